Background: an optimization exercise with open tools, aiming at small area, a short achievable clock period and few clock cycles. Do not read the settings as production practice. Where RTL was checked, it was by simulation tests only, not by an equivalence proof against the original. Order is by start time. A run may have started before the one above it ended, and the first run may already hold edits. The series may have gaps, and a smaller design here may also do less where the tests do not look. The RTL of runs 5 to 10, 17, 18, 22, 23 and 26 to 29 was laid out without a check of its function.

==> design.v <==
module frame_engine (
    input  wire        clk,
    input  wire        rst,           
    input  wire        cmd_valid,
    output wire        cmd_ready,
    input  wire [31:0] cmd_data,
    output reg         rsp_valid,
    output wire [31:0] rsp_data,
    output wire        frm_valid,
    input  wire        frm_ready,
    output wire [7:0]  frm_data,
    output wire        frm_first,
    output wire        frm_last
);
    localparam [7:0] P_MARKER0 = 8'hA5;
    localparam [7:0] P_MARKER1 = 8'h5A;
    localparam [7:0] P_VERSION = 8'h01;
    localparam [7:0] P_TYPE    = 8'h01;
    function [15:0] crc_step;
        input [15:0] r;
        input [7:0]  b;
        integer      n;
        reg   [15:0] t;
        begin
            t = r ^ {b, 8'h00};
            for (n = 0; n < 8; n = n + 1)
                t = t[15] ? ((t << 1) ^ 16'h1021) : (t << 1);
            crc_step = t;
        end
    endfunction
    wire [7:0] op = cmd_data[31:24];
    wire is_nop    = (cmd_data == 32'h00000000);
    wire is_init   = (cmd_data == 32'h01000000);
    wire is_seed   = (op == 8'h02) && (cmd_data[23:16] == 8'h00);
    wire is_update = (op == 8'h03) && (cmd_data[23:8]  == 16'h0000);
    wire is_read   = (cmd_data == 32'h04000000);
    wire is_hdr    = (op == 8'h08);
    wire is_feed   = (op == 8'h10) && (cmd_data[23:8]  == 16'h0000);
    wire is_status = (cmd_data == 32'h20000000);
    wire is_legal  = is_nop | is_init | is_seed | is_update | is_read |
                     is_hdr | is_feed | is_status;
    reg [7:0]  ring [0:127];
    reg [7:0]  qhead;       
    reg [7:0]  vtail;       
    reg [7:0]  qtail;       
    reg [6:0]  blen;        
    reg [15:0] pcrc;        
    reg        hdr_ok;      
    reg [3:0]  cnt;         
    reg        big;         
    reg [7:0]  prev;        
    reg        nm_v;        
    reg [6:0]  nm_off;
    reg        busy;
    reg        cmode;       
    reg [6:0]  rd;          
    reg [6:0]  rend;        
    reg [6:0]  cdst;        
    reg [6:0]  jstart;      
    reg [2:0]  nframes;
    reg [15:0] crc_reg;
    reg        illegal;
    reg        feed_ok;
    reg        rk_ones, rk_crc, rk_stat;
    reg [2:0]  rsmall;
    reg [7:0]  h_d, n_d;
    reg        h_v, n_v;
    reg [6:0]  hoff;        
    reg [6:0]  hlast;       
    wire [7:0] level = vtail - qhead;
    wire [7:0] fa    = qhead + {6'd0, h_v & n_v, h_v ^ n_v};
    wire [6:0] raddr = busy ? rd : fa[6:0];
    wire [7:0] rdata = ring[raddr];
    wire       fire = cmd_valid && cmd_ready;
    wire       feed_fire = fire && is_feed;
    wire       st_act = feed_fire || (busy && !cmode);
    wire [7:0] x = busy ? rdata : cmd_data[7:0];
    wire       cand   = (blen >= 7'd2);
    wire [6:0] lastoff = {1'b0, cnt, 2'b11} + 7'd4;           
    wire       crc_en  = (blen <= 7'd4) || (blen + 7'd1 < lastoff);
    wire       mk      = (prev == P_MARKER0) && (x == P_MARKER1);
    wire       x_a5    = (x == P_MARKER0);
    wire       x_5a    = (x == P_MARKER1);
    wire       done_big = (blen == 7'd7) && big;
    wire       at_last  = (blen == lastoff) && !big;
    wire       good     = hdr_ok && (cnt != 4'd0) && (pcrc == {x, prev});
    wire       s_acc    = cand && at_last && good;
    wire       s_rej    = cand && (done_big || (at_last && !good));
    wire       st_v   = nm_v || mk || x_a5;
    wire [6:0] st_off = nm_v ? nm_off : (mk ? blen - 7'd1 : blen);
    wire [6:0] woff  = (blen == 7'd1) ? {6'd0, x_5a} : blen;
    wire       we    = st_act || (busy && cmode);
    wire [6:0] waddr = (busy && cmode) ? cdst : (qtail[6:0] + woff);
    always @(posedge clk) begin
        if (we)
            ring[waddr] <= x;
    end
    assign cmd_ready = !busy && !(is_feed && !feed_ok);
    wire [31:0] status = {illegal, 1'b0, (level != 8'd0), feed_ok,
                          4'b0, level, 5'b0, 4'b0, blen};
    assign rsp_data = rk_ones ? 32'hFFFFFFFF :
                      rk_crc  ? {16'h0, crc_reg} :
                      rk_stat ? status : {29'h0, rsmall};
    assign frm_valid = h_v;
    assign frm_data  = h_d;
    assign frm_first = (hoff == 7'd0);
    assign frm_last  = (hoff == hlast);
    wire   pop       = h_v && frm_ready;
    wire   fetch     = !busy && (fa != vtail) && !(h_v && n_v && !pop);
    wire last = (rd + 7'd1 == rend);
    reg [7:0] qtail_n, qhead_n, vtail_n;
    reg [6:0] blen_n;
    always @(*) begin
        qhead_n = qhead + {7'd0, pop};
        qtail_n = qtail;
        blen_n  = blen;
        if (st_act) begin
            if (!cand)
                blen_n = (blen == 7'd1 && x_5a) ? 7'd2 : {6'd0, x_a5};
            else if (s_acc) begin
                qtail_n = qtail + {1'b0, blen} + 8'd1;
                blen_n  = 7'd0;
            end else if (s_rej)
                blen_n = 7'd0;
            else
                blen_n = blen + 7'd1;
        end
        vtail_n = vtail;
        if ((feed_fire && !(s_rej && st_v)) ||
            (busy && !cmode && !(s_rej && st_v) && last))
            vtail_n = qtail_n;
    end
    always @(posedge clk) begin
        if (rst) begin
            qhead     <= 8'd0;
            qtail     <= 8'd0;
            vtail     <= 8'd0;
            blen      <= 7'd0;
            busy      <= 1'b0;
            cmode     <= 1'b0;
            crc_reg   <= 16'hFFFF;
            illegal   <= 1'b0;
            feed_ok   <= 1'b1;
            rsp_valid <= 1'b0;
            h_v       <= 1'b0;
            n_v       <= 1'b0;
            hoff      <= 7'd0;
            hlast     <= 7'd127;
            nm_v      <= 1'b0;
        end else begin
            rsp_valid <= 1'b0;
            qhead <= qhead_n;
            qtail <= qtail_n;
            blen  <= blen_n;
            if (fire) begin
                rk_ones <= !is_legal;
                rk_crc  <= is_read;
                rk_stat <= is_status;
                rsmall  <= 3'd0;
                if (!is_legal)
                    illegal <= 1'b1;
                else if (is_init)
                    crc_reg <= 16'hFFFF;
                else if (is_seed)
                    crc_reg <= cmd_data[15:0];
                else if (is_update)
                    crc_reg <= crc_step(crc_reg, cmd_data[7:0]);
                else if (is_hdr)
                    rsmall <= {2'b0, (cmd_data[23:16] == P_VERSION) &&
                                     (cmd_data[15:8]  == P_TYPE) &&
                                     (cmd_data[7:0]   != 8'h00)};
                if (!is_feed) begin
                    rsp_valid <= 1'b1;
                end
            end
            if (st_act) begin
                prev <= x;
                if (!cand) begin
                    pcrc <= 16'hFFFF;
                    nm_v <= 1'b0;
                end else begin
                    if (crc_en)
                        pcrc <= crc_step(pcrc, x);
                    if (blen == 7'd2)
                        hdr_ok <= (x == P_VERSION);
                    if (blen == 7'd3)
                        hdr_ok <= hdr_ok && (x == P_TYPE);
                    if (blen == 7'd4) begin
                        cnt <= x[3:0];
                        big <= (x[7:4] != 4'd0);
                    end
                    if (mk && !nm_v) begin
                        nm_v   <= 1'b1;
                        nm_off <= blen - 7'd1;
                    end
                end
            end
            if (feed_fire) begin
                nframes <= {2'b0, s_acc};
                if (s_rej && st_v) begin
                    busy  <= 1'b1;
                    cmode <= 1'b0;
                    rd    <= qtail[6:0] + st_off;
                    rend  <= qtail[6:0] + blen + 7'd1;
                end else begin
                    rsp_valid <= 1'b1;
                    rsmall    <= {2'b0, s_acc};
                    vtail     <= qtail_n;
                end
            end else if (busy && !cmode) begin
                rd <= rd + 7'd1;
                if (s_acc)
                    nframes <= nframes + 3'd1;
                if (s_rej && st_v) begin
                    if (last) begin
                        rd   <= qtail[6:0] + st_off;
                        rend <= qtail[6:0] + blen + 7'd1;
                    end else begin
                        cmode  <= 1'b1;
                        cdst   <= qtail[6:0] + blen + 7'd1;
                        jstart <= qtail[6:0] + st_off;
                    end
                end else if (last) begin
                    busy      <= 1'b0;
                    rsp_valid <= 1'b1;
                    rsmall    <= nframes + {2'b0, s_acc};
                    vtail     <= qtail_n;
                end
            end else if (busy && cmode) begin
                rd   <= rd + 7'd1;
                cdst <= cdst + 7'd1;
                if (last) begin
                    cmode <= 1'b0;
                    rd    <= jstart;
                    rend  <= cdst + 7'd1;
                end
            end
            feed_ok <= (vtail_n - qhead_n) <= 8'd60;
            if (pop) begin
                hoff <= frm_last ? 7'd0 : hoff + 7'd1;
                if (hoff == 7'd4)
                    hlast <= {1'b0, h_d[3:0], 2'b11} + 7'd4;
                if (n_v) begin
                    h_d <= n_d;
                    h_v <= 1'b1;
                    n_d <= rdata;
                    n_v <= fetch;
                end else begin
                    h_d <= rdata;
                    h_v <= fetch;
                    n_v <= 1'b0;
                end
            end else if (fetch) begin
                if (!h_v) begin
                    h_d <= rdata;
                    h_v <= 1'b1;
                end else begin
                    n_d <= rdata;
                    n_v <= 1'b1;
                end
            end
        end
    end
endmodule
==> run.sh <==
#!/bin/bash
# synth_recipe.tcl (not shown) runs the flow's synth.tcl, then flattens the netlist and writes it again
# the make line also repeats each setting of config.mk as NAME=value (left out here)
make -C /OpenROAD-flow-scripts/flow DESIGN_CONFIG=/design/flow/config.mk WORK_HOME=/design/flow/orfs CLKGATE_MAP_FILE= SYNTH_SCRIPT=/design/flow/synth_recipe.tcl finish
==> config.mk <==
export PLATFORM = sky130hd
export DESIGN_NAME = frame_engine
export DESIGN_NICKNAME = frame_engine
export VERILOG_FILES = /design/flow/design.v
export SDC_FILE = /design/flow/constraint.sdc
export NUM_CORES = 4
export LEC_CHECK = 0
export CAP_MARGIN = 20
export CELL_PAD_IN_SITES_DETAIL_PLACEMENT = 1
export CELL_PAD_IN_SITES_GLOBAL_PLACEMENT = 2
export CORE_MARGIN = 2
export CORE_UTILIZATION = 30
export SLEW_MARGIN = 20
==> constraint.sdc <==
create_clock -name core_clock -period 11.0 [get_ports {clk}]
set_input_delay 2.2000 -clock core_clock [delete_from_list [all_inputs] [get_ports {clk}]]
set_output_delay 2.2000 -clock core_clock [all_outputs]
set_load 0.01 [all_outputs]
==> results.yml, run 1 <==
setup_path:
  crit_slowest_cell: "a221oi_1"
  cp_max_fo: 44
  crit_arrival_ns: 11.04
  reg2reg_from: "h_v$_SDFFE_PP0P_"
  slowest_delay_ns: 0.83
  start_kind: "flip-flop"
  critical_path_class: "flip-flop to flip-flop"
  worstPathRequired_ns: 11.69
  critPathCaptureType: "flip-flop"
  r2r-end: "feed_ok$_SDFF_PP1_"
  path_common_cell: "ha_1"
  r2r_cells: 31
  r2r_slack_ns: 0.65
sta:
  fin_crit_sh_pct: 94.10
  fmax_ghz: 0.09661
  slew_headroom_pct: 19.65
  finalSetupViolations: 0
  finalWorstPathRequiredPeriod_ns: 10.35
  setup_tns_ns: 0
  hold_viol_final: 0
  rsz0062_at_grt: "no"
  slew_viol_final: 0
  fin_worst_skew_ns: 0.04122
  worst_slew_pin_slew_ns: 1.202
finish:
  multi_input_area_sq_um: 16830
  n_fill_cell: 18380
  largest_reg_flops: 1024
  drive_gt1_share_pct: 15.23
  syn2layout_area_growth_pct: 16.71
  nets: 4197
  seqCellArea_sq_um: 34800
logic_synthesis:
  synthesis.area_sq_um: 53120
  ys_types: 105
  async_reset_ff_share_pct: 0
  synthCells: 3863
  yosysSeqAreaShare_pct: 65.50
  synth_top_cells_by_area: "edfxtp_1, mux4_2, nand2_1, dfxtp_1, mux2i_1"
  avgSynthCellArea_sq_um: 13.75
  synth-warning-count: 1
  synth_top_area_share_pct: 62.97
  synth_common_cells: "edfxtp_1, nand2_1, nor2_1"
  synth.most_common_cell: "edfxtp_1"
  syn_nets: 3962
  synth_seq_cells: 1181
  synth_edf_count: 1114
  yosysTopAreaCell: "edfxtp_1"
  synth_top_flop_cell: "edfxtp_1"
min_path:
  hp-class: "flip-flop to flip-flop"
  worstHoldEndpoint: "hoff[1]$_SDFFE_PP0P_"
  min_from: "hoff[1]$_SDFFE_PP0P_"
  whs_path_depth: 2
clock_network:
  cts_hold_buf: 0
  cts_made_buffers: 138
  cts_resized: 0
  cts_max_level: 4
  cts_setup_buffers: 0
  clock_sinks: 1181
  cts_tree: "done"
  cts_root_buffer: "clkbuf_16"
  clockBufferDepth: 3
  clkSlewWorstSetupHoldPaths_ns: 0.06
  insertion_delay_ns: 0.81
die:
  die_area_sq_um: 180500
  io_pins: 81
  dieWidth_um: 424.8
  rows: 154
  start_util_pct: 30.16
  core_area_sq_um: 176100
  die_h_um: 424.8
placement:
  gp_congestion: 0.8187
  io_buffer_count: 80
  dp_hpwl_um: 125100
grt:
  grt_pass1_vias: 35450
  grt.total_usage_pct: 20.83
  antenna_found_initial: 11
  grt_max_degree: 97
  overflow: 0
  grt_pass1_wl_um: 271100
detailed_routing:
  vias: 34980
  drcViolationCount: 0
  avgRoutedWirePerCell_um: 28.98
  postRouteAntennaNets: 0
  viasPerCell: 5.344
  drt_iter0_drc: 3229
  first_pass_iters: 6
  wirelength_um: 189700
flow_run:
  maxCapViolCount: 0
status:
  status: "timing/DRC/antenna clean"
-- layout by cell type (no fill, tap or decap), types with 41 or more instances in the layout --
cell                n
mux2i_1           102
nand3_1           122
nor2_1            255
a21oi_1           100
a32oi_1            47
clkdlybuf4s50_1    80
a21o_1             41
nor2b_1           119
dfxtp_1            66
xor2_1             68
o22ai_1            59
inv_1              54
and3_1             63
mux4_2            111
xnor2_1            85
nand2_1           450
edfxtp_1         1114
a22oi_1            58
o21ai_0           157
buf_4             239
clkbuf_16         138
ha_1               57
-- layout make-up --
cell class	count	share of cell area, %
Clock buffer	179	5.867
Tap cell	2340	4.722
Inverter	63	0.4097
Sequential cell	1181	56.12
Antenna cell	3	0.01211
Multi-Input combinational cell	2382	27.14
Clock inverter	65	1.096
Timing Repair Buffer	332	4.629
-- cell families (layout without fill, tap and decap cells) --
family                   Yosys count  after routing  share of synthesized area, %
flip-flops                      1181           1181                         65.50
multiplexers                     245            245                         7.370
buffers and inverters            300            639                         3.041
AO/OA/AOI/OAI                    721            721                         9.341
AND/OR/NAND/NOR                 1199           1199                         10.64
other                              0              3                             0
XOR/XNOR                         154            154                         2.553
adder cells (fa/ha/maj)           63             63                         1.555
-- metrics by stage --
step                utilization, %  hold slack (ns)  cell area (sq um)  worst slack [ns]  std cells
floorplan                        -           0.4375              53120             1.171       3863
global placement             32.71           0.4825              57610            0.7175       6296
detailed placement           32.71           0.4980              57610            0.7234       6296
CTS                          35.17           0.5062              61930            0.6820       6540
global route                 35.20           0.5257              61990           0.02773       6542
finish                       35.20           0.4973              62000            0.6495       6545
-- worst max path at each step --
stage	startpoint	end	slack (ns)	depth (start not counted)
final	h_v$_SDFFE_PP0P_	feed_ok$_SDFF_PP1_	0.65	31
after global routing	h_v$_SDFFE_PP0P_	feed_ok$_SDFF_PP1_	0.03	31
after CTS	h_v$_SDFFE_PP0P_	feed_ok$_SDFF_PP1_	0.68	31
after detailed placement	h_v$_SDFFE_PP0P_	feed_ok$_SDFF_PP1_	0.72	31
after global placement	h_v$_SDFFE_PP0P_	feed_ok$_SDFF_PP1_	0.72	31
after floorplan	h_v$_SDFFE_PP0P_	feed_ok$_SDFF_PP1_	1.17	34
-- per-layer routing --
metal / global-route usage (%) / up-vias / share of wire [%]
met2: 32.93 / 972 / 46
met4: 5.916 / 0 / 2.5
li1: - / 15280 / -
met3: 2.865 / 220 / 5.0
met1: 29.81 / 18510 / 46
met5: 0 / - / 0
-- worst max-delay path: cells and delay by family, from the launching register on --
| family | cells | cell delay, ns |
|---|---|---|
| XOR/XNOR | 2 | 0.51 |
| AND/OR/NAND/NOR | 9 | 3.27 |
| multiplexers | 2 | 0.59 |
| flip-flops | 1 | 0.46 |
| AO/OA/AOI/OAI | 10 | 3.10 |
| buffers and inverters | 3 | 0.52 |
| adder cells (fa/ha/maj) | 5 | 1.73 |
Testbench counts, summed over its fixed seeds: cycles 35,252.
Power of run 1 is not shown: the default activity estimate is doubtful for this run.
==> run 2: changes to the inputs <==
==> design.v (replaced) <==
module frame_engine (
    input  wire        clk,
    input  wire        rst,           
    input  wire        cmd_valid,
    output wire        cmd_ready,
    input  wire [31:0] cmd_data,
    output reg         rsp_valid,
    output wire [31:0] rsp_data,
    output wire        frm_valid,
    input  wire        frm_ready,
    output wire [7:0]  frm_data,
    output wire        frm_first,
    output wire        frm_last
);
    localparam [7:0] P_MARKER0 = 8'hA5;
    localparam [7:0] P_MARKER1 = 8'h5A;
    localparam [7:0] P_VERSION = 8'h01;
    localparam [7:0] P_TYPE    = 8'h01;
    function [15:0] crc_step;
        input [15:0] r;
        input [7:0]  b;
        integer      n;
        reg   [15:0] t;
        begin
            t = r ^ {b, 8'h00};
            for (n = 0; n < 8; n = n + 1)
                t = t[15] ? ((t << 1) ^ 16'h1021) : (t << 1);
            crc_step = t;
        end
    endfunction
    wire [7:0] op = cmd_data[31:24];
    wire is_nop    = (cmd_data == 32'h00000000);
    wire is_init   = (cmd_data == 32'h01000000);
    wire is_seed   = (op == 8'h02) && (cmd_data[23:16] == 8'h00);
    wire is_update = (op == 8'h03) && (cmd_data[23:8]  == 16'h0000);
    wire is_read   = (cmd_data == 32'h04000000);
    wire is_hdr    = (op == 8'h08);
    wire is_feed   = (op == 8'h10) && (cmd_data[23:8]  == 16'h0000);
    wire is_status = (cmd_data == 32'h20000000);
    wire is_legal  = is_nop | is_init | is_seed | is_update | is_read |
                     is_hdr | is_feed | is_status;
    reg [7:0]  ring [0:127];
    reg [7:0]  qhead;       
    reg [7:0]  vtail;       
    reg [7:0]  qtail;       
    reg [6:0]  blen;        
    reg [6:0]  bend;        
    reg [7:0]  level;       
    reg        feed_ok;     
    reg        avail;       
    reg [15:0] pcrc;        
    reg        hdr_ok;      
    reg [3:0]  cnt;         
    reg        big;         
    reg [7:0]  prev;        
    reg        nm_v;        
    reg [6:0]  nm_a;
    reg        busy;
    reg        cmode;       
    reg [6:0]  rd;          
    reg [6:0]  rend;        
    reg [6:0]  jstart;      
    reg [7:0]  xr;
    reg        xv;
    reg [2:0]  nframes;
    reg [15:0] crc_reg;
    reg        illegal;
    reg        rk_ones, rk_crc, rk_stat;
    reg [2:0]  rsmall;
    reg [7:0]  h_d, n_d;
    reg        h_v, n_v;
    reg [6:0]  hoff;        
    reg [6:0]  hlast;       
    wire [7:0] fa    = qhead + {6'd0, h_v & n_v, h_v ^ n_v};
    wire [6:0] raddr = busy ? rd : fa[6:0];
    wire [7:0] rdata = ring[raddr];
    assign cmd_ready = !busy && !(is_feed && !feed_ok);
    wire       fire      = cmd_valid && cmd_ready;
    wire       feed_fire = fire && is_feed;
    wire       rp_act    = busy && !cmode && xv;
    wire       st_act    = feed_fire || rp_act;
    wire [7:0] x = busy ? xr : cmd_data[7:0];
    wire       last = (rd == rend);           
    wire       cand    = (blen >= 7'd2);
    wire [6:0] lastoff = {1'b0, cnt, 2'b11} + 7'd4;           
    wire       crc_en  = (blen <= 7'd4) || (blen + 7'd1 < lastoff);
    wire       mk      = (prev == P_MARKER0) && (x == P_MARKER1);
    wire       x_a5    = (x == P_MARKER0);
    wire       x_5a    = (x == P_MARKER1);
    wire       done_big = (blen == 7'd7) && big;
    wire       at_last  = (blen == lastoff) && !big;
    wire       good_pre = hdr_ok && (cnt != 4'd0) && (pcrc[7:0] == prev);
    wire       good     = good_pre && (pcrc[15:8] == x);
    wire       s_acc    = cand && at_last && good;
    wire       s_rej    = cand && (done_big || (at_last && !good));
    wire [6:0] bend_p1 = bend + 7'd1;
    wire [6:0] bend_m1 = bend - 7'd1;
    wire       st_v    = nm_v || mk || x_a5;
    wire [6:0] st_a    = nm_v ? nm_a : (mk ? bend_m1 : bend);
    wire       restart = s_rej && st_v;
    wire       we = busy ? xv : feed_ok;
    always @(posedge clk) begin
        if (we)
            ring[bend] <= x;
    end
    wire [31:0] status = {illegal, 1'b0, avail, feed_ok,
                          4'b0, level, 5'b0, 4'b0, blen};
    assign rsp_data = rk_ones ? 32'hFFFFFFFF :
                      rk_crc  ? {16'h0, crc_reg} :
                      rk_stat ? status : {29'h0, rsmall};
    assign frm_valid = h_v;
    assign frm_data  = h_d;
    assign frm_first = (hoff == 7'd0);
    assign frm_last  = (hoff == hlast);
    wire   pop       = h_v && frm_ready;
    wire   fetch     = !busy && (fa != vtail) && !(h_v && n_v && !pop);
    wire       acc      = st_act && s_acc;
    wire       resp_now = (feed_fire && !restart) ||
                          (rp_act && last && !restart);
    wire [7:0] qt_acc   = qtail + {1'b0, blen} + 8'd1;
    wire [7:0] qtail_n  = acc ? qt_acc : qtail;
    wire [7:0] vtail_n  = resp_now ? qtail_n : vtail;
    wire [7:0] l_a  = level + (qtail - vtail);
    wire [7:0] l_b  = l_a + {1'b0, blen} + 8'd1;
    wire [7:0] l_s  = !resp_now ? level : (acc ? l_b : l_a);
    wire [7:0] l_sm = !resp_now ? level - 8'd1 : (acc ? l_b - 8'd1 : l_a - 8'd1);
    wire [7:0] level_n = pop ? l_sm : l_s;
    reg [6:0] blen_n, bend_n;
    always @(*) begin
        blen_n = blen;
        bend_n = bend;
        if (st_act) begin
            if (!cand) begin
                if (blen == 7'd1 && x_5a) begin
                    blen_n = 7'd2;
                    bend_n = qtail[6:0] + 7'd2;
                end else if (x_a5) begin
                    blen_n = 7'd1;
                    bend_n = qtail[6:0] + 7'd1;
                end else begin
                    blen_n = 7'd0;
                    bend_n = qtail[6:0];
                end
            end else if (s_acc) begin
                blen_n = 7'd0;
                bend_n = bend_p1;
            end else if (s_rej) begin
                blen_n = 7'd0;
                bend_n = (busy && !last && st_v) ? bend_p1 : qtail[6:0];
            end else begin
                blen_n = blen + 7'd1;
                bend_n = bend_p1;
            end
        end else if (busy && cmode && xv) begin
            bend_n = last ? qtail[6:0] : bend_p1;
        end
    end
    always @(posedge clk) begin
        if (rst) begin
            qhead     <= 8'd0;
            qtail     <= 8'd0;
            vtail     <= 8'd0;
            blen      <= 7'd0;
            bend      <= 7'd0;
            level     <= 8'd0;
            feed_ok   <= 1'b1;
            avail     <= 1'b0;
            busy      <= 1'b0;
            cmode     <= 1'b0;
            xv        <= 1'b0;
            crc_reg   <= 16'hFFFF;
            illegal   <= 1'b0;
            rsp_valid <= 1'b0;
            h_v       <= 1'b0;
            n_v       <= 1'b0;
            hoff      <= 7'd0;
            hlast     <= 7'd127;
            nm_v      <= 1'b0;
        end else begin
            rsp_valid <= resp_now || (fire && !is_feed);
            qhead   <= qhead + {7'd0, pop};
            qtail   <= qtail_n;
            vtail   <= vtail_n;
            blen    <= blen_n;
            bend    <= bend_n;
            level   <= level_n;
            feed_ok <= (level_n <= 8'd60);
            avail   <= (level_n != 8'd0);
            if (fire) begin
                rk_ones <= !is_legal;
                rk_crc  <= is_read;
                rk_stat <= is_status;
                rsmall  <= 3'd0;
                if (!is_legal)
                    illegal <= 1'b1;
                else if (is_init)
                    crc_reg <= 16'hFFFF;
                else if (is_seed)
                    crc_reg <= cmd_data[15:0];
                else if (is_update)
                    crc_reg <= crc_step(crc_reg, cmd_data[7:0]);
                else if (is_hdr)
                    rsmall <= {2'b0, (cmd_data[23:16] == P_VERSION) &&
                                     (cmd_data[15:8]  == P_TYPE) &&
                                     (cmd_data[7:0]   != 8'h00)};
                else if (is_feed)
                    rsmall <= {2'b0, s_acc};
            end
            if (st_act) begin
                prev <= x;
                if (!cand) begin
                    pcrc <= 16'hFFFF;
                    nm_v <= 1'b0;
                end else begin
                    if (crc_en)
                        pcrc <= crc_step(pcrc, x);
                    if (blen == 7'd2)
                        hdr_ok <= (x == P_VERSION);
                    if (blen == 7'd3)
                        hdr_ok <= hdr_ok && (x == P_TYPE);
                    if (blen == 7'd4) begin
                        cnt <= x[3:0];
                        big <= (x[7:4] != 4'd0);
                    end
                    if (mk && !nm_v) begin
                        nm_v <= 1'b1;
                        nm_a <= bend_m1;
                    end
                end
            end
            if (busy) begin
                if (rd != rend) begin
                    xr <= rdata;
                    rd <= rd + 7'd1;
                    xv <= 1'b1;
                end else
                    xv <= 1'b0;
            end
            if (feed_fire) begin
                nframes <= {2'b0, s_acc};
                if (restart) begin
                    busy  <= 1'b1;
                    cmode <= 1'b0;
                    rd    <= st_a;
                    rend  <= bend_p1;
                    xv    <= 1'b0;
                end
            end else if (rp_act) begin
                if (s_acc)
                    nframes <= nframes + 3'd1;
                if (restart) begin
                    if (last) begin
                        rd   <= st_a;
                        rend <= bend_p1;
                        xv   <= 1'b0;
                    end else begin
                        cmode  <= 1'b1;
                        jstart <= st_a;
                    end
                end else if (last) begin
                    busy   <= 1'b0;
                    rsmall <= nframes + {2'b0, s_acc};
                end
            end else if (busy && cmode && xv && last) begin
                cmode <= 1'b0;
                rd    <= jstart;
                rend  <= bend_p1;
                xv    <= 1'b0;
            end
            if (pop) begin
                hoff <= frm_last ? 7'd0 : hoff + 7'd1;
                if (hoff == 7'd4)
                    hlast <= {1'b0, h_d[3:0], 2'b11} + 7'd4;
                if (n_v) begin
                    h_d <= n_d;
                    h_v <= 1'b1;
                    n_d <= rdata;
                    n_v <= fetch;
                end else begin
                    h_d <= rdata;
                    h_v <= fetch;
                    n_v <= 1'b0;
                end
            end else if (fetch) begin
                if (!h_v) begin
                    h_d <= rdata;
                    h_v <= 1'b1;
                end else begin
                    n_d <= rdata;
                    n_v <= 1'b1;
                end
            end
        end
    end
endmodule
==> run 2 against run 1 <==
Against the previous run: clock-buffer cell count fell by 5; sequential share of layout area rose by 3.3 points; via count fell by 19%; register-to-register slack improved by 4.2 ns; setup slack improved by 3.7 ns; die area fell by 3.1%; clock skew fell by 0.0091 ns; flip-flop and latch count rose by 18; utilization fell by 0.61 points; critical endpoint is now cmd_ready; highest routed layer unchanged.
==> results.yml, run 2 <==
logic_synthesis:
  async_reset_ff_share_pct: 0
  yosysTopAreaCell: "edfxtp_1"
  synth_top_cells_by_area: "edfxtp_1, mux4_2, dfxtp_1, nand2_1, nor2_1"
  synth_edf_count: 1115
  synth-warning-count: 1
  ys_types: 91
  synthesis.area_sq_um: 51480
  synth_seq_cells: 1199
  synth_top_area_share_pct: 65.04
  avgSynthCellArea_sq_um: 16.17
  syn_nets: 3278
  synth_common_cells: "edfxtp_1, nand2_1, mux4_2"
  yosysSeqAreaShare_pct: 68.31
  synth_top_flop_cell: "edfxtp_1"
  synth.most_common_cell: "edfxtp_1"
  synthCells: 3183
clock_network:
  cts_hold_buf: 0
  cts_root_buffer: "clkbuf_16"
  cts_setup_buffers: 0
  cts_made_buffers: 137
  clockBufferDepth: 3
  cts_tree: "done"
  cts_max_level: 4
  insertion_delay_ns: 0.77
  clock_sinks: 1199
  clkSlewWorstSetupHoldPaths_ns: 0.06
  cts_resized: 0
sta:
  finalSetupViolations: 0
  slew_headroom_pct: 27.44
  setup_tns_ns: 0
  worst_slew_pin_slew_ns: 1.088
  slew_viol_final: 0
  fmax_ghz: 0.1494
  hold_viol_final: 0
  finalWorstPathRequiredPeriod_ns: 6.693
  fin_crit_sh_pct: 60.84
  fin_worst_skew_ns: 0.03216
  rsz0062_at_grt: "no"
setup_path:
  crit_slowest_cell: "or4_1"
  slowest_delay_ns: 0.55
  critPathTopFamily: "simple AND/OR/NAND/NOR gates"
  start_kind: "input pin"
  critPathCaptureType: "output pin"
  path_common_cell: "nor2_1"
  worstPathCellList: "clkdlybuf4s50_1 > or4_1 > nand2b_1 > nor2_1 > nand2_1 > nor2_1 > nor2_1 > clkdlybuf4s50_1"
  worstSetupStartpoint: "cmd_data[12]"
  crit_buf_inv: 2
  reg2reg_from: "h_v$_SDFFE_PP0P_"
  crit_arrival_ns: 4.49
  cp_max_fo: 5
  worstPathRequired_ns: 8.80
  critical_path_class: "input pin to output pin"
grt:
  grt_use_met1_pct: 21.80
  grt_max_degree: 120
  grt_pass1_vias: 30090
  antenna_found_initial: 4
  overflow: 0
  grt.total_usage_pct: 16.43
  top_usage_layer: "met2"
  met3_usage_pct: 3.158
  grt_pass1_wl_um: 211200
  grt_use_met2_pct: 27.63
finish:
  nets: 3372
  most-common-layout-cells: "edfxtp_1, nand2_1, mux4_2"
  drive_gt1_share_pct: 16.84
  syn2layout_area_growth_pct: 14.92
  instances_no_fill: 5618
  multi_input_area_sq_um: 15330
  largest_reg_flops: 1024
  seqCellArea_sq_um: 35170
  n_fill_cell: 17300
  final_common_cell: "edfxtp_1"
detailed_routing:
  drcViolationCount: 0
  first_pass_iters: 5
  avgRoutedWirePerCell_um: 25.53
  vias: 28490
  wirelength_um: 143400
  drt_iter0_drc: 2201
  viasPerCell: 5.071
  postRouteAntennaNets: 0
die:
  dieWidth_um: 418.2
  io_pins: 81
  core_area_sq_um: 171000
  die_h_um: 418.2
  die_area_sq_um: 174900
  start_util_pct: 30.11
  rows: 152
placement:
  placed_cells: 5370
  io_buffer_count: 80
  dp_hpwl_um: 88050
  gp_congestion: 0.7608
status:
  status: "timing/DRC/antenna clean"
flow_run:
  maxCapViolCount: 0
min_path:
  hp-class: "flip-flop to flip-flop"
  min_from: "hoff[1]$_SDFFE_PP0P_"
==> run 2: logic make-up (layout without fill, tap and decap cells) <==
kind of cell,Yosys count,count (layout),synth area share [%]
xor+xnor,155,155,2.666
flops,1199,1199,68.31
compound gates,380,380,4.983
simple gates,805,805,7.280
mux,344,344,13.06
other cells,0,1,0
buf+inv,241,442,2.124
fa+ha+maj,59,59,1.580
==> run 2: path summary, 6_finish.rpt <==
check | to | slack [ns] | cells past startpoint
setup / recovery | cmd_ready | 4.31 | 8
hold / removal | hoff[1]$_SDFFE_PP0P_ | 0.49 | 2
setup reg to reg | h_d[1]$_DFFE_PP_ | 4.81 | 15
hold reg to reg | hoff[1]$_SDFFE_PP0P_ | 0.49 | 2
==> run 2: metal layers <==
metal	share of wire [%]	vias up
met2	49	647
met1	44	15050
li1	-	12610
met3	4.7	180
met4	1.9	0
met5	0	-
==> run 2: metrics by stage <==
stage	instance area, sq um	worst slack (ns)	utilization (%)	hold WS [ns]
after floorplan	51480	4.708	-	0.4375
after global placement	54770	3.969	32.04	0.4769
after detailed placement	54780	3.980	32.04	0.4823
after CTS	59150	4.306	34.59	0.4975
after global routing	59160	4.090	34.60	0.5277
final	59160	4.308	34.60	0.4887
==> run 2: final cells by class <==
class	count	area share [%]
Timing Repair Buffer	133	2.109
Sequential cell	1199	59.45
Inverter	63	0.4230
Tap cell	2233	4.723
Antenna cell	1	0.004230
Clock inverter	72	1.127
Multi-Input combinational cell	1743	25.92
Clock buffer	174	6.246
==> run 2: worst min-delay path, stage by stage (launching register included) <==
cell	delay [ns]
dfxtp_1	0.33
nand2_1	0.06
a21oi_1	0.05
Testbench counts for the RTL of run 2, summed over its fixed seeds: cycles 35,368.
Power of run 2 is not shown: the default activity estimate is doubtful for this run.
==> run 3: changes to the inputs <==
--- a/config.mk
+++ b/config.mk
@@ -9,5 +9,6 @@
 export CELL_PAD_IN_SITES_DETAIL_PLACEMENT = 1
 export CELL_PAD_IN_SITES_GLOBAL_PLACEMENT = 2
 export CORE_MARGIN = 2
-export CORE_UTILIZATION = 30
+export CORE_UTILIZATION = 50
+export SETUP_SLACK_MARGIN = 5
 export SLEW_MARGIN = 20
==> run 3 against run 2 <==
Against the previous run: final cell count is 16% lower; final area is 2.0% lower; area after synthesis stayed put; via count is 1.9% higher; critical path type unchanged.
==> results.yml, run 3 <==
detailed_routing:
  drt_iter0_drc: 2399
  avgRoutedWirePerCell_um: 29.71
  viasPerCell: 6.121
  first_pass_iters: 5
  postRouteAntennaNets: 0
  drcViolationCount: 0
  wirelength_um: 140900
  vias: 29030
placement:
  dp_hpwl_um: 85520
  io_buffer_count: 80
  gp_congestion: 0.8153
setup_path:
  r2r_cells: 13
  critical_path_class: "input pin to output pin"
  critPathCaptureType: "output pin"
  slowest_delay_ns: 0.55
  crit_slowest_cell: "or4_4"
  start_kind: "input pin"
  crit_buf_inv: 2
  worstPathRequired_ns: 8.80
  crit_arrival_ns: 3.70
  worstPathCellList: "dlygate4sd2_1 > or4_4 > nand2b_4 > nor2_4 > nand2_2 > nor2_1 > nor2_1 > buf_2"
  path_common_cell: "nor2_1"
  path_depth: 8
  critPathTopFamily: "simple AND/OR/NAND/NOR gates"
  cp_max_fo: 3
sta:
  slew_viol_final: 0
  fin_worst_skew_ns: 0.03145
  hold_viol_final: 0
  finalWorstPathRequiredPeriod_ns: 5.896
  setup_tns_ns: 0
  fmax_ghz: 0.1696
  rsz0062_at_grt: "yes"
  worst_slew_pin_slew_ns: 1.083
  slew_headroom_pct: 27.78
  finalSetupViolations: 0
  fin_crit_sh_pct: 53.60
finish:
  largest_reg_flops: 1024
  syn2layout_area_growth_pct: 12.61
  nets: 3368
  insertedDiodeCount: 0
  most-common-layout-cells: "edfxtp_1, nand2_1, mux4_2"
  n_fill_cell: 9290
  final_common_cell: "edfxtp_1"
  drive_gt1_share_pct: 17.48
logic_synthesis:
  async_reset_ff_share_pct: 0
  yosysSeqAreaShare_pct: 68.31
  synth-warning-count: 1
  synth.most_common_cell: "edfxtp_1"
  synth_top_area_share_pct: 65.04
  syn_nets: 3278
  synth_seq_cells: 1199
  synthesis.area_sq_um: 51480
  avgSynthCellArea_sq_um: 16.17
  synth_common_cells: "edfxtp_1, nand2_1, mux4_2"
  yosysTopAreaCell: "edfxtp_1"
  synth_top_cells_by_area: "edfxtp_1, mux4_2, dfxtp_1, nand2_1, nor2_1"
  synth_top_flop_cell: "edfxtp_1"
  synthCells: 3183
  ys_types: 91
  synth_edf_count: 1115
die:
  die_h_um: 324.9
  die_area_sq_um: 105500
  dieWidth_um: 324.9
  start_util_pct: 50.52
  core_area_sq_um: 101900
  rows: 117
  io_pins: 81
clock_network:
  cts_root_buffer: "clkbuf_16"
  clockBufferDepth: 3
  insertion_delay_ns: 0.75
  cts_made_buffers: 130
  cts_tree: "done"
  cts_max_level: 4
  clkSlewWorstSetupHoldPaths_ns: 0.06
  clock_sinks: 1199
  cts_hold_buf: 0
grt:
  antenna_found_initial: 1
  grt_pass1_wl_um: 207400
  grt.total_usage_pct: 26.63
  grt_max_degree: 126
  overflow: 0
  grt_pass1_vias: 30760
min_path:
  hp-class: "flip-flop to flip-flop"
  whs_path_depth: 2
flow_run:
  maxCapViolCount: 0
status:
  status: "timing/DRC/antenna clean"
-- run 3: cell counts after synthesis --
Identical to the previous run, type by type.
-- run 3: final timing paths --
path,end,start,slack [ns]
worst max-delay path,cmd_ready,cmd_data[14],5.10
worst min-delay path,illegal$_SDFFE_PP0P_,illegal$_SDFFE_PP0P_,0.48
worst max register to register,h_d[3]$_DFFE_PP_,h_v$_SDFFE_PP0P_,5.20
worst min register to register,illegal$_SDFFE_PP0P_,illegal$_SDFFE_PP0P_,0.48
-- run 3: cell families after synthesis --
group,Yosys count,synth area share (%)
AOI/OAI and AO/OA,380,4.983
xor gates and xnor gates,155,2.666
adders and majority gates,59,1.580
buffers and inverters,241,2.124
DFF,1199,68.31
muxes,344,13.06
and+or+nand+nor,805,7.280
-- run 3: layer usage --
metal | GRT usage, % | share of wire (%)
met2 | 45.25 | 50
met5 | 0 | 0
met1 | 35.52 | 42
met4 | 9.239 | 3.1
met3 | 3.561 | 4.5
-- run 3: per-stage QoR --
stage | util, % | worst slack (ns) | cell area, sq um | hold slack (ns) | std cells
global route | 56.90 | 4.954 | 57970 | 0.5098 | 4743
detailed placement | 52.62 | 3.801 | 53620 | 0.4684 | 4495
finish | 56.90 | 5.104 | 57970 | 0.4838 | 4743
floorplan | - | 5.155 | 51480 | 0.4375 | 3183
global placement | 52.62 | 3.890 | 53620 | 0.4468 | 4495
CTS | 56.65 | 5.014 | 57720 | 0.4875 | 4736
-- run 3: tightest hold or removal path: stages, from the launching register on --
cell	delay [ns]
dfxtp_1	0.33
a21oi_1	0.04
nor2_1	0.07
-- run 3: area by class of cell --
cell class | count | area [sq um] | area share, %
clock inverter | 69 | 528.0 | 0.9108
tap | 1368 | 1712 | 2.953
timing repair buffer | 131 | 1295 | 2.234
inverter | 63 | 250.2 | 0.4317
multi-input combinational | 1748 | 15570 | 26.86
sequential | 1199 | 35170 | 60.66
clock buffer | 165 | 3448 | 5.949
-- run 3: timing repair --
action	CTS	global route
resized for setup	24	26
pin swaps	2	4
endpoints found under the setup margin	29	11
setup buffers	6	1
cloned	1	5
Power of run 3 is not shown: the default activity estimate is doubtful for this run.
==> run 4: changes to the inputs <==
--- a/config.mk
+++ b/config.mk
@@ -9,6 +9,6 @@
 export CELL_PAD_IN_SITES_DETAIL_PLACEMENT = 1
 export CELL_PAD_IN_SITES_GLOBAL_PLACEMENT = 2
 export CORE_MARGIN = 2
-export CORE_UTILIZATION = 50
+export CORE_UTILIZATION = 30
 export SETUP_SLACK_MARGIN = 5
 export SLEW_MARGIN = 20
==> run 4 against run 3 <==
Against the previous run: still clean on timing, DRC and antenna; final cell count increased by 19%; non-clock buffer count increased by 11; flip-flop and latch count unchanged; first-iteration DRC count decreased by 9.0%; hold slack got worse by 0.0091 ns; highest routed layer is now met5.
==> results.yml, run 4 <==
logic_synthesis:
  synth.most_common_cell: "edfxtp_1"
  yosysSeqAreaShare_pct: 68.31
  synth_edf_count: 1115
  async_reset_ff_share_pct: 0
  synthesis.area_sq_um: 51480
  synth_top_area_share_pct: 65.04
  synth_common_cells: "edfxtp_1, nand2_1, mux4_2"
  synth-warning-count: 1
  synth_top_cells_by_area: "edfxtp_1, mux4_2, dfxtp_1, nand2_1, nor2_1"
  synth_top_flop_cell: "edfxtp_1"
  synth_seq_cells: 1199
  ys_types: 91
  avgSynthCellArea_sq_um: 16.17
  synthCells: 3183
  yosysTopAreaCell: "edfxtp_1"
  syn_nets: 3278
setup_path:
  endpoint: "cmd_ready"
  r2r_slack_ns: 5.33
  worstSetupStartpoint: "cmd_data[8]"
  start_kind: "input pin"
  r2r-end: "h_d[5]$_DFFE_PP_"
  worstPathCellList: "clkdlybuf4s50_1 > nor4_2 > nand2b_4 > nor2_4 > nand2_4 > nor2_2 > nor2_1 > buf_2"
  path_depth: 8
  critPathCaptureType: "output pin"
  crit_buf_inv: 2
  crit_arrival_ns: 3.70
  reg2reg_from: "h_v$_SDFFE_PP0P_"
  cp_max_fo: 5
  worstPathRequired_ns: 8.80
  crit_slowest_cell: "clkdlybuf4s50_1"
  critPathTopFamily: "simple AND/OR/NAND/NOR gates"
  critical_path_class: "input pin to output pin"
  slowest_delay_ns: 0.47
  r2r_cells: 14
grt:
  overflow: 0
  grt.total_usage_pct: 16.68
  antenna_found_initial: 3
  grt_max_degree: 93
  grt_pass1_vias: 30260
  grt_pass1_wl_um: 213900
die:
  io_pins: 81
  die_h_um: 418.2
  rows: 152
  dieWidth_um: 418.2
  die_area_sq_um: 174900
  start_util_pct: 30.11
  core_area_sq_um: 171000
sta:
  rsz0062_at_grt: "yes"
  slew_viol_final: 0
  slew_headroom_pct: 25.16
  hold_viol_final: 0
  fin_crit_sh_pct: 53.61
  fin_worst_skew_ns: 0.02543
  finalSetupViolations: 0
  fmax_ghz: 0.1696
  worst_slew_pin_slew_ns: 1.123
  finalWorstPathRequiredPeriod_ns: 5.897
  setup_tns_ns: 0
detailed_routing:
  drt_iter0_drc: 2182
  vias: 28500
  highest_layer: "met5"
  first_pass_iters: 7
  met2_length_um: 71890
  wl_met3_um: 6594
  drt-met1-wl_um: 64860
  avgRoutedWirePerCell_um: 26.06
  drcViolationCount: 0
  viasPerCell: 5.061
  wirelength_um: 146700
  postRouteAntennaNets: 0
finish:
  drive_gt1_share_pct: 18.08
  largest_reg_flops: 1024
  most-common-layout-cells: "edfxtp_1, nand2_1, mux4_2"
  syn2layout_area_growth_pct: 15.41
  nets: 3386
  final_common_cell: "edfxtp_1"
clock_network:
  cts_root_buffer: "clkbuf_16"
  cts_made_buffers: 138
  clockBufferDepth: 3
  insertion_delay_ns: 0.77
  cts_max_level: 4
  cts_hold_buf: 0
  cts_tree: "done"
  clkSlewWorstSetupHoldPaths_ns: 0.06
  clock_sinks: 1199
placement:
  gp_congestion: 0.7693
  io_buffer_count: 80
  dp_hpwl_um: 88430
flow_run:
  maxCapViolCount: 0
min_path:
  hp-class: "flip-flop to flip-flop"
status:
  status: "timing/DRC/antenna clean"
run 4: cell count changes in the layout (fill, tap and decap cells not counted), sizes merged, moves of 2 or more:
cell	change
clkbuf	+4
dlygate4sd2	-3
clkdlybuf4s50	+2
clkinv	+5
bufinv	+3
buf	+12
run 4: repair_timing:
item	4_1_cts	5_1_grt
cloned	1	4
pin swaps	1	4
setup buffers	1	7
setup endpoints to repair	13	9
resized for setup	21	28
run 4: routing by layer:
metal	GRT usage, %	vias to the layer above
li1	-	12640
met1	22.34	15040
met2	27.87	615
met3	2.822	200
met4	4.626	2
met5	0	-
run 4: final cells by class:
type	instances	area, sq um
antenna	1	2.502
fill	17290	111600
clock buffer	169	3612
inverter	63	250.2
clock inverter	76	700.7
timing repair buffer	142	1349
multi-input combinational	1747	15540
sequential	1199	35170
tap	2233	2794
run 4: logic make-up (layout without fill, tap and decap cells):
kind of cell / Yosys count / after routing / synth area share, %
AO/OA/AOI/OAI: 380 / 381 / 4.983
XOR/XNOR: 155 / 155 / 2.666
adder cells (fa/ha/maj): 59 / 59 / 1.580
AND/OR/NAND/NOR: 805 / 805 / 7.280
flip-flops: 1199 / 1199 / 68.31
other: 0 / 1 / 0
buffers and inverters: 241 / 450 / 2.124
multiplexers: 344 / 347 / 13.06
run 4: how the worst min path moves through the flow:
stage | cells after the start | slack, ns | endpoint | startpoint
6_report | 2 | 0.47 | illegal$_SDFFE_PP0P_ | illegal$_SDFFE_PP0P_
5_1_grt | 2 | 0.52 | hoff[1]$_SDFFE_PP0P_ | hoff[1]$_SDFFE_PP0P_
4_1_cts | 2 | 0.49 | illegal$_SDFFE_PP0P_ | illegal$_SDFFE_PP0P_
3_5_place_dp | 2 | 0.47 | illegal$_SDFFE_PP0P_ | illegal$_SDFFE_PP0P_
3_3_place_gp | 2 | 0.47 | illegal$_SDFFE_PP0P_ | illegal$_SDFFE_PP0P_
2_1_floorplan | 2 | 0.44 | illegal$_SDFFE_PP0P_ | illegal$_SDFFE_PP0P_
run 4: worst register-to-register path, cell delays in order (launching register included):
cell and delay (ns):
dfxtp_1 0.56, ha_1 0.31, ha_1 0.22, fa_1 0.48, xor2_2 0.23, mux2i_4 0.39, buf_8 0.40, buf_8 0.46
mux4_2 0.58, a211oi_1 0.29, a211oi_1 0.15, a21oi_1 0.46, a211oi_1 0.26, a31o_2 0.36, mux2_2 0.28
run 4: through the flow:
| stage | instance area (sq um) | setup slack [ns] | hold slack, ns | utilization (%) | instances |
|---|---|---|---|---|---|
| after global placement | 54770 | 3.645 | 0.4680 | 32.03 | 5371 |
| final | 59410 | 5.103 | 0.4747 | 34.75 | 5630 |
| after global routing | 59410 | 4.980 | 0.5216 | 34.75 | 5629 |
| after detailed placement | 54780 | 3.583 | 0.4685 | 32.04 | 5371 |
| after floorplan | 51480 | 5.155 | 0.4375 | - | 3183 |
| after CTS | 59180 | 4.930 | 0.4855 | 34.61 | 5618 |
Power of run 4 is not shown: the default activity estimate is doubtful for this run.
==> run 5: changes to the inputs <==
--- a/design.v
+++ b/design.v
@@ -74,7 +74,10 @@
     wire [7:0] fa    = qhead + {6'd0, h_v & n_v, h_v ^ n_v};
     wire [6:0] raddr = busy ? rd : fa[6:0];
     wire [7:0] rdata = ring[raddr];
-    assign cmd_ready = !busy && !(is_feed && !feed_ok);
+    wire       rdy_any  = !busy;
+    wire       rdy_feed = !busy && feed_ok;
+    wire       not_feed = (cmd_data[31:8] != 24'h100000);
+    assign cmd_ready = rdy_feed || (rdy_any && not_feed);
     wire       fire      = cmd_valid && cmd_ready;
     wire       feed_fire = fire && is_feed;
     wire       rp_act    = busy && !cmode && xv;
@@ -267,7 +270,10 @@
                 rend  <= bend_p1;
                 xv    <= 1'b0;
             end
-            if (pop) begin
+            if (resp_now && !avail && (qtail_n != vtail)) begin
+                h_d <= P_MARKER0;
+                h_v <= 1'b1;
+            end else if (pop) begin
                 hoff <= frm_last ? 7'd0 : hoff + 7'd1;
                 if (hoff == 7'd4)
                     hlast <= {1'b0, h_d[3:0], 2'b11} + 7'd4;
--- a/config.mk
+++ b/config.mk
@@ -9,6 +9,8 @@
 export CELL_PAD_IN_SITES_DETAIL_PLACEMENT = 1
 export CELL_PAD_IN_SITES_GLOBAL_PLACEMENT = 2
 export CORE_MARGIN = 2
-export CORE_UTILIZATION = 30
+export CORE_UTILIZATION = 50
+export CTS_BUF_LIST = sky130_fd_sc_hd__clkbuf_8
+export CTS_CLUSTER_SIZE = 30
 export SETUP_SLACK_MARGIN = 5
 export SLEW_MARGIN = 20
==> run 5 against run 4 <==
Against the previous run: area after synthesis grew 2.9%; synthesized cell count increased by 32%; highest routed layer unchanged; hold slack got worse by 0.0071 ns; largest cell class unchanged; via count increased by 25%; final area shrank 1.2%; critical endpoint is now h_d[6]$_SDFFCE_PP0P_.
==> results.yml, run 5 <==
setup_path:
  critPathTopFamily: "buffers and inverters"
  worstPathCellList: "buf_4 > nand2b_1 > o21ai_4 > buf_12 > buf_4 > nand2_1 > and3_1 > a311oi_1 > a311oi_1 > o31ai_1 > o22ai_1 > mux2i_2 > o211a_1"
  critical_path_class: "flip-flop to flip-flop"
  r2r_cells: 13
  critPathCaptureType: "flip-flop"
  start_kind: "flip-flop"
  cp_max_fo: 133
  path_depth: 13
  crit_slowest_cell: "buf_4"
  crit_buf_inv: 3
  crit_arrival_ns: 6.80
  slowest_delay_ns: 0.72
  worstPathRequired_ns: 11.73
logic_synthesis:
  synth_top_flop_cell: "edfxtp_1"
  yosysTopAreaCell: "edfxtp_1"
  yosysSeqAreaShare_pct: 66.38
  synth_common_cells: "edfxtp_1, nand2_1, nor2_1"
  synth-warning-count: 1
  synth.most_common_cell: "edfxtp_1"
  synthSimpleGateAreaFrac_pct: 14.47
  ys_types: 92
  synth_edf_count: 1115
  syn_nets: 4290
  avgSynthCellArea_sq_um: 12.63
  synthCells: 4195
  synthesis.area_sq_um: 52970
  synthMuxAreaShare_pct: 4.200
  yosys.area_share.xor_xnor_pct: 2.627
  synthAdderAreaFrac_pct: 1.535
  async_reset_ff_share_pct: 0
  synth_seq_cells: 1199
  synth-compound-area-share_pct: 7.950
  synth_comb_area_leader: "simple AND/OR/NAND/NOR gates"
  synth_top_area_share_pct: 63.21
  synth_top_cells_by_area: "edfxtp_1, nand2_1, dfxtp_1, mux4_2, a311oi_1"
grt:
  grt_pass1_vias: 37190
  grt.total_usage_pct: 29.97
  grt_max_degree: 138
  antenna_found_initial: 6
  grt_pass1_wl_um: 241400
  overflow: 0
finish:
  seqCellArea_sq_um: 35170
  largest_reg_flops: 1024
  syn2layout_area_growth_pct: 10.85
  multi_input_area_sq_um: 16580
  most-common-layout-cells: "edfxtp_1, nand2_1, nor2_1"
  instances_no_fill: 5822
  drive_gt1_share_pct: 10.72
  n_fill_cell: 10520
  final_common_cell: "edfxtp_1"
  nets: 4366
  fin_util_pct: 55.86
clock_network:
  clkSlewWorstSetupHoldPaths_ns: 0.06
  cts_made_buffers: 196
  cts_tree: "done"
  insertion_delay_ns: 0.87
  cts_root_buffer: "clkbuf_8"
  clock_sinks: 1199
  clockBufferDepth: 3
  cts_max_level: 4
sta:
  whs_ns: 0.4677
  hold_viol_final: 0
  slew_viol_final: 0
  fin_worst_skew_ns: 0.04599
  fmax_ghz: 0.1648
  fin_crit_sh_pct: 55.18
  finalSetupViolations: 0
  slew_headroom_pct: 27.44
  setup_tns_ns: 0
  rsz0062_at_grt: "yes"
  worst_slew_pin_slew_ns: 1.084
  finalWorstPathRequiredPeriod_ns: 6.069
detailed_routing:
  first_pass_iters: 6
  drt_iter0_drc: 3119
  postRouteAntennaNets: 0
  viasPerCell: 6.105
  wirelength_um: 162600
  avgRoutedWirePerCell_um: 27.93
  drcViolationCount: 0
  vias: 35540
placement:
  io_buffer_count: 80
  placed_cells: 5456
  dp_hpwl_um: 100000
  gp_congestion: 0.8981
flow_run:
  maxCapViolCount: 0
min_path:
  hp-class: "flip-flop to flip-flop"
  whs_path_depth: 2
die:
  die_h_um: 329.5
  dieWidth_um: 329.5
  io_pins: 81
  die_area_sq_um: 108600
  start_util_pct: 50.39
  core_area_sq_um: 105100
  rows: 119
status:
  status: "timing/DRC/antenna clean"
==> run 5: timing repair <==
item                       CTS  global route
setup endpoints to repair   52            38
pin swaps                    3             5
setup buffers                5             1
hold buffers                 0             0
gates cloned                 0             1
resized for setup           24            16
==> run 5: logic make-up after synthesis <==
family / after synthesis
buf+inv: 351
mux: 133
flops: 1199
compound gates: 568
xor+xnor: 158
fa+ha+maj: 59
simple gates: 1727
==> run 5: routing by layer <==
metal	share of wire (%)	up-vias	GRT usage (%)
li1	-	15790	-
met1	42	18270	41.29
met2	49	1224	49.14
met3	6.4	258	4.715
met4	2.8	2	9.407
met5	0.0080	-	0
==> run 5: tightest hold or removal path, stage by stage, from the launching register on <==
cell and delay, ns:
dfxtp_1 0.31, nand2_1 0.05, a21oi_1 0.06
==> run 5: cell type report <==
type                            count  area share (%)
Clock buffer                      203           4.758
Antenna cell                        2        0.008523
Tap cell                         1391           2.964
Multi-Input combinational cell   2646           28.23
Sequential cell                  1199           59.88
Inverter                           78          0.5284
Timing Repair Buffer              150           2.406
Clock inverter                    153           1.221
==> run 5: per-stage QoR <==
| step | instance area, sq um | setup WS, ns |
|---|---|---|
| after floorplan | 52980 | 5.374 |
| after global routing | 58720 | 4.793 |
| after CTS | 58600 | 4.842 |
| after detailed placement | 54970 | 3.317 |
| after global placement | 54970 | 3.538 |
| final | 58720 | 4.931 |
==> run 5: final timing paths <==
check / start / endpoint / slack (ns)
setup / recovery: busy$_SDFFE_PP0P_ / h_d[6]$_SDFFCE_PP0P_ / 4.93
hold reg to reg: cmode$_SDFFE_PP0P_ / cmode$_SDFFE_PP0P_ / 0.47
setup reg to reg: busy$_SDFFE_PP0P_ / h_d[6]$_SDFFCE_PP0P_ / 4.93
hold / removal: cmode$_SDFFE_PP0P_ / cmode$_SDFFE_PP0P_ / 0.47
Power of run 5 is not shown: the default activity estimate is doubtful for this run.
==> run 6: changes to the inputs <==
--- a/config.mk
+++ b/config.mk
@@ -10,7 +10,6 @@
 export CELL_PAD_IN_SITES_GLOBAL_PLACEMENT = 2
 export CORE_MARGIN = 2
 export CORE_UTILIZATION = 50
-export CTS_BUF_LIST = sky130_fd_sc_hd__clkbuf_8
-export CTS_CLUSTER_SIZE = 30
+export CTS_BUF_LIST = sky130_fd_sc_hd__clkbuf_4
 export SETUP_SLACK_MARGIN = 5
 export SLEW_MARGIN = 20
==> run 6 against run 5 <==
Against the previous run: hold slack improved by 0.00097 ns; critical endpoint is now cmd_ready; clock skew rose by 0.082 ns; utilization rose by 0.55 points; routed wire length rose by 0.56%; clock-buffer cell count rose by 282; still clean on timing, DRC and antenna; highest routed layer unchanged.
==> results.yml, run 6 <==
min_path:
  whs_path_depth: 2
  min_from: "cmode$_SDFFE_PP0P_"
  worstHoldEndpoint: "cmode$_SDFFE_PP0P_"
  hp-class: "flip-flop to flip-flop"
die:
  die_h_um: 329.5
  core_area_sq_um: 105100
  io_pins: 81
  start_util_pct: 50.39
  rows: 119
  dieWidth_um: 329.5
  die_area_sq_um: 108600
clock_network:
  cts_root_buffer: "clkbuf_4"
  clockBufferDepth: 4
  cts_made_buffers: 330
  clock_sinks: 1199
  insertion_delay_ns: 1.24
  cts_max_level: 5
  clkSlewWorstSetupHoldPaths_ns: 0.06
  cts_tree: "done"
  cts_hold_buf: 0
finish:
  multi_input_area_sq_um: 16560
  seqCellArea_sq_um: 35170
  drive_gt1_share_pct: 16.00
  most-common-layout-cells: "edfxtp_1, nand2_1, clkbuf_4"
  largest_reg_flops: 1024
  fin_util_pct: 56.41
  n_fill_cell: 10620
  syn2layout_area_growth_pct: 11.94
  nets: 4502
  final_common_cell: "edfxtp_1"
  fin_area_sq_um: 59290
logic_synthesis:
  avgSynthCellArea_sq_um: 12.63
  synth-warning-count: 1
  synthCells: 4195
  synthesis.area_sq_um: 52970
  synth_top_cells_by_area: "edfxtp_1, nand2_1, dfxtp_1, mux4_2, a311oi_1"
  yosysTopAreaCell: "edfxtp_1"
  synth_common_cells: "edfxtp_1, nand2_1, nor2_1"
  ys_types: 92
  async_reset_ff_share_pct: 0
  synth_edf_count: 1115
  synth_top_flop_cell: "edfxtp_1"
  syn_nets: 4290
  yosysSeqAreaShare_pct: 66.38
  synth_seq_cells: 1199
  synth.most_common_cell: "edfxtp_1"
  synth_top_area_share_pct: 63.21
detailed_routing:
  viasPerCell: 6.050
  vias: 36460
  drt_iter0_drc: 2966
  drcViolationCount: 0
  postRouteAntennaNets: 0
  first_pass_iters: 8
  avgRoutedWirePerCell_um: 27.14
  wirelength_um: 163500
setup_path:
  reg2reg_from: "busy$_SDFFE_PP0P_"
  start_kind: "input pin"
  r2r_cells: 13
  r2r_slack_ns: 5.14
  r2r-end: "h_d[3]$_SDFFCE_PP0P_"
  crit_arrival_ns: 3.74
  critPathCaptureType: "output pin"
  critical_path_class: "input pin to output pin"
  worstPathRequired_ns: 8.80
  cp_max_fo: 2
placement:
  io_buffer_count: 80
  dp_hpwl_um: 100000
  placed_area_sq_um: 54970
  gp_congestion: 0.8981
grt:
  grt_max_degree: 138
  overflow: 0
  grt_pass1_vias: 38490
  grt_pass1_wl_um: 243500
  antenna_found_initial: 6
  grt.total_usage_pct: 30.18
sta:
  slew_viol_final: 0
  fin_worst_skew_ns: 0.1277
  worst_slew_pin_slew_ns: 1.105
  setup_tns_ns: 0
  hold_viol_final: 0
  fin_crit_sh_pct: 54.01
  slew_headroom_pct: 26.09
  finalSetupViolations: 0
  finalWorstPathRequiredPeriod_ns: 5.941
  rsz0062_at_grt: "yes"
  fmax_ghz: 0.1683
status:
  status: "timing/DRC/antenna clean"
flow_run:
  maxCapViolCount: 0
## run 6: kinds of logic (layout without fill, tap and decap cells)
group	after synthesis	in the layout	synth area share, %
and+or+nand+nor	1727	1727	14.47
DFF	1199	1199	66.38
AOI/OAI and AO/OA	568	569	7.951
adders and majority gates	59	59	1.535
other	0	5	0
buffers and inverters	351	785	2.834
muxes	133	133	4.200
xor gates and xnor gates	158	158	2.627
## run 6: what timing repair did
item                       4_1_cts  5_1_grt
setup buffers                    5        2
pin swaps                        3        5
cloned                           0        1
setup endpoints to repair       43       39
gates resized for setup         20       24
hold endpoints to repair         0        0
## run 6: worst max path at each step
stage | slack (ns) | startpoint | cells after the start | to
global route | 4.95 | h_v$_SDFFE_PP0P_ | 16 | h_d[4]$_SDFFCE_PP0P_
CTS | 4.84 | cmd_data[15] | 7 | cmd_ready
global placement | 3.54 | cmd_data[2] | 15 | feed_ok$_SDFF_PP1_
detailed placement | 3.32 | cmd_data[2] | 15 | avail$_SDFF_PP0_
finish | 5.06 | cmd_data[9] | 6 | cmd_ready
floorplan | 5.37 | cmd_data[0] | 15 | avail$_SDFF_PP0_
## run 6: through the flow
step | worst slack [ns] | cells | hold WS (ns)
after floorplan | 5.374 | 4195 | 0.4316
after global placement | 3.538 | 5456 | 0.4422
after detailed placement | 3.317 | 5456 | 0.4598
after CTS | 4.842 | 6016 | 0.4681
after global routing | 4.954 | 6026 | 0.5233
final | 5.059 | 6026 | 0.4686
## run 6: routing by layer
layer / track usage (%) / vias to the layer above / share of wire (%)
li1: - / 16210 / -
met2: 49.52 / 1337 / 49
met4: 11.33 / 4 / 3.2
met1: 40.37 / 18590 / 42
met5: 0 / - / 0.014
met3: 5.353 / 317 / 6.6
## run 6: worst max-delay path, cell delays in order
cell,delay [ns]
clkdlybuf4s50_1,0.45
nor3_2,0.27
nand4_1,0.25
nor4_4,0.29
a21oi_1,0.10
buf_2,0.17
## run 6: cell type report
class | instances | share of cell area, %
antenna | 5 | 0.02110
tap | 1391 | 2.935
sequential | 1199 | 59.31
inverter | 78 | 0.5233
timing repair buffer | 152 | 2.465
clock buffer | 485 | 6.141
multi-input combinational | 2646 | 27.93
clock inverter | 70 | 0.6795
Power of run 6 is not shown: the default activity estimate is doubtful for this run.
==> run 7: changes to the inputs <==
--- a/design.v
+++ b/design.v
@@ -71,13 +71,11 @@
     reg        h_v, n_v;
     reg [6:0]  hoff;        
     reg [6:0]  hlast;       
-    wire [7:0] fa    = qhead + {6'd0, h_v & n_v, h_v ^ n_v};
+    reg  [7:0] fa;          
     wire [6:0] raddr = busy ? rd : fa[6:0];
     wire [7:0] rdata = ring[raddr];
-    wire       rdy_any  = !busy;
-    wire       rdy_feed = !busy && feed_ok;
-    wire       not_feed = (cmd_data[31:8] != 24'h100000);
-    assign cmd_ready = rdy_feed || (rdy_any && not_feed);
+    reg        rdy;
+    assign cmd_ready = rdy;
     wire       fire      = cmd_valid && cmd_ready;
     wire       feed_fire = fire && is_feed;
     wire       rp_act    = busy && !cmode && xv;
@@ -113,8 +111,9 @@
                       rk_stat ? status : {29'h0, rsmall};
     assign frm_valid = h_v;
     assign frm_data  = h_d;
-    assign frm_first = (hoff == 7'd0);
-    assign frm_last  = (hoff == hlast);
+    reg    first_r, last_r;   
+    assign frm_first = first_r;
+    assign frm_last  = last_r;
     wire   pop       = h_v && frm_ready;
     wire   fetch     = !busy && (fa != vtail) && !(h_v && n_v && !pop);
     wire       acc      = st_act && s_acc;
@@ -128,6 +127,12 @@
     wire [7:0] l_s  = !resp_now ? level : (acc ? l_b : l_a);
     wire [7:0] l_sm = !resp_now ? level - 8'd1 : (acc ? l_b - 8'd1 : l_a - 8'd1);
     wire [7:0] level_n = pop ? l_sm : l_s;
+    wire f_s  = !resp_now ? (level <= 8'd60) : (acc ? (l_b <= 8'd60) : (l_a <= 8'd60));
+    wire f_sm = !resp_now ? (level <= 8'd61) : (acc ? (l_b <= 8'd61) : (l_a <= 8'd61));
+    wire a_s  = !resp_now ? (level != 8'd0) : (acc ? (l_b != 8'd0) : (l_a != 8'd0));
+    wire a_sm = !resp_now ? (level != 8'd1) : (acc ? (l_b != 8'd1) : (l_a != 8'd1));
+    wire a5ld = resp_now && !avail && (qtail_n != vtail);
+    wire busy_n = (feed_fire && restart) || (busy && !(rp_act && last && !restart));
     reg [6:0] blen_n, bend_n;
     always @(*) begin
         blen_n = blen;
@@ -166,7 +171,9 @@
             blen      <= 7'd0;
             bend      <= 7'd0;
             level     <= 8'd0;
+            fa        <= 8'd0;
             feed_ok   <= 1'b1;
+            rdy       <= 1'b1;
             avail     <= 1'b0;
             busy      <= 1'b0;
             cmode     <= 1'b0;
@@ -178,6 +185,8 @@
             n_v       <= 1'b0;
             hoff      <= 7'd0;
             hlast     <= 7'd127;
+            first_r   <= 1'b1;
+            last_r    <= 1'b0;
             nm_v      <= 1'b0;
         end else begin
             rsp_valid <= resp_now || (fire && !is_feed);
@@ -187,8 +196,12 @@
             blen    <= blen_n;
             bend    <= bend_n;
             level   <= level_n;
-            feed_ok <= (level_n <= 8'd60);
-            avail   <= (level_n != 8'd0);
+            feed_ok <= pop ? f_sm : f_s;
+            rdy     <= !busy_n && ((pop ? f_sm : f_s) ||
+                                   (cmd_valid && !is_feed && !fire));
+            avail   <= pop ? a_sm : a_s;
+            if (a5ld || fetch)
+                fa <= fa + 8'd1;
             if (fire) begin
                 rk_ones <= !is_legal;
                 rk_crc  <= is_read;
@@ -270,11 +283,13 @@
                 rend  <= bend_p1;
                 xv    <= 1'b0;
             end
-            if (resp_now && !avail && (qtail_n != vtail)) begin
+            if (a5ld) begin
                 h_d <= P_MARKER0;
                 h_v <= 1'b1;
             end else if (pop) begin
-                hoff <= frm_last ? 7'd0 : hoff + 7'd1;
+                hoff    <= last_r ? 7'd0 : hoff + 7'd1;
+                first_r <= last_r;
+                last_r  <= !last_r && (hoff != 7'd4) && (hoff + 7'd1 == hlast);
                 if (hoff == 7'd4)
                     hlast <= {1'b0, h_d[3:0], 2'b11} + 7'd4;
                 if (n_v) begin
==> flow/run.sh (new file) <==
#!/bin/bash
set -euo pipefail
bash standard.sh SETUP_SLACK_MARGIN=6.5 finish > standard_flow.log 2>&1
==> standard.sh (new file) <==
#!/bin/bash
# synth_recipe.tcl (not shown) runs the flow's synth.tcl, then flattens the netlist and writes it again
# the make line also repeats each setting of config.mk as NAME=value (left out here)
make -C /OpenROAD-flow-scripts/flow DESIGN_CONFIG=/design/flow/config.mk WORK_HOME=/design/flow/orfs CLKGATE_MAP_FILE= SYNTH_SCRIPT=/design/flow/synth_recipe.tcl "${@:-finish}"
--- a/config.mk
+++ b/config.mk
@@ -10,6 +10,4 @@
 export CELL_PAD_IN_SITES_GLOBAL_PLACEMENT = 2
 export CORE_MARGIN = 2
 export CORE_UTILIZATION = 50
-export CTS_BUF_LIST = sky130_fd_sc_hd__clkbuf_4
-export SETUP_SLACK_MARGIN = 5
 export SLEW_MARGIN = 20
removed: run.sh
==> run 7 against run 6 <==
Against the previous run: sequential share of layout area is 0.77 points lower; critical path depth is 5 higher; non-clock buffer count is 40 higher; final cell count is 17% lower; die area is 1.1% lower; clock skew is 0.10 ns lower; routed wire length is 6.6% lower; via count is 14% lower; fmax is 33% higher; synthesized cell count is 19% lower; largest cell class unchanged; highest routed layer unchanged.
==> results.yml, run 7 <==
status:
  status: "timing/DRC/antenna clean"
logic_synthesis:
  synth_common_cells: "edfxtp_1, nand2_1, mux4_2"
  syn_nets: 3503
  synthesis.area_sq_um: 52400
  synth_top_cells_by_area: "edfxtp_1, mux4_2, dfxtp_1, nand2_1, nor2_1"
  ys_types: 93
  yosysTopAreaCell: "edfxtp_1"
  synth.most_common_cell: "edfxtp_1"
  synthCells: 3407
  async_reset_ff_share_pct: 0
  yosysSeqAreaShare_pct: 67.22
  synth_top_area_share_pct: 63.90
  avgSynthCellArea_sq_um: 15.38
  synth_edf_count: 1115
  synth_seq_cells: 1202
  synth_top_flop_cell: "edfxtp_1"
  synth-warning-count: 1
sta:
  fmax_ghz: 0.2232
  rsz0062_at_grt: "yes"
  fin_crit_sh_pct: 40.73
  finalSetupViolations: 0
  setup_slack_ns: 6.520
  setup_tns_ns: 0
  finalWorstPathRequiredPeriod_ns: 4.480
  slew_headroom_pct: 21.87
  fin_worst_skew_ns: 0.02615
  worst_slew_pin_slew_ns: 1.169
  hold_viol_final: 0
  slew_viol_final: 0
detailed_routing:
  vias: 31190
  postRouteAntennaNets: 0
  wirelength_um: 152800
  first_pass_iters: 5
  drt_iter0_drc: 2546
  drcViolationCount: 0
  viasPerCell: 6.200
  avgRoutedWirePerCell_um: 30.37
finish:
  drive_gt1_share_pct: 19.90
  nets: 3641
  syn2layout_area_growth_pct: 14.93
  most-common-layout-cells: "edfxtp_1, nand2_1, mux4_2"
  final_common_cell: "edfxtp_1"
  largest_reg_flops: 1024
clock_network:
  cts_tree: "done"
  clock_sinks: 1202
  insertion_delay_ns: 0.75
  cts_made_buffers: 131
  cts_max_level: 4
  cts_hold_buf: 0
  cts_root_buffer: "clkbuf_16"
  clkSlewWorstSetupHoldPaths_ns: 0.06
  clockBufferDepth: 3
setup_path:
  crit_slowest_cell: "or4_4"
  worstPathRequired_ns: 11.62
  critPathCaptureType: "flip-flop"
  cp_max_fo: 7
  start_kind: "input pin"
  r2r_slack_ns: 6.56
  reg2reg_from: "vtail[2]$_SDFFE_PP0N_"
  worstSetupStartpoint: "cmd_data[26]"
  slowest_delay_ns: 0.63
  r2r_cells: 17
  endpoint: "fa[6]$_SDFFE_PP0P_"
  worstPathCellList: "clkdlybuf4s15_2 > or4_4 > or4_4 > buf_12 > o21ai_4 > nand2b_4 > o21a_4 > o311a_4 > buf_12 > o2111ai_4 > mux2_4"
  critical_path_class: "input pin to flip-flop"
  r2r-end: "level[7]$_SDFFE_PP0P_"
  crit_arrival_ns: 5.10
die:
  start_util_pct: 50.48
  core_area_sq_um: 103800
  dieWidth_um: 327.7
  rows: 118
  die_h_um: 327.7
  io_pins: 81
  die_area_sq_um: 107400
placement:
  place_ws_ns: 4.231
  io_buffer_count: 80
  dp_hpwl_um: 89880
  gp_congestion: 0.8480
grt:
  antenna_found_initial: 4
  grt_pass1_wl_um: 224800
  grt_pass1_vias: 33070
  grt.total_usage_pct: 28.70
  grt_max_degree: 92
  overflow: 0
flow_run:
  maxCapViolCount: 0
min_path:
  hp-class: "flip-flop to flip-flop"
-- run 7: final cells by class --
type	instances	area (sq um)
antenna	2	5.005
clock buffer	169	3558
clock inverter	68	491.7
multi-input combinational	1953	16980
sequential	1202	35250
timing repair buffer	192	1947
fill	9471	43570
inverter	65	265.3
tap	1380	1727
-- run 7: through the flow --
step	hold slack (ns)	utilization, %	std cells	cell area (sq um)
6_report	0.4843	58.02	5031	60220
5_1_grt	0.5179	58.02	5030	60220
4_1_cts	0.4846	57.74	5020	59930
3_5_place_dp	0.4703	52.67	4707	54670
3_3_place_gp	0.4673	52.65	4706	54640
2_1_floorplan	0.4375	-	3407	52670
-- run 7: worst min-delay path by stage --
stage	start	end	depth (start not counted)
6_report	illegal$_SDFFE_PP0P_	illegal$_SDFFE_PP0P_	2
5_1_grt	illegal$_SDFFE_PP0P_	illegal$_SDFFE_PP0P_	2
4_1_cts	illegal$_SDFFE_PP0P_	illegal$_SDFFE_PP0P_	2
3_5_place_dp	illegal$_SDFFE_PP0P_	illegal$_SDFFE_PP0P_	2
3_3_place_gp	illegal$_SDFFE_PP0P_	illegal$_SDFFE_PP0P_	2
2_1_floorplan	illegal$_SDFFE_PP0P_	illegal$_SDFFE_PP0P_	2
-- run 7: what timing repair did --
| action | CTS | global route |
|---|---|---|
| endpoints found under the hold margin | 0 | 0 |
| pin swaps | 22 | 22 |
| resized for setup | 174 | 66 |
| gates cloned | 19 | 2 |
| setup buffers | 57 | 7 |
| endpoints found under the setup margin | 196 | 101 |
-- run 7: layer usage --
| metal | GRT usage (%) | vias up | share of wire [%] |
|---|---|---|---|
| met1 | 38.37 | 16500 | 42 |
| met3 | 3.967 | 254 | 4.9 |
| met2 | 48.60 | 922 | 50 |
| met4 | 9.842 | 4 | 3.4 |
| met5 | 0 | - | 0.017 |
| li1 | - | 13520 | - |
-- run 7: worst max-delay path: cells and delay by family --
family                 cells  cell delay (ns)
buffers and inverters      3             0.55
multiplexers               1             0.32
AO/OA/AOI/OAI              4             0.89
AND/OR/NAND/NOR            3             1.14
-- run 7: cells by family (layout without fill, tap and decap cells) --
family,after synthesis,count (layout),share of synthesized area [%]
XOR/XNOR,164,164,2.770
multiplexers,304,316,11.98
AND/OR/NAND/NOR,971,973,8.608
flip-flops,1202,1202,67.22
AO/OA/AOI/OAI,439,440,5.600
adder cells (fa/ha/maj),60,60,1.562
buffers and inverters,267,494,2.256
other,0,2,0
Power of run 7 is not shown: the default activity estimate is doubtful for this run.
==> run 8: changes to the inputs <==
==> run.sh (new file) <==
#!/bin/bash
# synth_recipe.tcl (not shown) runs the flow's synth.tcl, then flattens the netlist and writes it again
# the make line also repeats each setting of config.mk as NAME=value (left out here)
make -C /OpenROAD-flow-scripts/flow DESIGN_CONFIG=/design/flow/config.mk WORK_HOME=/design/flow/orfs CLKGATE_MAP_FILE= SYNTH_SCRIPT=/design/flow/synth_recipe.tcl finish
--- a/config.mk
+++ b/config.mk
@@ -10,4 +10,5 @@
 export CELL_PAD_IN_SITES_GLOBAL_PLACEMENT = 2
 export CORE_MARGIN = 2
 export CORE_UTILIZATION = 50
+export SETUP_SLACK_MARGIN = 5
 export SLEW_MARGIN = 20
removed: flow/run.sh
removed: standard.sh
==> run 8 against run 7 <==
Against the previous run: sequential share of layout area increased by 1.5 points; final cell count fell by 2.0%; register-to-register slack got worse by 1.2 ns; die area unchanged; area after synthesis is the same; first-iteration DRC count is 5.1% higher; clock-buffer cell count shrank 30; routed wire length fell by 5.5%; via count down 2.1%.
==> results.yml, run 8 <==
die:
  rows: 118
  io_pins: 81
  start_util_pct: 50.48
  die_h_um: 327.7
  die_area_sq_um: 107400
  core_area_sq_um: 103800
  dieWidth_um: 327.7
logic_synthesis:
  async_reset_ff_share_pct: 0
  synth_seq_cells: 1202
  synthCells: 3407
  synth-warning-count: 1
  yosysTopAreaCell: "edfxtp_1"
  avgSynthCellArea_sq_um: 15.38
  synth_top_flop_cell: "edfxtp_1"
  synth_top_area_share_pct: 63.90
  synth_top_cells_by_area: "edfxtp_1, mux4_2, dfxtp_1, nand2_1, nor2_1"
  synthesis.area_sq_um: 52400
  ys_types: 93
  synth_common_cells: "edfxtp_1, nand2_1, mux4_2"
  synth.most_common_cell: "edfxtp_1"
  yosysSeqAreaShare_pct: 67.22
  syn_nets: 3503
  synth_edf_count: 1115
clock_network:
  clkSlewWorstSetupHoldPaths_ns: 0.06
  cts_made_buffers: 120
  cts_hold_buf: 0
  cts_root_buffer: "clkbuf_16"
  cts_max_level: 3
  cts_setup_buffers: 0
  clockBufferDepth: 3
  cts_tree: "done"
  clock_sinks: 1202
  insertion_delay_ns: 0.73
sta:
  slew_headroom_pct: 26.15
  fin_crit_sh_pct: 52.22
  finalSetupViolations: 0
  fmax_ghz: 0.1741
  rsz0062_at_grt: "yes"
  worst_slew_pin_slew_ns: 1.108
  fin_worst_skew_ns: 0.03777
  slew_viol_final: 0
  hold_viol_final: 0
  setup_tns_ns: 0
  finalWorstPathRequiredPeriod_ns: 5.744
setup_path:
  worstPathCellList: "clkdlybuf4s50_1 > mux2_8 > xor2_1 > nor4_2 > nand4_2 > o31a_1 > a211oi_2 > o311a_4 > nor2_1 > nor2_2"
  crit_arrival_ns: 6.12
  start_kind: "input pin"
  crit_slowest_cell: "clkdlybuf4s50_1"
  cp_max_fo: 35
  worstPathRequired_ns: 11.38
  critPathCaptureType: "flip-flop"
  slowest_delay_ns: 0.58
  critical_path_class: "input pin to flip-flop"
finish:
  largest_reg_flops: 1024
  drive_gt1_share_pct: 15.46
  n_fill_cell: 9530
  final_common_cell: "edfxtp_1"
  syn2layout_area_growth_pct: 11.94
  insertedDiodeCount: 0
  nets: 3547
  most-common-layout-cells: "edfxtp_1, nand2_1, mux4_2"
grt:
  grt_pass1_wl_um: 215300
  overflow: 0
  grt.total_usage_pct: 27.01
  antenna_found_initial: 4
  grt_pass1_vias: 32180
  grt_max_degree: 143
detailed_routing:
  viasPerCell: 6.189
  wirelength_um: 144300
  avgRoutedWirePerCell_um: 29.26
  drt_iter0_drc: 2677
  vias: 30530
  first_pass_iters: 5
  postRouteAntennaNets: 0
  drcViolationCount: 0
placement:
  gp_congestion: 0.8965
  dp_hpwl_um: 90690
  io_buffer_count: 80
status:
  status: "timing/DRC/antenna clean"
flow_run:
  maxCapViolCount: 0
min_path:
  hp-class: "flip-flop to flip-flop"
-- run 8: cells by family after synthesis --
group           after synthesis  synth area share [%]
flops                      1202                 67.22
simple gates                971                 8.608
buf+inv                     267                 2.256
xor+xnor                    164                 2.770
fa+ha+maj                    60                 1.562
compound gates              439                 5.600
mux                         304                 11.98
-- run 8: routing by layer --
| layer | share of wire [%] | wire length [um] | global-route usage [%] | vias to the layer above |
|---|---|---|---|---|
| li1 | - | - | - | 13300 |
| met1 | 44 | 63700 | 38.78 | 16110 |
| met2 | 47 | 68560 | 43.35 | 870 |
| met3 | 5.1 | 7382 | 3.460 | 247 |
| met4 | 3.2 | 4659 | 8.536 | 4 |
| met5 | 0.021 | 31 | 0 | - |
-- run 8: worst max-delay path, delay by kind of cell --
| family | cells | cell delay, ns |
|---|---|---|
| simple gates | 4 | 1.26 |
| xor+xnor | 1 | 0.27 |
| compound gates | 3 | 1.28 |
| buf+inv | 1 | 0.58 |
| mux | 1 | 0.50 |
-- run 8: path summary, 6_finish.rpt --
path,from,endpoint,slack [ns],cells after the start
hold / removal,illegal$_SDFFE_PP0P_,illegal$_SDFFE_PP0P_,0.48,2
setup reg to reg,busy$_SDFFE_PP0P_,xr[2]$_DFFE_PP_,5.35,10
setup / recovery,cmd_data[7],h_d[0]$_SDFFCE_PP1P_,5.26,10
hold reg to reg,illegal$_SDFFE_PP0P_,illegal$_SDFFE_PP0P_,0.48,2
-- run 8: per-stage QoR --
| step | std cells | instance area (sq um) | setup slack, ns | utilization, % | hold WS, ns |
|---|---|---|---|---|---|
| 5_1_grt | 4932 | 58660 | 4.984 | 56.51 | 0.5091 |
| 3_3_place_gp | 4705 | 54470 | 3.392 | 52.48 | 0.4622 |
| 2_1_floorplan | 3407 | 52410 | 5.006 | - | 0.4375 |
| 4_1_cts | 4929 | 58530 | 5.066 | 56.40 | 0.4873 |
| 6_report | 4932 | 58660 | 5.256 | 56.51 | 0.4824 |
| 3_5_place_dp | 4705 | 54470 | 3.215 | 52.48 | 0.4708 |
-- run 8: what timing repair did --
| item | 4_1_cts | 5_1_grt |
|---|---|---|
| pin swaps | 0 | 1 |
| resized for setup | 5 | 7 |
| gates cloned | 1 | 1 |
| endpoints found under the setup margin | 39 | 17 |
-- run 8: cell type report --
cell class / count / area (sq um) / share of cell area [%]
Inverter: 65 / 254.0 / 0.4330
Timing Repair Buffer: 122 / 1239 / 2.112
Clock buffer: 139 / 3074 / 5.241
Sequential cell: 1202 / 35230 / 60.05
Clock inverter: 84 / 949.7 / 1.619
Multi-Input combinational cell: 1940 / 16190 / 27.60
Tap cell: 1380 / 1727 / 2.944
Power of run 8 is not shown: the default activity estimate is doubtful for this run.
==> run 9: changes to the inputs <==
==> flow/run.sh (new file) <==
#!/bin/bash
set -euo pipefail
bash standard.sh SETUP_SLACK_MARGIN=7 finish > standard_flow.log 2>&1
==> standard.sh (new file) <==
#!/bin/bash
# synth_recipe.tcl (not shown) runs the flow's synth.tcl, then flattens the netlist and writes it again
# the make line also repeats each setting of config.mk as NAME=value (left out here)
make -C /OpenROAD-flow-scripts/flow DESIGN_CONFIG=/design/flow/config.mk WORK_HOME=/design/flow/orfs CLKGATE_MAP_FILE= SYNTH_SCRIPT=/design/flow/synth_recipe.tcl "${@:-finish}"
--- a/config.mk
+++ b/config.mk
@@ -10,5 +10,4 @@
 export CELL_PAD_IN_SITES_GLOBAL_PLACEMENT = 2
 export CORE_MARGIN = 2
 export CORE_UTILIZATION = 50
-export SETUP_SLACK_MARGIN = 5
 export SLEW_MARGIN = 20
removed: run.sh
==> run 9 against run 8 <==
Against the previous run: flip-flop and latch count unchanged; synthesized cell count unchanged; hold slack better by 0.0030 ns; first-iteration DRC count down 4.5%; clock skew down 0.023 ns; final cell count up 3.8%; non-clock buffer count up 159; critical endpoint unchanged.
==> results.yml, run 9 <==
grt:
  top_usage_layer: "met2"
  grt_pass1_wl_um: 229100
  overflow: 0
  grt.total_usage_pct: 29.30
  antenna_found_initial: 0
  grt_use_met2_pct: 49.52
  met3_usage_pct: 4.100
  grt_max_degree: 129
  grt_use_met1_pct: 38.65
  grt_pass1_vias: 33700
detailed_routing:
  first_pass_iters: 5
  wirelength_um: 156300
  postRouteAntennaNets: 0
  vias: 31830
  avgRoutedWirePerCell_um: 30.52
  drcViolationCount: 0
  viasPerCell: 6.215
  drt_iter0_drc: 2557
min_path:
  whs_path_depth: 2
  hp-class: "flip-flop to flip-flop"
setup_path:
  reg2reg_from: "qtail[1]$_SDFF_PP0_"
  cp_max_fo: 8
  worstPathCellList: "buf_6 > nor4_4 > nand4_1 > or4_4 > o21a_4 > buf_6 > buf_6 > a211o_1 > nand2_2 > o311a_4 > buf_12 > nor2_4 > nor2_4"
  crit_slowest_cell: "or4_4"
  endpoint: "h_d[0]$_SDFFCE_PP1P_"
  worstPathRequired_ns: 11.42
  critPathCaptureType: "flip-flop"
  path_depth: 13
  crit_buf_inv: 4
  crit_arrival_ns: 4.98
  slowest_delay_ns: 0.66
  critical_path_class: "input pin to flip-flop"
  start_kind: "input pin"
  critPathTopFamily: "simple AND/OR/NAND/NOR gates"
  r2r_slack_ns: 6.69
  r2r-end: "rdy$_SDFF_PP1_"
  path_common_cell: "buf_6"
  worstSetupStartpoint: "cmd_data[19]"
  r2r_cells: 18
sta:
  rsz0062_at_grt: "yes"
  finalSetupViolations: 0
  setup_slack_ns: 6.438
  slew_headroom_pct: 33.79
  fin_worst_skew_ns: 0.01434
  worst_slew_pin_slew_ns: 0.9895
  slew_viol_final: 0
  fin_crit_sh_pct: 41.47
  whs_ns: 0.4854
  setup_tns_ns: 0
  finalWorstPathRequiredPeriod_ns: 4.562
  fmax_ghz: 0.2192
  hold_viol_final: 0
finish:
  most-common-layout-cells: "edfxtp_1, nand2_1, mux4_2"
  n_fill_cell: 9320
  syn2layout_area_growth_pct: 18.52
  drive_gt1_share_pct: 24.55
  final_common_cell: "edfxtp_1"
  nets: 3733
  largest_reg_flops: 1024
clock_network:
  clkSlewWorstSetupHoldPaths_ns: 0.06
  insertion_delay_ns: 0.74
  cts_made_buffers: 131
  clockBufferDepth: 3
  cts_tree: "done"
  cts_hold_buf: 0
  cts_root_buffer: "clkbuf_16"
  clock_sinks: 1202
  cts_max_level: 4
placement:
  io_buffer_count: 80
  place_ws_ns: 3.485
  gp_congestion: 0.8571
  dp_hpwl_um: 86820
logic_synthesis:
  ys_types: 93
  synthSimpleGateAreaFrac_pct: 8.608
  syn_nets: 3503
  synthMuxAreaShare_pct: 11.98
  synth-warning-count: 1
  synthAdderAreaFrac_pct: 1.562
  synth_common_cells: "edfxtp_1, nand2_1, mux4_2"
  synthesis.area_sq_um: 52400
  avgSynthCellArea_sq_um: 15.38
  synth_comb_area_leader: "multiplexers"
  yosysTopAreaCell: "edfxtp_1"
  synth-compound-area-share_pct: 5.599
  yosysSeqAreaShare_pct: 67.22
  synth_top_area_share_pct: 63.90
  synth_edf_count: 1115
  synth_top_cells_by_area: "edfxtp_1, mux4_2, dfxtp_1, nand2_1, nor2_1"
  async_reset_ff_share_pct: 0
  synthCells: 3407
  yosys.area_share.xor_xnor_pct: 2.770
  synth.most_common_cell: "edfxtp_1"
  synth_top_flop_cell: "edfxtp_1"
  synth_seq_cells: 1202
status:
  status: "timing/DRC/antenna clean"
die:
  dieWidth_um: 327.7
  start_util_pct: 50.48
  io_pins: 81
  core_area_sq_um: 103800
  rows: 118
  die_area_sq_um: 107400
  die_h_um: 327.7
flow_run:
  maxCapViolCount: 0
[run 9: worst min-delay path: cells and delay by family, from the launching register on]
| family | cells | cell delay (ns) |
|---|---|---|
| compound gates | 1 | 0.05 |
| flops | 1 | 0.34 |
| simple gates | 1 | 0.07 |
[run 9: cell families after synthesis]
| kind of cell | after synthesis |
|---|---|
| simple gates | 971 |
| buf+inv | 267 |
| compound gates | 439 |
| fa+ha+maj | 60 |
| flops | 1202 |
| xor+xnor | 164 |
| mux | 304 |
[run 9: how the worst min path moves through the flow]
stage / start / end / slack, ns
final: illegal$_SDFFE_PP0P_ / illegal$_SDFFE_PP0P_ / 0.49
after global routing: illegal$_SDFFE_PP0P_ / illegal$_SDFFE_PP0P_ / 0.55
after CTS: illegal$_SDFFE_PP0P_ / illegal$_SDFFE_PP0P_ / 0.47
after detailed placement: illegal$_SDFFE_PP0P_ / illegal$_SDFFE_PP0P_ / 0.46
after global placement: illegal$_SDFFE_PP0P_ / illegal$_SDFFE_PP0P_ / 0.45
after floorplan: illegal$_SDFFE_PP0P_ / illegal$_SDFFE_PP0P_ / 0.44
[run 9: timing repair]
item	CTS	global route
pin swaps	66	63
endpoints found under the setup margin	458	258
gates resized for setup	413	107
gates cloned	36	5
endpoints found under the hold margin	0	0
setup buffers	83	51
[run 9: cell type report]
cell class	instances	area, sq um	area share, %
Sequential cell	1202	35260	56.78
Multi-Input combinational cell	1955	17470	28.13
Clock buffer	170	3541	5.701
Timing Repair Buffer	281	3054	4.918
Tap cell	1380	1727	2.780
Clock inverter	66	770.7	1.241
Inverter	65	270.3	0.4352
Timing Repair inverter	1	5.005	0.008059
Antenna cell	1	2.502	0.004029
[run 9: metrics by stage]
stage / area [sq um] / cells / util (%)
6_report: 62110 / 5121 / 59.84
5_1_grt: 62100 / 5120 / 59.83
4_1_cts: 61280 / 5064 / 59.04
3_5_place_dp: 54830 / 4709 / 52.82
3_3_place_gp: 54810 / 4708 / 52.80
2_1_floorplan: 52830 / 3407 / -
[run 9: per-layer routing]
layer | vias up | part of all wire (%)
met5 | - | 0
met3 | 268 | 5.5
met4 | 0 | 3.7
li1 | 13730 | -
met1 | 16800 | 40
met2 | 1034 | 50
Power of run 9 is not shown: the default activity estimate is doubtful for this run.
==> run 10: changes to the inputs <==
==> flow/run.sh (replaced) <==
#!/bin/bash
set -euo pipefail
bash standard.sh SETUP_SLACK_MARGIN=8 finish > standard_flow.log 2>&1
==> run 10 against run 9 <==
Against the previous run: fmax up 1.4%; final area rose by 7.1%; highest routed layer is now met5; die area stayed put; setup slack better by 0.061 ns.
==> results.yml, run 10 <==
logic_synthesis:
  ys_types: 93
  synthMuxAreaShare_pct: 11.98
  synthesis.area_sq_um: 52400
  synth_top_cells_by_area: "edfxtp_1, mux4_2, dfxtp_1, nand2_1, nor2_1"
  syn_nets: 3503
  synth_seq_cells: 1202
  synth_edf_count: 1115
  yosysSeqAreaShare_pct: 67.22
  async_reset_ff_share_pct: 0
  synthAdderAreaFrac_pct: 1.562
  synth.most_common_cell: "edfxtp_1"
  synthCells: 3407
  synth-warning-count: 1
  avgSynthCellArea_sq_um: 15.38
  synthSimpleGateAreaFrac_pct: 8.608
  yosys.area_share.xor_xnor_pct: 2.770
  synth_common_cells: "edfxtp_1, nand2_1, mux4_2"
  synth_top_flop_cell: "edfxtp_1"
  synth-compound-area-share_pct: 5.599
  synth_comb_area_leader: "multiplexers"
  synth_top_area_share_pct: 63.90
  yosysTopAreaCell: "edfxtp_1"
die:
  dieWidth_um: 327.7
  die_h_um: 327.7
  start_util_pct: 50.48
  io_pins: 81
  rows: 118
  die_area_sq_um: 107400
  core_area_sq_um: 103800
detailed_routing:
  drt_iter0_drc: 3041
  first_pass_iters: 5
  postRouteAntennaNets: 0
  avgRoutedWirePerCell_um: 31.81
  drcViolationCount: 0
  vias: 32950
  viasPerCell: 6.283
  wirelength_um: 166900
finish:
  most-common-layout-cells: "edfxtp_1, nand2_1, mux4_2"
  largest_reg_flops: 1024
  seqCellArea_sq_um: 35290
  multi_input_area_sq_um: 20030
  nets: 3852
  syn2layout_area_growth_pct: 26.93
  drive_gt1_share_pct: 36.48
  n_fill_cell: 9010
  final_common_cell: "edfxtp_1"
  insertedDiodeCount: 0
setup_path:
  critPathTopFamily: "simple AND/OR/NAND/NOR gates"
  slowest_delay_ns: 0.63
  start_kind: "input pin"
  path_common_cell: "buf_6"
  crit_slowest_cell: "or4_4"
  worstPathCellList: "buf_6 > or4_4 > or4_4 > o21a_4 > o31a_1 > a211oi_4 > buf_6 > o311ai_4 > buf_6 > buf_8 > a211oi_2 > a31oi_2"
  crit_buf_inv: 4
  cp_max_fo: 7
  worstPathRequired_ns: 11.58
  critical_path_class: "input pin to flip-flop"
  crit_arrival_ns: 5.08
  critPathCaptureType: "flip-flop"
grt:
  grt.total_usage_pct: 30.73
  grt_pass1_vias: 34470
  antenna_found_initial: 4
  grt_pass1_wl_um: 238300
  overflow: 0
  grt_max_degree: 96
placement:
  io_buffer_count: 80
  gp_congestion: 0.8735
  dp_hpwl_um: 88040
sta:
  fin_crit_sh_pct: 40.92
  setup_tns_ns: 0
  rsz0062_at_grt: "yes"
  slew_headroom_pct: 22.98
  slew_viol_final: 0
  worst_slew_pin_slew_ns: 1.146
  fmax_ghz: 0.2222
  fin_worst_skew_ns: 0.01708
  hold_viol_final: 0
  finalSetupViolations: 0
  finalWorstPathRequiredPeriod_ns: 4.501
clock_network:
  insertion_delay_ns: 0.75
  cts_tree: "done"
  clkSlewWorstSetupHoldPaths_ns: 0.06
  cts_root_buffer: "clkbuf_16"
  clock_sinks: 1202
  cts_made_buffers: 132
  cts_max_level: 4
  clockBufferDepth: 3
status:
  status: "timing/DRC/antenna clean"
min_path:
  hp-class: "flip-flop to flip-flop"
flow_run:
  maxCapViolCount: 0
[run 10: cell counts after synthesis]
Identical to the previous run, type by type.
[run 10: cell type report]
| type | count | share of cell area, % |
|---|---|---|
| repair inverters | 5 | 0.05644 |
| flip-flops and latches | 1202 | 53.05 |
| clock buffers | 170 | 5.373 |
| repair buffers | 394 | 7.395 |
| clock inverters | 73 | 1.003 |
| multi-input cells | 1956 | 30.11 |
| well taps | 1380 | 2.596 |
| inverters | 65 | 0.4120 |
[run 10: metal layers]
metal	vias up	track usage (%)	part of all wire [%]	routed length [um]
met3	300	4.529	6.2	10430
met2	1258	51.63	50	83340
li1	13990	-	-	-
met1	17400	41.07	40	66130
met5	-	0	0.0072	12
met4	2	11.10	4.2	6947
[run 10: worst min-delay path: cells and delay by family, from the launching register on]
kind,cells,cell delay (ns)
AO/OA/AOI/OAI,1,0.04
AND/OR/NAND/NOR,1,0.07
flip-flops,1,0.33
[run 10: through the flow]
step           hold slack (ns)  worst slack [ns]  utilization (%)  cell area (sq um)  instances
2_1_floorplan           0.4375             6.036                -              53680       3407
3_3_place_gp            0.4567             3.749            53.11              55120       4700
3_5_place_dp            0.4664             3.547            53.13              55150       4701
4_1_cts                 0.4833             6.585            61.60              63940       5140
5_1_grt                 0.5217             6.501            64.08              66510       5245
6_report                0.4796             6.499            64.08              66510       5245
[run 10: path summary, 6_finish.rpt]
check,slack [ns],end,depth (start not counted),startpoint
min,0.48,illegal$_SDFFE_PP0P_,2,illegal$_SDFFE_PP0P_
max,6.50,hlast[2]$_SDFFE_PP1P_,12,cmd_data[31]
max reg2reg,6.81,level[6]$_SDFFE_PP0P_,16,qtail[2]$_SDFF_PP0_
min reg2reg,0.48,illegal$_SDFFE_PP0P_,2,illegal$_SDFFE_PP0P_
[run 10: what timing repair did]
action,CTS,global route
endpoints found under the setup margin,2325,1578
cloned,53,10
setup buffers,143,94
pin swaps,115,125
hold buffers,0,0
resized for setup,862,369
[run 10: cell families after synthesis]
| kind of cell | Yosys count |
|---|---|
| fa+ha+maj | 60 |
| compound gates | 439 |
| buf+inv | 267 |
| flops | 1202 |
| mux | 304 |
| simple gates | 971 |
| xor+xnor | 164 |
Power of run 10 is not shown: the default activity estimate is doubtful for this run.
==> run 11: changes to the inputs <==
--- a/design.v
+++ b/design.v
@@ -45,7 +45,8 @@
     reg [7:0]  qtail;       
     reg [6:0]  blen;        
     reg [6:0]  bend;        
-    reg [7:0]  level;       
+    reg [7:0]  level;
+    reg [7:0]  qlen;        
     reg        feed_ok;     
     reg        avail;       
     reg [15:0] pcrc;        
@@ -72,7 +73,7 @@
     reg [6:0]  hoff;        
     reg [6:0]  hlast;       
     reg  [7:0] fa;          
-    wire [6:0] raddr = busy ? rd : fa[6:0];
+    reg  [6:0] raddr;       
     wire [7:0] rdata = ring[raddr];
     reg        rdy;
     assign cmd_ready = rdy;
@@ -122,8 +123,8 @@
     wire [7:0] qt_acc   = qtail + {1'b0, blen} + 8'd1;
     wire [7:0] qtail_n  = acc ? qt_acc : qtail;
     wire [7:0] vtail_n  = resp_now ? qtail_n : vtail;
-    wire [7:0] l_a  = level + (qtail - vtail);
-    wire [7:0] l_b  = l_a + {1'b0, blen} + 8'd1;
+    wire [7:0] l_a  = qlen;                        
+    wire [7:0] l_b  = qlen + {1'b0, blen} + 8'd1;
     wire [7:0] l_s  = !resp_now ? level : (acc ? l_b : l_a);
     wire [7:0] l_sm = !resp_now ? level - 8'd1 : (acc ? l_b - 8'd1 : l_a - 8'd1);
     wire [7:0] level_n = pop ? l_sm : l_s;
@@ -133,6 +134,12 @@
     wire a_sm = !resp_now ? (level != 8'd1) : (acc ? (l_b != 8'd1) : (l_a != 8'd1));
     wire a5ld = resp_now && !avail && (qtail_n != vtail);
     wire busy_n = (feed_fire && restart) || (busy && !(rp_act && last && !restart));
+    wire [6:0] rd_n = (feed_fire && restart)              ? st_a :
+                      (rp_act && restart && last)         ? st_a :
+                      (busy && cmode && xv && last)       ? jstart :
+                      (busy && rd != rend)                ? rd + 7'd1 : rd;
+    wire [7:0] fa_n = fa + {7'd0, a5ld || fetch};
+    wire [7:0] qlen_n = (acc ? l_b : l_a) - {7'd0, pop};
     reg [6:0] blen_n, bend_n;
     always @(*) begin
         blen_n = blen;
@@ -172,6 +179,8 @@
             bend      <= 7'd0;
             level     <= 8'd0;
             fa        <= 8'd0;
+            raddr     <= 7'd0;
+            qlen      <= 8'd0;
             feed_ok   <= 1'b1;
             rdy       <= 1'b1;
             avail     <= 1'b0;
@@ -200,8 +209,10 @@
             rdy     <= !busy_n && ((pop ? f_sm : f_s) ||
                                    (cmd_valid && !is_feed && !fire));
             avail   <= pop ? a_sm : a_s;
-            if (a5ld || fetch)
-                fa <= fa + 8'd1;
+            fa    <= fa_n;
+            rd    <= rd_n;
+            raddr <= busy_n ? rd_n : fa_n[6:0];
+            qlen  <= qlen_n;
             if (fire) begin
                 rk_ones <= !is_legal;
                 rk_crc  <= is_read;
@@ -247,7 +258,6 @@
             if (busy) begin
                 if (rd != rend) begin
                     xr <= rdata;
-                    rd <= rd + 7'd1;
                     xv <= 1'b1;
                 end else
                     xv <= 1'b0;
@@ -257,7 +267,6 @@
                 if (restart) begin
                     busy  <= 1'b1;
                     cmode <= 1'b0;
-                    rd    <= st_a;
                     rend  <= bend_p1;
                     xv    <= 1'b0;
                 end
@@ -266,7 +275,6 @@
                     nframes <= nframes + 3'd1;
                 if (restart) begin
                     if (last) begin
-                        rd   <= st_a;
                         rend <= bend_p1;
                         xv   <= 1'b0;
                     end else begin
@@ -279,7 +287,6 @@
                 end
             end else if (busy && cmode && xv && last) begin
                 cmode <= 1'b0;
-                rd    <= jstart;
                 rend  <= bend_p1;
                 xv    <= 1'b0;
             end
==> flow/run.sh (replaced) <==
#!/bin/bash
set -euo pipefail
bash standard.sh SETUP_SLACK_MARGIN=7 finish > standard_flow.log 2>&1
==> run 11 against run 10 <==
Against the previous run: clock-buffer cell count shrank 23; area after synthesis shrank 1.1%; global-route usage shrank 4.1 points; clock skew grew 0.038 ns; still clean on timing, DRC and antenna; via count shrank 12%; final area shrank 8.6%; final cell count shrank 9.6%; sequential share of layout area grew 5.4 points; synthesized cell count shrank 11%.
==> results.yml, run 11 <==
detailed_routing:
  avgRoutedWirePerCell_um: 29.81
  vias: 28880
  drt_iter0_drc: 2518
  viasPerCell: 6.090
  drcViolationCount: 0
  wirelength_um: 141300
  postRouteAntennaNets: 0
  first_pass_iters: 5
setup_path:
  critical_path_class: "input pin to flip-flop"
  worstPathRequired_ns: 11.61
  critPathCaptureType: "flip-flop"
  crit_slowest_cell: "or4_1"
  cp_max_fo: 6
  crit_arrival_ns: 5.07
  start_kind: "input pin"
  slowest_delay_ns: 0.49
  critPathTopFamily: "simple AND/OR/NAND/NOR gates"
  endpoint: "qlen[6]$_SDFF_PP0_"
  path_depth: 13
  worstPathCellList: "buf_12 > mux2_8 > xor2_4 > nor4_4 > nand4_4 > buf_4 > buf_6 > or2_4 > a21oi_4 > ha_4 > nand3_2 > or4_1 > o21ai_1"
  crit_buf_inv: 3
  worstSetupStartpoint: "cmd_data[0]"
  reg2reg_from: "qtail[0]$_SDFF_PP0_"
  r2r_cells: 17
  r2r_slack_ns: 6.91
finish:
  nets: 3343
  insertedDiodeCount: 0
  largest_reg_flops: 1024
  seqCellArea_sq_um: 35550
  multi_input_area_sq_um: 16700
  instances_no_fill: 4741
  fin_area_sq_um: 60800
  n_fill_cell: 9067
  most-common-layout-cells: "edfxtp_1, mux4_2, nor2_1"
  syn2layout_area_growth_pct: 17.26
  drive_gt1_share_pct: 28.56
  final_common_cell: "edfxtp_1"
placement:
  io_buffer_count: 80
  gp_congestion: 0.7918
  dp_hpwl_um: 84030
  placed_cells: 4352
  placed_area_sq_um: 54530
logic_synthesis:
  synthesis.area_sq_um: 51850
  avgSynthCellArea_sq_um: 17.15
  synth_top_cells_by_area: "edfxtp_1, mux4_2, dfxtp_1, nor2_1, xnor2_1"
  synthCells: 3024
  syn_nets: 3108
  synth_seq_cells: 1217
  async_reset_ff_share_pct: 0
  synth_edf_count: 1115
  yosysTopAreaCell: "edfxtp_1"
  ys_types: 89
  synth_top_area_share_pct: 64.58
  synth-warning-count: 1
  synth_top_flop_cell: "edfxtp_1"
  yosysSeqAreaShare_pct: 68.52
  synth.most_common_cell: "edfxtp_1"
  synth_common_cells: "edfxtp_1, mux4_2, nor2_1"
sta:
  fin_worst_skew_ns: 0.05488
  finalSetupViolations: 0
  worst_slew_pin_slew_ns: 1.112
  hold_viol_final: 0
  fmax_ghz: 0.2245
  rsz0062_at_grt: "yes"
  slew_viol_final: 0
  fin_crit_sh_pct: 40.49
  finalWorstPathRequiredPeriod_ns: 4.454
  whs_ns: 0.4928
  slew_headroom_pct: 25.83
  setup_tns_ns: 0
clock_network:
  cts_hold_buf: 0
  clkSlewWorstSetupHoldPaths_ns: 0.06
  clock_sinks: 1217
  cts_max_level: 3
  cts_root_buffer: "clkbuf_16"
  insertion_delay_ns: 0.72
  clockBufferDepth: 3
  cts_made_buffers: 121
  cts_tree: "done"
min_path:
  hp-class: "flip-flop to flip-flop"
  min_from: "illegal$_SDFFE_PP0P_"
grt:
  overflow: 0
  grt_pass1_vias: 30560
  antenna_found_initial: 3
  grt_pass1_wl_um: 208100
  grt.total_usage_pct: 26.66
  grt_max_degree: 144
die:
  die_h_um: 326.0
  rows: 118
  dieWidth_um: 326.0
  core_area_sq_um: 103200
  start_util_pct: 50.24
  io_pins: 81
  die_area_sq_um: 106300
flow_run:
  maxCapViolCount: 0
status:
  status: "timing/DRC/antenna clean"
## run 11: changes by cell type in the layout (fill, tap and decap cells not counted), sizes merged, moves of 26 or more
cell,before,now
nand2,385,154
buf,365,229
mux4,256,320
o21ai,120,69
a31oi,50,12
and2,48,12
nand3,96,63
a211oi,49,17
clkbuf,180,148
nor2,235,263
xnor2,87,115
inv,63,36
mux2i,34,60
## run 11: cell families (layout without fill, tap and decap cells)
| family | count (synthesis) | in the layout | synth area share (%) |
|---|---|---|---|
| multiplexers | 393 | 399 | 15.44 |
| AO/OA/AOI/OAI | 287 | 287 | 3.782 |
| flip-flops | 1217 | 1217 | 68.52 |
| adder cells (fa/ha/maj) | 48 | 48 | 1.187 |
| buffers and inverters | 215 | 543 | 1.738 |
| XOR/XNOR | 176 | 176 | 3.031 |
| AND/OR/NAND/NOR | 688 | 691 | 6.311 |
## run 11: final cells by class
| cell class | count | area share, % |
|---|---|---|
| flip-flops and latches | 1217 | 58.47 |
| clock inverters | 78 | 1.241 |
| repair buffers | 274 | 4.437 |
| well taps | 1380 | 2.840 |
| inverters | 44 | 0.3272 |
| multi-input cells | 1601 | 27.47 |
| clock buffers | 147 | 5.209 |
## run 11: worst min-delay path by stage
| stage | slack (ns) | end | cells after the start |
|---|---|---|---|
| final | 0.49 | illegal$_SDFFE_PP0P_ | 2 |
| after CTS | 0.49 | illegal$_SDFFE_PP0P_ | 2 |
| after global routing | 0.55 | vtail[7]$_SDFFE_PP0N_ | 2 |
| after global placement | 0.46 | illegal$_SDFFE_PP0P_ | 2 |
| after detailed placement | 0.48 | illegal$_SDFFE_PP0P_ | 2 |
| after floorplan | 0.44 | illegal$_SDFFE_PP0P_ | 2 |
## run 11: per-stage QoR
step                utilization, %  worst slack, ns
CTS                          58.13            6.590
global route                 58.91            6.455
finish                       58.91            6.546
detailed placement           52.84            4.331
floorplan                        -            5.861
global placement             52.84            4.484
## run 11: tightest hold or removal path: cells and delay by family, from the launching register on
kind            cells  cell delay (ns)
compound gates      1             0.04
flops               1             0.33
simple gates        1             0.08
## run 11: layer usage
| layer | part of all wire, % | up-vias | wire length [um] | track usage [%] |
|---|---|---|---|---|
| li1 | - | 12470 | - | - |
| met5 | 0 | - | 0 | 0 |
| met1 | 42 | 15350 | 59070 | 36.81 |
| met2 | 50 | 836 | 70420 | 44.06 |
| met3 | 4.9 | 222 | 6978 | 3.672 |
| met4 | 3.4 | 0 | 4872 | 8.846 |
## run 11: timing repair
item / 4_1_cts / 5_1_grt
pin swaps: 61 / 45
gates resized for setup: 350 / 97
endpoints found under the setup margin: 815 / 136
setup buffers: 103 / 45
cloned: 13 / 2
endpoints found under the hold margin: 0 / 0
Testbench counts for the RTL of run 11, summed over its fixed seeds: cycles 35,278.
Power of run 11 is not shown: the default activity estimate is doubtful for this run.
==> run 12: changes to the inputs <==
==> flow/run.sh (replaced) <==
#!/bin/bash
set -euo pipefail
bash standard.sh SETUP_SLACK_MARGIN=6.5 finish > standard_flow.log 2>&1
--- a/config.mk
+++ b/config.mk
@@ -9,5 +9,5 @@
 export CELL_PAD_IN_SITES_DETAIL_PLACEMENT = 1
 export CELL_PAD_IN_SITES_GLOBAL_PLACEMENT = 2
 export CORE_MARGIN = 2
-export CORE_UTILIZATION = 50
+export CORE_UTILIZATION = 70
 export SLEW_MARGIN = 20
==> run 12 against run 11 <==
Against the previous run: the run now fails in global placement without I/O; synthesized cell count stayed put; area after synthesis stayed put.
==> results.yml, run 12 <==
logic_synthesis:
  synth_common_cells: "edfxtp_1, mux4_2, nor2_1"
  synthesis.area_sq_um: 51850
  syn_nets: 3108
  synth_edf_count: 1115
  synth.most_common_cell: "edfxtp_1"
  synth_seq_cells: 1217
  avgSynthCellArea_sq_um: 17.15
  synth_top_flop_cell: "edfxtp_1"
  synth-warning-count: 1
  ys_types: 89
  synthCells: 3024
  async_reset_ff_share_pct: 0
  synth_top_area_share_pct: 64.58
  yosysTopAreaCell: "edfxtp_1"
  synth_top_cells_by_area: "edfxtp_1, mux4_2, dfxtp_1, nor2_1, xnor2_1"
  yosysSeqAreaShare_pct: 68.52
status:
  stop_stage: "global placement without I/O"
  status: "stopped before the end"
  tool.error: "[ERROR GPL-0301] Utilization 100.467 % exceeds 100%."
die:
  rows: 99
  dieWidth_um: 276.2
  die_h_um: 276.2
  start_util_pct: 70.94
run 12: cell counts after synthesis:
No cell type changed its count.
run 12: cell families after synthesis:
logic type	count (synthesis)	share of synthesized area, %
DFF	1217	68.52
and+or+nand+nor	688	6.311
muxes	393	15.44
AOI/OAI and AO/OA	287	3.782
buffers and inverters	215	1.738
xor gates and xnor gates	176	3.031
adders and majority gates	48	1.187
==> run 13: changes to the inputs <==
--- a/config.mk
+++ b/config.mk
@@ -9,5 +9,5 @@
 export CELL_PAD_IN_SITES_DETAIL_PLACEMENT = 1
 export CELL_PAD_IN_SITES_GLOBAL_PLACEMENT = 2
 export CORE_MARGIN = 2
-export CORE_UTILIZATION = 70
+export CORE_UTILIZATION = 50
 export SLEW_MARGIN = 20
==> run 13 against run 12 <==
Against the previous run: now clean on timing, DRC and antenna; synthesized cell count did not move; area after synthesis did not move.
==> results.yml, run 13 <==
die:
  dieWidth_um: 326.0
  die_h_um: 326.0
  start_util_pct: 50.24
  rows: 118
  core_area_sq_um: 103200
  die_area_sq_um: 106300
  io_pins: 81
detailed_routing:
  avgRoutedWirePerCell_um: 29.89
  first_pass_iters: 5
  drcViolationCount: 0
  viasPerCell: 6.118
  vias: 28530
  postRouteAntennaNets: 0
  wirelength_um: 139400
  drt_iter0_drc: 2716
placement:
  gp_congestion: 0.8406
  dp_hpwl_um: 83820
  io_buffer_count: 80
  place_ws_ns: 4.307
setup_path:
  slowest_delay_ns: 0.51
  crit_slowest_cell: "clkdlybuf4s50_1"
  worstPathRequired_ns: 8.80
  critPathCaptureType: "output pin"
  start_kind: "flip-flop"
  critical_path_class: "flip-flop to output pin"
  cp_max_fo: 10
  crit_buf_inv: 2
  critPathTopFamily: "buffers and inverters"
  worstPathCellList: "buf_4 > a21oi_1 > o21ai_0 > clkdlybuf4s50_1"
  crit_arrival_ns: 2.27
sta:
  slew_viol_final: 0
  whs_ns: 0.4975
  setup_tns_ns: 0
  finalWorstPathRequiredPeriod_ns: 4.474
  hold_viol_final: 0
  rsz0062_at_grt: "yes"
  slew_headroom_pct: 15.83
  setup_slack_ns: 6.526
  fmax_ghz: 0.2235
  fin_crit_sh_pct: 40.67
  fin_worst_skew_ns: 0.02397
  worst_slew_pin_slew_ns: 1.253
  finalSetupViolations: 0
logic_synthesis:
  synth_seq_cells: 1217
  ys_types: 89
  synth_top_area_share_pct: 64.58
  async_reset_ff_share_pct: 0
  synth-warning-count: 1
  yosysTopAreaCell: "edfxtp_1"
  avgSynthCellArea_sq_um: 17.15
  synth_edf_count: 1115
  synthesis.area_sq_um: 51850
  synthCells: 3024
  synth_top_cells_by_area: "edfxtp_1, mux4_2, dfxtp_1, nor2_1, xnor2_1"
  synth_top_flop_cell: "edfxtp_1"
  yosysSeqAreaShare_pct: 68.52
  synth.most_common_cell: "edfxtp_1"
  syn_nets: 3108
  synth_common_cells: "edfxtp_1, mux4_2, nor2_1"
finish:
  drive_gt1_share_pct: 22.91
  final_common_cell: "edfxtp_1"
  n_fill_cell: 9125
  largest_reg_flops: 1024
  seqCellArea_sq_um: 35550
  syn2layout_area_growth_pct: 14.46
  nets: 3270
  multi_input_area_sq_um: 16050
  most-common-layout-cells: "edfxtp_1, mux4_2, nor2_1"
status:
  status: "timing/DRC/antenna clean"
grt:
  antenna_found_initial: 1
  overflow: 0
  top_usage_layer: "met2"
  grt_max_degree: 147
  grt_use_met2_pct: 42.88
  grt_use_met1_pct: 37.47
  grt_pass1_wl_um: 206200
  met3_usage_pct: 3.946
  grt_pass1_vias: 29990
  grt.total_usage_pct: 26.56
clock_network:
  cts_max_level: 4
  cts_hold_buf: 0
  clkSlewWorstSetupHoldPaths_ns: 0.06
  insertion_delay_ns: 0.73
  cts_tree: "done"
  cts_made_buffers: 130
  clockBufferDepth: 3
  cts_root_buffer: "clkbuf_16"
  clock_sinks: 1217
min_path:
  hp-class: "flip-flop to flip-flop"
flow_run:
  maxCapViolCount: 0
==> run 13: cell counts after synthesis <==
Identical to the previous run, type by type.
==> run 13: worst reg2reg max path: stages (launching register included) <==
cell and delay, ns:
dfxtp_1 0.32, buf_6 0.14, buf_4 0.21, ha_1 0.39
nand4b_1 0.17, nor3_1 1.02, nand4_4 0.35, o41a_1 0.48
o21ai_4 0.19, o21ai_2 0.08, ha_2 0.24, ha_4 0.17
nand3_2 0.07, xor2_1 0.14, nor2_1 0.07, o22a_1 0.19
==> run 13: worst paths after layout <==
kind,startpoint,to,slack [ns],cells past startpoint
worst max register to register,blen[1]$_SDFFE_PP0N_,flip-flop,6.66,15
worst min-delay path,illegal$_SDFFE_PP0P_,illegal$_SDFFE_PP0P_,0.50,2
worst min register to register,illegal$_SDFFE_PP0P_,illegal$_SDFFE_PP0P_,0.50,2
worst max-delay path,rk_crc$_DFFE_PP_,rsp_data[6],6.53,4
==> run 13: logic make-up after synthesis <==
logic type | after synthesis | synth area share (%)
DFF | 1217 | 68.52
and+or+nand+nor | 688 | 6.311
buffers and inverters | 215 | 1.738
adders and majority gates | 48 | 1.187
muxes | 393 | 15.44
xor gates and xnor gates | 176 | 3.031
AOI/OAI and AO/OA | 287 | 3.782
==> run 13: metal layers <==
metal	part of all wire, %	up-vias
met5	0	-
met4	3.1	0
met3	5.7	220
met1	42	15120
li1	-	12330
met2	49	863
==> run 13: stage by stage <==
stage | utilization (%) | instance area, sq um | cells
floorplan | - | 52050 | 3024
global placement | 52.51 | 54190 | 4351
detailed placement | 52.51 | 54190 | 4351
CTS | 57.11 | 58940 | 4633
global route | 57.50 | 59340 | 4663
finish | 57.50 | 59340 | 4664
==> run 13: repair_timing <==
action                                  4_1_cts  5_1_grt
gates resized for setup                     104       52
pin swaps                                    33       25
setup buffers                                44       29
endpoints found under the setup margin      185       87
cloned                                        9        1
==> run 13: layout make-up <==
cell class | count | share of cell area [%]
Sequential cell | 1217 | 59.90
Multi-Input combinational cell | 1601 | 27.05
Clock buffer | 164 | 5.874
Timing Repair Buffer | 192 | 3.116
Tap cell | 1380 | 2.910
Clock inverter | 65 | 0.8307
Inverter | 44 | 0.3163
Antenna cell | 1 | 0.004217
Power of run 13 is not shown: the default activity estimate is doubtful for this run.
==> run 14: changes to the inputs <==
--- a/config.mk
+++ b/config.mk
@@ -9,5 +9,5 @@
 export CELL_PAD_IN_SITES_DETAIL_PLACEMENT = 1
 export CELL_PAD_IN_SITES_GLOBAL_PLACEMENT = 2
 export CORE_MARGIN = 2
-export CORE_UTILIZATION = 50
+export CORE_UTILIZATION = 60
 export SLEW_MARGIN = 20
==> run 14 against run 13 <==
Against the previous run: critical path type is now input pin to flip-flop; routed wire length is 3.3% higher; fmax is 3.3% lower; non-clock buffer count is 10 lower; via count is 2.9% higher; flip-flop and latch count stayed put; final cell count is 5.7% lower.
==> results.yml, run 14 <==
sta:
  finalSetupViolations: 0
  fin_worst_skew_ns: 0.02189
  whs_ns: 0.5057
  slew_viol_final: 0
  worst_slew_pin_slew_ns: 1.143
  slew_headroom_pct: 23.79
  hold_viol_final: 0
  finalWorstPathRequiredPeriod_ns: 4.627
  fin_crit_sh_pct: 42.06
  fmax_ghz: 0.2161
  rsz0062_at_grt: "yes"
  setup_tns_ns: 0
logic_synthesis:
  async_reset_ff_share_pct: 0
  synth_seq_cells: 1217
  synth_edf_count: 1115
  synthesis.area_sq_um: 51850
  yosysTopAreaCell: "edfxtp_1"
  avgSynthCellArea_sq_um: 17.15
  synth-warning-count: 1
  synthCells: 3024
  synth_top_cells_by_area: "edfxtp_1, mux4_2, dfxtp_1, nor2_1, xnor2_1"
  synth_top_flop_cell: "edfxtp_1"
  ys_types: 89
  syn_nets: 3108
  yosysSeqAreaShare_pct: 68.52
  synth_top_area_share_pct: 64.58
  synth.most_common_cell: "edfxtp_1"
  synth_common_cells: "edfxtp_1, mux4_2, nor2_1"
clock_network:
  cts_hold_buf: 0
  insertion_delay_ns: 0.71
  cts_max_level: 3
  clkSlewWorstSetupHoldPaths_ns: 0.06
  cts_root_buffer: "clkbuf_16"
  clock_sinks: 1217
  clockBufferDepth: 3
  cts_made_buffers: 117
  cts_tree: "done"
setup_path:
  cp_max_fo: 8
  start_kind: "input pin"
  worstPathRequired_ns: 11.59
  critical_path_class: "input pin to flip-flop"
  crit_arrival_ns: 5.21
  critPathCaptureType: "flip-flop"
detailed_routing:
  avgRoutedWirePerCell_um: 32.74
  postRouteAntennaNets: 0
  drcViolationCount: 0
  drt_iter0_drc: 2899
  viasPerCell: 6.671
  wirelength_um: 144100
  vias: 29350
  first_pass_iters: 5
grt:
  grt_max_degree: 97
  grt_pass1_vias: 31130
  overflow: 0
  grt_pass1_wl_um: 212600
  antenna_found_initial: 3
  grt.total_usage_pct: 32.87
finish:
  drive_gt1_share_pct: 22.57
  insertedDiodeCount: 0
  most-common-layout-cells: "edfxtp_1, mux4_2, nor2_1"
  syn2layout_area_growth_pct: 13.15
  final_common_cell: "edfxtp_1"
  largest_reg_flops: 1024
  nets: 3244
  n_fill_cell: 7126
min_path:
  hp-class: "flip-flop to flip-flop"
die:
  die_h_um: 298.0
  core_area_sq_um: 85410
  rows: 107
  dieWidth_um: 298.0
  start_util_pct: 60.70
  die_area_sq_um: 88780
  io_pins: 81
status:
  status: "timing/DRC/antenna clean"
placement:
  gp_congestion: 0.8546
  dp_hpwl_um: 83880
  io_buffer_count: 80
flow_run:
  maxCapViolCount: 0
[run 14: changes by cell type in the layout (fill, tap and decap cells not counted), moves of 6 or more]
cell / delta
buf_12: -6
bufinv_16: +9
clkbuf_16: -17
clkdlybuf4s50_1: +8
dlymetal6s2s_1: -8
[run 14: cells by family (layout without fill, tap and decap cells)]
| family | after synthesis | in the layout | share of synthesized area (%) |
|---|---|---|---|
| flops | 1217 | 1217 | 68.52 |
| simple gates | 688 | 688 | 6.311 |
| mux | 393 | 399 | 15.44 |
| compound gates | 287 | 287 | 3.782 |
| buf+inv | 215 | 441 | 1.738 |
| xor+xnor | 176 | 176 | 3.031 |
| fa+ha+maj | 48 | 48 | 1.187 |
[run 14: worst paths after layout]
check / to / slack [ns] / from / cells after the start
hold reg to reg: illegal$_SDFFE_PP0P_ / 0.51 / illegal$_SDFFE_PP0P_ / 2
hold / removal: illegal$_SDFFE_PP0P_ / 0.51 / illegal$_SDFFE_PP0P_ / 2
setup reg to reg: flip-flop / 6.63 / blen[0]$_SDFFE_PP0N_ / 18
setup / recovery: flip-flop / 6.37 / cmd_data[11] / 14
[run 14: critical path: stages]
cell             delay (ns)
clkdlybuf4s50_1        0.47
nor3_4                 0.24
and4b_2                0.33
a31o_4                 0.24
nand2_8                0.09
o41a_1                 0.39
o21ai_4                0.20
o21ai_2                0.08
ha_2                   0.25
ha_4                   0.18
nand3_2                0.07
xor2_1                 0.17
nor2_1                 0.09
o22a_1                 0.20
[run 14: per-layer routing]
layer	global-route usage (%)	routed length, um	part of all wire (%)	up-vias
li1	-	-	-	12270
met1	43.91	54300	38	15310
met2	54.93	72220	50	1446
met3	5.105	11160	7.7	324
met4	12.98	6363	4.4	4
met5	0	23	0.016	-
[run 14: metrics by stage]
step	std cells	util [%]	setup WS [ns]	area, sq um
floorplan	3024	-	5.860	52050
global placement	4115	63.08	4.600	53880
global route	4400	68.68	6.255	58670
detailed placement	4115	63.08	4.330	53880
finish	4400	68.68	6.373	58670
CTS	4372	68.24	6.493	58280
[run 14: layout make-up]
type                    count  area, sq um  area share [%]
clock inverters            75        769.5           1.312
multi-input cells        1598        16030           27.32
clock buffers             140         3014           5.138
flip-flops and latches   1217        35550           60.59
repair buffers            182         1687           2.875
well taps                1144         1431           2.440
inverters                  44        187.7          0.3199
[run 14: repair_timing]
action,4_1_cts,5_1_grt
gates resized for setup,96,38
pin swaps,24,20
gates cloned,7,1
setup endpoints to repair,179,61
setup buffers,35,27
Power of run 14 is not shown: the default activity estimate is doubtful for this run.
==> run 15: changes to the inputs <==
--- a/config.mk
+++ b/config.mk
@@ -9,5 +9,7 @@
 export CELL_PAD_IN_SITES_DETAIL_PLACEMENT = 1
 export CELL_PAD_IN_SITES_GLOBAL_PLACEMENT = 2
 export CORE_MARGIN = 2
-export CORE_UTILIZATION = 60
+export CORE_UTILIZATION = 50
+export CTS_CLUSTER_DIAMETER = 120
+export CTS_CLUSTER_SIZE = 24
 export SLEW_MARGIN = 20
==> run 15 against run 14 <==
Against the previous run: critical path depth is 1 higher; setup slack better by 0.034 ns; critical path type unchanged; sequential share of layout area is 1.9 points higher; die area is 20% higher; hold slack better by 0.0014 ns; utilization is 14 points lower; area after synthesis stayed put; synthesized cell count stayed put.
==> results.yml, run 15 <==
min_path:
  whs_path_depth: 2
  min_from: "illegal$_SDFFE_PP0P_"
  hp-class: "flip-flop to flip-flop"
clock_network:
  cts_hold_buf: 0
  insertion_delay_ns: 0.71
  clockBufferDepth: 3
  clkSlewWorstSetupHoldPaths_ns: 0.10
  cts_max_level: 2
  clock_sinks: 1217
  cts_tree: "done"
  cts_made_buffers: 58
  cts_root_buffer: "clkbuf_16"
detailed_routing:
  viasPerCell: 6.191
  drcViolationCount: 0
  wirelength_um: 136100
  vias: 27890
  drt_iter0_drc: 2736
  first_pass_iters: 5
  avgRoutedWirePerCell_um: 30.22
  postRouteAntennaNets: 0
finish:
  instances_no_fill: 4505
  fin_area_sq_um: 56900
  nets: 3186
  most-common-layout-cells: "edfxtp_1, mux4_2, nor2_1"
  final_common_cell: "edfxtp_1"
  seqCellArea_sq_um: 35550
  multi_input_area_sq_um: 16030
  largest_reg_flops: 1024
  syn2layout_area_growth_pct: 9.750
  n_fill_cell: 9217
  insertedDiodeCount: 0
  drive_gt1_share_pct: 20.45
logic_synthesis:
  synthCells: 3024
  synth_top_area_share_pct: 64.58
  yosysSeqAreaShare_pct: 68.52
  async_reset_ff_share_pct: 0
  synth_top_cells_by_area: "edfxtp_1, mux4_2, dfxtp_1, nor2_1, xnor2_1"
  avgSynthCellArea_sq_um: 17.15
  yosysTopAreaCell: "edfxtp_1"
  synthesis.area_sq_um: 51850
  synth-warning-count: 1
  synth_common_cells: "edfxtp_1, mux4_2, nor2_1"
  syn_nets: 3108
  synth_seq_cells: 1217
  synth_edf_count: 1115
  synth.most_common_cell: "edfxtp_1"
  synth_top_flop_cell: "edfxtp_1"
  ys_types: 89
setup_path:
  crit_arrival_ns: 5.18
  worstPathRequired_ns: 11.59
  r2r_cells: 9
  crit_slowest_cell: "o41a_1"
  critPathTopFamily: "compound AO/OA/AOI/OAI gates"
  cp_max_fo: 8
  start_kind: "input pin"
  r2r_slack_ns: 6.75
  critical_path_class: "input pin to flip-flop"
  worstSetupStartpoint: "cmd_data[0]"
  r2r-end: "h_d[3]$_SDFFCE_PP0P_"
  crit_buf_inv: 2
  worstPathCellList: "buf_16 > mux2_8 > xor2_4 > nor4_4 > buf_4 > nand4_4 > o41a_1 > o21ai_4 > o21ai_2 > ha_2 > ha_4 > nand3_2 > xor2_1 > nor2_1 > o22a_1"
  critPathCaptureType: "flip-flop"
  path_depth: 15
  slowest_delay_ns: 0.50
sta:
  fmax_ghz: 0.2177
  slew_viol_final: 0
  hold_viol_final: 0
  worst_slew_pin_slew_ns: 1.093
  setup_slack_ns: 6.407
  finalSetupViolations: 0
  finalWorstPathRequiredPeriod_ns: 4.593
  rsz0062_at_grt: "yes"
  fin_crit_sh_pct: 41.75
  fin_worst_skew_ns: 0.03791
  setup_tns_ns: 0
  slew_headroom_pct: 27.16
die:
  dieWidth_um: 326.0
  start_util_pct: 50.24
  die_area_sq_um: 106300
  die_h_um: 326.0
  rows: 118
  io_pins: 81
  core_area_sq_um: 103200
flow_run:
  maxCapViolCount: 0
placement:
  gp_congestion: 0.8406
  place_ws_ns: 4.307
  placed_area_sq_um: 54190
  dp_hpwl_um: 83820
  placed_cells: 4351
  io_buffer_count: 80
grt:
  overflow: 0
  grt.total_usage_pct: 25.76
  grt_pass1_vias: 28940
  grt_pass1_wl_um: 201400
  antenna_found_initial: 0
  grt_max_degree: 147
status:
  status: "timing/DRC/antenna clean"
## run 15: cell counts after synthesis
No cell type changed its count.
## run 15: through the flow
stage / util, % / hold WS (ns)
after detailed placement: 52.51 / 0.4711
after global placement: 52.51 / 0.4685
after floorplan: - / 0.4375
final: 55.14 / 0.5071
after global routing: 55.14 / 0.5318
after CTS: 54.71 / 0.5032
## run 15: cell type report
cell class | instances | area share (%)
Clock buffer | 75 | 2.700
Clock inverter | 8 | 0.2199
Inverter | 44 | 0.3298
Multi-Input combinational cell | 1599 | 28.17
Sequential cell | 1217 | 62.47
Tap cell | 1380 | 3.034
Timing Repair Buffer | 182 | 3.074
## run 15: routing by layer
| layer | GRT usage, % | up-vias | part of all wire [%] |
|---|---|---|---|
| met5 | 0 | - | 0 |
| met4 | 6.061 | 0 | 2.7 |
| met3 | 3.081 | 156 | 4.9 |
| met2 | 42.56 | 715 | 49 |
| met1 | 36.99 | 14960 | 43 |
| li1 | - | 12060 | - |
## run 15: worst reg2reg max path, stage by stage (launching register included)
cell      delay [ns]
dfxtp_4         0.36
buf_12          0.63
buf_4           0.81
mux4_2          0.49
mux4_2          0.53
mux2i_1         0.46
a22o_1          0.31
a221oi_1        0.16
a21oi_1         0.19
nor3_1          0.07
## run 15: how the worst min path moves through the flow
| stage | endpoint | slack (ns) |
|---|---|---|
| global placement | illegal$_SDFFE_PP0P_ | 0.47 |
| detailed placement | illegal$_SDFFE_PP0P_ | 0.47 |
| finish | illegal$_SDFFE_PP0P_ | 0.51 |
| floorplan | illegal$_SDFFE_PP0P_ | 0.44 |
| CTS | illegal$_SDFFE_PP0P_ | 0.50 |
| global route | illegal$_SDFFE_PP0P_ | 0.53 |
## run 15: kinds of logic (layout without fill, tap and decap cells)
| logic type | after synthesis | count (layout) | synth area share (%) |
|---|---|---|---|
| AO/OA/AOI/OAI | 287 | 287 | 3.782 |
| XOR/XNOR | 176 | 176 | 3.031 |
| adder cells (fa/ha/maj) | 48 | 48 | 1.187 |
| buffers and inverters | 215 | 309 | 1.738 |
| flip-flops | 1217 | 1217 | 68.52 |
| multiplexers | 393 | 399 | 15.44 |
| AND/OR/NAND/NOR | 688 | 689 | 6.311 |
## run 15: what timing repair did
| item | in CTS | in global routing |
|---|---|---|
| cloned | 6 | 2 |
| setup buffers | 38 | 25 |
| pin swaps | 22 | 23 |
| setup endpoints to repair | 186 | 87 |
| gates resized for setup | 86 | 56 |
Power of run 15 is not shown: the default activity estimate is doubtful for this run.
==> run 16: changes to the inputs <==
--- a/config.mk
+++ b/config.mk
@@ -10,6 +10,6 @@
 export CELL_PAD_IN_SITES_GLOBAL_PLACEMENT = 2
 export CORE_MARGIN = 2
 export CORE_UTILIZATION = 50
-export CTS_CLUSTER_DIAMETER = 120
-export CTS_CLUSTER_SIZE = 24
+export CTS_CLUSTER_DIAMETER = 100
+export CTS_CLUSTER_SIZE = 20
 export SLEW_MARGIN = 20
==> run 16 against run 15 <==
Against the previous run: clock skew fell by 0.0053 ns; sequential share of layout area fell by 0.62 points; via count rose by 0.16%; still clean on timing, DRC and antenna.
==> results.yml, run 16 <==
finish:
  n_fill_cell: 9205
  largest_reg_flops: 1024
  instances_no_fill: 4537
  fin_util_pct: 55.69
  syn2layout_area_growth_pct: 10.85
  final_common_cell: "edfxtp_1"
  nets: 3214
  drive_gt1_share_pct: 21.48
  insertedDiodeCount: 0
  most-common-layout-cells: "edfxtp_1, mux4_2, nor2_1"
logic_synthesis:
  synth-warning-count: 1
  syn_nets: 3108
  async_reset_ff_share_pct: 0
  synth_top_flop_cell: "edfxtp_1"
  synthCells: 3024
  synth_edf_count: 1115
  synth_top_area_share_pct: 64.58
  yosysSeqAreaShare_pct: 68.52
  synth.most_common_cell: "edfxtp_1"
  synth_seq_cells: 1217
  synthesis.area_sq_um: 51850
  yosysTopAreaCell: "edfxtp_1"
  synth_common_cells: "edfxtp_1, mux4_2, nor2_1"
  synth_top_cells_by_area: "edfxtp_1, mux4_2, dfxtp_1, nor2_1, xnor2_1"
  ys_types: 89
  avgSynthCellArea_sq_um: 17.15
setup_path:
  crit_arrival_ns: 5.09
  start_kind: "input pin"
  critPathCaptureType: "flip-flop"
  r2r-end: "h_d[3]$_SDFFCE_PP0P_"
  worstPathRequired_ns: 11.57
  r2r_slack_ns: 6.65
  cp_max_fo: 8
  r2r_cells: 9
  critical_path_class: "input pin to flip-flop"
grt:
  grt_pass1_wl_um: 202900
  overflow: 0
  grt.total_usage_pct: 26.07
  grt_max_degree: 147
  grt_pass1_vias: 29260
  antenna_found_initial: 0
placement:
  io_buffer_count: 80
  gp_congestion: 0.8406
  placed_cells: 4351
  dp_hpwl_um: 83820
die:
  io_pins: 81
  core_area_sq_um: 103200
  die_area_sq_um: 106300
  die_h_um: 326.0
  dieWidth_um: 326.0
  start_util_pct: 50.24
  rows: 118
detailed_routing:
  viasPerCell: 6.158
  wirelength_um: 137000
  drt_iter0_drc: 2519
  drcViolationCount: 0
  postRouteAntennaNets: 0
  avgRoutedWirePerCell_um: 30.19
  first_pass_iters: 5
  vias: 27940
sta:
  worst_slew_pin_slew_ns: 1.073
  hold_viol_final: 0
  whs_ns: 0.5053
  finalWorstPathRequiredPeriod_ns: 4.524
  rsz0062_at_grt: "yes"
  fin_worst_skew_ns: 0.03261
  finalSetupViolations: 0
  fmax_ghz: 0.2210
  slew_viol_final: 0
  fin_crit_sh_pct: 41.13
  setup_tns_ns: 0
  slew_headroom_pct: 28.45
min_path:
  hp-class: "flip-flop to flip-flop"
  whs_path_depth: 2
  worstHoldEndpoint: "illegal$_SDFFE_PP0P_"
  min_from: "illegal$_SDFFE_PP0P_"
clock_network:
  cts_made_buffers: 72
  cts_max_level: 3
  cts_hold_buf: 0
  cts_tree: "done"
  clock_sinks: 1217
  clockBufferDepth: 3
  clkSlewWorstSetupHoldPaths_ns: 0.09
  cts_root_buffer: "clkbuf_16"
  insertion_delay_ns: 0.67
status:
  status: "timing/DRC/antenna clean"
flow_run:
  maxCapViolCount: 0
## run 16: metrics by stage
stage	setup slack, ns	cell area, sq um
2_1_floorplan	5.860	52050
3_3_place_gp	4.475	54190
3_5_place_dp	4.307	54190
4_1_cts	6.465	56980
5_1_grt	6.354	57470
6_report	6.476	57470
## run 16: cell type report
class                      count  area (sq um)  area share (%)
clock inverter                 9         130.1          0.2264
inverter                      44         187.7          0.3266
tap                         1380          1727           3.004
timing repair buffer         195          1832           3.187
clock buffer                  92          1962           3.414
multi-input combinational   1600         16090           27.99
sequential                  1217         35550           61.85
## run 16: critical path, cell delays in order
cell      delay, ns
clkbuf_2       0.20
mux2i_4        0.11
xnor2_2        0.24
nor4_4         0.44
nand4_4        0.15
buf_12         0.17
o41a_1         0.43
o21ai_4        0.19
o21ai_2        0.07
ha_2           0.24
ha_4           0.17
nand3_2        0.07
xor2_1         0.14
nor2_1         0.07
o22a_1         0.19
## run 16: worst max path at each step
stage,start,endpoint,slack [ns],cells past startpoint
after global routing,cmd_data[0],flip-flop,6.35,15
after floorplan,cmd_data[2],flip-flop,5.86,14
after detailed placement,cmd_data[2],flip-flop,4.31,14
final,cmd_data[4],flip-flop,6.48,15
after CTS,cmd_data[31],flip-flop,6.46,14
after global placement,cmd_data[12],flip-flop,4.47,14
## run 16: cell families (layout without fill, tap and decap cells)
family	Yosys count	count (layout)	synth area share (%)
compound gates	287	287	3.782
simple gates	688	690	6.311
xor+xnor	176	176	3.031
buf+inv	215	340	1.738
flops	1217	1217	68.52
fa+ha+maj	48	48	1.187
mux	393	399	15.44
## run 16: routing by layer
layer  routed length [um]  global-route usage, %
met5                    0                      0
met3                 6852                  2.783
met4                 4042                  7.784
met2                67590                  42.81
met1                58500                  37.19
## run 16: what timing repair did
| action | 4_1_cts | 5_1_grt |
|---|---|---|
| pin swaps | 26 | 28 |
| setup buffers | 42 | 34 |
| endpoints found under the setup margin | 191 | 85 |
| gates resized for setup | 94 | 53 |
| cloned | 8 | 1 |
Power of run 16 is not shown: the default activity estimate is doubtful for this run.
==> run 17: changes to the inputs <==
--- a/design.v
+++ b/design.v
@@ -86,13 +86,14 @@
     wire       cand    = (blen >= 7'd2);
     wire [6:0] lastoff = {1'b0, cnt, 2'b11} + 7'd4;           
     wire       crc_en  = (blen <= 7'd4) || (blen + 7'd1 < lastoff);
-    wire       mk      = (prev == P_MARKER0) && (x == P_MARKER1);
-    wire       x_a5    = (x == P_MARKER0);
-    wire       x_5a    = (x == P_MARKER1);
+    wire       x_a5    = busy ? (xr == P_MARKER0) : (cmd_data[7:0] == P_MARKER0);
+    wire       x_5a    = busy ? (xr == P_MARKER1) : (cmd_data[7:0] == P_MARKER1);
+    wire       mk      = (prev == P_MARKER0) && x_5a;
     wire       done_big = (blen == 7'd7) && big;
     wire       at_last  = (blen == lastoff) && !big;
     wire       good_pre = hdr_ok && (cnt != 4'd0) && (pcrc[7:0] == prev);
-    wire       good     = good_pre && (pcrc[15:8] == x);
+    wire       good     = good_pre && (busy ? (pcrc[15:8] == xr)
+                                                : (pcrc[15:8] == cmd_data[7:0]));
     wire       s_acc    = cand && at_last && good;
     wire       s_rej    = cand && (done_big || (at_last && !good));
     wire [6:0] bend_p1 = bend + 7'd1;
@@ -138,8 +139,11 @@
                       (rp_act && restart && last)         ? st_a :
                       (busy && cmode && xv && last)       ? jstart :
                       (busy && rd != rend)                ? rd + 7'd1 : rd;
-    wire [7:0] fa_n = fa + {7'd0, a5ld || fetch};
-    wire [7:0] qlen_n = (acc ? l_b : l_a) - {7'd0, pop};
+    wire [7:0] fa_p1 = fa + 8'd1;
+    wire [7:0] fa_n = (a5ld || fetch) ? fa_p1 : fa;
+    wire [7:0] l_am = l_a - 8'd1;
+    wire [7:0] l_bm = l_b - 8'd1;
+    wire [7:0] qlen_n = pop ? (acc ? l_bm : l_am) : (acc ? l_b : l_a);
     reg [6:0] blen_n, bend_n;
     always @(*) begin
         blen_n = blen;
--- a/config.mk
+++ b/config.mk
@@ -10,6 +10,6 @@
 export CELL_PAD_IN_SITES_GLOBAL_PLACEMENT = 2
 export CORE_MARGIN = 2
 export CORE_UTILIZATION = 50
-export CTS_CLUSTER_DIAMETER = 100
-export CTS_CLUSTER_SIZE = 20
+export CTS_CLUSTER_DIAMETER = 120
+export CTS_CLUSTER_SIZE = 24
 export SLEW_MARGIN = 20
==> run 17 against run 16 <==
Against the previous run: still clean; final cell count is 0.75% lower; utilization up 0.56 points; clock skew shrank 0.0029 ns; largest cell class unchanged.
==> results.yml, run 17 <==
status:
  status: "timing/DRC/antenna clean"
sta:
  slew_viol_final: 0
  setup_tns_ns: 0
  fmax_ghz: 0.2009
  finalWorstPathRequiredPeriod_ns: 4.977
  slew_headroom_pct: 27.17
  rsz0062_at_grt: "yes"
  fin_worst_skew_ns: 0.02972
  worst_slew_pin_slew_ns: 1.091
  whs_ns: 0.5001
  fin_crit_sh_pct: 45.24
  hold_viol_final: 0
  finalSetupViolations: 0
logic_synthesis:
  synthCells: 2989
  syn_nets: 3070
  synthesis.area_sq_um: 51570
  yosysTopAreaCell: "edfxtp_1"
  synth_top_area_share_pct: 64.93
  synth_edf_count: 1115
  synth_top_cells_by_area: "edfxtp_1, mux4_2, dfxtp_1, nor2_1, xnor2_1"
  ys_types: 82
  yosysSeqAreaShare_pct: 68.89
  synth_top_flop_cell: "edfxtp_1"
  synth-warning-count: 1
  synth_common_cells: "edfxtp_1, mux4_2, nor2_1"
  synth.most_common_cell: "edfxtp_1"
  avgSynthCellArea_sq_um: 17.25
  async_reset_ff_share_pct: 0
  synth_seq_cells: 1217
die:
  dieWidth_um: 325.1
  io_pins: 81
  die_area_sq_um: 105700
  die_h_um: 325.1
  start_util_pct: 50.54
  rows: 117
  core_area_sq_um: 102000
finish:
  syn2layout_area_growth_pct: 11.29
  largest_reg_flops: 1024
  most-common-layout-cells: "edfxtp_1, mux4_2, nor2_1"
  final_common_cell: "edfxtp_1"
  fin_area_sq_um: 57390
  instances_no_fill: 4503
  seqCellArea_sq_um: 35550
  multi_input_area_sq_um: 16240
  nets: 3193
  n_fill_cell: 9175
  insertedDiodeCount: 0
  drive_gt1_share_pct: 23.22
detailed_routing:
  drt_iter0_drc: 2660
  wirelength_um: 139000
  postRouteAntennaNets: 0
  drcViolationCount: 0
  viasPerCell: 6.226
  vias: 28040
  first_pass_iters: 7
  avgRoutedWirePerCell_um: 30.87
flow_run:
  maxCapViolCount: 0
grt:
  grt.total_usage_pct: 26.40
  grt_pass1_vias: 29200
  grt_pass1_wl_um: 204700
  grt_max_degree: 99
  overflow: 0
  antenna_found_initial: 3
placement:
  dp_hpwl_um: 83280
  io_buffer_count: 80
  placed_area_sq_um: 53960
  gp_congestion: 0.8289
  placed_cells: 4303
setup_path:
  critPathCaptureType: "flip-flop"
  cp_max_fo: 9
  worstPathRequired_ns: 11.62
  crit_arrival_ns: 5.59
  start_kind: "input pin"
  critical_path_class: "input pin to flip-flop"
  worstSetupStartpoint: "cmd_data[3]"
clock_network:
  cts_tree: "done"
  cts_made_buffers: 56
  cts_root_buffer: "clkbuf_16"
  insertion_delay_ns: 0.69
  clock_sinks: 1217
  clockBufferDepth: 3
  cts_max_level: 2
  clkSlewWorstSetupHoldPaths_ns: 0.10
min_path:
  hp-class: "flip-flop to flip-flop"
  min_from: "illegal$_SDFFE_PP0P_"
## run 17: cell types whose count changed in the layout (fill, tap and decap cells not counted), moves of 8 or more
cell             previous run  this run
a221oi_1                   11         1
nand3_1                    56        44
clkdlybuf4s50_1            55        41
buf_6                      11        23
nor3_1                     42        31
buf_12                      4        13
mux2i_1                    53        32
nor4_1                     16         8
mux4_2                    320       336
a211oi_1                   16        28
clkbuf_16                  76        57
xnor2_1                   108        95
o2111ai_1                  11         1
## run 17: layout make-up
| cell class | instances | share of cell area (%) |
|---|---|---|
| clock buffers | 76 | 2.610 |
| flip-flops and latches | 1217 | 61.94 |
| repair buffers | 218 | 3.759 |
| clock inverters | 5 | 0.05232 |
| inverters | 47 | 0.3423 |
| well taps | 1368 | 2.982 |
| multi-input cells | 1570 | 28.29 |
| repair inverters | 2 | 0.01744 |
## run 17: cell families after synthesis
kind of cell | Yosys count | synth area share [%]
DFF | 1217 | 68.89
and+or+nand+nor | 661 | 6.001
muxes | 386 | 15.75
adders and majority gates | 45 | 1.121
xor gates and xnor gates | 159 | 2.730
AOI/OAI and AO/OA | 305 | 3.863
buffers and inverters | 216 | 1.645
## run 17: per-stage QoR
stage	util (%)	setup slack [ns]
floorplan	-	5.170
detailed placement	52.88	3.710
global route	56.25	5.987
CTS	55.71	5.909
global placement	52.88	3.800
finish	56.25	6.023
## run 17: critical path, stage by stage
cell      delay, ns
buf_12         0.14
mux2_8         0.32
xor2_2         0.17
or3_1          0.36
or4_4          0.62
clkinv_4       0.10
a21oi_4        0.06
or3_4          0.38
a22oi_4        0.30
a31oi_4        0.15
buf_12         0.17
or4_4          0.48
a21oi_2        0.12
## run 17: layer usage
| layer | vias to the layer above | part of all wire [%] | track usage [%] |
|---|---|---|---|
| met3 | 158 | 5.4 | 3.409 |
| met2 | 784 | 50 | 44.31 |
| li1 | 12040 | - | - |
| met4 | 0 | 2.6 | 6.502 |
| met5 | - | 0 | 0 |
| met1 | 15060 | 42 | 36.95 |
## run 17: worst paths after layout
kind / endpoint / slack [ns] / cells after the start
worst min-delay path: illegal$_SDFFE_PP0P_ / 0.50 / 2
worst max-delay path: hoff[0]$_SDFFE_PP0P_ / 6.02 / 13
worst min register to register: illegal$_SDFFE_PP0P_ / 0.50 / 2
worst max register to register: h_d[7]$_SDFFCE_PP1P_ / 6.37 / 8
## run 17: what timing repair did
action	in CTS	in global routing
endpoints found under the hold margin	0	0
hold buffers	0	0
setup buffers	71	29
pin swaps	49	42
gates cloned	18	0
setup endpoints to repair	222	145
resized for setup	191	91
Power of run 17 is not shown: the default activity estimate is doubtful for this run.
==> run 18: changes to the inputs <==
==> flow/run.sh (replaced) <==
#!/bin/bash
set -euo pipefail
bash standard.sh SETUP_SLACK_MARGIN=7 finish > standard_flow.log 2>&1
==> run 18 against run 17 <==
Against the previous run: hold slack worse by 0.0093 ns; global-route usage up 0.45 points; non-clock buffer count up 64; setup slack worse by 0.051 ns; utilization up 1.3 points; critical path depth down 1; register-to-register slack worse by 0.09 ns; flip-flop and latch count unchanged; critical endpoint is now hoff[6]$_SDFFE_PP0P_; final cell count up 1.6%; area after synthesis unchanged; via count up 1.7%.
==> results.yml, run 18 <==
placement:
  dp_hpwl_um: 83190
  gp_congestion: 0.8241
  io_buffer_count: 80
finish:
  n_fill_cell: 9101
  final_common_cell: "edfxtp_1"
  syn2layout_area_growth_pct: 13.84
  insertedDiodeCount: 0
  nets: 3261
  drive_gt1_share_pct: 27.71
  largest_reg_flops: 1024
  most-common-layout-cells: "edfxtp_1, mux4_2, nor2_1"
sta:
  setup_tns_ns: 0
  fin_worst_skew_ns: 0.03271
  slew_viol_final: 0
  hold_viol_final: 0
  slew_headroom_pct: 26.47
  fin_crit_sh_pct: 45.71
  finalWorstPathRequiredPeriod_ns: 5.028
  fmax_ghz: 0.1989
  rsz0062_at_grt: "yes"
  finalSetupViolations: 0
  worst_slew_pin_slew_ns: 1.101
die:
  io_pins: 81
  dieWidth_um: 325.1
  die_h_um: 325.1
  die_area_sq_um: 105700
  start_util_pct: 50.54
  rows: 117
  core_area_sq_um: 102000
setup_path:
  r2r_slack_ns: 6.28
  critPathCaptureType: "flip-flop"
  start_kind: "input pin"
  cp_max_fo: 9
  critical_path_class: "input pin to flip-flop"
  r2r-end: "hoff[6]$_SDFFE_PP0P_"
  worstPathRequired_ns: 11.63
  reg2reg_from: "blen[3]$_SDFFE_PP0N_"
  r2r_cells: 11
  crit_arrival_ns: 5.66
clock_network:
  cts_made_buffers: 57
  cts_tree: "done"
  insertion_delay_ns: 0.70
  clkSlewWorstSetupHoldPaths_ns: 0.10
  clockBufferDepth: 3
  cts_root_buffer: "clkbuf_16"
  cts_max_level: 2
  clock_sinks: 1217
logic_synthesis:
  ys_types: 82
  synthCells: 2989
  synth_top_area_share_pct: 64.93
  yosysTopAreaCell: "edfxtp_1"
  synth_edf_count: 1115
  async_reset_ff_share_pct: 0
  synth_top_flop_cell: "edfxtp_1"
  synth_common_cells: "edfxtp_1, mux4_2, nor2_1"
  synth_seq_cells: 1217
  synth.most_common_cell: "edfxtp_1"
  synth-warning-count: 1
  avgSynthCellArea_sq_um: 17.25
  yosysSeqAreaShare_pct: 68.89
  synth_top_cells_by_area: "edfxtp_1, mux4_2, dfxtp_1, nor2_1, xnor2_1"
  synthesis.area_sq_um: 51570
  syn_nets: 3070
detailed_routing:
  avgRoutedWirePerCell_um: 31.19
  viasPerCell: 6.236
  wirelength_um: 142700
  drcViolationCount: 0
  drt_iter0_drc: 2692
  vias: 28520
  postRouteAntennaNets: 0
  first_pass_iters: 5
grt:
  overflow: 0
  grt.total_usage_pct: 26.85
  grt_pass1_wl_um: 208900
  antenna_found_initial: 1
  grt_max_degree: 90
  grt_pass1_vias: 29840
min_path:
  min_from: "illegal$_SDFFE_PP0P_"
  worstHoldEndpoint: "illegal$_SDFFE_PP0P_"
  hp-class: "flip-flop to flip-flop"
  whs_path_depth: 2
status:
  status: "timing/DRC/antenna clean"
flow_run:
  maxCapViolCount: 0
[run 18: cell count changes in the layout (fill, tap and decap cells not counted), moves of 10 or more]
| cell | before | now |
|---|---|---|
| buf_2 | 3 | 34 |
| buf_4 | 100 | 124 |
| buf_6 | 23 | 47 |
| clkdlybuf4s50_1 | 41 | 18 |
| o21ai_0 | 63 | 50 |
| buf_12 | 13 | 23 |
[run 18: per-layer routing]
metal | up-vias | track usage (%) | share of wire, %
met5 | - | 0 | 0
met4 | 0 | 7.417 | 3.0
met3 | 180 | 2.878 | 5.0
met2 | 844 | 44.32 | 49
met1 | 15300 | 38.32 | 43
li1 | 12190 | - | -
[run 18: cells by family (layout without fill, tap and decap cells)]
logic type	count (synthesis)	in the layout	share of synthesized area (%)
buffers and inverters	216	416	1.645
xor gates and xnor gates	159	159	2.730
AOI/OAI and AO/OA	305	307	3.863
muxes	386	398	15.75
and+or+nand+nor	661	663	6.001
DFF	1217	1217	68.89
adders and majority gates	45	45	1.121
[run 18: worst max path at each step]
stage	slack [ns]	from	end	cells past startpoint
final	5.97	cmd_data[3]	hoff[6]$_SDFFE_PP0P_	12
after global routing	5.92	cmd_data[3]	hoff[0]$_SDFFE_PP0P_	12
after CTS	6.07	cmd_data[1]	n_d[2]$_DFFE_PP_	12
after detailed placement	3.77	cmd_data[7]	n_d[2]$_DFFE_PP_	10
after global placement	3.96	cmd_data[7]	n_d[0]$_DFFE_PP_	10
after floorplan	5.18	cmd_data[1]	n_d[0]$_DFFE_PP_	10
[run 18: timing repair]
item / CTS / global route
cloned: 24 / 3
hold endpoints to repair: 0 / 0
hold buffers: 0 / 0
setup endpoints to repair: 609 / 353
resized for setup: 413 / 128
setup buffers: 120 / 39
pin swaps: 60 / 51
[run 18: per-stage QoR]
step                      hold WS (ns)  area, sq um  cells  setup WS (ns)  util (%)
after global placement          0.4554        54070   4303          3.962     52.99
after CTS                       0.4925        57860   4531          6.072     56.71
after floorplan                 0.4375        52020   2989          5.175         -
final                           0.4908        58700   4573          5.972     57.53
after detailed placement        0.4680        54070   4303          3.765     52.99
after global routing            0.5410        58700   4573          5.920     57.53
[run 18: area by class of cell]
| type | count | area (sq um) | share of cell area [%] |
|---|---|---|---|
| timing repair buffer | 282 | 2869 | 4.888 |
| clock inverter | 6 | 75.07 | 0.1279 |
| timing repair inverter | 3 | 17.52 | 0.02984 |
| clock buffer | 78 | 1548 | 2.637 |
| multi-input combinational | 1572 | 16720 | 28.48 |
| sequential | 1217 | 35560 | 60.58 |
| inverter | 47 | 203.9 | 0.3474 |
| tap | 1368 | 1712 | 2.916 |
[run 18: critical path, cell delays in order]
cell      delay, ns
buf_8          0.14
mux2_8         0.33
xor2_2         0.18
or3_1          0.40
or4_4          0.64
clkinv_4       0.10
a21oi_4        0.06
or3_4          0.34
a22oi_4        0.33
a31oi_4        0.23
or4_1          0.57
a21oi_1        0.13
Power of run 18 is not shown: the default activity estimate is doubtful for this run.
==> run 19: changes to the inputs <==
--- a/design.v
+++ b/design.v
@@ -294,10 +294,7 @@
                 rend  <= bend_p1;
                 xv    <= 1'b0;
             end
-            if (a5ld) begin
-                h_d <= P_MARKER0;
-                h_v <= 1'b1;
-            end else if (pop) begin
+            if (pop) begin
                 hoff    <= last_r ? 7'd0 : hoff + 7'd1;
                 first_r <= last_r;
                 last_r  <= !last_r && (hoff != 7'd4) && (hoff + 7'd1 == hlast);
@@ -322,6 +319,10 @@
                     n_v <= 1'b1;
                 end
             end
+            if (a5ld) begin
+                h_d <= P_MARKER0;
+                h_v <= 1'b1;
+            end
         end
     end
 endmodule
==> flow/run.sh (replaced) <==
#!/bin/bash
set -euo pipefail
bash standard.sh SETUP_SLACK_MARGIN=6.5 finish > standard_flow.log 2>&1
==> run 19 against run 18 <==
Against the previous run: sequential share of layout area is 1.9 points higher; area after synthesis is 0.84% higher; final cell count is 1.9% lower; die area is 0.83% higher; clock-buffer cell count is 5 lower; via count is 3.0% lower; synthesized cell count is 1.2% higher; routed wire length is 5.5% lower; utilization is 2.5 points lower; final area is 3.1% lower; first-iteration DRC count is 17% lower; still clean on timing, DRC and antenna; setup slack better by 0.59 ns.
==> results.yml, run 19 <==
logic_synthesis:
  ys_types: 92
  synth-compound-area-share_pct: 3.588
  synth.most_common_cell: "edfxtp_1"
  synth_top_cells_by_area: "edfxtp_1, mux4_2, dfxtp_1, nor2_1, xnor2_1"
  avgSynthCellArea_sq_um: 17.19
  synthCells: 3024
  synthSimpleGateAreaFrac_pct: 6.603
  async_reset_ff_share_pct: 0
  synthAdderAreaFrac_pct: 1.112
  yosysTopAreaCell: "edfxtp_1"
  synth_edf_count: 1115
  synthesis.area_sq_um: 52000
  synth_top_flop_cell: "edfxtp_1"
  yosys.area_share.xor_xnor_pct: 2.806
  syn_nets: 3105
  synth_comb_area_leader: "multiplexers"
  synthMuxAreaShare_pct: 15.86
  synth-warning-count: 1
  yosysSeqAreaShare_pct: 68.32
  synth_common_cells: "edfxtp_1, mux4_2, nor2_1"
  synth_seq_cells: 1217
  synth_top_area_share_pct: 64.39
detailed_routing:
  first_pass_iters: 7
  avgRoutedWirePerCell_um: 30.05
  postRouteAntennaNets: 0
  drt_iter0_drc: 2223
  vias: 27660
  wirelength_um: 134800
  drcViolationCount: 0
  viasPerCell: 6.165
sta:
  worst_slew_pin_slew_ns: 1.051
  rsz0062_at_grt: "no"
  fmax_ghz: 0.2251
  hold_viol_final: 0
  slew_headroom_pct: 29.67
  setup_slack_ns: 6.557
  finalWorstPathRequiredPeriod_ns: 4.443
  fin_worst_skew_ns: 0.03820
  finalSetupViolations: 0
  setup_tns_ns: 0
  slew_viol_final: 0
  fin_crit_sh_pct: 40.39
clock_network:
  clkSlewWorstSetupHoldPaths_ns: 0.10
  insertion_delay_ns: 0.72
  cts_tree: "done"
  clock_sinks: 1217
  cts_hold_buf: 0
  cts_root_buffer: "clkbuf_16"
  clockBufferDepth: 3
  cts_max_level: 2
  cts_made_buffers: 58
setup_path:
  critical_path_class: "input pin to flip-flop"
  worstPathCellList: "clkdlybuf4s50_1 > nor3_4 > and4_4 > nand4_4 > a21oi_4 > buf_6 > buf_4 > o2111ai_1 > a2bb2oi_2 > and4_4 > nor4_2 > mux2_1"
  start_kind: "input pin"
  cp_max_fo: 8
  worstPathRequired_ns: 11.60
  path_common_cell: "and4_4"
  crit_arrival_ns: 5.05
  critPathCaptureType: "flip-flop"
  slowest_delay_ns: 0.47
  crit_slowest_cell: "clkdlybuf4s50_1"
placement:
  dp_hpwl_um: 85930
  gp_congestion: 0.8233
  placed_cells: 4354
  place_ws_ns: 4.611
  io_buffer_count: 80
die:
  dieWidth_um: 326.5
  start_util_pct: 50.31
  core_area_sq_um: 103300
  die_h_um: 326.5
  die_area_sq_um: 106600
  rows: 118
  io_pins: 81
flow_run:
  maxCapViolCount: 0
finish:
  largest_reg_flops: 1024
  most-common-layout-cells: "edfxtp_1, mux4_2, nor2_1"
  instances_no_fill: 4487
  n_fill_cell: 9312
  final_common_cell: "edfxtp_1"
  syn2layout_area_growth_pct: 9.406
  drive_gt1_share_pct: 20.42
  nets: 3162
grt:
  grt_pass1_vias: 29250
  grt_pass1_wl_um: 199900
  antenna_found_initial: 2
  grt.total_usage_pct: 25.61
  grt_max_degree: 89
  overflow: 0
min_path:
  hp-class: "flip-flop to flip-flop"
status:
  status: "timing/DRC/antenna clean"
## run 19: timing repair
item                       4_1_cts  5_1_grt
setup endpoints to repair      175       74
gates cloned                     8        0
resized for setup               87       40
setup buffers                   30        9
pin swaps                       14       14
## run 19: path summary, 6_finish.rpt
kind,slack [ns],endpoint,startpoint,cells after the start
max,6.56,fa[7]$_SDFFE_PP0P_,cmd_data[9],12
min,0.48,illegal$_SDFFE_PP0P_,illegal$_SDFFE_PP0P_,2
max reg2reg,6.68,h_d[5]$_SDFFCE_PP1P_,flip-flop,8
min reg2reg,0.48,illegal$_SDFFE_PP0P_,illegal$_SDFFE_PP0P_,2
## run 19: worst max-delay path: cells and delay by family
family / cells / cell delay [ns]
buffers and inverters: 3 / 0.68
and+or+nand+nor: 5 / 1.18
AOI/OAI and AO/OA: 3 / 0.65
muxes: 1 / 0.30
## run 19: area by class of cell
class	instances	area (sq um)	area share, %
antenna	2	5.005	0.008798
clock buffer	73	1508	2.650
clock inverter	11	180.2	0.3167
inverter	41	173.9	0.3057
multi-input combinational	1600	16130	28.36
sequential	1217	35560	62.50
tap	1380	1727	3.035
timing repair buffer	163	1605	2.822
## run 19: per-layer routing
metal  up-vias  GRT usage (%)  wire [um]
met1     14690          35.27      56300
li1      12050              -          -
met5         -              0         27
met2       756          42.54      66770
met4         4          6.342       3469
met3       167          4.767       8263
## run 19: metrics by stage
step	hold slack [ns]	utilization, %	cell area, sq um
final	0.4802	55.04	56890
after global routing	0.5321	55.04	56880
after CTS	0.4883	54.86	56700
after detailed placement	0.4635	52.56	54320
after global placement	0.4628	52.56	54320
after floorplan	0.4375	-	52170
## run 19: cells by family (layout without fill, tap and decap cells)
logic type,Yosys count,in the layout
adder cells (fa/ha/maj),45,45
flip-flops,1217,1217
AND/OR/NAND/NOR,703,704
buffers and inverters,214,288
XOR/XNOR,158,158
other,0,2
multiplexers,394,400
AO/OA/AOI/OAI,293,293
Testbench counts for the RTL of run 19, summed over its fixed seeds: cycles 35,278.
Power of run 19 is not shown: the default activity estimate is doubtful for this run.
==> run 20: changes to the inputs <==
==> flow/run.sh (replaced) <==
#!/bin/bash
set -euo pipefail
bash standard.sh SETUP_SLACK_MARGIN=7 finish > standard_flow.log 2>&1
==> run 20 against run 19 <==
Against the previous run: critical path type is now flip-flop to output pin; fmax is 5.8% higher; sequential share of layout area is 1.5 points lower; final cell count is 2.0% higher; still clean; utilization is 1.4 points higher; area after synthesis stayed put; via count is 3.5% higher; global-route usage grew 1.3 points; first-iteration DRC count up 3.2%; register-to-register slack gained 0.30 ns; synthesized cell count did not move; die area did not move; setup slack better by 0.24 ns.
==> results.yml, run 20 <==
status:
  status: "timing/DRC/antenna clean"
setup_path:
  cp_max_fo: 5
  crit_arrival_ns: 2.00
  r2r_slack_ns: 6.98
  critPathCaptureType: "output pin"
  worstPathRequired_ns: 8.80
  critical_path_class: "flip-flop to output pin"
  start_kind: "flip-flop"
sta:
  finalWorstPathRequiredPeriod_ns: 4.200
  worst_slew_pin_slew_ns: 1.083
  finalSetupViolations: 0
  setup_tns_ns: 0
  fmax_ghz: 0.2381
  fin_worst_skew_ns: 0.02540
  hold_viol_final: 0
  rsz0062_at_grt: "yes"
  slew_viol_final: 0
  fin_crit_sh_pct: 38.19
  slew_headroom_pct: 27.69
grt:
  grt_max_degree: 89
  grt_pass1_vias: 30070
  grt_pass1_wl_um: 209700
  overflow: 0
  grt.total_usage_pct: 26.94
  antenna_found_initial: 4
finish:
  multi_input_area_sq_um: 16730
  most-common-layout-cells: "edfxtp_1, mux4_2, nor2_1"
  nets: 3251
  final_common_cell: "edfxtp_1"
  n_fill_cell: 9235
  seqCellArea_sq_um: 35550
  drive_gt1_share_pct: 26.95
  syn2layout_area_growth_pct: 12.13
  fin_util_pct: 56.42
  largest_reg_flops: 1024
clock_network:
  cts_hold_buf: 0
  cts_tree: "done"
  clock_sinks: 1217
  cts_max_level: 2
  clockBufferDepth: 3
  cts_made_buffers: 58
  insertion_delay_ns: 0.71
  cts_root_buffer: "clkbuf_16"
  clkSlewWorstSetupHoldPaths_ns: 0.11
detailed_routing:
  drt-met1-wl_um: 60190
  wirelength_um: 144000
  first_pass_iters: 5
  drt_iter0_drc: 2294
  vias: 28620
  drcViolationCount: 0
  highest_layer: "met4"
  met2_length_um: 73070
  viasPerCell: 6.252
  wl_met3_um: 7253
  avgRoutedWirePerCell_um: 31.46
  postRouteAntennaNets: 0
logic_synthesis:
  yosysSeqAreaShare_pct: 68.32
  synth_common_cells: "edfxtp_1, mux4_2, nor2_1"
  synth_top_area_share_pct: 64.39
  synthesis.area_sq_um: 52000
  synth_edf_count: 1115
  syn_nets: 3105
  async_reset_ff_share_pct: 0
  synth_top_cells_by_area: "edfxtp_1, mux4_2, dfxtp_1, nor2_1, xnor2_1"
  synth.most_common_cell: "edfxtp_1"
  ys_types: 92
  avgSynthCellArea_sq_um: 17.19
  synth-warning-count: 1
  synth_top_flop_cell: "edfxtp_1"
  synthCells: 3024
  yosysTopAreaCell: "edfxtp_1"
  synth_seq_cells: 1217
placement:
  io_buffer_count: 80
  gp_congestion: 0.8397
  dp_hpwl_um: 86380
min_path:
  hp-class: "flip-flop to flip-flop"
die:
  die_area_sq_um: 106600
  start_util_pct: 50.31
  io_pins: 81
  rows: 118
  core_area_sq_um: 103300
  dieWidth_um: 326.5
  die_h_um: 326.5
flow_run:
  maxCapViolCount: 0
## run 20: critical path, cell delays in order, from the launching register on
cell and delay [ns]:
edfxtp_1 0.43, buf_6 0.16, mux2_4 0.33, mux2i_1 0.14, nand2b_1 0.09, buf_2 0.14
## run 20: per-layer routing
metal	GRT usage [%]	up-vias
li1	-	12220
met1	37.39	15440
met2	45.91	795
met3	3.103	169
met4	6.651	0
met5	0	-
## run 20: path summary, 6_finish.rpt
path,from,to,cells after the start
setup reg to reg,busy$_SDFFE_PP0P_,ring[15][3]$_DFFE_PP_,6
hold / removal,illegal$_SDFFE_PP0P_,illegal$_SDFFE_PP0P_,2
setup / recovery,rk_stat$_DFFE_PP_,rsp_data[2],5
hold reg to reg,illegal$_SDFFE_PP0P_,illegal$_SDFFE_PP0P_,2
## run 20: timing repair
action / CTS / global route
resized for setup: 369 / 134
setup buffers: 81 / 37
endpoints found under the setup margin: 734 / 504
pin swaps: 40 / 49
cloned: 16 / 7
## run 20: cell type report
type	instances	share of cell area, %
sequential	1217	60.98
multi-input combinational	1603	28.70
timing repair buffer	246	4.234
tap	1380	2.961
clock buffer	75	2.599
inverter	41	0.3069
clock inverter	10	0.1824
timing repair inverter	3	0.03004
antenna	3	0.01288
## run 20: logic make-up after synthesis
| kind of cell | synth area share, % |
|---|---|
| buf+inv | 1.708 |
| xor+xnor | 2.806 |
| compound gates | 3.588 |
| flops | 68.32 |
| mux | 15.86 |
| simple gates | 6.603 |
| fa+ha+maj | 1.112 |
## run 20: metrics by stage
step / instances / instance area (sq um) / hold slack, ns / worst slack [ns]
floorplan: 3024 / 52330 / 0.4375 / 6.280
global placement: 4349 / 54400 / 0.4588 / 4.796
detailed placement: 4349 / 54410 / 0.4638 / 4.642
CTS: 4531 / 57450 / 0.4903 / 6.786
global route: 4575 / 58300 / 0.5230 / 6.693
finish: 4578 / 58310 / 0.4943 / 6.800
Power of run 20 is not shown: the default activity estimate is doubtful for this run.
==> run 21: changes to the inputs <==
==> flow/run.sh (replaced) <==
#!/bin/bash
set -euo pipefail
bash standard.sh SETUP_SLACK_MARGIN=7.5 finish > standard_flow.log 2>&1
==> run 21 against run 20 <==
Against the previous run: critical path type unchanged; highest routed layer unchanged; clock-buffer cell count is the same; synthesized cell count unchanged; area after synthesis is the same; critical path depth did not move; final cell count grew 2.6%; global-route usage is 1.2 points higher; utilization up 2.5 points; routed wire length grew 4.2%.
==> results.yml, run 21 <==
detailed_routing:
  drt_iter0_drc: 2793
  postRouteAntennaNets: 0
  wirelength_um: 150000
  drcViolationCount: 0
  avgRoutedWirePerCell_um: 31.95
  viasPerCell: 6.228
  vias: 29250
  first_pass_iters: 5
sta:
  setup_tns_ns: 0
  finalWorstPathRequiredPeriod_ns: 4.256
  rsz0062_at_grt: "yes"
  fin_crit_sh_pct: 38.69
  hold_viol_final: 0
  fin_worst_skew_ns: 0.02519
  worst_slew_pin_slew_ns: 1.107
  slew_viol_final: 0
  finalSetupViolations: 0
  slew_headroom_pct: 26.23
  fmax_ghz: 0.2349
  whs_ns: 0.4961
min_path:
  hp-class: "flip-flop to flip-flop"
  whs_path_depth: 2
  worstHoldEndpoint: "illegal$_SDFFE_PP0P_"
  min_from: "illegal$_SDFFE_PP0P_"
placement:
  dp_hpwl_um: 85650
  io_buffer_count: 80
  gp_congestion: 0.8390
logic_synthesis:
  synthCells: 3024
  ys_types: 92
  synth_top_flop_cell: "edfxtp_1"
  synth_seq_cells: 1217
  synth_edf_count: 1115
  synth-warning-count: 1
  synth.most_common_cell: "edfxtp_1"
  synthesis.area_sq_um: 52000
  async_reset_ff_share_pct: 0
  synth_top_cells_by_area: "edfxtp_1, mux4_2, dfxtp_1, nor2_1, xnor2_1"
  syn_nets: 3105
  yosysTopAreaCell: "edfxtp_1"
  avgSynthCellArea_sq_um: 17.19
  synth_common_cells: "edfxtp_1, mux4_2, nor2_1"
  synth_top_area_share_pct: 64.39
  yosysSeqAreaShare_pct: 68.32
grt:
  grt_pass1_vias: 30670
  grt_pass1_wl_um: 217300
  overflow: 0
  grt_max_degree: 101
  antenna_found_initial: 3
  grt.total_usage_pct: 28.17
setup_path:
  r2r_cells: 13
  slowest_delay_ns: 0.50
  critPathTopFamily: "flip-flops"
  crit_arrival_ns: 2.06
  start_kind: "flip-flop"
  critical_path_class: "flip-flop to output pin"
  cp_max_fo: 4
  crit_buf_inv: 2
  reg2reg_from: "qtail[0]$_SDFF_PP0_"
  r2r_slack_ns: 7.06
  critPathCaptureType: "output pin"
  worstSetupStartpoint: "rk_stat$_DFFE_PP_"
  worstPathCellList: "buf_6 > mux2_4 > mux2i_1 > nand2b_1 > buf_2"
  crit_slowest_cell: "edfxtp_1"
  worstPathRequired_ns: 8.80
clock_network:
  cts_root_buffer: "clkbuf_16"
  cts_tree: "done"
  cts_max_level: 2
  cts_hold_buf: 0
  clkSlewWorstSetupHoldPaths_ns: 0.09
  clockBufferDepth: 3
  insertion_delay_ns: 0.70
  clock_sinks: 1217
  cts_made_buffers: 59
finish:
  most-common-layout-cells: "edfxtp_1, mux4_2, nor2_1"
  syn2layout_area_growth_pct: 17.16
  final_common_cell: "edfxtp_1"
  drive_gt1_share_pct: 35.27
  nets: 3370
  largest_reg_flops: 1024
die:
  io_pins: 81
  die_area_sq_um: 106600
  core_area_sq_um: 103300
  start_util_pct: 50.31
  rows: 118
  dieWidth_um: 326.5
  die_h_um: 326.5
status:
  status: "timing/DRC/antenna clean"
flow_run:
  maxCapViolCount: 0
-- run 21: what timing repair did --
item / CTS / global route
pin swaps: 125 / 75
setup buffers: 173 / 50
gates cloned: 38 / 1
gates resized for setup: 655 / 222
hold endpoints to repair: 0 / 0
endpoints found under the setup margin: 976 / 1383
-- run 21: cell type report --
type / instances / area (sq um)
Clock inverter: 11 / 147.6
Inverter: 41 / 181.4
Antenna cell: 2 / 5.005
Sequential cell: 1217 / 35560
Timing Repair inverter: 5 / 25.02
Multi-Input combinational cell: 1605 / 17780
Fill cell: 9006 / 42430
Timing Repair Buffer: 360 / 3939
Clock buffer: 75 / 1558
Tap cell: 1380 / 1727
-- run 21: worst reg2reg max path: cells and delay by family, from the launching register on --
| kind | cells | cell delay, ns |
|---|---|---|
| AO/OA/AOI/OAI | 4 | 1.28 |
| buffers and inverters | 2 | 0.32 |
| AND/OR/NAND/NOR | 5 | 0.98 |
| flip-flops | 1 | 0.58 |
| adder cells (fa/ha/maj) | 2 | 0.68 |
-- run 21: worst max-delay path by stage --
stage	end	slack, ns	cells past startpoint
global route	rsp_data[2]	6.69	5
global placement	fa[7]$_SDFFE_PP0P_	4.77	10
detailed placement	fa[7]$_SDFFE_PP0P_	4.62	10
floorplan	flip-flop	6.28	11
CTS	rsp_data[2]	6.69	5
finish	rsp_data[2]	6.74	5
-- run 21: layer usage --
layer  wire [um]  global-route usage [%]  share of wire (%)
met1       59940                   37.96                 40
met2       74000                   46.39                 49
met3       10190                   5.714                6.8
met4        5887                   9.055                3.9
met5           0                       0                  0
-- run 21: logic make-up after synthesis --
group | Yosys count | synth area share, %
DFF | 1217 | 68.32
and+or+nand+nor | 703 | 6.603
muxes | 394 | 15.86
AOI/OAI and AO/OA | 293 | 3.588
buffers and inverters | 214 | 1.708
xor gates and xnor gates | 158 | 2.806
adders and majority gates | 45 | 1.112
-- run 21: metrics by stage --
stage	instances	cell area (sq um)	util [%]	worst slack [ns]
floorplan	3024	52580	-	6.280
global placement	4346	54570	52.80	4.768
detailed placement	4346	54580	52.81	4.623
CTS	4643	59740	57.80	6.690
global route	4694	60910	58.94	6.687
finish	4696	60920	58.95	6.744
Power of run 21 is not shown: the default activity estimate is doubtful for this run.
==> run 22: changes to the inputs <==
--- a/design.v
+++ b/design.v
@@ -108,9 +108,10 @@
     end
     wire [31:0] status = {illegal, 1'b0, avail, feed_ok,
                           4'b0, level, 5'b0, 4'b0, blen};
-    assign rsp_data = rk_ones ? 32'hFFFFFFFF :
-                      rk_crc  ? {16'h0, crc_reg} :
-                      rk_stat ? status : {29'h0, rsmall};
+    assign rsp_data = {32{rk_ones}} |
+                      ({16'h0, crc_reg} & {32{rk_crc}}) |
+                      (status & {32{rk_stat}}) |
+                      {29'h0, rsmall};
     assign frm_valid = h_v;
     assign frm_data  = h_d;
     reg    first_r, last_r;   
==> flow/run.sh (replaced) <==
#!/bin/bash
set -euo pipefail
bash standard.sh SETUP_SLACK_MARGIN=7 finish > standard_flow.log 2>&1
==> run 22 against run 21 <==
Against the previous run: still clean; synthesized cell count decreased by 1.0%; routed wire length fell by 6.8%; global-route usage is 1.9 points lower; clock skew up 0.0095 ns; sequential share of layout area up 2.8 points; clock-buffer cell count up 4; highest routed layer is now met5.
==> results.yml, run 22 <==
sta:
  setup_tns_ns: 0
  fmax_ghz: 0.2084
  fin_worst_skew_ns: 0.03466
  whs_ns: 0.4929
  slew_viol_final: 0
  worst_slew_pin_slew_ns: 1.105
  hold_viol_final: 0
  rsz0062_at_grt: "yes"
  finalWorstPathRequiredPeriod_ns: 4.799
  fin_crit_sh_pct: 43.63
  slew_headroom_pct: 26.04
  finalSetupViolations: 0
finish:
  n_fill_cell: 9087
  nets: 3235
  seqCellArea_sq_um: 35550
  insertedDiodeCount: 0
  largest_reg_flops: 1024
  multi_input_area_sq_um: 16250
  fin_area_sq_um: 58130
  most-common-layout-cells: "edfxtp_1, mux4_2, nor2_1"
  drive_gt1_share_pct: 26.79
  final_common_cell: "edfxtp_1"
  syn2layout_area_growth_pct: 13.02
clock_network:
  cts_hold_buf: 0
  cts_root_buffer: "clkbuf_16"
  clkSlewWorstSetupHoldPaths_ns: 0.10
  insertion_delay_ns: 0.71
  cts_max_level: 2
  clockBufferDepth: 3
  cts_made_buffers: 58
  cts_tree: "done"
  clock_sinks: 1217
logic_synthesis:
  synth_top_area_share_pct: 65.10
  yosysTopAreaCell: "edfxtp_1"
  synthesis.area_sq_um: 51430
  async_reset_ff_share_pct: 0
  synthCells: 2993
  yosysSeqAreaShare_pct: 69.07
  synth.most_common_cell: "edfxtp_1"
  synth_top_flop_cell: "edfxtp_1"
  synth_seq_cells: 1217
  ys_types: 78
  synth_common_cells: "edfxtp_1, mux4_2, nor2_1"
  avgSynthCellArea_sq_um: 17.18
  synth_top_cells_by_area: "edfxtp_1, mux4_2, dfxtp_1, nor2_1, xnor2_1"
  synth_edf_count: 1115
  syn_nets: 3074
  synth-warning-count: 1
detailed_routing:
  drcViolationCount: 0
  viasPerCell: 6.185
  vias: 28130
  first_pass_iters: 5
  drt_iter0_drc: 2631
  postRouteAntennaNets: 0
  avgRoutedWirePerCell_um: 30.73
  wirelength_um: 139800
grt:
  antenna_found_initial: 5
  grt_pass1_wl_um: 203200
  grt_max_degree: 93
  overflow: 0
  grt_pass1_vias: 29110
  grt.total_usage_pct: 26.29
setup_path:
  worstPathRequired_ns: 11.55
  critical_path_class: "input pin to flip-flop"
  r2r_slack_ns: 6.53
  crit_arrival_ns: 5.34
  crit_buf_inv: 1
  critPathCaptureType: "flip-flop"
  critPathTopFamily: "simple AND/OR/NAND/NOR gates"
  reg2reg_from: "busy$_SDFFE_PP0P_"
  worstPathCellList: "buf_12 > mux2i_4 > xnor2_4 > or4_4 > or4_4 > nand2b_4 > o211a_4 > or3b_4 > o21ai_4 > mux2i_2 > a211oi_2"
  crit_slowest_cell: "or4_4"
  slowest_delay_ns: 0.61
  worstSetupStartpoint: "cmd_data[7]"
  start_kind: "input pin"
  cp_max_fo: 7
  path_common_cell: "or4_4"
placement:
  gp_congestion: 0.8500
  io_buffer_count: 80
  placed_area_sq_um: 53930
  dp_hpwl_um: 84900
die:
  start_util_pct: 50.48
  die_area_sq_um: 105400
  dieWidth_um: 324.7
  rows: 117
  core_area_sq_um: 101900
  die_h_um: 324.7
  io_pins: 81
min_path:
  min_from: "illegal$_SDFFE_PP0P_"
  hp-class: "flip-flop to flip-flop"
status:
  status: "timing/DRC/antenna clean"
flow_run:
  maxCapViolCount: 0
## run 22: cell count changes in the layout (fill, tap and decap cells not counted), sizes merged, moves of 10 or more
cell | before | now
buf | 335 | 222
clkdlybuf4s50 | 1 | 34
nor2 | 264 | 293
nand3 | 73 | 52
a211oi | 10 | 27
a21oi | 80 | 91
mux2i | 34 | 24
## run 22: area by class of cell
cell class,instances,share of cell area [%]
Clock buffer,79,2.759
Clock inverter,7,0.1916
Inverter,40,0.3078
Multi-Input combinational cell,1569,27.95
Sequential cell,1217,61.16
Tap cell,1368,2.945
Timing Repair Buffer,264,4.636
Timing Repair inverter,4,0.04305
## run 22: logic make-up after synthesis
logic type,Yosys count,synth area share (%)
AOI/OAI and AO/OA,291,3.569
adders and majority gates,45,1.124
buffers and inverters,214,1.637
and+or+nand+nor,688,6.223
DFF,1217,69.07
xor gates and xnor gates,158,2.720
muxes,380,15.66
## run 22: what timing repair did
action | CTS | global route
setup buffers | 89 | 50
gates cloned | 15 | 3
gates resized for setup | 324 | 142
pin swaps | 49 | 72
setup endpoints to repair | 812 | 265
## run 22: path summary, 6_finish.rpt
check,end,cells after the start
worst max-delay path,flip-flop,11
worst min-delay path,illegal$_SDFFE_PP0P_,2
worst max register to register,flip-flop,11
worst min register to register,illegal$_SDFFE_PP0P_,2
## run 22: worst min-delay path: stages (launching register included)
cell     delay [ns]
dfxtp_1        0.35
a21oi_1        0.05
nor2_1         0.07
## run 22: metal layers
metal  part of all wire, %  vias to the layer above  global-route usage, %  routed length, um
met2                    49                      751                  42.76              68030
li1                      -                    12140                      -                  -
met1                    43                    15050                  36.96              59480
met3                   5.5                      192                  4.104               7718
met5                 0.025                        -                      0                 35
met4                   3.2                        6                  7.991               4498
## run 22: per-stage QoR
| step | utilization (%) | std cells | worst slack [ns] |
|---|---|---|---|
| 3_5_place_dp | 52.93 | 4305 | 3.905 |
| 6_report | 57.05 | 4548 | 6.201 |
| 3_3_place_gp | 52.93 | 4305 | 4.039 |
| 5_1_grt | 57.05 | 4548 | 6.133 |
| 2_1_floorplan | - | 2993 | 5.104 |
| 4_1_cts | 56.06 | 4495 | 6.197 |
Power of run 22 is not shown: the default activity estimate is doubtful for this run.
==> run 23: changes to the inputs <==
==> flow/run.sh (replaced) <==
#!/bin/bash
set -euo pipefail
bash standard.sh SETUP_SLACK_MARGIN=6.75 finish > standard_flow.log 2>&1
==> run 23 against run 22 <==
Against the previous run: area after synthesis is the same; flip-flop and latch count is the same; largest cell class unchanged; critical path depth grew 2; final area shrank 1.8%; still clean; synthesized cell count is the same; final cell count shrank 1.2%; clock skew shrank 0.0017 ns.
==> results.yml, run 23 <==
finish:
  drive_gt1_share_pct: 23.67
  n_fill_cell: 9120
  syn2layout_area_growth_pct: 10.99
  largest_reg_flops: 1024
  multi_input_area_sq_um: 16010
  nets: 3182
  most-common-layout-cells: "edfxtp_1, mux4_2, nor2_1"
  final_common_cell: "edfxtp_1"
  seqCellArea_sq_um: 35540
sta:
  finalSetupViolations: 0
  fmax_ghz: 0.2064
  slew_headroom_pct: 27.70
  rsz0062_at_grt: "yes"
  fin_crit_sh_pct: 44.04
  fin_worst_skew_ns: 0.03293
  slew_viol_final: 0
  setup_tns_ns: 0
  finalWorstPathRequiredPeriod_ns: 4.844
  worst_slew_pin_slew_ns: 1.084
  hold_viol_final: 0
logic_synthesis:
  synthSimpleGateAreaFrac_pct: 6.223
  synthCells: 2993
  synth_common_cells: "edfxtp_1, mux4_2, nor2_1"
  synth_comb_area_leader: "multiplexers"
  yosysSeqAreaShare_pct: 69.07
  avgSynthCellArea_sq_um: 17.18
  synth-compound-area-share_pct: 3.569
  synth-warning-count: 1
  synth_top_flop_cell: "edfxtp_1"
  synth_seq_cells: 1217
  ys_types: 78
  synth_edf_count: 1115
  synthAdderAreaFrac_pct: 1.124
  synthesis.area_sq_um: 51430
  yosysTopAreaCell: "edfxtp_1"
  yosys.area_share.xor_xnor_pct: 2.720
  synth_top_cells_by_area: "edfxtp_1, mux4_2, dfxtp_1, nor2_1, xnor2_1"
  synth_top_area_share_pct: 65.10
  syn_nets: 3074
  synth.most_common_cell: "edfxtp_1"
  async_reset_ff_share_pct: 0
  synthMuxAreaShare_pct: 15.66
setup_path:
  start_kind: "input pin"
  critical_path_class: "input pin to flip-flop"
  worstPathCellList: "buf_16 > mux2_8 > xor2_4 > buf_6 > or3_4 > or4_4 > nand2b_4 > mux2_4 > or3b_4 > o21ai_4 > buf_6 > or3_4 > a311oi_2"
  crit_slowest_cell: "or4_4"
  worstPathRequired_ns: 11.59
  cp_max_fo: 6
  critPathCaptureType: "flip-flop"
  critPathTopFamily: "simple AND/OR/NAND/NOR gates"
  crit_arrival_ns: 5.44
  crit_buf_inv: 3
  slowest_delay_ns: 0.54
grt:
  grt.total_usage_pct: 25.98
  overflow: 0
  grt_use_met2_pct: 43.96
  grt_use_met1_pct: 37.00
  met3_usage_pct: 2.797
  top_usage_layer: "met2"
  grt_pass1_wl_um: 202000
  grt_pass1_vias: 29100
  antenna_found_initial: 2
  grt_max_degree: 121
flow_run:
  maxCapViolCount: 0
clock_network:
  cts_hold_buf: 0
  insertion_delay_ns: 0.70
  cts_max_level: 2
  clock_sinks: 1217
  clkSlewWorstSetupHoldPaths_ns: 0.10
  cts_made_buffers: 58
  cts_tree: "done"
  cts_root_buffer: "clkbuf_16"
  clockBufferDepth: 3
die:
  start_util_pct: 50.48
  dieWidth_um: 324.7
  core_area_sq_um: 101900
  die_area_sq_um: 105400
  die_h_um: 324.7
  rows: 117
  io_pins: 81
detailed_routing:
  vias: 27940
  drcViolationCount: 0
  wirelength_um: 136700
  avgRoutedWirePerCell_um: 30.40
  viasPerCell: 6.216
  postRouteAntennaNets: 0
  first_pass_iters: 5
  drt_iter0_drc: 2958
min_path:
  hp-class: "flip-flop to flip-flop"
placement:
  dp_hpwl_um: 85110
  io_buffer_count: 80
  gp_congestion: 0.8483
status:
  status: "timing/DRC/antenna clean"
-- run 23: final timing paths --
check             depth (start not counted)              endpoint  slack (ns)                 start
setup / recovery                         13             flip-flop        6.16           cmd_data[1]
setup reg to reg                         12             flip-flop        6.60     busy$_SDFFE_PP0P_
hold reg to reg                           2  illegal$_SDFFE_PP0P_        0.50  illegal$_SDFFE_PP0P_
hold / removal                            2  illegal$_SDFFE_PP0P_        0.50  illegal$_SDFFE_PP0P_
-- run 23: per-layer routing --
metal	wire [um]	share of wire [%]
met5	0	0
met4	2853	2.1
met2	68370	50
met3	6616	4.8
met1	58820	43
-- run 23: worst register-to-register path, cell delays in order, from the launching register on --
cell,delay (ns)
dfxtp_1,0.33
buf_4,0.61
mux2i_4,0.46
xnor2_4,0.10
or4_1,0.52
or4_4,0.67
inv_4,0.12
and4_4,0.22
nor3_4,0.05
or3b_4,0.44
o21ai_4,0.29
mux2i_2,0.31
a211oi_1,0.11
-- run 23: final cells by class --
| type | count | area share, % |
|---|---|---|
| tap | 1368 | 2.998 |
| clock inverter | 11 | 0.1841 |
| inverter | 40 | 0.3025 |
| timing repair inverter | 2 | 0.02192 |
| clock buffer | 74 | 2.648 |
| antenna | 1 | 0.004384 |
| sequential | 1217 | 62.27 |
| multi-input combinational | 1568 | 28.04 |
| timing repair buffer | 214 | 3.536 |
-- run 23: logic make-up after synthesis --
group,Yosys count
flops,1217
simple gates,688
mux,380
compound gates,291
buf+inv,214
xor+xnor,158
fa+ha+maj,45
-- run 23: stage by stage --
| step | area [sq um] | std cells | hold slack, ns | worst slack, ns | utilization (%) |
|---|---|---|---|---|---|
| 4_1_cts | 56600 | 4463 | 0.4962 | 6.139 | 55.55 |
| 5_1_grt | 57080 | 4494 | 0.5296 | 6.094 | 56.02 |
| 3_3_place_gp | 53890 | 4305 | 0.4628 | 4.051 | 52.89 |
| 3_5_place_dp | 53890 | 4305 | 0.4721 | 3.900 | 52.89 |
| 6_report | 57080 | 4495 | 0.4979 | 6.156 | 56.03 |
| 2_1_floorplan | 51860 | 2993 | 0.4375 | 5.104 | - |
-- run 23: repair_timing --
action / CTS / global route
resized for setup: 167 / 102
setup buffers: 64 / 29
setup endpoints to repair: 274 / 118
pin swaps: 34 / 31
gates cloned: 9 / 1
Power of run 23 is not shown: the default activity estimate is doubtful for this run.
==> run 24: changes to the inputs <==
--- a/design.v
+++ b/design.v
@@ -108,10 +108,9 @@
     end
     wire [31:0] status = {illegal, 1'b0, avail, feed_ok,
                           4'b0, level, 5'b0, 4'b0, blen};
-    assign rsp_data = {32{rk_ones}} |
-                      ({16'h0, crc_reg} & {32{rk_crc}}) |
-                      (status & {32{rk_stat}}) |
-                      {29'h0, rsmall};
+    assign rsp_data = rk_ones ? 32'hFFFFFFFF :
+                      rk_crc  ? {16'h0, crc_reg} :
+                      rk_stat ? status : {29'h0, rsmall};
     assign frm_valid = h_v;
     assign frm_data  = h_d;
     reg    first_r, last_r;   
==> flow/run.sh (replaced) <==
#!/bin/bash
set -euo pipefail
bash standard.sh SETUP_SLACK_MARGIN=7 finish > standard_flow.log 2>&1
--- a/config.mk
+++ b/config.mk
@@ -10,6 +10,4 @@
 export CELL_PAD_IN_SITES_GLOBAL_PLACEMENT = 2
 export CORE_MARGIN = 2
 export CORE_UTILIZATION = 50
-export CTS_CLUSTER_DIAMETER = 120
-export CTS_CLUSTER_SIZE = 24
 export SLEW_MARGIN = 20
==> run 24 against run 23 <==
Against the previous run: still clean; largest cell class unchanged; highest routed layer is now met5; critical path depth shrank 7; clock-buffer cell count up 83; setup slack better by 0.61 ns; final cell count up 5.3%; die area rose by 1.1%; via count grew 5.3%; global-route usage increased by 1.5 points; critical path type is now flip-flop to output pin; non-clock buffer count increased by 39; first-iteration DRC count is 22% lower; register-to-register slack better by 0.31 ns.
==> results.yml, run 24 <==
detailed_routing:
  drt_iter0_drc: 2319
  viasPerCell: 6.214
  drcViolationCount: 0
  postRouteAntennaNets: 0
  vias: 29410
  wirelength_um: 146400
  avgRoutedWirePerCell_um: 30.93
  first_pass_iters: 5
logic_synthesis:
  synth_edf_count: 1115
  synthAdderAreaFrac_pct: 1.112
  synth_top_flop_cell: "edfxtp_1"
  synth-compound-area-share_pct: 3.588
  yosysSeqAreaShare_pct: 68.32
  synthSimpleGateAreaFrac_pct: 6.603
  synth.most_common_cell: "edfxtp_1"
  ys_types: 92
  syn_nets: 3105
  synth_comb_area_leader: "multiplexers"
  synth_top_cells_by_area: "edfxtp_1, mux4_2, dfxtp_1, nor2_1, xnor2_1"
  synth_common_cells: "edfxtp_1, mux4_2, nor2_1"
  synth_top_area_share_pct: 64.39
  synthCells: 3024
  avgSynthCellArea_sq_um: 17.19
  yosysTopAreaCell: "edfxtp_1"
  synthesis.area_sq_um: 52000
  yosys.area_share.xor_xnor_pct: 2.806
  synthMuxAreaShare_pct: 15.86
  async_reset_ff_share_pct: 0
  synth-warning-count: 1
  synth_seq_cells: 1217
setup_path:
  critPathTopFamily: "buffers and inverters"
  slowest_delay_ns: 0.42
  crit_buf_inv: 4
  path_common_cell: "buf_12"
  worstPathCellList: "buf_4 > nor2b_4 > buf_12 > buf_12 > a21o_1 > buf_2"
  reg2reg_from: "busy$_SDFFE_PP0P_"
  cp_max_fo: 6
  crit_slowest_cell: "edfxtp_1"
  r2r_slack_ns: 6.91
  r2r-end: "ring[14][2]$_DFFE_PP_"
  start_kind: "flip-flop"
  critical_path_class: "flip-flop to output pin"
  r2r_cells: 6
  worstPathRequired_ns: 8.80
  critPathCaptureType: "output pin"
  crit_arrival_ns: 2.04
finish:
  drive_gt1_share_pct: 29.22
  syn2layout_area_growth_pct: 17.36
  final_common_cell: "edfxtp_1"
  largest_reg_flops: 1024
  nets: 3333
  most-common-layout-cells: "edfxtp_1, mux4_2, nor2_1"
clock_network:
  clock_sinks: 1217
  cts_max_level: 4
  clkSlewWorstSetupHoldPaths_ns: 0.06
  clockBufferDepth: 3
  insertion_delay_ns: 0.74
  cts_made_buffers: 133
  cts_root_buffer: "clkbuf_16"
  cts_tree: "done"
sta:
  rsz0062_at_grt: "yes"
  hold_viol_final: 0
  finalWorstPathRequiredPeriod_ns: 4.238
  fmax_ghz: 0.2360
  setup_tns_ns: 0
  fin_worst_skew_ns: 0.01967
  slew_headroom_pct: 27.37
  worst_slew_pin_slew_ns: 1.088
  slew_viol_final: 0
  fin_crit_sh_pct: 38.52
  finalSetupViolations: 0
die:
  core_area_sq_um: 103300
  die_area_sq_um: 106600
  rows: 118
  die_h_um: 326.5
  start_util_pct: 50.31
  dieWidth_um: 326.5
  io_pins: 81
min_path:
  worstHoldEndpoint: "illegal$_SDFFE_PP0P_"
  hp-class: "flip-flop to flip-flop"
  whs_path_depth: 2
  min_from: "illegal$_SDFFE_PP0P_"
grt:
  grt_pass1_vias: 30780
  grt.total_usage_pct: 27.52
  grt_pass1_wl_um: 213300
  overflow: 0
  antenna_found_initial: 5
  grt_max_degree: 89
flow_run:
  maxCapViolCount: 0
placement:
  io_buffer_count: 80
  gp_congestion: 0.8397
  dp_hpwl_um: 86380
status:
  status: "timing/DRC/antenna clean"
## run 24: cell types whose count changed in the layout (fill, tap and decap cells not counted), sizes merged, moves of 9 or more
cell,delta
a21oi,-11
nand3,+20
or4,-9
clkinv,+53
clkdlybuf4s50,-25
nor2,-31
and2,+11
mux2i,+10
buf,+73
a211oi,-17
a31oi,+9
bufinv,+14
nand4,+9
clkbuf,+73
## run 24: kinds of logic after synthesis
| kind of cell | count (synthesis) |
|---|---|
| buf+inv | 214 |
| compound gates | 293 |
| simple gates | 703 |
| flops | 1217 |
| fa+ha+maj | 45 |
| xor+xnor | 158 |
| mux | 394 |
## run 24: repair_timing
item,in CTS,in global routing
endpoints found under the setup margin,625,526
gates resized for setup,361,119
pin swaps,44,52
setup buffers,74,51
hold buffers,0,0
gates cloned,15,8
## run 24: worst max path at each step
| stage | startpoint | end | slack, ns | cells past startpoint |
|---|---|---|---|---|
| floorplan | cmd_data[2] | flip-flop | 6.28 | 11 |
| global placement | cmd_data[2] | fa[7]$_SDFFE_PP0P_ | 4.80 | 10 |
| detailed placement | cmd_data[2] | fa[7]$_SDFFE_PP0P_ | 4.64 | 10 |
| CTS | rk_stat$_DFFE_PP_ | rsp_data[16] | 6.75 | 6 |
| global route | rk_stat$_DFFE_PP_ | rsp_data[2] | 6.69 | 5 |
| finish | rk_stat$_DFFE_PP_ | rsp_data[17] | 6.76 | 6 |
## run 24: metal layers
layer	global-route usage, %	vias to the layer above	routed length, um
li1	-	12500	-
met1	37.88	15700	60610
met2	45.72	962	73080
met3	4.111	244	8375
met4	8.486	2	4337
met5	0	-	10
## run 24: cell type report
type	count	area, sq um
Multi-Input combinational cell	1604	16700
Clock inverter	77	803.3
Clock buffer	157	3461
Inverter	41	178.9
Antenna cell	2	5.005
Timing Repair inverter	2	12.51
Sequential cell	1217	35550
Timing Repair Buffer	253	2586
Tap cell	1380	1727
Fill cell	9076	42320
## run 24: tightest hold or removal path: stages (launching register included)
cell,delay (ns)
dfxtp_1,0.33
a21oi_1,0.05
nor2_1,0.07
## run 24: per-stage QoR
| stage | utilization, % | instances | hold slack, ns | instance area [sq um] | worst slack, ns |
|---|---|---|---|---|---|
| 3_5_place_dp | 52.65 | 4349 | 0.4638 | 54410 | 4.642 |
| 2_1_floorplan | - | 3024 | 0.4375 | 52330 | 6.280 |
| 6_report | 59.05 | 4733 | 0.4773 | 61020 | 6.762 |
| 3_3_place_gp | 52.64 | 4349 | 0.4588 | 54400 | 4.796 |
| 5_1_grt | 59.04 | 4731 | 0.5331 | 61020 | 6.686 |
| 4_1_cts | 58.06 | 4672 | 0.4806 | 60010 | 6.752 |
Testbench counts for the RTL of run 24, summed over its fixed seeds: cycles 35,278.
Power of run 24 is not shown: the default activity estimate is doubtful for this run.
==> run 25: changes to the inputs <==
--- a/config.mk
+++ b/config.mk
@@ -10,4 +10,6 @@
 export CELL_PAD_IN_SITES_GLOBAL_PLACEMENT = 2
 export CORE_MARGIN = 2
 export CORE_UTILIZATION = 50
+export CTS_CLUSTER_DIAMETER = 100
+export CTS_CLUSTER_SIZE = 20
 export SLEW_MARGIN = 20
==> run 25 against run 24 <==
Against the previous run: final cell count is 3.2% lower; largest cell class unchanged; critical path type unchanged; critical path depth is 1 lower; clock-buffer cell count is 60 lower; critical endpoint is now rsp_data[16].
==> results.yml, run 25 <==
detailed_routing:
  postRouteAntennaNets: 0
  avgRoutedWirePerCell_um: 31.32
  vias: 28650
  viasPerCell: 6.254
  drt_iter0_drc: 2334
  first_pass_iters: 6
  drcViolationCount: 0
  wirelength_um: 143500
logic_synthesis:
  avgSynthCellArea_sq_um: 17.19
  synthAdderAreaFrac_pct: 1.112
  async_reset_ff_share_pct: 0
  synth_common_cells: "edfxtp_1, mux4_2, nor2_1"
  ys_types: 92
  synth_top_area_share_pct: 64.39
  synth-warning-count: 1
  synthCells: 3024
  synth_edf_count: 1115
  synth-compound-area-share_pct: 3.588
  yosysTopAreaCell: "edfxtp_1"
  synth_top_flop_cell: "edfxtp_1"
  synth_top_cells_by_area: "edfxtp_1, mux4_2, dfxtp_1, nor2_1, xnor2_1"
  synthesis.area_sq_um: 52000
  syn_nets: 3105
  synthMuxAreaShare_pct: 15.86
  yosys.area_share.xor_xnor_pct: 2.806
  synth_seq_cells: 1217
  yosysSeqAreaShare_pct: 68.32
  synth.most_common_cell: "edfxtp_1"
  synth_comb_area_leader: "multiplexers"
  synthSimpleGateAreaFrac_pct: 6.603
clock_network:
  cts_root_buffer: "clkbuf_16"
  clock_sinks: 1217
  insertion_delay_ns: 0.70
  cts_max_level: 3
  cts_tree: "done"
  cts_made_buffers: 73
  clockBufferDepth: 3
  clkSlewWorstSetupHoldPaths_ns: 0.09
finish:
  most-common-layout-cells: "edfxtp_1, mux4_2, nor2_1"
  final_common_cell: "edfxtp_1"
  fin_util_pct: 56.72
  n_fill_cell: 9194
  largest_reg_flops: 1024
  drive_gt1_share_pct: 26.63
  nets: 3249
  multi_input_area_sq_um: 16660
  seqCellArea_sq_um: 35550
  syn2layout_area_growth_pct: 12.74
setup_path:
  crit_slowest_cell: "edfxtp_1"
  cp_max_fo: 11
  crit_arrival_ns: 2.01
  critical_path_class: "flip-flop to output pin"
  worstPathRequired_ns: 8.80
  start_kind: "flip-flop"
  worstPathCellList: "buf_4 > nor2b_4 > buf_12 > a21o_1 > clkdlybuf4s15_2"
  critPathCaptureType: "output pin"
  slowest_delay_ns: 0.49
die:
  dieWidth_um: 326.5
  io_pins: 81
  die_h_um: 326.5
  start_util_pct: 50.31
  rows: 118
  die_area_sq_um: 106600
  core_area_sq_um: 103300
sta:
  setup_tns_ns: 0
  fmax_ghz: 0.2378
  fin_worst_skew_ns: 0.04217
  hold_viol_final: 0
  slew_viol_final: 0
  slew_headroom_pct: 26.28
  whs_ns: 0.4956
  rsz0062_at_grt: "yes"
  finalWorstPathRequiredPeriod_ns: 4.205
  fin_crit_sh_pct: 38.23
  setup_slack_ns: 6.795
  finalSetupViolations: 0
  worst_slew_pin_slew_ns: 1.105
placement:
  place_ws_ns: 4.642
  dp_hpwl_um: 86380
  gp_congestion: 0.8397
  io_buffer_count: 80
grt:
  grt_max_degree: 89
  antenna_found_initial: 5
  grt_pass1_wl_um: 209700
  grt_pass1_vias: 30230
  grt.total_usage_pct: 26.93
  overflow: 0
min_path:
  hp-class: "flip-flop to flip-flop"
flow_run:
  maxCapViolCount: 0
status:
  status: "timing/DRC/antenna clean"
## run 25: cell counts after synthesis
No cell type changed its count.
## run 25: metal layers
| layer | share of wire, % | vias up | wire length [um] | GRT usage [%] |
|---|---|---|---|---|
| met2 | 50 | 793 | 71700 | 45.49 |
| met1 | 42 | 15430 | 60460 | 37.64 |
| met3 | 4.9 | 203 | 7068 | 2.921 |
| met5 | 0 | - | 0 | 0 |
| li1 | - | 12230 | - | - |
| met4 | 3.0 | 0 | 4268 | 7.190 |
## run 25: stage by stage
stage / instances / instance area (sq um)
finish: 4581 / 58620
global placement: 4349 / 54400
CTS: 4550 / 58020
floorplan: 3024 / 52330
detailed placement: 4349 / 54410
global route: 4579 / 58620
## run 25: kinds of logic after synthesis
kind of cell               after synthesis
DFF                                   1217
and+or+nand+nor                        703
muxes                                  394
AOI/OAI and AO/OA                      293
buffers and inverters                  214
xor gates and xnor gates               158
adders and majority gates               45
## run 25: path summary, 6_finish.rpt
check                           slack, ns            startpoint                    end  cells past startpoint
worst max-delay path                 6.79      rk_crc$_DFFE_PP_           rsp_data[16]                      5
worst min-delay path                 0.50  illegal$_SDFFE_PP0P_   illegal$_SDFFE_PP0P_                      2
worst max register to register       6.95     busy$_SDFFE_PP0P_  ring[14][7]$_DFFE_PP_                      6
worst min register to register       0.50  illegal$_SDFFE_PP0P_   illegal$_SDFFE_PP0P_                      2
## run 25: cell type report
| cell class | instances | area share, % |
|---|---|---|
| Antenna cell | 2 | 0.008538 |
| Multi-Input combinational cell | 1604 | 28.43 |
| Timing Repair Buffer | 228 | 4.025 |
| Tap cell | 1380 | 2.945 |
| Inverter | 41 | 0.3052 |
| Clock inverter | 9 | 0.1622 |
| Timing Repair inverter | 3 | 0.02988 |
| Clock buffer | 97 | 3.453 |
| Sequential cell | 1217 | 60.64 |
## run 25: worst max-delay path: cells and delay by family, from the launching register on
family,cells,cell delay (ns)
simple gates,1,0.12
compound gates,1,0.15
buf+inv,3,0.57
flops,1,0.49
## run 25: what timing repair did
action                                  CTS  global route
cloned                                   13             9
setup buffers                            82            20
resized for setup                       326           110
endpoints found under the setup margin  767           499
hold buffers                              0             0
pin swaps                                47            29
Power of run 25 is not shown: the default activity estimate is doubtful for this run.
==> run 26: changes to the inputs <==
--- a/design.v
+++ b/design.v
@@ -100,6 +100,8 @@
     wire [6:0] bend_m1 = bend - 7'd1;
     wire       st_v    = nm_v || mk || x_a5;
     wire [6:0] st_a    = nm_v ? nm_a : (mk ? bend_m1 : bend);
+    wire [6:0] nm_a_p1 = nm_a + 7'd1;
+    wire [6:0] st_a1   = nm_v ? nm_a_p1 : (mk ? bend : bend_p1);
     wire       restart = s_rej && st_v;
     wire       we = busy ? xv : feed_ok;
     always @(posedge clk) begin
@@ -135,8 +137,8 @@
     wire a_sm = !resp_now ? (level != 8'd1) : (acc ? (l_b != 8'd1) : (l_a != 8'd1));
     wire a5ld = resp_now && !avail && (qtail_n != vtail);
     wire busy_n = (feed_fire && restart) || (busy && !(rp_act && last && !restart));
-    wire [6:0] rd_n = (feed_fire && restart)              ? st_a :
-                      (rp_act && restart && last)         ? st_a :
+    wire [6:0] rd_n = (feed_fire && restart)              ? st_a1 :
+                      (rp_act && restart && last)         ? st_a1 :
                       (busy && cmode && xv && last)       ? jstart :
                       (busy && rd != rend)                ? rd + 7'd1 : rd;
     wire [7:0] fa_p1 = fa + 8'd1;
@@ -272,7 +274,8 @@
                     busy  <= 1'b1;
                     cmode <= 1'b0;
                     rend  <= bend_p1;
-                    xv    <= 1'b0;
+                    xr    <= P_MARKER0;
+                    xv    <= 1'b1;
                 end
             end else if (rp_act) begin
                 if (s_acc)
@@ -280,10 +283,11 @@
                 if (restart) begin
                     if (last) begin
                         rend <= bend_p1;
-                        xv   <= 1'b0;
+                        xr   <= P_MARKER0;
+                        xv   <= 1'b1;
                     end else begin
                         cmode  <= 1'b1;
-                        jstart <= st_a;
+                        jstart <= st_a1;
                     end
                 end else if (last) begin
                     busy   <= 1'b0;
@@ -292,7 +296,8 @@
             end else if (busy && cmode && xv && last) begin
                 cmode <= 1'b0;
                 rend  <= bend_p1;
-                xv    <= 1'b0;
+                xr    <= P_MARKER0;
+                xv    <= 1'b1;
             end
             if (pop) begin
                 hoff    <= last_r ? 7'd0 : hoff + 7'd1;
--- a/config.mk
+++ b/config.mk
@@ -10,6 +10,6 @@
 export CELL_PAD_IN_SITES_GLOBAL_PLACEMENT = 2
 export CORE_MARGIN = 2
 export CORE_UTILIZATION = 50
-export CTS_CLUSTER_DIAMETER = 100
-export CTS_CLUSTER_SIZE = 20
+export CTS_CLUSTER_DIAMETER = 120
+export CTS_CLUSTER_SIZE = 24
 export SLEW_MARGIN = 20
==> run 26 against run 25 <==
Against the previous run: still clean; clock skew increased by 0.0046 ns; non-clock buffer count up 10; register-to-register slack got worse by 0.36 ns; final cell count down 0.44%; area after synthesis down 0.71%; synthesized cell count is essentially flat; final area shrank 1.2%; critical path depth is 9 higher; clock-buffer cell count decreased by 21; largest cell class unchanged; highest routed layer is now met5.
==> results.yml, run 26 <==
clock_network:
  clkSlewWorstSetupHoldPaths_ns: 0.11
  cts_root_buffer: "clkbuf_16"
  cts_made_buffers: 57
  clock_sinks: 1217
  cts_max_level: 2
  insertion_delay_ns: 0.71
  cts_tree: "done"
  clockBufferDepth: 3
  cts_hold_buf: 0
die:
  io_pins: 81
  start_util_pct: 50.60
  die_h_um: 325.3
  core_area_sq_um: 102000
  die_area_sq_um: 105800
  rows: 117
  dieWidth_um: 325.3
logic_synthesis:
  avgSynthCellArea_sq_um: 17.09
  synth_top_area_share_pct: 64.85
  synth_top_flop_cell: "edfxtp_1"
  synth_common_cells: "edfxtp_1, mux4_2, nor2_1"
  synth_edf_count: 1115
  yosysSeqAreaShare_pct: 68.81
  synth.most_common_cell: "edfxtp_1"
  async_reset_ff_share_pct: 0
  synthesis.area_sq_um: 51630
  synth-warning-count: 1
  yosysTopAreaCell: "edfxtp_1"
  syn_nets: 3103
  synthCells: 3021
  ys_types: 79
  synth_seq_cells: 1217
  synth_top_cells_by_area: "edfxtp_1, mux4_2, dfxtp_1, nor2_1, xnor2_1"
grt:
  grt_use_met1_pct: 37.04
  met3_usage_pct: 3.323
  antenna_found_initial: 8
  grt_max_degree: 69
  overflow: 0
  grt_pass1_wl_um: 204600
  grt_use_met2_pct: 43.90
  grt_pass1_vias: 29150
  grt.total_usage_pct: 26.43
  top_usage_layer: "met2"
setup_path:
  path_common_cell: "buf_4"
  r2r_cells: 17
  critPathTopFamily: "simple AND/OR/NAND/NOR gates"
  path_depth: 14
  worstPathCellList: "buf_4 > nor4_4 > nand2_1 > or4_4 > o22ai_4 > buf_6 > and4b_1 > xnor3_1 > o311a_4 > a211o_4 > buf_4 > a21oi_4 > xnor2_2 > a211oi_1"
  crit_buf_inv: 3
  critPathCaptureType: "flip-flop"
  slowest_delay_ns: 0.56
  cp_max_fo: 7
  crit_arrival_ns: 5.19
  critical_path_class: "input pin to flip-flop"
  worstPathRequired_ns: 11.57
  crit_slowest_cell: "or4_4"
  start_kind: "input pin"
sta:
  hold_viol_final: 0
  fin_worst_skew_ns: 0.04677
  setup_tns_ns: 0
  finalSetupViolations: 0
  worst_slew_pin_slew_ns: 1.052
  rsz0062_at_grt: "yes"
  slew_headroom_pct: 29.77
  finalWorstPathRequiredPeriod_ns: 4.623
  fmax_ghz: 0.2163
  fin_crit_sh_pct: 42.03
  slew_viol_final: 0
detailed_routing:
  drt_iter0_drc: 2746
  postRouteAntennaNets: 0
  avgRoutedWirePerCell_um: 31.00
  wirelength_um: 141400
  viasPerCell: 6.246
  first_pass_iters: 6
  vias: 28490
  drcViolationCount: 0
finish:
  largest_reg_flops: 1024
  most-common-layout-cells: "edfxtp_1, mux4_2, nor2_1"
  drive_gt1_share_pct: 25.96
  final_common_cell: "edfxtp_1"
  nets: 3249
  seqCellArea_sq_um: 35560
  syn2layout_area_growth_pct: 12.18
  n_fill_cell: 9121
  multi_input_area_sq_um: 16560
min_path:
  hp-class: "flip-flop to flip-flop"
  whs_path_depth: 2
flow_run:
  maxCapViolCount: 0
placement:
  dp_hpwl_um: 85390
  io_buffer_count: 80
  gp_congestion: 0.8469
status:
  status: "timing/DRC/antenna clean"
## run 26: changes by cell type in the layout (fill, tap and decap cells not counted), moves of 11 or more
cell | previous run | this run
nand3_1 | 65 | 54
buf_2 | 17 | 39
a211oi_1 | 6 | 19
xor2_1 | 59 | 70
o2111ai_1 | 2 | 14
nand2_1 | 137 | 154
clkbuf_16 | 80 | 59
nor2_1 | 228 | 258
## run 26: cell families (layout without fill, tap and decap cells)
kind of cell / after synthesis / in the layout / synth area share (%)
flip-flops: 1217 / 1217 / 68.81
AND/OR/NAND/NOR: 698 / 701 / 6.258
multiplexers: 380 / 392 / 15.57
AO/OA/AOI/OAI: 308 / 311 / 3.849
buffers and inverters: 210 / 361 / 1.595
XOR/XNOR: 162 / 162 / 2.775
adder cells (fa/ha/maj): 46 / 46 / 1.144
other: 0 / 3 / 0
## run 26: tightest hold or removal path: stages (launching register included)
cell and delay (ns):
dfxtp_1 0.33, nand2_1 0.06, o211ai_1 0.08
## run 26: what timing repair did
item | CTS | global route
setup buffers | 76 | 39
setup endpoints to repair | 410 | 639
resized for setup | 354 | 123
cloned | 20 | 5
pin swaps | 32 | 46
## run 26: cell type report
type                            instances  area share [%]
Antenna cell                            3         0.01296
Clock buffer                           76           2.623
Clock inverter                          6         0.09938
Inverter                               41          0.3111
Multi-Input combinational cell       1612           28.60
Sequential cell                      1217           61.40
Tap cell                             1368           2.955
Timing Repair Buffer                  238           4.003
## run 26: metal layers
metal / part of all wire, % / up-vias
li1: - / 12220
met1: 42 / 15240
met4: 3.2 / 6
met3: 5.5 / 198
met5: 0.030 / -
met2: 49 / 827
## run 26: metrics by stage
| step | worst slack (ns) | cells | area, sq um | util [%] | hold slack (ns) |
|---|---|---|---|---|---|
| global route | 6.272 | 4559 | 57910 | 56.75 | 0.5365 |
| global placement | 3.899 | 4333 | 54090 | 53.02 | 0.4649 |
| detailed placement | 3.648 | 4336 | 54150 | 53.07 | 0.4664 |
| finish | 6.377 | 4561 | 57910 | 56.76 | 0.5096 |
| floorplan | 6.018 | 3021 | 52050 | - | 0.4375 |
| CTS | 6.478 | 4514 | 57130 | 56.00 | 0.4890 |
## run 26: final timing paths
check / start / slack (ns) / to
worst min register to register: hlast[4]$_SDFFE_PP1P_ / 0.51 / hlast[4]$_SDFFE_PP1P_
worst max register to register: blen[0]$_SDFFE_PP0N_ / 6.59 / flip-flop
worst max-delay path: cmd_data[29] / 6.38 / flip-flop
worst min-delay path: hlast[4]$_SDFFE_PP1P_ / 0.51 / hlast[4]$_SDFFE_PP1P_
Power of run 26 is not shown: the default activity estimate is doubtful for this run.
==> run 27: changes to the inputs <==
==> flow/run.sh (replaced) <==
#!/bin/bash
set -euo pipefail
bash standard.sh SETUP_SLACK_MARGIN=6.75 finish > standard_flow.log 2>&1
==> run 27 against run 26 <==
Against the previous run: critical path depth fell by 3; utilization fell by 0.40 points; fmax fell by 1.9%; synthesized cell count did not move; clock skew fell by 0.0053 ns; final area fell by 0.71%; final cell count fell by 0.99%; hold slack barely moved.
==> results.yml, run 27 <==
detailed_routing:
  postRouteAntennaNets: 0
  avgRoutedWirePerCell_um: 30.98
  wirelength_um: 139900
  vias: 28230
  first_pass_iters: 7
  drcViolationCount: 0
  viasPerCell: 6.250
  drt_iter0_drc: 2554
grt:
  grt_pass1_wl_um: 205800
  overflow: 0
  grt_max_degree: 90
  grt.total_usage_pct: 26.49
  antenna_found_initial: 4
  grt_pass1_vias: 29530
setup_path:
  crit_arrival_ns: 5.09
  critical_path_class: "input pin to flip-flop"
  r2r_slack_ns: 6.63
  reg2reg_from: "blen[6]$_SDFFE_PP0N_"
  worstPathRequired_ns: 11.37
  start_kind: "input pin"
  cp_max_fo: 8
  critPathCaptureType: "flip-flop"
  r2r-end: "h_d[4]$_SDFFCE_PP0P_"
  r2r_cells: 12
placement:
  placed_area_sq_um: 54050
  place_ws_ns: 3.699
  io_buffer_count: 80
  dp_hpwl_um: 83890
  gp_congestion: 0.8342
clock_network:
  clkSlewWorstSetupHoldPaths_ns: 0.10
  clockBufferDepth: 3
  clock_sinks: 1217
  cts_tree: "done"
  cts_made_buffers: 58
  cts_root_buffer: "clkbuf_16"
  cts_max_level: 2
  cts_hold_buf: 0
  insertion_delay_ns: 0.72
logic_synthesis:
  synth_top_cells_by_area: "edfxtp_1, mux4_2, dfxtp_1, nor2_1, xnor2_1"
  synth_top_area_share_pct: 64.85
  yosysSeqAreaShare_pct: 68.81
  synth-compound-area-share_pct: 3.849
  synth_comb_area_leader: "multiplexers"
  synthAdderAreaFrac_pct: 1.144
  synth_seq_cells: 1217
  synthCells: 3021
  async_reset_ff_share_pct: 0
  yosysTopAreaCell: "edfxtp_1"
  synthMuxAreaShare_pct: 15.57
  synth_edf_count: 1115
  synth_common_cells: "edfxtp_1, mux4_2, nor2_1"
  synth_top_flop_cell: "edfxtp_1"
  ys_types: 79
  synth.most_common_cell: "edfxtp_1"
  synth-warning-count: 1
  synthSimpleGateAreaFrac_pct: 6.258
  avgSynthCellArea_sq_um: 17.09
  synthesis.area_sq_um: 51630
  syn_nets: 3103
  yosys.area_share.xor_xnor_pct: 2.775
min_path:
  hp-class: "flip-flop to flip-flop"
  worstHoldEndpoint: "hlast[5]$_SDFFE_PP1P_"
  whs_path_depth: 2
  min_from: "hlast[5]$_SDFFE_PP1P_"
sta:
  setup_slack_ns: 6.288
  fin_worst_skew_ns: 0.04149
  slew_viol_final: 0
  setup_tns_ns: 0
  fmax_ghz: 0.2122
  rsz0062_at_grt: "yes"
  fin_crit_sh_pct: 42.84
  worst_slew_pin_slew_ns: 1.070
  finalSetupViolations: 0
  finalWorstPathRequiredPeriod_ns: 4.712
  slew_headroom_pct: 28.64
  hold_viol_final: 0
finish:
  seqCellArea_sq_um: 35560
  drive_gt1_share_pct: 24.21
  final_common_cell: "edfxtp_1"
  nets: 3210
  fin_util_pct: 56.36
  largest_reg_flops: 1024
  syn2layout_area_growth_pct: 11.38
  fin_area_sq_um: 57500
  multi_input_area_sq_um: 16450
  most-common-layout-cells: "edfxtp_1, mux4_2, nor2_1"
  n_fill_cell: 9122
  insertedDiodeCount: 0
flow_run:
  maxCapViolCount: 0
die:
  rows: 117
  die_area_sq_um: 105800
  start_util_pct: 50.60
  die_h_um: 325.3
  core_area_sq_um: 102000
  dieWidth_um: 325.3
  io_pins: 81
status:
  status: "timing/DRC/antenna clean"
-- run 27: how the worst max path moves through the flow --
stage | slack, ns | cells after the start | from | to
4_1_cts | 6.43 | 12 | cmd_data[14] | flip-flop
3_3_place_gp | 3.91 | 12 | cmd_data[0] | fa[3]$_SDFF_PP0_
5_1_grt | 6.21 | 12 | cmd_data[13] | flip-flop
3_5_place_dp | 3.70 | 12 | cmd_data[0] | flip-flop
6_report | 6.29 | 11 | cmd_data[13] | h_d[4]$_SDFFCE_PP0P_
2_1_floorplan | 6.02 | 11 | cmd_data[9] | h_d[0]$_SDFFCE_PP1P_
-- run 27: worst max-delay path, cell delays in order --
cell	delay, ns
buf_8	0.10
nor4_4	0.32
nand2_2	0.12
or4_4	0.63
o22ai_4	0.24
and4b_2	0.30
xnor3_1	0.24
o311a_4	0.15
a211o_4	0.37
buf_12	0.15
a21oi_4	0.26
-- run 27: cells by family after synthesis --
family                     Yosys count
DFF                               1217
AOI/OAI and AO/OA                  308
adders and majority gates           46
muxes                              380
and+or+nand+nor                    698
xor gates and xnor gates           162
buffers and inverters              210
-- run 27: what timing repair did --
action                                  4_1_cts  5_1_grt
setup buffers                                58       29
pin swaps                                    30       27
gates cloned                                 18        0
endpoints found under the setup margin      207      212
gates resized for setup                     245      131
-- run 27: through the flow --
stage               cells  hold slack, ns
floorplan            3021          0.4375
global placement     4331          0.4590
detailed placement   4331          0.5032
CTS                  4487          0.5177
global route         4516          0.5434
finish               4516          0.5095
-- run 27: layer usage --
metal / GRT usage (%) / vias up / part of all wire, %
met5: 0 / - / 0.011
met4: 7.810 / 2 / 2.9
met3: 2.915 / 165 / 4.9
met2: 44.93 / 786 / 50
met1: 36.44 / 15160 / 42
li1: - / 12110 / -
-- run 27: area by class of cell --
type / instances / area share, %
flip-flops and latches: 1217 / 61.84
clock inverters: 7 / 0.2241
well taps: 1368 / 2.977
inverters: 41 / 0.3046
repair buffers: 203 / 3.438
multi-input cells: 1607 / 28.60
clock buffers: 73 / 2.622
Power of run 27 is not shown: the default activity estimate is doubtful for this run.
==> run 28: changes to the inputs <==
==> flow/run.sh (replaced) <==
#!/bin/bash
set -euo pipefail
bash standard.sh SETUP_SLACK_MARGIN=7.25 finish > standard_flow.log 2>&1
==> run 28 against run 27 <==
Against the previous run: highest routed layer unchanged; register-to-register slack worse by 0.13 ns; non-clock buffer count is 48 higher; synthesized cell count unchanged; hold slack better by 0.0035 ns; flip-flop and latch count stayed put; routed wire length grew 3.3%; global-route usage grew 0.87 points; clock skew is 0.017 ns lower; final area is 2.1% higher; still clean; setup slack better by 0.065 ns; final cell count grew 1.3%; via count grew 2.2%.
==> results.yml, run 28 <==
logic_synthesis:
  synth_seq_cells: 1217
  synth-warning-count: 1
  yosysTopAreaCell: "edfxtp_1"
  synth_common_cells: "edfxtp_1, mux4_2, nor2_1"
  synth_edf_count: 1115
  synth_top_cells_by_area: "edfxtp_1, mux4_2, dfxtp_1, nor2_1, xnor2_1"
  synthCells: 3021
  synth_top_flop_cell: "edfxtp_1"
  async_reset_ff_share_pct: 0
  synth.most_common_cell: "edfxtp_1"
  yosysSeqAreaShare_pct: 68.81
  syn_nets: 3103
  synthesis.area_sq_um: 51630
  synth_top_area_share_pct: 64.85
  ys_types: 79
  avgSynthCellArea_sq_um: 17.09
sta:
  finalSetupViolations: 0
  rsz0062_at_grt: "yes"
  fmax_ghz: 0.2152
  fin_worst_skew_ns: 0.02483
  slew_headroom_pct: 29.07
  finalWorstPathRequiredPeriod_ns: 4.647
  slew_viol_final: 0
  worst_slew_pin_slew_ns: 1.064
  fin_crit_sh_pct: 42.24
  setup_tns_ns: 0
  hold_viol_final: 0
clock_network:
  cts_made_buffers: 57
  cts_root_buffer: "clkbuf_16"
  clkSlewWorstSetupHoldPaths_ns: 0.11
  cts_tree: "done"
  insertion_delay_ns: 0.68
  clock_sinks: 1217
  cts_max_level: 2
  clockBufferDepth: 3
die:
  rows: 117
  io_pins: 81
  die_h_um: 325.3
  die_area_sq_um: 105800
  start_util_pct: 50.60
  dieWidth_um: 325.3
  core_area_sq_um: 102000
placement:
  gp_congestion: 0.8415
  dp_hpwl_um: 84120
  io_buffer_count: 80
grt:
  grt_pass1_vias: 29940
  grt.total_usage_pct: 27.36
  antenna_found_initial: 4
  grt_pass1_wl_um: 211500
  overflow: 0
  grt_max_degree: 81
finish:
  syn2layout_area_growth_pct: 13.75
  nets: 3263
  multi_input_area_sq_um: 16980
  final_common_cell: "edfxtp_1"
  largest_reg_flops: 1024
  most-common-layout-cells: "edfxtp_1, mux4_2, nor2_1"
  n_fill_cell: 9033
  drive_gt1_share_pct: 28.94
  seqCellArea_sq_um: 35570
setup_path:
  worstPathRequired_ns: 11.56
  reg2reg_from: "blen[6]$_SDFFE_PP0N_"
  worstSetupStartpoint: "cmd_data[27]"
  cp_max_fo: 4
  crit_arrival_ns: 5.20
  critPathCaptureType: "flip-flop"
  r2r_slack_ns: 6.50
  start_kind: "input pin"
  critical_path_class: "input pin to flip-flop"
  r2r_cells: 13
detailed_routing:
  drt_iter0_drc: 2658
  drcViolationCount: 0
  viasPerCell: 6.310
  wirelength_um: 144600
  first_pass_iters: 5
  vias: 28850
  avgRoutedWirePerCell_um: 31.62
  postRouteAntennaNets: 0
flow_run:
  maxCapViolCount: 0
status:
  status: "timing/DRC/antenna clean"
min_path:
  min_from: "illegal$_SDFFE_PP0P_"
  worstHoldEndpoint: "illegal$_SDFFE_PP0P_"
  hp-class: "flip-flop to flip-flop"
  whs_path_depth: 2
-- run 28: cell types whose count changed in the layout (fill, tap and decap cells not counted), moves of 15 or more --
cell and change:
buf_6 +31, buf_2 +23, o21ai_1 -15, nor2_4 +16, nor2_2 +48, nor2_1 -63, clkdlybuf4s50_1 -28, clkbuf_2 -15
-- run 28: routing by layer --
layer  routed length [um]  vias up  global-route usage, %
met2                71130      901                  44.85
met1                60710    15490                  38.78
li1                     -    12260                      -
met5                   13        -                      0
met4                 4727        2                  8.293
met3                 8009      204                  3.281
-- run 28: worst max-delay path: stages --
cell	delay, ns
buf_8	0.10
nor4_4	0.29
nand2b_1	0.12
or4_4	0.60
o22a_4	0.26
buf_12	0.13
nor2_4	0.10
buf_6	0.12
o2111ai_4	0.12
a211oi_4	0.37
a211oi_4	0.10
buf_6	0.15
nor2_4	0.15
mux2i_2	0.28
a211oi_2	0.10
-- run 28: how the worst max path moves through the flow --
stage | to | depth (start not counted)
floorplan | h_d[0]$_SDFFCE_PP1P_ | 11
global placement | fa[3]$_SDFF_PP0_ | 12
detailed placement | fa[3]$_SDFF_PP0_ | 12
CTS | flip-flop | 12
global route | flip-flop | 15
finish | flip-flop | 15
-- run 28: layout make-up --
type / instances / share of cell area [%]
diodes: 2 / 0.008522
repair buffers: 251 / 4.619
clock inverters: 6 / 0.1129
flip-flops and latches: 1217 / 60.57
repair inverters: 2 / 0.01704
well taps: 1368 / 2.915
clock buffers: 75 / 2.544
inverters: 41 / 0.3089
multi-input cells: 1611 / 28.91
-- run 28: cell families (layout without fill, tap and decap cells) --
kind of cell    count (synthesis)  after routing  synth area share, %
buf+inv                       210            375                1.595
fa+ha+maj                      46             46                1.144
flops                        1217           1217                68.81
other cells                     0              2                    0
simple gates                  698            700                6.258
compound gates                308            311                3.849
mux                           380            392                15.57
xor+xnor                      162            162                2.775
-- run 28: what timing repair did --
| item | in CTS | in global routing |
|---|---|---|
| gates resized for setup | 462 | 177 |
| pin swaps | 49 | 59 |
| hold buffers | 0 | 0 |
| setup endpoints to repair | 807 | 1323 |
| gates cloned | 27 | 2 |
| setup buffers | 102 | 29 |
-- run 28: per-stage QoR --
stage / setup slack [ns] / cells / utilization, % / hold slack [ns] / cell area, sq um
after floorplan: 6.018 / 3021 / - / 0.4375 / 52120
after global placement: 3.962 / 4329 / 53.07 / 0.4684 / 54150
after detailed placement: 3.716 / 4330 / 53.09 / 0.5029 / 54170
after CTS: 6.456 / 4540 / 56.57 / 0.5235 / 57720
after global routing: 6.264 / 4571 / 57.55 / 0.5710 / 58720
final: 6.353 / 4573 / 57.56 / 0.5130 / 58730
Power of run 28 is not shown: the default activity estimate is doubtful for this run.
==> run 29: changes to the inputs <==
==> flow/run.sh (replaced) <==
#!/bin/bash
set -euo pipefail
bash standard.sh SETUP_SLACK_MARGIN=7 finish > standard_flow.log 2>&1
--- a/config.mk
+++ b/config.mk
@@ -10,6 +10,6 @@
 export CELL_PAD_IN_SITES_GLOBAL_PLACEMENT = 2
 export CORE_MARGIN = 2
 export CORE_UTILIZATION = 50
-export CTS_CLUSTER_DIAMETER = 120
-export CTS_CLUSTER_SIZE = 24
+export CTS_CLUSTER_DIAMETER = 100
+export CTS_CLUSTER_SIZE = 20
 export SLEW_MARGIN = 20
==> run 29 against run 28 <==
Against the previous run: critical path type unchanged; highest routed layer unchanged; synthesized cell count unchanged; clock-buffer cell count rose by 6; flip-flop and latch count stayed put; sequential share of layout area hardly changed.
==> results.yml, run 29 <==
grt:
  overflow: 0
  grt_pass1_wl_um: 207200
  grt_pass1_vias: 29580
  grt_max_degree: 69
  antenna_found_initial: 7
  grt.total_usage_pct: 26.83
sta:
  fin_crit_sh_pct: 43.43
  setup_tns_ns: 0
  worst_slew_pin_slew_ns: 1.022
  slew_viol_final: 0
  fin_worst_skew_ns: 0.05813
  hold_viol_final: 0
  slew_headroom_pct: 31.80
  rsz0062_at_grt: "yes"
  fmax_ghz: 0.2093
  setup_slack_ns: 6.223
  finalWorstPathRequiredPeriod_ns: 4.777
  finalSetupViolations: 0
placement:
  placed_area_sq_um: 54150
  gp_congestion: 0.8469
  place_ws_ns: 3.648
  io_buffer_count: 80
  dp_hpwl_um: 85390
clock_network:
  clock_sinks: 1217
  clockBufferDepth: 3
  cts_root_buffer: "clkbuf_16"
  insertion_delay_ns: 0.69
  clkSlewWorstSetupHoldPaths_ns: 0.09
  cts_made_buffers: 73
  cts_tree: "done"
  cts_max_level: 3
logic_synthesis:
  yosysTopAreaCell: "edfxtp_1"
  synthCells: 3021
  synth-warning-count: 1
  yosysSeqAreaShare_pct: 68.81
  synthesis.area_sq_um: 51630
  synth_seq_cells: 1217
  synth_top_flop_cell: "edfxtp_1"
  syn_nets: 3103
  async_reset_ff_share_pct: 0
  synth_top_cells_by_area: "edfxtp_1, mux4_2, dfxtp_1, nor2_1, xnor2_1"
  ys_types: 79
  synth_top_area_share_pct: 64.85
  avgSynthCellArea_sq_um: 17.09
  synth_common_cells: "edfxtp_1, mux4_2, nor2_1"
  synth_edf_count: 1115
  synth.most_common_cell: "edfxtp_1"
setup_path:
  cp_max_fo: 4
  r2r_slack_ns: 6.55
  worstPathRequired_ns: 11.61
  start_kind: "input pin"
  crit_arrival_ns: 5.38
  critPathCaptureType: "flip-flop"
  critical_path_class: "input pin to flip-flop"
finish:
  syn2layout_area_growth_pct: 13.63
  drive_gt1_share_pct: 27.85
  seqCellArea_sq_um: 35560
  most-common-layout-cells: "edfxtp_1, mux4_2, nor2_1"
  multi_input_area_sq_um: 16690
  largest_reg_flops: 1024
  nets: 3267
  final_common_cell: "edfxtp_1"
  fin_area_sq_um: 58670
  n_fill_cell: 9118
  fin_util_pct: 57.50
detailed_routing:
  vias: 28570
  drcViolationCount: 0
  avgRoutedWirePerCell_um: 30.86
  wirelength_um: 141200
  postRouteAntennaNets: 0
  first_pass_iters: 6
  drt_iter0_drc: 2425
  viasPerCell: 6.242
die:
  die_h_um: 325.3
  io_pins: 81
  start_util_pct: 50.60
  die_area_sq_um: 105800
  dieWidth_um: 325.3
  core_area_sq_um: 102000
  rows: 117
flow_run:
  maxCapViolCount: 0
status:
  status: "timing/DRC/antenna clean"
min_path:
  hp-class: "flip-flop to flip-flop"
run 29: cell counts after synthesis:
No cell type changed its count.
run 29: logic make-up (layout without fill, tap and decap cells):
logic type,count (synthesis),in the layout,share of synthesized area [%]
flops,1217,1217,68.81
simple gates,698,699,6.258
buf+inv,210,381,1.595
mux,380,392,15.57
fa+ha+maj,46,46,1.144
compound gates,308,309,3.849
xor+xnor,162,162,2.775
other cells,0,3,0
run 29: metrics by stage:
step / hold slack (ns) / std cells
floorplan: 0.4375 / 3021
global placement: 0.4649 / 4333
detailed placement: 0.4664 / 4336
CTS: 0.4846 / 4543
global route: 0.5344 / 4575
finish: 0.5077 / 4577
run 29: final cells by class:
type                       instances  area share, %
antenna                            3        0.01280
tap                             1368          2.918
sequential                      1217          60.62
multi-input combinational       1608          28.45
clock inverter                    15         0.3498
clock buffer                      81          3.201
inverter                          41         0.3114
timing repair buffer             244          4.138
run 29: path summary, 6_finish.rpt:
path | start | end | cells past startpoint
max | cmd_data[10] | fa[3]$_SDFF_PP0_ | 15
min | hlast[4]$_SDFFE_PP1P_ | hlast[4]$_SDFFE_PP1P_ | 2
max reg2reg | blen[6]$_SDFFE_PP0N_ | fa[3]$_SDFF_PP0_ | 14
min reg2reg | hlast[4]$_SDFFE_PP1P_ | hlast[4]$_SDFFE_PP1P_ | 2
run 29: layer usage:
metal | global-route usage (%) | wire [um] | part of all wire, %
met5 | 0 | 18 | 0.013
met4 | 7.780 | 4627 | 3.3
met3 | 3.640 | 8074 | 5.7
met2 | 44.52 | 70070 | 50
met1 | 37.38 | 58450 | 41
run 29: critical path: stages:
cell	delay, ns
dlygate4sd2_1	0.27
nor3_4	0.15
nand2_2	0.10
or4_4	0.61
buf_6	0.16
o22ai_4	0.11
buf_6	0.13
and4b_1	0.21
xnor3_1	0.24
o311a_4	0.15
a211oi_4	0.28
buf_4	0.17
nor2_4	0.05
or3_4	0.39
a21oi_1	0.16
run 29: timing repair:
| item | in CTS | in global routing |
|---|---|---|
| pin swaps | 45 | 53 |
| gates cloned | 19 | 1 |
| setup buffers | 92 | 30 |
| gates resized for setup | 382 | 142 |
| hold buffers | 0 | 0 |
| setup endpoints to repair | 430 | 556 |
| hold endpoints to repair | 0 | 0 |
Power of run 29 is not shown: the default activity estimate is doubtful for this run.
==> run 30: changes to the inputs <==
--- a/design.v
+++ b/design.v
@@ -100,8 +100,6 @@
     wire [6:0] bend_m1 = bend - 7'd1;
     wire       st_v    = nm_v || mk || x_a5;
     wire [6:0] st_a    = nm_v ? nm_a : (mk ? bend_m1 : bend);
-    wire [6:0] nm_a_p1 = nm_a + 7'd1;
-    wire [6:0] st_a1   = nm_v ? nm_a_p1 : (mk ? bend : bend_p1);
     wire       restart = s_rej && st_v;
     wire       we = busy ? xv : feed_ok;
     always @(posedge clk) begin
@@ -137,8 +135,8 @@
     wire a_sm = !resp_now ? (level != 8'd1) : (acc ? (l_b != 8'd1) : (l_a != 8'd1));
     wire a5ld = resp_now && !avail && (qtail_n != vtail);
     wire busy_n = (feed_fire && restart) || (busy && !(rp_act && last && !restart));
-    wire [6:0] rd_n = (feed_fire && restart)              ? st_a1 :
-                      (rp_act && restart && last)         ? st_a1 :
+    wire [6:0] rd_n = (feed_fire && restart)              ? st_a :
+                      (rp_act && restart && last)         ? st_a :
                       (busy && cmode && xv && last)       ? jstart :
                       (busy && rd != rend)                ? rd + 7'd1 : rd;
     wire [7:0] fa_p1 = fa + 8'd1;
@@ -274,8 +272,7 @@
                     busy  <= 1'b1;
                     cmode <= 1'b0;
                     rend  <= bend_p1;
-                    xr    <= P_MARKER0;
-                    xv    <= 1'b1;
+                    xv    <= 1'b0;
                 end
             end else if (rp_act) begin
                 if (s_acc)
@@ -283,11 +280,10 @@
                 if (restart) begin
                     if (last) begin
                         rend <= bend_p1;
-                        xr   <= P_MARKER0;
-                        xv   <= 1'b1;
+                        xv   <= 1'b0;
                     end else begin
                         cmode  <= 1'b1;
-                        jstart <= st_a1;
+                        jstart <= st_a;
                     end
                 end else if (last) begin
                     busy   <= 1'b0;
@@ -296,8 +292,7 @@
             end else if (busy && cmode && xv && last) begin
                 cmode <= 1'b0;
                 rend  <= bend_p1;
-                xr    <= P_MARKER0;
-                xv    <= 1'b1;
+                xv    <= 1'b0;
             end
             if (pop) begin
                 hoff    <= last_r ? 7'd0 : hoff + 7'd1;
--- a/config.mk
+++ b/config.mk
@@ -5,11 +5,12 @@
 export SDC_FILE = /design/flow/constraint.sdc
 export NUM_CORES = 4
 export LEC_CHECK = 0
+export ABC_CLOCK_PERIOD_IN_PS = 4000
 export CAP_MARGIN = 20
 export CELL_PAD_IN_SITES_DETAIL_PLACEMENT = 1
 export CELL_PAD_IN_SITES_GLOBAL_PLACEMENT = 2
 export CORE_MARGIN = 2
 export CORE_UTILIZATION = 50
-export CTS_CLUSTER_DIAMETER = 100
-export CTS_CLUSTER_SIZE = 20
+export CTS_CLUSTER_DIAMETER = 120
+export CTS_CLUSTER_SIZE = 24
 export SLEW_MARGIN = 20
==> run 30 against run 29 <==
Against the previous run: clock skew fell by 0.033 ns; largest cell class unchanged; area after synthesis rose by 0.72%; global-route usage up 0.11 points; flip-flop and latch count unchanged; still clean on timing, DRC and antenna; critical path type is now flip-flop to output pin.
==> results.yml, run 30 <==
logic_synthesis:
  async_reset_ff_share_pct: 0
  ys_types: 92
  synth_common_cells: "edfxtp_1, mux4_2, nor2_1"
  syn_nets: 3105
  yosysTopAreaCell: "edfxtp_1"
  synthesis.area_sq_um: 52000
  synth_top_cells_by_area: "edfxtp_1, mux4_2, dfxtp_1, nor2_1, xnor2_1"
  synth-warning-count: 1
  synth.most_common_cell: "edfxtp_1"
  yosysSeqAreaShare_pct: 68.32
  synthCells: 3024
  synth_edf_count: 1115
  synth_seq_cells: 1217
  avgSynthCellArea_sq_um: 17.19
  synth_top_flop_cell: "edfxtp_1"
  synth_top_area_share_pct: 64.39
finish:
  drive_gt1_share_pct: 26.95
  largest_reg_flops: 1024
  final_common_cell: "edfxtp_1"
  nets: 3251
  most-common-layout-cells: "edfxtp_1, mux4_2, nor2_1"
  syn2layout_area_growth_pct: 12.13
sta:
  worst_slew_pin_slew_ns: 1.083
  fmax_ghz: 0.2381
  finalWorstPathRequiredPeriod_ns: 4.200
  finalSetupViolations: 0
  hold_viol_final: 0
  rsz0062_at_grt: "yes"
  fin_crit_sh_pct: 38.19
  slew_headroom_pct: 27.69
  fin_worst_skew_ns: 0.02540
  slew_viol_final: 0
  setup_tns_ns: 0
clock_network:
  cts_made_buffers: 58
  clockBufferDepth: 3
  cts_hold_buf: 0
  cts_tree: "done"
  cts_root_buffer: "clkbuf_16"
  insertion_delay_ns: 0.71
  clkSlewWorstSetupHoldPaths_ns: 0.11
  clock_sinks: 1217
  cts_max_level: 2
setup_path:
  start_kind: "flip-flop"
  worstPathRequired_ns: 8.80
  cp_max_fo: 5
  critical_path_class: "flip-flop to output pin"
  crit_arrival_ns: 2.00
  r2r_slack_ns: 6.98
  r2r_cells: 6
  critPathCaptureType: "output pin"
detailed_routing:
  drcViolationCount: 0
  vias: 28620
  postRouteAntennaNets: 0
  viasPerCell: 6.252
  avgRoutedWirePerCell_um: 31.46
  drt_iter0_drc: 2294
  wirelength_um: 144000
  first_pass_iters: 5
min_path:
  whs_path_depth: 2
  hp-class: "flip-flop to flip-flop"
die:
  die_h_um: 326.5
  die_area_sq_um: 106600
  core_area_sq_um: 103300
  start_util_pct: 50.31
  dieWidth_um: 326.5
  io_pins: 81
  rows: 118
grt:
  overflow: 0
  grt_max_degree: 89
  antenna_found_initial: 4
  grt.total_usage_pct: 26.94
  grt_pass1_vias: 30070
  grt_pass1_wl_um: 209700
placement:
  io_buffer_count: 80
  gp_congestion: 0.8397
  dp_hpwl_um: 86380
status:
  status: "timing/DRC/antenna clean"
flow_run:
  maxCapViolCount: 0
==> run 30: critical path, cell delays in order (launching register included) <==
cell and delay, ns:
edfxtp_1 0.43, buf_6 0.16, mux2_4 0.33, mux2i_1 0.14
nand2b_1 0.09, buf_2 0.14
==> run 30: metrics by stage <==
step / area (sq um) / hold WS [ns] / util (%) / std cells / setup slack (ns)
6_report: 58310 / 0.4943 / 56.42 / 4578 / 6.800
5_1_grt: 58300 / 0.5230 / 56.41 / 4575 / 6.693
4_1_cts: 57450 / 0.4903 / 55.59 / 4531 / 6.786
3_5_place_dp: 54410 / 0.4638 / 52.65 / 4349 / 4.642
3_3_place_gp: 54400 / 0.4588 / 52.64 / 4349 / 4.796
2_1_floorplan: 52330 / 0.4375 / - / 3024 / 6.280
==> run 30: cells by family (layout without fill, tap and decap cells) <==
kind of cell | Yosys count | in the layout | share of synthesized area [%]
DFF | 1217 | 1217 | 68.32
adders and majority gates | 45 | 45 | 1.112
xor gates and xnor gates | 158 | 158 | 2.806
and+or+nand+nor | 703 | 706 | 6.603
AOI/OAI and AO/OA | 293 | 294 | 3.588
buffers and inverters | 214 | 375 | 1.708
muxes | 394 | 400 | 15.86
other | 0 | 3 | 0
==> run 30: path summary, 6_finish.rpt <==
check / start / end
setup / recovery: rk_stat$_DFFE_PP_ / rsp_data[2]
hold / removal: illegal$_SDFFE_PP0P_ / illegal$_SDFFE_PP0P_
setup reg to reg: busy$_SDFFE_PP0P_ / ring[15][3]$_DFFE_PP_
hold reg to reg: illegal$_SDFFE_PP0P_ / illegal$_SDFFE_PP0P_
==> run 30: per-layer routing <==
metal / track usage [%] / vias up / part of all wire (%)
li1: - / 12220 / -
met4: 6.651 / 0 / 2.4
met3: 3.103 / 169 / 5.0
met5: 0 / - / 0
met2: 45.91 / 795 / 51
met1: 37.39 / 15440 / 42
==> run 30: cell type report <==
| cell class | count | area [sq um] |
|---|---|---|
| Antenna cell | 3 | 7.507 |
| Clock buffer | 75 | 1515 |
| Clock inverter | 10 | 106.4 |
| Fill cell | 9235 | 45040 |
| Inverter | 41 | 178.9 |
| Multi-Input combinational cell | 1603 | 16730 |
| Sequential cell | 1217 | 35550 |
| Tap cell | 1380 | 1727 |
| Timing Repair Buffer | 246 | 2469 |
| Timing Repair inverter | 3 | 17.52 |
==> run 30: timing repair <==
| action | 4_1_cts | 5_1_grt |
|---|---|---|
| cloned | 16 | 7 |
| gates resized for setup | 369 | 134 |
| setup endpoints to repair | 734 | 504 |
| pin swaps | 40 | 49 |
| setup buffers | 81 | 37 |
Testbench counts for the RTL of run 30, summed over its fixed seeds: cycles 35,278.
Power of run 30 is not shown: the default activity estimate is doubtful for this run.
==> run 31: changes to the inputs <==
--- a/config.mk
+++ b/config.mk
@@ -5,10 +5,9 @@
 export SDC_FILE = /design/flow/constraint.sdc
 export NUM_CORES = 4
 export LEC_CHECK = 0
-export ABC_CLOCK_PERIOD_IN_PS = 4000
 export CAP_MARGIN = 20
-export CELL_PAD_IN_SITES_DETAIL_PLACEMENT = 1
-export CELL_PAD_IN_SITES_GLOBAL_PLACEMENT = 2
+export CELL_PAD_IN_SITES_DETAIL_PLACEMENT = 0
+export CELL_PAD_IN_SITES_GLOBAL_PLACEMENT = 0
 export CORE_MARGIN = 2
 export CORE_UTILIZATION = 50
 export CTS_CLUSTER_DIAMETER = 120
==> run 31 against run 30 <==
Against the previous run: global-route usage shrank 2.6 points; critical path depth is the same; clock skew grew 0.0065 ns; sequential share of layout area grew 0.62 points; final area shrank 1.0%; via count shrank 0.94%; area after synthesis is the same; clock-buffer cell count shrank 2; setup slack gained 0.065 ns; utilization shrank 0.56 points; critical endpoint unchanged; highest routed layer is now met5.
==> results.yml, run 31 <==
grt:
  grt_pass1_wl_um: 191200
  grt.total_usage_pct: 24.30
  overflow: 0
  grt_max_degree: 93
  grt_pass1_vias: 28250
  antenna_found_initial: 4
clock_network:
  insertion_delay_ns: 0.71
  cts_made_buffers: 58
  clockBufferDepth: 3
  clock_sinks: 1217
  cts_root_buffer: "clkbuf_16"
  cts_max_level: 2
  clkSlewWorstSetupHoldPaths_ns: 0.10
  cts_tree: "done"
sta:
  fin_crit_sh_pct: 37.60
  finalWorstPathRequiredPeriod_ns: 4.136
  worst_slew_pin_slew_ns: 1.057
  rsz0062_at_grt: "yes"
  fin_worst_skew_ns: 0.03188
  hold_viol_final: 0
  finalSetupViolations: 0
  slew_viol_final: 0
  setup_tns_ns: 0
  slew_headroom_pct: 29.42
  fmax_ghz: 0.2418
  setup_slack_ns: 6.864
logic_synthesis:
  syn_nets: 3105
  synth_top_cells_by_area: "edfxtp_1, mux4_2, dfxtp_1, nor2_1, xnor2_1"
  synth_top_area_share_pct: 64.39
  async_reset_ff_share_pct: 0
  synth_common_cells: "edfxtp_1, mux4_2, nor2_1"
  synth_edf_count: 1115
  ys_types: 92
  synth_top_flop_cell: "edfxtp_1"
  synthesis.area_sq_um: 52000
  synth.most_common_cell: "edfxtp_1"
  synthCells: 3024
  yosysTopAreaCell: "edfxtp_1"
  yosysSeqAreaShare_pct: 68.32
  synth_seq_cells: 1217
  synth-warning-count: 1
  avgSynthCellArea_sq_um: 17.19
detailed_routing:
  postRouteAntennaNets: 0
  drt_iter0_drc: 2746
  first_pass_iters: 8
  viasPerCell: 6.251
  vias: 28350
  drcViolationCount: 0
  avgRoutedWirePerCell_um: 28.88
  wirelength_um: 131000
setup_path:
  worstSetupStartpoint: "rk_stat$_DFFE_PP_"
  worstPathCellList: "buf_6 > mux2_2 > mux2i_1 > nand2b_1 > buf_2"
  worstPathRequired_ns: 8.80
  reg2reg_from: "blen[1]$_SDFFE_PP0N_"
  cp_max_fo: 6
  r2r-end: "fa[7]$_SDFFE_PP0P_"
  critPathCaptureType: "output pin"
  r2r_cells: 11
  crit_buf_inv: 2
  start_kind: "flip-flop"
  crit_slowest_cell: "edfxtp_1"
  r2r_slack_ns: 7.08
  crit_arrival_ns: 1.94
  slowest_delay_ns: 0.37
  path_depth: 5
  endpoint: "rsp_data[2]"
  critical_path_class: "flip-flop to output pin"
  critPathTopFamily: "multiplexers"
die:
  rows: 118
  io_pins: 81
  dieWidth_um: 326.5
  core_area_sq_um: 103300
  die_h_um: 326.5
  die_area_sq_um: 106600
  start_util_pct: 50.31
finish:
  syn2layout_area_growth_pct: 11.02
  most-common-layout-cells: "edfxtp_1, mux4_2, nor2_1"
  final_common_cell: "edfxtp_1"
  drive_gt1_share_pct: 24.91
  largest_reg_flops: 1024
  nets: 3215
  n_fill_cell: 7999
min_path:
  whs_path_depth: 2
  hp-class: "flip-flop to flip-flop"
  min_from: "hlast[4]$_SDFFE_PP1P_"
flow_run:
  maxCapViolCount: 0
placement:
  dp_hpwl_um: 79310
  gp_congestion: 0.8714
  io_buffer_count: 80
  place_ws_ns: 4.704
status:
  status: "timing/DRC/antenna clean"
run 31: cell counts after synthesis:
No cell type changed its count.
run 31: how the worst min path moves through the flow:
stage / endpoint / slack [ns]
global route: illegal$_SDFFE_PP0P_ / 0.54
detailed placement: illegal$_SDFFE_PP0P_ / 0.49
CTS: hlast[6]$_SDFFE_PP1P_ / 0.51
floorplan: illegal$_SDFFE_PP0P_ / 0.44
global placement: illegal$_SDFFE_PP0P_ / 0.45
finish: hlast[4]$_SDFFE_PP1P_ / 0.51
run 31: logic make-up after synthesis:
| family | synth area share [%] |
|---|---|
| XOR/XNOR | 2.806 |
| AO/OA/AOI/OAI | 3.588 |
| buffers and inverters | 1.708 |
| multiplexers | 15.86 |
| flip-flops | 68.32 |
| AND/OR/NAND/NOR | 6.603 |
| adder cells (fa/ha/maj) | 1.112 |
run 31: stage by stage:
| step | cells | hold slack (ns) | area, sq um | utilization (%) |
|---|---|---|---|---|
| 2_1_floorplan | 3024 | 0.4375 | 52330 | - |
| 3_5_place_dp | 4349 | 0.4883 | 54400 | 52.64 |
| 3_3_place_gp | 4348 | 0.4549 | 54380 | 52.62 |
| 5_1_grt | 4535 | 0.5414 | 57720 | 55.85 |
| 6_report | 4536 | 0.5105 | 57730 | 55.85 |
| 4_1_cts | 4512 | 0.5098 | 57180 | 55.33 |
run 31: worst register-to-register path, stage by stage (launching register included):
cell and delay, ns:
dfxtp_4 0.39, buf_4 0.21, ha_1 0.41, nand4b_1 0.22
nor4_2 0.91, nand4_1 0.21, buf_6 0.20, nand2b_4 0.15
o32ai_4 0.36, and4_4 0.42, nor4_4 0.07, mux2_1 0.30
run 31: area by class of cell:
type                            count  area [sq um]  area share (%)
Antenna cell                        1         2.502        0.004335
Clock buffer                       73          1508           2.612
Clock inverter                      8         112.6          0.1951
Inverter                           41         178.9          0.3100
Multi-Input combinational cell   1603         16640           28.82
Sequential cell                  1217         35560           61.59
Tap cell                         1380          1727           2.991
Timing Repair Buffer              212          1998           3.462
Timing Repair inverter              1         7.507         0.01301
run 31: repair_timing:
action | 4_1_cts | 5_1_grt
setup endpoints to repair | 591 | 112
pin swaps | 48 | 42
hold buffers | 0 | 0
setup buffers | 73 | 19
gates resized for setup | 312 | 87
gates cloned | 9 | 4
run 31: routing by layer:
| metal | vias up | routed length, um | global-route usage [%] |
|---|---|---|---|
| li1 | 12150 | - | - |
| met1 | 15000 | 53830 | 33.86 |
| met2 | 1007 | 65660 | 40.79 |
| met3 | 193 | 7717 | 3.091 |
| met4 | 2 | 3791 | 6.582 |
| met5 | - | 11 | 0 |
Power of run 31 is not shown: the default activity estimate is doubtful for this run.
==> run 32: changes to the inputs <==
--- a/config.mk
+++ b/config.mk
@@ -9,7 +9,7 @@
 export CELL_PAD_IN_SITES_DETAIL_PLACEMENT = 0
 export CELL_PAD_IN_SITES_GLOBAL_PLACEMENT = 0
 export CORE_MARGIN = 2
-export CORE_UTILIZATION = 50
+export CORE_UTILIZATION = 60
 export CTS_CLUSTER_DIAMETER = 120
 export CTS_CLUSTER_SIZE = 24
 export SLEW_MARGIN = 20
==> run 32 against run 31 <==
Against the previous run: sequential share of layout area is 0.18 points lower; utilization increased by 12 points; highest routed layer is now met4; hold slack worse by 0.0085 ns; routed wire length rose by 1.7%; fmax fell by 0.37%; final area grew 0.30%.
==> results.yml, run 32 <==
status:
  status: "timing/DRC/antenna clean"
detailed_routing:
  avgRoutedWirePerCell_um: 30.68
  viasPerCell: 6.627
  postRouteAntennaNets: 0
  drcViolationCount: 0
  vias: 28790
  first_pass_iters: 5
  drt_iter0_drc: 3440
  wirelength_um: 133300
sta:
  fin_crit_sh_pct: 37.74
  setup_tns_ns: 0
  finalSetupViolations: 0
  fmax_ghz: 0.2409
  worst_slew_pin_slew_ns: 1.114
  slew_viol_final: 0
  finalWorstPathRequiredPeriod_ns: 4.151
  slew_headroom_pct: 25.62
  rsz0062_at_grt: "yes"
  hold_viol_final: 0
  fin_worst_skew_ns: 0.02784
finish:
  multi_input_area_sq_um: 16640
  n_fill_cell: 5671
  most-common-layout-cells: "edfxtp_1, mux4_2, nor2_1"
  largest_reg_flops: 1024
  seqCellArea_sq_um: 35560
  instances_no_fill: 4344
  nets: 3256
  final_common_cell: "edfxtp_1"
  syn2layout_area_growth_pct: 11.35
  drive_gt1_share_pct: 26.02
logic_synthesis:
  synthMuxAreaShare_pct: 15.86
  synth_common_cells: "edfxtp_1, mux4_2, nor2_1"
  synthSimpleGateAreaFrac_pct: 6.603
  yosysSeqAreaShare_pct: 68.32
  synthCells: 3024
  synth_top_flop_cell: "edfxtp_1"
  synth-warning-count: 1
  yosysTopAreaCell: "edfxtp_1"
  async_reset_ff_share_pct: 0
  synth-compound-area-share_pct: 3.588
  synthAdderAreaFrac_pct: 1.112
  syn_nets: 3105
  synth.most_common_cell: "edfxtp_1"
  synthesis.area_sq_um: 52000
  synth_top_area_share_pct: 64.39
  synth_top_cells_by_area: "edfxtp_1, mux4_2, dfxtp_1, nor2_1, xnor2_1"
  synth_seq_cells: 1217
  ys_types: 92
  yosys.area_share.xor_xnor_pct: 2.806
  synth_edf_count: 1115
  avgSynthCellArea_sq_um: 17.19
  synth_comb_area_leader: "multiplexers"
flow_run:
  maxCapViolCount: 0
setup_path:
  r2r-end: "ring[102][4]$_DFFE_PP_"
  critical_path_class: "input pin to flip-flop"
  worstPathRequired_ns: 11.60
  reg2reg_from: "busy$_SDFFE_PP0P_"
  crit_arrival_ns: 4.75
  cp_max_fo: 7
  start_kind: "input pin"
  worstSetupStartpoint: "cmd_data[26]"
  r2r_cells: 6
  r2r_slack_ns: 7.09
  critPathCaptureType: "flip-flop"
grt:
  grt_max_degree: 98
  grt.total_usage_pct: 29.74
  grt_pass1_vias: 28510
  antenna_found_initial: 5
  grt_use_met2_pct: 49.04
  overflow: 0
  top_usage_layer: "met2"
  met3_usage_pct: 5.402
  grt_use_met1_pct: 41.14
  grt_pass1_wl_um: 193400
die:
  dieWidth_um: 298.4
  rows: 107
  die_h_um: 298.4
  io_pins: 81
  core_area_sq_um: 85550
  start_util_pct: 60.78
  die_area_sq_um: 89030
clock_network:
  insertion_delay_ns: 0.67
  clkSlewWorstSetupHoldPaths_ns: 0.11
  clock_sinks: 1217
  cts_max_level: 2
  clockBufferDepth: 3
  cts_root_buffer: "clkbuf_16"
  cts_tree: "done"
  cts_made_buffers: 56
  cts_hold_buf: 0
placement:
  io_buffer_count: 80
  gp_congestion: 0.8613
  dp_hpwl_um: 76430
  placed_cells: 4111
min_path:
  hp-class: "flip-flop to flip-flop"
[run 32: cell counts after synthesis]
Identical to the previous run, type by type.
[run 32: cells by family after synthesis]
group                      Yosys count
AOI/OAI and AO/OA                  293
adders and majority gates           45
xor gates and xnor gates           158
DFF                               1217
and+or+nand+nor                    703
muxes                              394
buffers and inverters              214
[run 32: critical path, cell delays in order]
cell and delay, ns:
buf_6 0.11, nor4_4 0.36, nand3_2 0.15, nor4_4 0.26, buf_4 0.19, o21ai_4 0.09
nor2_4 0.24, a31oi_4 0.15, and4_4 0.27, or4_4 0.51, a31oi_1 0.19
[run 32: layer usage]
metal / up-vias / routed length (um)
li1: 12250 / -
met1: 15010 / 50910
met2: 1297 / 66430
met3: 235 / 11340
met4: 0 / 4598
met5: - / 0
[run 32: timing repair]
item                                   CTS  global route
pin swaps                               58            49
setup buffers                           94            33
gates cloned                            16             6
gates resized for setup                333            98
endpoints found under the hold margin    0             0
setup endpoints to repair              768           218
[run 32: worst min path at each step]
stage / start / to / slack [ns] / cells after the start
after floorplan: illegal$_SDFFE_PP0P_ / illegal$_SDFFE_PP0P_ / 0.44 / 2
after global placement: illegal$_SDFFE_PP0P_ / illegal$_SDFFE_PP0P_ / 0.46 / 2
final: illegal$_SDFFE_PP0P_ / illegal$_SDFFE_PP0P_ / 0.50 / 2
after global routing: hlast[2]$_SDFFE_PP1P_ / hlast[2]$_SDFFE_PP1P_ / 0.54 / 2
after detailed placement: illegal$_SDFFE_PP0P_ / illegal$_SDFFE_PP0P_ / 0.46 / 2
after CTS: illegal$_SDFFE_PP0P_ / illegal$_SDFFE_PP0P_ / 0.48 / 2
[run 32: through the flow]
| step | setup slack, ns | util [%] | hold slack (ns) | area [sq um] |
|---|---|---|---|---|
| detailed placement | 4.417 | 63.25 | 0.4599 | 54110 |
| global placement | 4.610 | 63.24 | 0.4554 | 54100 |
| finish | 6.849 | 67.68 | 0.5020 | 57900 |
| floorplan | 6.280 | - | 0.4375 | 52330 |
| global route | 6.760 | 67.67 | 0.5350 | 57890 |
| CTS | 6.826 | 66.92 | 0.4845 | 57250 |
[run 32: layout make-up]
cell class / instances / area share (%)
tap: 1144 / 2.472
antenna: 3 / 0.01297
inverter: 41 / 0.3090
clock inverter: 3 / 0.09292
sequential: 1217 / 61.41
timing repair inverter: 2 / 0.02161
multi-input combinational: 1604 / 28.75
clock buffer: 77 / 2.611
timing repair buffer: 253 / 4.322
Power of run 32 is not shown: the default activity estimate is doubtful for this run.
==> run 33: changes to the inputs <==
==> flow/run.sh (replaced) <==
#!/bin/bash
set -euo pipefail
bash standard.sh SETUP_SLACK_MARGIN=7.25 finish > standard_flow.log 2>&1
--- a/config.mk
+++ b/config.mk
@@ -9,7 +9,7 @@
 export CELL_PAD_IN_SITES_DETAIL_PLACEMENT = 0
 export CELL_PAD_IN_SITES_GLOBAL_PLACEMENT = 0
 export CORE_MARGIN = 2
-export CORE_UTILIZATION = 60
+export CORE_UTILIZATION = 50
 export CTS_CLUSTER_DIAMETER = 120
 export CTS_CLUSTER_SIZE = 24
 export SLEW_MARGIN = 20
==> run 33 against run 32 <==
Against the previous run: routed wire length grew 1.8%; synthesized cell count is the same; highest routed layer is now met5; first-iteration DRC count shrank 9.7%; via count grew 0.42%; area after synthesis is the same; critical path depth grew 2; hold slack lost 0.012 ns.
==> results.yml, run 33 <==
clock_network:
  clock_sinks: 1217
  clockBufferDepth: 3
  cts_hold_buf: 0
  insertion_delay_ns: 0.71
  cts_made_buffers: 57
  clkSlewWorstSetupHoldPaths_ns: 0.10
  cts_max_level: 2
  cts_tree: "done"
  cts_root_buffer: "clkbuf_16"
finish:
  syn2layout_area_growth_pct: 14.01
  multi_input_area_sq_um: 17360
  most-common-layout-cells: "edfxtp_1, mux4_2, nor2_1"
  drive_gt1_share_pct: 31.17
  n_fill_cell: 7846
  nets: 3289
  largest_reg_flops: 1024
  final_common_cell: "edfxtp_1"
  seqCellArea_sq_um: 35560
setup_path:
  cp_max_fo: 7
  slowest_delay_ns: 0.39
  crit_arrival_ns: 4.79
  worstPathRequired_ns: 11.62
  crit_slowest_cell: "and4_4"
  reg2reg_from: "qtail[0]$_SDFF_PP0_"
  start_kind: "input pin"
  r2r_cells: 13
  critical_path_class: "input pin to flip-flop"
  critPathCaptureType: "flip-flop"
  worstPathCellList: "dlygate4sd2_1 > nor4_4 > and3_4 > nand4_4 > a21oi_4 > buf_12 > buf_6 > o2111ai_4 > a2bb2oi_4 > and4_4 > buf_6 > o2111ai_2 > o211ai_1"
  r2r_slack_ns: 7.02
  path_common_cell: "buf_6"
detailed_routing:
  avgRoutedWirePerCell_um: 29.42
  first_pass_iters: 6
  wirelength_um: 135700
  vias: 28910
  postRouteAntennaNets: 0
  viasPerCell: 6.268
  drt_iter0_drc: 3107
  drcViolationCount: 0
logic_synthesis:
  synth.most_common_cell: "edfxtp_1"
  yosysTopAreaCell: "edfxtp_1"
  yosys.area_share.xor_xnor_pct: 2.806
  synth-warning-count: 1
  yosysSeqAreaShare_pct: 68.32
  synthMuxAreaShare_pct: 15.86
  synth_top_cells_by_area: "edfxtp_1, mux4_2, dfxtp_1, nor2_1, xnor2_1"
  synth_edf_count: 1115
  synth_comb_area_leader: "multiplexers"
  synth_common_cells: "edfxtp_1, mux4_2, nor2_1"
  async_reset_ff_share_pct: 0
  synthSimpleGateAreaFrac_pct: 6.603
  synthCells: 3024
  synthAdderAreaFrac_pct: 1.112
  synth_top_flop_cell: "edfxtp_1"
  avgSynthCellArea_sq_um: 17.19
  synth_top_area_share_pct: 64.39
  synthesis.area_sq_um: 52000
  ys_types: 92
  syn_nets: 3105
  synth_seq_cells: 1217
  synth-compound-area-share_pct: 3.588
grt:
  grt_max_degree: 105
  grt_pass1_vias: 28600
  met3_usage_pct: 3.394
  grt_pass1_wl_um: 198400
  grt.total_usage_pct: 25.29
  overflow: 0
  grt_use_met1_pct: 36.11
  grt_use_met2_pct: 41.12
  antenna_found_initial: 3
  top_usage_layer: "met2"
sta:
  whs_ns: 0.4901
  rsz0062_at_grt: "yes"
  hold_viol_final: 0
  fmax_ghz: 0.2395
  finalWorstPathRequiredPeriod_ns: 4.176
  finalSetupViolations: 0
  worst_slew_pin_slew_ns: 1.108
  slew_viol_final: 0
  fin_crit_sh_pct: 37.96
  setup_tns_ns: 0
  fin_worst_skew_ns: 0.02704
  slew_headroom_pct: 25.89
min_path:
  hp-class: "flip-flop to flip-flop"
  worstHoldEndpoint: "illegal$_SDFFE_PP0P_"
  whs_path_depth: 2
  min_from: "illegal$_SDFFE_PP0P_"
die:
  start_util_pct: 50.31
  rows: 118
  io_pins: 81
  die_area_sq_um: 106600
  dieWidth_um: 326.5
  die_h_um: 326.5
  core_area_sq_um: 103300
placement:
  gp_congestion: 0.8722
  dp_hpwl_um: 78620
  io_buffer_count: 80
flow_run:
  maxCapViolCount: 0
status:
  status: "timing/DRC/antenna clean"
[run 33: logic make-up after synthesis]
| kind of cell | after synthesis |
|---|---|
| buf+inv | 214 |
| fa+ha+maj | 45 |
| flops | 1217 |
| compound gates | 293 |
| xor+xnor | 158 |
| mux | 394 |
| simple gates | 703 |
[run 33: worst max-delay path, delay by kind of cell]
| kind | cells | cell delay, ns |
|---|---|---|
| compound gates | 5 | 0.83 |
| buf+inv | 4 | 0.68 |
| simple gates | 4 | 1.05 |
[run 33: worst max-delay path by stage]
stage	endpoint	start	cells after the start	slack, ns
after detailed placement	bend[4]$_SDFFE_PP0P_	cmd_data[2]	10	4.68
after global routing	flip-flop	cmd_data[14]	13	6.75
after global placement	fa[7]$_SDFFE_PP0P_	cmd_data[2]	10	4.86
after floorplan	flip-flop	cmd_data[2]	11	6.28
after CTS	rsp_data[2]	rk_stat$_DFFE_PP_	5	6.86
final	flip-flop	cmd_data[27]	13	6.82
[run 33: layer usage]
layer,routed length [um],up-vias,part of all wire [%]
met3,8237,215,6.1
met1,57250,15290,42
met5,13,-,0.0096
li1,-,12350,-
met2,65960,1053,49
met4,4216,2,3.1
[run 33: what timing repair did]
item,CTS,global route
pin swaps,89,69
setup endpoints to repair,839,798
resized for setup,438,208
cloned,22,2
setup buffers,113,49
[run 33: through the flow]
stage	instances	utilization, %	setup slack, ns	cell area (sq um)
floorplan	3024	-	6.280	52480
global placement	4343	52.73	4.856	54490
detailed placement	4343	52.73	4.680	54490
CTS	4560	56.29	6.862	58180
global route	4611	57.36	6.750	59280
finish	4612	57.36	6.824	59280
[run 33: final cells by class]
type / count / area share [%]
multi-input cells: 1607 / 29.28
clock inverters: 6 / 0.1245
repair buffers: 282 / 4.763
clock buffers: 76 / 2.615
diodes: 1 / 0.004221
repair inverters: 2 / 0.01688
well taps: 1380 / 2.913
inverters: 41 / 0.3060
flip-flops and latches: 1217 / 59.98
Power of run 33 is not shown: the default activity estimate is doubtful for this run.
==> run 34: changes to the inputs <==
==> flow/run.sh (replaced) <==
#!/bin/bash
set -euo pipefail
bash standard.sh SETUP_SLACK_MARGIN=7 finish > standard_flow.log 2>&1
--- a/config.mk
+++ b/config.mk
@@ -9,7 +9,7 @@
 export CELL_PAD_IN_SITES_DETAIL_PLACEMENT = 0
 export CELL_PAD_IN_SITES_GLOBAL_PLACEMENT = 0
 export CORE_MARGIN = 2
-export CORE_UTILIZATION = 50
+export CORE_UTILIZATION = 42
 export CTS_CLUSTER_DIAMETER = 120
 export CTS_CLUSTER_SIZE = 24
 export SLEW_MARGIN = 20
==> run 34 against run 33 <==
Against the previous run: largest cell class unchanged; clock skew grew 0.019 ns; die area grew 19%; flip-flop and latch count is the same; non-clock buffer count shrank 42; via count shrank 1.9%; hold slack gained 0.011 ns.
==> results.yml, run 34 <==
detailed_routing:
  vias: 28370
  first_pass_iters: 6
  avgRoutedWirePerCell_um: 27.18
  wirelength_um: 131100
  viasPerCell: 5.879
  postRouteAntennaNets: 0
  drcViolationCount: 0
  drt_iter0_drc: 2939
grt:
  grt_pass1_vias: 28650
  grt_pass1_wl_um: 192300
  overflow: 0
  grt_max_degree: 119
  grt.total_usage_pct: 20.42
  antenna_found_initial: 2
setup_path:
  cp_max_fo: 4
  crit_arrival_ns: 1.99
  start_kind: "flip-flop"
  critical_path_class: "flip-flop to output pin"
  worstPathRequired_ns: 8.80
  critPathCaptureType: "output pin"
die:
  die_h_um: 355.9
  core_area_sq_um: 123300
  start_util_pct: 42.17
  io_pins: 81
  rows: 129
  dieWidth_um: 355.9
  die_area_sq_um: 126600
logic_synthesis:
  synthAdderAreaFrac_pct: 1.112
  synth_top_area_share_pct: 64.39
  yosysSeqAreaShare_pct: 68.32
  synth.most_common_cell: "edfxtp_1"
  synth-compound-area-share_pct: 3.588
  synthesis.area_sq_um: 52000
  yosysTopAreaCell: "edfxtp_1"
  synth_top_cells_by_area: "edfxtp_1, mux4_2, dfxtp_1, nor2_1, xnor2_1"
  synth_comb_area_leader: "multiplexers"
  synth_top_flop_cell: "edfxtp_1"
  synth_edf_count: 1115
  synthCells: 3024
  synthMuxAreaShare_pct: 15.86
  avgSynthCellArea_sq_um: 17.19
  synth_common_cells: "edfxtp_1, mux4_2, nor2_1"
  syn_nets: 3105
  synthSimpleGateAreaFrac_pct: 6.603
  async_reset_ff_share_pct: 0
  synth-warning-count: 1
  ys_types: 92
  yosys.area_share.xor_xnor_pct: 2.806
  synth_seq_cells: 1217
sta:
  slew_headroom_pct: 21.33
  finalWorstPathRequiredPeriod_ns: 4.190
  finalSetupViolations: 0
  fin_crit_sh_pct: 38.09
  rsz0062_at_grt: "yes"
  fin_worst_skew_ns: 0.04599
  worst_slew_pin_slew_ns: 1.180
  setup_tns_ns: 0
  hold_viol_final: 0
  fmax_ghz: 0.2387
  slew_viol_final: 0
placement:
  dp_hpwl_um: 78050
  io_buffer_count: 80
  gp_congestion: 0.8529
finish:
  drive_gt1_share_pct: 25.79
  most-common-layout-cells: "edfxtp_1, mux4_2, nor2_1"
  n_fill_cell: 10310
  final_common_cell: "edfxtp_1"
  syn2layout_area_growth_pct: 12.00
  nets: 3241
  largest_reg_flops: 1024
clock_network:
  clockBufferDepth: 3
  cts_root_buffer: "clkbuf_16"
  clock_sinks: 1217
  clkSlewWorstSetupHoldPaths_ns: 0.10
  insertion_delay_ns: 0.71
  cts_made_buffers: 57
  cts_hold_buf: 0
  cts_max_level: 2
  cts_tree: "done"
status:
  status: "timing/DRC/antenna clean"
flow_run:
  maxCapViolCount: 0
min_path:
  hp-class: "flip-flop to flip-flop"
==> run 34: cell counts after synthesis <==
No cell type changed its count.
==> run 34: final cells by class <==
type	count	area (sq um)	share of cell area, %
diodes	1	2.502	0.004297
clock buffers	80	1555	2.670
clock inverters	6	51.30	0.08808
inverters	41	178.9	0.3072
multi-input cells	1602	16670	28.63
flip-flops and latches	1217	35550	61.04
well taps	1637	2048	3.517
repair buffers	240	2175	3.734
repair inverters	1	7.507	0.01289
==> run 34: worst paths after layout <==
| path | start | to | cells past startpoint | slack (ns) |
|---|---|---|---|---|
| setup / recovery | rk_stat$_DFFE_PP_ | rsp_data[0] | 7 | 6.81 |
| hold / removal | illegal$_SDFFE_PP0P_ | illegal$_SDFFE_PP0P_ | 2 | 0.50 |
| setup reg to reg | flip-flop | h_d[5]$_SDFFCE_PP1P_ | 8 | 7.03 |
| hold reg to reg | illegal$_SDFFE_PP0P_ | illegal$_SDFFE_PP0P_ | 2 | 0.50 |
==> run 34: stage by stage <==
step / area [sq um] / setup slack [ns] / util (%) / hold WS [ns] / std cells
6_report: 58240 / 6.810 / 47.23 / 0.5008 / 4825
5_1_grt: 58240 / 6.730 / 47.23 / 0.5461 / 4824
3_5_place_dp: 54720 / 4.442 / 44.37 / 0.4782 / 4608
3_3_place_gp: 54720 / 4.639 / 44.37 / 0.4580 / 4608
4_1_cts: 57540 / 6.777 / 46.66 / 0.5076 / 4786
2_1_floorplan: 52330 / 6.280 / - / 0.4375 / 3024
==> run 34: kinds of logic after synthesis <==
logic type | after synthesis
simple gates | 703
mux | 394
compound gates | 293
fa+ha+maj | 45
xor+xnor | 158
flops | 1217
buf+inv | 214
==> run 34: worst max-delay path, cell delays in order, from the launching register on <==
cell and delay [ns]:
edfxtp_1 0.48, buf_4 0.18, buf_6 0.11, nor2_1 0.09, a21oi_1 0.05, mux2i_1 0.14, nand2b_1 0.09, buf_2 0.15
==> run 34: layer usage <==
layer	up-vias	wire length, um	track usage, %
met5	-	0	0
met4	0	4266	6.363
met3	200	8384	2.745
met2	1030	62780	33.01
met1	14920	55700	28.93
li1	12220	-	-
==> run 34: what timing repair did <==
action	in CTS	in global routing
endpoints found under the setup margin	724	131
gates resized for setup	346	99
gates cloned	10	4
pin swaps	47	49
setup buffers	82	34
Power of run 34 is not shown: the default activity estimate is doubtful for this run.

static timing again, ports no longer ideal:
The flow's constraints put no driver on any port. The routed layouts listed below were extracted and timed again, unchanged, in two steps.
Step 1: set_driving_cell puts a clkbuf_16 on clk and a buf_2 on each other input, an assumption about the parent block.
Step 2, shift: input delay + t, output delay - t, t = (earliest + latest rising clock arrival at the registers) / 2. This alone moves slack from input paths to output paths.
Three values: no drivers, after step 1, after step 2; two values: the first two.
run	t (ns)	slack for setup (ns)	hold slack, ns	pins driven straight from the clock port
run 1	0.879	0.649 / 0.649 / 0.649	0.497 / 0.497 / 0.497	1
run 2	0.833	4.308 / 4.277 / 3.975	0.489 / 0.489 / 0.489	1
run 3	0.809	5.104 / 5.087 / 4.434	0.484 / 0.484 / 0.484	1
run 4	0.835	5.103 / 5.068 / 4.429	0.475 / 0.475 / 0.475	1
run 5	0.920	4.931 / 4.931 / 4.223	0.468 / 0.468 / 0.468	1
run 6	1.251	5.059 / 5.035 / 4.061	0.469 / 0.469 / 0.469	1
run 7	0.813	6.520 / 6.494 / 5.746	0.484 / 0.484 / 0.484	1
run 8	0.786	5.256 / 5.306 / 4.520	0.482 / 0.482 / 0.482	1
run 9	0.812	6.438 / 6.484 / 5.672	0.485 / 0.485 / 0.485	1
run 10	0.812	6.499 / 6.545 / 5.732	0.480 / 0.480 / 0.480	1
run 11	0.770	6.546 / 6.571 / 5.802	0.493 / 0.493 / 0.493	1
run 13	0.796	6.526 / 6.451 / 5.787	0.497 / 0.497 / 0.497	1
run 14	0.771	6.373 / 6.319 / 5.639	0.506 / 0.506 / 0.506	1
run 15	0.765	6.407 / 6.420 / 5.655	0.507 / 0.507 / 0.507	1
run 16	0.732	6.476 / 6.491 / 5.759	0.505 / 0.505 / 0.505	1
run 17	0.746	6.023 / 6.037 / 5.291	0.500 / 0.500 / 0.500	1
run 18	0.752	5.972 / 5.987 / 5.235	0.491 / 0.491 / 0.491	1
run 19	0.764	6.557 / 6.513 / 5.833	0.480 / 0.480 / 0.480	1
run 20	0.773	6.800 / 6.721 / 6.136	0.494 / 0.494 / 0.494	1
run 21	0.759	6.744 / 6.675 / 6.084	0.496 / 0.496 / 0.496	1
run 22	0.756	6.201 / 6.212 / 5.456	0.493 / 0.493 / 0.493	1
run 23	0.750	6.156 / 6.164 / 5.414	0.498 / 0.498 / 0.498	1
run 24	0.806	6.762 / 6.688 / 6.052	0.477 / 0.477 / 0.477	1
run 25	0.751	6.795 / 6.719 / 6.157	0.496 / 0.496 / 0.496	1
run 26	0.764	6.377 / 6.422 / 5.658	0.510 / 0.510 / 0.510	1
run 27	0.767	6.288 / 6.317 / 5.550	0.509 / 0.509 / 0.509	1
run 28	0.747	6.353 / 6.387 / 5.640	0.513 / 0.513 / 0.513	1
run 29	0.732	6.223 / 6.274 / 5.542	0.508 / 0.508 / 0.508	1
run 30	0.773	6.800 / 6.721 / 6.136	0.494 / 0.494 / 0.494	1
run 31	0.772	6.864 / 6.788 / 6.125	0.510 / 0.510 / 0.510	1
run 32	0.726	6.849 / 6.793 / 6.146	0.502 / 0.502 / 0.502	1
run 33	0.768	6.824 / 6.815 / 6.097	0.490 / 0.490 / 0.490	1
run 34	0.756	6.810 / 6.737 / 6.083	0.501 / 0.501 / 0.501	1
After both steps every run listed still meets setup and hold. The setup slack of run 6, which loses most, moves by -0.024 ns with the drivers and by -0.998 ns with both steps.
